This design comes from an exercise in tuning for small area, a short achievable clock period and few clock cycles on the open sky130 flow, not from production work. Only simulation tests tie the RTL to the original design; equivalence was not proved. Order is by start time. A run may have started before the one above it ended, and the first run may already hold edits. Not every run is shown, and edits may drop behaviour that the tests do not exercise. Power is estimated from default activity; no workload was simulated.

==> flow/design.v <==
module fp64_add (
    input  wire [63:0] a,
    input  wire [63:0] b,
    output reg  [63:0] y
);
    localparam [63:0] QNAN = 64'h7FF8000000000000;
    wire        sa = a[63];
    wire        sb = b[63];
    wire [10:0] ea = a[62:52];
    wire [10:0] eb = b[62:52];
    wire [51:0] fa = a[51:0];
    wire [51:0] fb = b[51:0];
    wire a_nan = (ea == 11'h7FF) && (fa != 52'd0);
    wire b_nan = (eb == 11'h7FF) && (fb != 52'd0);
    wire a_inf = (ea == 11'h7FF) && (fa == 52'd0);
    wire b_inf = (eb == 11'h7FF) && (fb == 52'd0);
    wire        a_big = (a[62:0] >= b[62:0]);
    wire        sx = a_big ? sa : sb;
    wire        sz = a_big ? sb : sa;
    wire [10:0] ex_raw = a_big ? ea : eb;
    wire [10:0] ez_raw = a_big ? eb : ea;
    wire [51:0] fx = a_big ? fa : fb;
    wire [51:0] fz = a_big ? fb : fa;
    wire [10:0] ex = (ex_raw == 11'd0) ? 11'd1 : ex_raw;
    wire [10:0] ez = (ez_raw == 11'd0) ? 11'd1 : ez_raw;
    wire [52:0] mx = {ex_raw != 11'd0, fx};
    wire [52:0] mz = {ez_raw != 11'd0, fz};
    wire [10:0] d  = ex - ez;
    wire        sub = sx ^ sz;
    reg  [55:0] xw, zw, zsh;
    reg  [56:0] s;
    reg  [55:0] nrm;
    reg  [11:0] e;
    reg  [5:0]  lz;
    reg  [11:0] shl;
    reg         sticky;
    reg  [53:0] m;
    reg         rup;
    integer     i;
    always @* begin
        i = 0;
        sticky = 1'b0;
        lz = 6'd0;
        shl = 12'd0;
        xw = {mx, 3'b000};
        zw = {mz, 3'b000};
        if (d >= 11'd56) begin
            zsh = {55'd0, (mz != 53'd0)};
        end else begin
            zsh = zw >> d;
            for (i = 0; i < 56; i = i + 1)
                if (i < d && zw[i]) sticky = 1'b1;
            zsh[0] = zsh[0] | sticky;
        end
        if (sub) s = {1'b0, xw} - {1'b0, zsh};
        else     s = {1'b0, xw} + {1'b0, zsh};
        e = {1'b0, ex};
        if (s[56]) begin
            nrm = s[56:1];
            nrm[0] = s[1] | s[0];
            e = e + 12'd1;
        end else begin
            lz = 6'd56;
            for (i = 0; i < 56; i = i + 1)
                if (s[i]) lz = 55 - i;
            if ({6'd0, lz} > e - 12'd1) shl = e - 12'd1;
            else                        shl = {6'd0, lz};
            nrm = s[55:0] << shl;
            e = e - shl;
        end
        rup = nrm[2] & (nrm[1] | nrm[0] | nrm[3]);
        m = {1'b0, nrm[55:3]} + {53'd0, rup};
        if (m[53]) begin
            m = m >> 1;
            e = e + 12'd1;
        end
        if (a_nan || b_nan || (a_inf && b_inf && (sa != sb))) begin
            y = QNAN;
        end else if (a_inf) begin
            y = a;
        end else if (b_inf) begin
            y = b;
        end else if (s == 57'd0) begin
            y = {sa & sb, 63'd0};
        end else if (e >= 12'd2047) begin
            y = {sx, 11'h7FF, 52'd0};
        end else if (!m[52]) begin
            y = {sx, 11'd0, m[51:0]};
        end else begin
            y = {sx, e[10:0], m[51:0]};
        end
    end
endmodule
module fp64_mul (
    input  wire [63:0] a,
    input  wire [63:0] b,
    output reg  [63:0] y
);
    localparam [63:0] QNAN = 64'h7FF8000000000000;
    wire        sa = a[63];
    wire        sb = b[63];
    wire [10:0] ea = a[62:52];
    wire [10:0] eb = b[62:52];
    wire [51:0] fa = a[51:0];
    wire [51:0] fb = b[51:0];
    wire a_zero = (a[62:0] == 63'd0);
    wire b_zero = (b[62:0] == 63'd0);
    wire a_nan  = (ea == 11'h7FF) && (fa != 52'd0);
    wire b_nan  = (eb == 11'h7FF) && (fb != 52'd0);
    wire a_inf  = (ea == 11'h7FF) && (fa == 52'd0);
    wire b_inf  = (eb == 11'h7FF) && (fb == 52'd0);
    wire sy     = sa ^ sb;
    wire [52:0] ma = {ea != 11'd0, fa};
    wire [52:0] mb = {eb != 11'd0, fb};
    reg  [52:0]  ma_n, mb_n;
    reg  [5:0]   lza, lzb;
    reg  signed [12:0] e;
    reg  [105:0] p;
    reg  [55:0]  x;
    reg  [12:0]  sh;
    reg          stk;
    reg  [53:0]  m;
    reg          rup;
    integer i;
    always @* begin
        lza = 6'd0;
        lzb = 6'd0;
        for (i = 0; i < 53; i = i + 1) begin
            if (ma[i]) lza = 52 - i;
            if (mb[i]) lzb = 52 - i;
        end
        ma_n = ma << lza;
        mb_n = mb << lzb;
        e = $signed({2'b00, (ea == 11'd0) ? 11'd1 : ea}) - $signed({7'd0, lza})
          + $signed({2'b00, (eb == 11'd0) ? 11'd1 : eb}) - $signed({7'd0, lzb})
          - 13'sd1023;
        p = ma_n * mb_n;
        if (p[105]) begin
            x = {p[105:51], p[50:0] != 51'd0};
            e = e + 13'sd1;
        end else begin
            x = {p[104:50], p[49:0] != 50'd0};
        end
        stk = 1'b0;
        sh  = 13'd0;
        if (e <= 13'sd0) begin
            sh = 13'd1 - e;
            if (sh >= 13'd56) begin
                x = {55'd0, (x != 56'd0)};
            end else begin
                for (i = 0; i < 56; i = i + 1)
                    if (i < sh && x[i]) stk = 1'b1;
                x = x >> sh;
                x[0] = x[0] | stk;
            end
            e = 13'sd1;
        end
        rup = x[2] & (x[1] | x[0] | x[3]);
        m = {1'b0, x[55:3]} + {53'd0, rup};
        if (m[53]) begin
            m = m >> 1;
            e = e + 13'sd1;
        end
        if (a_nan || b_nan || (a_inf && b_zero) || (a_zero && b_inf))
            y = QNAN;
        else if (a_inf || b_inf)
            y = {sy, 11'h7FF, 52'd0};
        else if (a_zero || b_zero)
            y = {sy, 63'd0};
        else if (e >= 13'sd2047)
            y = {sy, 11'h7FF, 52'd0};
        else if (!m[52])
            y = {sy, 11'd0, m[51:0]};
        else
            y = {sy, e[10:0], m[51:0]};
    end
endmodule
module fp64_div (
    input  wire        clk,
    input  wire        rst,
    input  wire        start,
    input  wire [63:0] a,
    input  wire [63:0] b,
    output reg         done,
    output reg  [63:0] y
);
    localparam [63:0] QNAN = 64'h7FF8000000000000;
    localparam [1:0] S_IDLE = 2'd0, S_RUN = 2'd1, S_FIN = 2'd2;
    wire        sa = a[63];
    wire        sb = b[63];
    wire [10:0] ea = a[62:52];
    wire [10:0] eb = b[62:52];
    wire [51:0] fa = a[51:0];
    wire [51:0] fb = b[51:0];
    wire a_zero = (a[62:0] == 63'd0);
    wire b_zero = (b[62:0] == 63'd0);
    wire a_nan  = (ea == 11'h7FF) && (fa != 52'd0);
    wire b_nan  = (eb == 11'h7FF) && (fb != 52'd0);
    wire a_inf  = (ea == 11'h7FF) && (fa == 52'd0);
    wire b_inf  = (eb == 11'h7FF) && (fb == 52'd0);
    wire sq     = sa ^ sb;
    wire [52:0] ma = {ea != 11'd0, fa};
    wire [52:0] mb = {eb != 11'd0, fb};
    reg  [52:0] ma_n, mb_n;
    reg  [5:0]  lza, lzb;
    reg  signed [12:0] ea_n, eb_n, eq0;
    integer i, j;
    always @* begin
        i = 0;
        lza = 6'd0;
        lzb = 6'd0;
        for (i = 0; i < 53; i = i + 1) begin
            if (ma[i]) lza = 52 - i;
            if (mb[i]) lzb = 52 - i;
        end
        ma_n = ma << lza;
        mb_n = mb << lzb;
        ea_n = $signed({2'b00, (ea == 11'd0) ? 11'd1 : ea}) - $signed({7'd0, lza});
        eb_n = $signed({2'b00, (eb == 11'd0) ? 11'd1 : eb}) - $signed({7'd0, lzb});
        eq0  = ea_n - eb_n + 13'sd1023;
    end
    reg  [1:0]  state;
    reg  [5:0]  cnt;
    reg  [53:0] rem;
    reg  [52:0] div;
    reg  [55:0] q;
    reg  signed [12:0] eq;
    reg         sgn;
    wire        ge   = (rem >= {1'b0, div});
    wire [53:0] diff = rem - {1'b0, div};
    reg  [55:0] x;
    reg  [12:0] sh;
    reg         stk;
    reg  [53:0] m;
    reg  signed [12:0] e;
    reg         rup;
    reg  [63:0] res;
    always @* begin
        j   = 0;
        x   = {q[55:1], q[0] | (rem != 54'd0)};
        e   = eq;
        stk = 1'b0;
        sh  = 13'd0;
        if (eq <= 13'sd0) begin
            sh = 13'd1 - eq;
            if (sh >= 13'd56) begin
                x = {55'd0, (x != 56'd0)};
            end else begin
                for (j = 0; j < 56; j = j + 1)
                    if (j < sh && x[j]) stk = 1'b1;
                x = x >> sh;
                x[0] = x[0] | stk;
            end
            e = 13'sd1;
        end
        rup = x[2] & (x[1] | x[0] | x[3]);
        m = {1'b0, x[55:3]} + {53'd0, rup};
        if (m[53]) begin
            m = m >> 1;
            e = e + 13'sd1;
        end
        if (e >= 13'sd2047)
            res = {sgn, 11'h7FF, 52'd0};
        else if (!m[52])
            res = {sgn, 11'd0, m[51:0]};
        else
            res = {sgn, e[10:0], m[51:0]};
    end
    always @(posedge clk) begin
        if (rst) begin
            state <= S_IDLE;
            done  <= 1'b0;
            cnt   <= 6'd0;
            y     <= 64'd0;
        end else begin
            done <= 1'b0;
            case (state)
                S_IDLE: if (start) begin
                    sgn <= sq;
                    if (a_nan || b_nan || (a_inf && b_inf) || (a_zero && b_zero)) begin
                        y    <= QNAN;
                        done <= 1'b1;
                    end else if (a_inf || b_zero) begin
                        y    <= {sq, 11'h7FF, 52'd0};
                        done <= 1'b1;
                    end else if (a_zero || b_inf) begin
                        y    <= {sq, 63'd0};
                        done <= 1'b1;
                    end else begin
                        div <= mb_n;
                        q   <= 56'd0;
                        cnt <= 6'd0;
                        if (ma_n < mb_n) begin
                            rem <= {ma_n, 1'b0};
                            eq  <= eq0 - 13'sd1;
                        end else begin
                            rem <= {1'b0, ma_n};
                            eq  <= eq0;
                        end
                        state <= S_RUN;
                    end
                end
                S_RUN: begin
                    q   <= {q[54:0], ge};
                    rem <= ge ? {diff[52:0], 1'b0} : {rem[52:0], 1'b0};
                    cnt <= cnt + 6'd1;
                    if (cnt == 6'd55) state <= S_FIN;
                end
                S_FIN: begin
                    y     <= res;
                    done  <= 1'b1;
                    state <= S_IDLE;
                end
                default: state <= S_IDLE;
            endcase
        end
    end
endmodule
module fp64_sqrt (
    input  wire        clk,
    input  wire        rst,
    input  wire        start,
    input  wire [63:0] a,
    output reg         done,
    output reg  [63:0] y
);
    localparam [63:0] QNAN = 64'h7FF8000000000000;
    localparam [1:0] S_IDLE = 2'd0, S_RUN = 2'd1, S_FIN = 2'd2;
    wire        sa = a[63];
    wire [10:0] ea = a[62:52];
    wire [51:0] fa = a[51:0];
    wire a_zero = (a[62:0] == 63'd0);
    wire a_nan  = (ea == 11'h7FF) && (fa != 52'd0);
    wire a_inf  = (ea == 11'h7FF) && (fa == 52'd0);
    wire [52:0] ma = {ea != 11'd0, fa};
    reg  [52:0] ma_n;
    reg  [5:0]  lza;
    reg  signed [12:0] ua;
    reg  [53:0] mrad;          
    reg  signed [12:0] uh;     
    integer i;
    always @* begin
        lza = 6'd0;
        for (i = 0; i < 53; i = i + 1)
            if (ma[i]) lza = 52 - i;
        ma_n = ma << lza;
        ua = $signed({2'b00, (ea == 11'd0) ? 11'd1 : ea}) - $signed({7'd0, lza}) - 13'sd1023;
        if (ua[0]) begin
            mrad = {ma_n, 1'b0};
            uh   = (ua - 13'sd1) >>> 1;
        end else begin
            mrad = {1'b0, ma_n};
            uh   = ua >>> 1;
        end
    end
    reg  [1:0]   state;
    reg  [5:0]   cnt;
    reg  [107:0] rad;          
    reg  [57:0]  rem;
    reg  [53:0]  root;
    reg  signed [12:0] eh;
    wire [57:0] rem_in = {rem[55:0], rad[107:106]};
    wire [57:0] trial  = {2'b00, root, 2'b01};
    wire        ge     = (rem_in >= trial);
    reg  [53:0] m;
    reg  signed [12:0] e;
    reg         rup;
    always @* begin
        rup = root[0] & ((rem != 58'd0) | root[1]);
        m = {1'b0, root[53:1]} + {53'd0, rup};
        e = eh + 13'sd1023;
        if (m[53]) begin
            m = m >> 1;
            e = e + 13'sd1;
        end
    end
    always @(posedge clk) begin
        if (rst) begin
            state <= S_IDLE;
            done  <= 1'b0;
            cnt   <= 6'd0;
            y     <= 64'd0;
        end else begin
            done <= 1'b0;
            case (state)
                S_IDLE: if (start) begin
                    if (a_nan || (sa && !a_zero)) begin
                        y    <= QNAN;
                        done <= 1'b1;
                    end else if (a_zero || a_inf) begin
                        y    <= a;
                        done <= 1'b1;
                    end else begin
                        rad   <= {mrad, 54'd0};
                        rem   <= 58'd0;
                        root  <= 54'd0;
                        eh    <= uh;
                        cnt   <= 6'd0;
                        state <= S_RUN;
                    end
                end
                S_RUN: begin
                    rad  <= {rad[105:0], 2'b00};
                    rem  <= ge ? (rem_in - trial) : rem_in;
                    root <= {root[52:0], ge};
                    cnt  <= cnt + 6'd1;
                    if (cnt == 6'd53) state <= S_FIN;
                end
                S_FIN: begin
                    y     <= {1'b0, e[10:0], m[51:0]};
                    done  <= 1'b1;
                    state <= S_IDLE;
                end
                default: state <= S_IDLE;
            endcase
        end
    end
endmodule
module fp64_gt (
    input  wire [63:0] a,
    input  wire [63:0] b,
    output wire        gt
);
    wire a_nan = (a[62:52] == 11'h7FF) && (a[51:0] != 52'd0);
    wire b_nan = (b[62:52] == 11'h7FF) && (b[51:0] != 52'd0);
    wire both_zero = (a[62:0] == 63'd0) && (b[62:0] == 63'd0);
    reg  r;
    always @* begin
        if (a_nan || b_nan || both_zero)
            r = 1'b0;
        else if (a[63] != b[63])
            r = !a[63];
        else if (!a[63])
            r = (a[62:0] > b[62:0]);
        else
            r = (a[62:0] < b[62:0]);
    end
    assign gt = r;
endmodule
module fp64_from_u16 (
    input  wire [15:0] n,
    output reg  [63:0] y
);
    reg [3:0]  msb;
    reg [15:0] sh;
    integer i;
    always @* begin
        msb = 4'd0;
        for (i = 0; i < 16; i = i + 1)
            if (n[i]) msb = i;
        sh = n << (4'd15 - msb);
        if (n == 16'd0)
            y = 64'd0;
        else
            y = {1'b0, 11'd1023 + {7'd0, msb}, sh[14:0], 37'd0};
    end
endmodule
module gotune_gate (
    input  wire        clk,
    input  wire        rst,
    input  wire        start_valid,
    output wire        start_ready,
    input  wire [15:0] cfg_n,
    input  wire [63:0] cfg_silence,
    input  wire        s_valid,
    output wire        s_ready,
    input  wire [63:0] s_data,
    output reg         r_valid,
    output reg  [63:0] r_rms,
    output reg         r_silent
);
    localparam [2:0] S_IDLE   = 3'd0,
                     S_STREAM = 3'd1,
                     S_DRAIN  = 3'd2,
                     S_DIV    = 3'd3,
                     S_DIVW   = 3'd4,
                     S_SQRTW  = 3'd5,
                     S_EMPTY  = 3'd6;
    reg  [2:0]  state;
    reg  [15:0] n_len;
    reg  [63:0] silence;
    reg  [15:0] cnt;           
    reg  [63:0] sq;            
    reg         sq_v;
    reg  [63:0] acc;           
    assign start_ready = (state == S_IDLE);
    assign s_ready     = (state == S_STREAM);
    wire in_fire = s_valid && s_ready;
    wire [63:0] sq_w, acc_w, n_f, mean, rms;
    wire        div_done, sqrt_done, below;
    fp64_mul      u_mul  (.a(s_data), .b(s_data), .y(sq_w));
    fp64_add      u_add  (.a(acc), .b(sq), .y(acc_w));
    fp64_from_u16 u_cvt  (.n(n_len), .y(n_f));
    fp64_div      u_div  (.clk(clk), .rst(rst), .start(state == S_DIV),
                          .a(acc), .b(n_f), .done(div_done), .y(mean));
    fp64_sqrt     u_sqrt (.clk(clk), .rst(rst), .start(div_done),
                          .a(mean), .done(sqrt_done), .y(rms));
    fp64_gt       u_gt   (.a(silence), .b(rms), .gt(below));
    always @(posedge clk) begin
        if (rst) begin
            state    <= S_IDLE;
            r_valid  <= 1'b0;
            r_rms    <= 64'd0;
            r_silent <= 1'b0;
            sq_v     <= 1'b0;
            cnt      <= 16'd0;
            acc      <= 64'd0;
        end else begin
            r_valid <= 1'b0;
            sq_v    <= in_fire;
            if (in_fire) sq <= sq_w;
            if (sq_v)    acc <= acc_w;
            case (state)
                S_IDLE: if (start_valid) begin
                    n_len   <= cfg_n;
                    silence <= cfg_silence;
                    cnt     <= 16'd0;
                    acc     <= 64'd0;
                    state   <= (cfg_n == 16'd0) ? S_EMPTY : S_STREAM;
                end
                S_STREAM: if (in_fire) begin
                    cnt <= cnt + 16'd1;
                    if (cnt == n_len - 16'd1) state <= S_DRAIN;
                end
                S_DRAIN: state <= S_DIV;
                S_DIV:   state <= S_DIVW;
                S_DIVW:  if (div_done) state <= S_SQRTW;
                S_SQRTW: if (sqrt_done) begin
                    r_valid  <= 1'b1;
                    r_rms    <= rms;
                    r_silent <= below;
                    state    <= S_IDLE;
                end
                S_EMPTY: begin
                    r_valid  <= 1'b1;
                    r_rms    <= 64'd0;
                    r_silent <= 1'b1;
                    state    <= S_IDLE;
                end
                default: state <= S_IDLE;
            endcase
        end
    end
endmodule
==> flow/run.sh <==
#!/bin/bash
# synth_recipe.tcl (not shown) runs the flow's synth.tcl, then flattens the netlist and writes it again
# the make line also repeats each setting of config.mk as NAME=value (left out here)
make -C /OpenROAD-flow-scripts/flow DESIGN_CONFIG=/design/flow/config.mk WORK_HOME=/design/flow/orfs CLKGATE_MAP_FILE= SYNTH_SCRIPT=/design/flow/synth_recipe.tcl finish
==> flow/config.mk <==
export PLATFORM = sky130hd
export DESIGN_NAME = gotune_gate
export DESIGN_NICKNAME = gotune_gate
export VERILOG_FILES = /design/flow/design.v
export SDC_FILE = /design/flow/constraint.sdc
export NUM_CORES = 4
export LEC_CHECK = 0
export CAP_MARGIN = 20
export CORE_MARGIN = 2
export CORE_UTILIZATION = 25
export PLACE_DENSITY = 0.35
export SLEW_MARGIN = 20
==> flow/constraint.sdc <==
create_clock -name core_clock -period 40.0 [get_ports {clk}]
set_input_delay 8.0000 -clock core_clock [delete_from_list [all_inputs] [get_ports {clk}]]
set_output_delay 8.0000 -clock core_clock [all_outputs]
set_load 0.01 [all_outputs]
==> summary.txt, run 1 <==
status=timing/DRC/antenna clean; Cell Area, Synth=0.1662 mm²; vias in the first global route=152100; number of buffers created by CTS=about 110; CP Max Fanout=51; root buf cell=clkbuf_16; unique cell type count in the Yosys netlist=between 100 and 150; Yosys top cell area share=29.34%; yosys warns=7; CTS Hold Bufs=0; Post-layout nets=23590; crit-path most repeated cell=buf_4; Synth area leaders=fa_1 29%, edfxtp_1 8.3%, inv_1 7.7%; number of port buffers=roughly 210; initial antenna violation count=57; Routed WL=805500 µm; layer with the highest usage=met2; final non-filler cell total=about 29000; width of the chip=819.3 µm; Core ar.=between 0.6 and 0.7 mm²; global-route wire length before repair=1154000 µm; Via Count=roughly 150k; final setup fails=0; post-synth top area cell=fa_1; Ports=about 220; Placer Congestion=0.9633; Routed WL per cell=roughly 28 µm; Setup CP Type=in -> reg; Final Critical Period=34.14 ns; Total GRT Usage=between 20% and 30%; crit path DAT=34.64 ns; Post-CTS Resized=0; Reg clk slew, reported paths=0.06 ns; HPWL Detailed=649600 µm; Worst-Margin Slew=~1.3 ns; Pins Over Slew Limit=0; max-cap violation count=0; initial core utilization=between 20% and 30%; CP Launch Type=input pin; Pre-Repair DR Iteration Count=6; DIE AREA=0.6713 mm²; met3 Use GR=3.139%; flop2flop setup slack=around 13 ns; GR Util met2=37.13%; Longest Clk Path Bufs=4; Final Core Density=27.77%; WHS=0.4535 ns; Slowest-stage cell, CP=a211oi_1; CTS H-Tree Depth=3; chip height=about 800 µm; most frequent cell after synthesis=inv_1; Num Clock Sinks=between 700 and 800; Rel. slew slack=15.26%; CP Capture Type=flop; GRT Residual Overflow=0; Synth async-reset ratio=0%; final period utilization=between 80 and 90%; routing usage on met1=33.55%; Post-CTS Setup Bufs=0; Setup TNS=0 ns; endpoints failing hold=0; count of state elements after synthesis=~760; Post-Syn Area per Cell=8.199 µm²; sequential cell area fraction in the yosys report=11.88%; Synth Instances=20270; Fillers=72250; WP data required=40.50 ns; share of layout cells above drive strength 1=under 10%; DR DRC count=0; initial DRC count=~13000; FP Rows=299; largest net degree at the start of global routing=82; area growth from synthesis to layout=10.70%; unrepaired setup endpoints after global routing=no; Hold Crit Class=reg -> reg; Synth top cells by count=3418 x inv_1, 2436 x fa_1, 2138 x nand2_1; TritonCTS clock tree=done; Post-synth EDFFs=460; ys flop type=edfxtp_1; cell count after placement=28850; antenna viol nets, final=0; Setup Skew=roughly 0.10 ns; clock latency (worst-skew pair)=around 0.87 ns; CP peak stage delay=0.84 ns; Max Fclk=29.29 MHz; vias per inst=roughly 5.1
final timing paths:
kind,from,cells past startpoint,endpoint
max,s_data[55],72,sq[47]
min,r_rms[50],2,r_rms[50]
max reg2reg,sq[57],79,acc[28]
min reg2reg,r_rms[50],2,r_rms[50]
registers in the layout (all words and copies together), names as in the netlist, 3 cells and up:
register	cells
cnt	16
state	3
silence	64
u_div.y	64
n_len	16
u_div.div	16
u_sqrt.eh	11
u_div.rem	54
u_sqrt.y	64
sq	63
r_rms	64
u_sqrt.rad	54
u_div.q	56
u_sqrt.rem	58
u_sqrt.root	54
u_sqrt.cnt	6
u_div.eq	13
u_div.cnt	6
acc	64
cells by family after synthesis:
group	Yosys count	share of synthesized area, %
AO/OA/AOI/OAI	3966	15.39
adder cells (fa/ha/maj)	3365	36.34
AND/OR/NAND/NOR	6168	16.71
other	2	0.004519
buffers and inverters	4506	10.32
flip-flops	756	11.88
multiplexers	964	6.497
XOR/XNOR	543	2.866
area by class of cell:
type                            count  area (µm²)  area share [%]
Tap cell                         8879       11110           6.039
Antenna cell                       28       70.07         0.03809
Timing Repair Buffer              745        6127           3.330
Inverter                         3456       12980           7.055
Sequential cell                   756       19740           10.73
Clock inverter                     49       538.0          0.2924
Multi-Input combinational cell  15010      130400           70.88
Clock buffer                      142        3013           1.638
critical path: cells and delay by family:
kind                     cells  cell delay (ns)
AO/OA/AOI/OAI               18             8.75
adder cells (fa/ha/maj)     11             4.88
buffers and inverters       16             4.62
multiplexers                 5             1.79
AND/OR/NAND/NOR             22             6.35
metrics by stage:
| stage | area [µm²] | setup slack, ns |
|---|---|---|
| after floorplan | 166200 | 10.43 |
| after global placement | 180300 | 4.899 |
| after detailed placement | 180300 | 4.984 |
| after CTS | 183900 | 5.741 |
| after global routing | 183900 | 4.419 |
| final | 184000 | 5.856 |
per-layer routing:
layer | routed length (µm) | vias up
met5 | 71 | -
met4 | 24940 | 10
met3 | 46860 | 802
met2 | 359100 | 4555
met1 | 374600 | 76220
li1 | - | 67170
placed cells by master (no fill, tap or decap), types with 418 or more instances in the layout:
master,netlist,routed
a21oi_1,1225,1202
edfxtp_1,460,460
ha_1,927,923
o21ai_0,808,794
nor3_1,422,418
mux2i_1,733,726
inv_1,3418,3406
nand2_1,2138,2131
fa_1,2436,2436
buf_4,17,529
nor2_1,1958,1923
Testbench counts, summed over its fixed seeds: cycles 84,793.
Power of run 1 is left out: the tool's default activity adds up to more than one toggle a clock period on the data nets, which glitch-free logic cannot reach.
==> run 2: too many edits to list; what changed since run 1 <==
flow/design.v: 544 -> 1632 lines; modules unchanged: 0
  acc_add: new, 45 lines
  sq53: new, 1283 lines, shown in part
  rms_unit: new, 133 lines
  sq_stage1: new, 21 lines
  sq_stage2: new, 36 lines
  gotune_gate: edited, 87 -> 114 lines
  removed: fp64_add, fp64_mul, fp64_div, fp64_sqrt, fp64_gt, fp64_from_u16
==> module acc_add as of run 2 <==
module acc_add (
    input  wire [63:0]        a,
    input  wire [51:0]        bf,
    input  wire signed [11:0] be,
    input  wire               binf,
    input  wire               bnan,
    output wire [63:0]        y
);
    localparam [63:0] QNAN = 64'h7FF8000000000000;
    localparam [63:0] PINF = 64'h7FF0000000000000;
    wire [10:0] ae = a[62:52];
    wire [51:0] af = a[51:0];
    wire a_nan = (ae == 11'h7FF) && (af != 52'd0);
    wire a_inf = (ae == 11'h7FF) && (af == 52'd0);
    wire signed [12:0] ea  = {2'b00, (ae == 11'd0) ? 11'd1 : ae};
    wire signed [12:0] eb  = {be[11], be};
    wire signed [12:0] dab = ea - eb;
    wire signed [12:0] dba = eb - ea;
    wire        a_ge = !dab[12];
    wire [11:0] d    = a_ge ? dab[11:0] : dba[11:0];
    wire [11:0] ex   = a_ge ? ea[11:0] : eb[11:0];
    wire [52:0] ma   = {ae != 11'd0, af};
    wire [52:0] mb   = {1'b1, bf};
    wire [52:0] mx   = a_ge ? ma : mb;
    wire [52:0] mz   = a_ge ? mb : ma;
    wire [55:0] zw  = {mz, 3'b000};
    wire        far = (d >= 12'd56);
    wire [5:0]  ds  = d[5:0];
    reg  [55:0] lowm;
    integer i;
    always @* begin
        for (i = 0; i < 56; i = i + 1)
            lowm[i] = (i < ds);
    end
    wire        stk = far ? (mz != 53'd0) : |(zw & lowm);
    wire [55:0] zsh = far ? 56'd0 : (zw >> ds);
    wire [56:0] s   = {1'b0, mx, 3'b000} + {1'b0, zsh[55:1], zsh[0] | stk};
    wire [55:0] n  = s[56] ? {s[56:2], s[1] | s[0]} : s[55:0];
    wire [11:0] e  = ex + {11'd0, s[56]};
    wire [10:0] ef = n[55] ? e[10:0] : 11'd0;
    wire        rup = n[2] & (n[1] | n[0] | n[3]);
    wire [62:0] r  = {ef, n[54:3]} + {62'd0, rup};
    assign y = (a_nan || bnan) ? QNAN :
               (a_inf || binf || (e >= 12'd2047)) ? PINF : {1'b0, r};
endmodule
==> module sq53 as of run 2, first 17 of 1283 lines <==
module sq53 (
    input  wire [52:0]  m,
    output wire [105:0] p
);
    wire w1 = (m[0]&m[37]) ^ (m[1]&m[36]); wire w2 = (m[0]&m[37]) & (m[1]&m[36]);
    wire w3 = (m[0]&m[38]) ^ (m[1]&m[37]); wire w4 = (m[0]&m[38]) & (m[1]&m[37]);
    wire w5 = (m[0]&m[39]) ^ (m[1]&m[38]) ^ (m[2]&m[37]); wire w6 = ((m[0]&m[39]) & (m[1]&m[38])) | ((m[0]&m[39]) & (m[2]&m[37])) | ((m[1]&m[38]) & (m[2]&m[37]));
    wire w7 = (m[3]&m[36]) ^ (m[4]&m[35]); wire w8 = (m[3]&m[36]) & (m[4]&m[35]);
    wire w9 = (m[0]&m[40]) ^ (m[1]&m[39]) ^ (m[2]&m[38]); wire w10 = ((m[0]&m[40]) & (m[1]&m[39])) | ((m[0]&m[40]) & (m[2]&m[38])) | ((m[1]&m[39]) & (m[2]&m[38]));
    wire w11 = (m[3]&m[37]) ^ (m[4]&m[36]); wire w12 = (m[3]&m[37]) & (m[4]&m[36]);
    wire w13 = (m[0]&m[41]) ^ (m[1]&m[40]) ^ (m[2]&m[39]); wire w14 = ((m[0]&m[41]) & (m[1]&m[40])) | ((m[0]&m[41]) & (m[2]&m[39])) | ((m[1]&m[40]) & (m[2]&m[39]));
    wire w15 = (m[3]&m[38]) ^ (m[4]&m[37]) ^ (m[5]&m[36]); wire w16 = ((m[3]&m[38]) & (m[4]&m[37])) | ((m[3]&m[38]) & (m[5]&m[36])) | ((m[4]&m[37]) & (m[5]&m[36]));
    wire w17 = (m[6]&m[35]) ^ (m[7]&m[34]); wire w18 = (m[6]&m[35]) & (m[7]&m[34]);
    wire w19 = (m[0]&m[42]) ^ (m[1]&m[41]) ^ (m[2]&m[40]); wire w20 = ((m[0]&m[42]) & (m[1]&m[41])) | ((m[0]&m[42]) & (m[2]&m[40])) | ((m[1]&m[41]) & (m[2]&m[40]));
    wire w21 = (m[3]&m[39]) ^ (m[4]&m[38]) ^ (m[5]&m[37]); wire w22 = ((m[3]&m[39]) & (m[4]&m[38])) | ((m[3]&m[39]) & (m[5]&m[37])) | ((m[4]&m[38]) & (m[5]&m[37]));
    wire w23 = (m[6]&m[36]) ^ (m[7]&m[35]); wire w24 = (m[6]&m[36]) & (m[7]&m[35]);
    wire w25 = (m[0]&m[43]) ^ (m[1]&m[42]) ^ (m[2]&m[41]); wire w26 = ((m[0]&m[43]) & (m[1]&m[42])) | ((m[0]&m[43]) & (m[2]&m[41])) | ((m[1]&m[42]) & (m[2]&m[41]));
==> module rms_unit as of run 2 <==
module rms_unit (
    input  wire        clk,
    input  wire        rst,
    input  wire        job,         
    input  wire        job_empty,   
    input  wire [15:0] n_in,        
    input  wire [63:0] s_in,
    input  wire [63:0] acc,         
    output wire        take,        
    output wire        idle,
    output reg         r_valid,
    output wire [63:0] r_rms,
    output reg         r_silent
);
    localparam [62:0] QNAN = 63'h7FF8000000000000;
    localparam [62:0] PINF = 63'h7FF0000000000000;
    localparam [2:0] B_IDLE = 3'd0, B_WAIT = 3'd1, B_DIV = 3'd2, B_DPACK = 3'd3,
                     B_SQRT = 3'd4, B_SPACK = 3'd5, B_FIN = 3'd6;
    reg  [2:0]  state;
    reg  [5:0]  it;
    reg         started;
    reg         empty_q;
    reg  [11:0] ex;           
    reg  [53:0] w;            
    reg  [62:0] r;            
    reg  [54:0] sr;           
    reg  [62:0] s_back;       
    assign take  = (state == B_WAIT) && (it == 6'd0);
    assign idle  = (state == B_IDLE);
    assign r_rms = {1'b0, r};
    wire [10:0] pe = acc[62:52];
    wire        p_nan  = (pe == 11'h7FF) && (acc[51:0] != 52'd0);
    wire        p_inf  = (pe == 11'h7FF) && (acc[51:0] == 52'd0);
    wire        p_zero = (acc[62:0] == 63'd0);
    wire [15:0] dv    = sr[54:39];
    wire [16:0] rin   = {sr[15:0], w[53]};
    wire [17:0] dsub  = {1'b0, rin} - {2'b00, dv};
    wire        qb    = !dsub[17];
    wire [53:0] rq    = {r[52:0], qb};
    wire [11:0] ex_m1 = ex - 12'd1;
    wire        use_q = (state == B_DPACK);
    wire        stk   = use_q ? (sr[15:0] != 16'd0) : (sr != 55'd0);
    wire [10:0] pk_e  = r[53] ? ex[10:0] : 11'd0;
    wire [62:0] pk    = {pk_e, r[52:1]} + {62'd0, r[0] & (r[1] | stk)};
    wire [10:0] qe    = pk[62:52];
    wire [10:0] qeu   = (qe == 11'd0) ? 11'd1 : qe;
    wire [52:0] qm    = {qe != 11'd0, pk[51:0]};
    wire [11:0] re    = ({1'b0, qeu} + 12'd1022 + {11'd0, qeu[0]}) >> 1;
    wire [1:0]  pair  = w[53:52];
    wire [56:0] sin   = {sr, pair};
    wire [56:0] trial = {1'b0, r[53:0], 2'b01};
    wire [57:0] ssub  = {1'b0, sin} - {1'b0, trial};
    wire        rb    = !ssub[57];
    wire        cnt_it = started || (pair != 2'b00);
    always @(posedge clk) begin
        if (rst) begin
            state   <= B_IDLE;
            r_valid <= 1'b0;
        end else begin
            r_valid <= 1'b0;
            case (state)
                B_IDLE: begin
                    sr[54:39] <= n_in;
                    s_back    <= (!s_in[63] && !((s_in[62:52] == 11'h7FF) && (s_in[51:0] != 52'd0)))
                                 ? s_in[62:0] : 63'd0;
                    if (job) begin
                        empty_q <= job_empty;
                        it      <= 6'd2;
                        state   <= B_WAIT;
                    end
                end
                B_WAIT: begin
                    it <= it - 6'd1;
                    if (it == 6'd0) begin
                        w        <= {(pe != 11'd0), acc[51:0], 1'b0};
                        ex       <= {1'b0, (pe == 11'd0) ? 11'd1 : pe} + 12'd54;
                        r        <= 63'd0;
                        sr[15:0] <= 16'd0;
                        if (empty_q || p_zero) begin
                            state <= B_FIN;
                        end else if (p_nan) begin
                            r     <= QNAN;
                            state <= B_FIN;
                        end else if (p_inf) begin
                            r     <= PINF;
                            state <= B_FIN;
                        end else begin
                            state <= B_DIV;
                        end
                    end
                end
                B_DIV: begin
                    sr[15:0] <= qb ? dsub[15:0] : rin[15:0];
                    w        <= {w[52:0], 1'b0};
                    r[53:0]  <= rq;
                    ex       <= ex_m1;
                    if (rq[53] || (ex_m1 == 12'd1)) state <= B_DPACK;
                end
                B_DPACK: begin
                    w       <= qeu[0] ? {1'b0, qm} : {qm, 1'b0};
                    ex      <= re;
                    r       <= 63'd0;
                    sr      <= 55'd0;
                    it      <= 6'd0;
                    started <= 1'b0;
                    state   <= (pk == 63'd0) ? B_FIN : B_SQRT;
                end
                B_SQRT: begin
                    w       <= {w[51:0], 2'b00};
                    sr      <= rb ? ssub[54:0] : sin[54:0];
                    r[53:0] <= {r[52:0], rb};
                    started <= cnt_it;
                    if (cnt_it) begin
                        it <= it + 6'd1;
                        if (it == 6'd53) state <= B_SPACK;
                    end else begin
                        ex <= ex_m1;
                    end
                end
                B_SPACK: begin
                    r     <= pk;
                    state <= B_FIN;
                end
                B_FIN: begin
                    r_valid  <= 1'b1;
                    r_silent <= empty_q || (s_back > r);
                    state    <= B_IDLE;
                end
                default: state <= B_IDLE;
            endcase
        end
    end
endmodule
==> module sq_stage1 as of run 2 <==
module sq_stage1 (
    input  wire [63:0]        x,
    output wire [54:0]        xf,      
    output wire signed [12:0] e,
    output wire               zero,    
    output wire               inf,
    output wire               nan
);
    wire [10:0] ex = x[62:52];
    wire [51:0] fx = x[51:0];
    wire [52:0] m  = {1'b1, fx};
    wire [105:0] p;
    sq53 u_sq (.m(m), .p(p));
    wire st50 = |m[24:0];      
    wire st51 = |m[25:0];      
    assign xf   = p[105] ? {p[104:51], st51} : {p[103:50], st50};
    assign e    = $signed({1'b0, ex, 1'b0}) - 13'sd1023 + $signed({12'd0, p[105]});
    assign zero = (ex == 11'd0);
    assign inf  = (ex == 11'h7FF) && (fx == 52'd0);
    assign nan  = (ex == 11'h7FF) && (fx != 52'd0);
endmodule
==> module sq_stage2 as of run 2 <==
module sq_stage2 (
    input  wire [54:0]        xf,
    input  wire signed [12:0] e,
    input  wire               zero_i,
    input  wire               inf_i,
    input  wire               nan_i,
    output wire [51:0]        f,
    output wire signed [11:0] eo,
    output wire               zero,
    output wire               inf,
    output wire               nan
);
    wire [55:0] x = {1'b1, xf};
    wire        sub    = (e <= 13'sd0);
    wire [12:0] sh13   = 13'd1 - e;
    wire        sh_big = sub && (sh13 >= 13'd54);
    wire [5:0]  sh     = sub ? sh13[5:0] : 6'd0;
    wire [6:0]  pos    = {1'b0, sh} + 7'd3;           
    reg  [55:0] mask;
    integer i;
    always @* begin
        for (i = 0; i < 56; i = i + 1)
            mask[i] = (i < pos);
    end
    wire        guard  = x[pos - 7'd1];
    wire        lsb    = (pos <= 7'd55) ? x[pos[5:0]] : 1'b0;
    wire        sticky = |(x & {1'b0, mask[55:1]});
    wire        rup    = guard & (sticky | lsb);
    wire [56:0] y      = ({1'b0, x | mask} + {56'd0, rup}) & {1'b0, ~mask};
    wire signed [13:0] e1 = $signed({e[12], e}) + $signed({13'd0, y[56]});
    assign f    = y[54:3];
    assign eo   = e1[11:0];
    assign nan  = nan_i;
    assign inf  = !nan_i && (inf_i || (!zero_i && e1 >= 14'sd2047));
    assign zero = !nan_i && !inf_i && (zero_i || sh_big || (y[56:55] == 2'b00));
endmodule
==> module gotune_gate as of run 2 <==
module gotune_gate (
    input  wire        clk,
    input  wire        rst,
    input  wire        start_valid,
    output wire        start_ready,
    input  wire [15:0] cfg_n,
    input  wire [63:0] cfg_silence,
    input  wire        s_valid,
    output wire        s_ready,
    input  wire [63:0] s_data,
    output wire        r_valid,
    output wire [63:0] r_rms,
    output wire        r_silent
);
    reg         st_rdy;        
    reg         sm_rdy;        
    reg         pend;          
    reg         pend_empty;
    reg         job, job_empty;
    reg  [15:0] cnt;           
    reg  [15:0] n_front;
    reg  [63:0] s_front;
    assign start_ready = st_rdy;
    assign s_ready     = sm_rdy;
    wire start_fire = start_valid && st_rdy;
    wire s_fire     = s_valid && sm_rdy;
    reg  [63:0] xin;
    reg         vin;
    reg  [54:0] p_f;
    reg  [12:0] p_e;
    reg         p_z, p_inf, p_nan, p_v;
    reg  [51:0] q_f;
    reg  [11:0] q_e;
    reg         q_z, q_inf, q_nan, q_v;
    reg  [63:0] acc;
    wire [54:0] s1_f;
    wire [12:0] s1_e;
    wire        s1_z, s1_inf, s1_nan;
    sq_stage1 u_s1 (.x(xin), .xf(s1_f), .e(s1_e), .zero(s1_z), .inf(s1_inf), .nan(s1_nan));
    wire [51:0] s2_f;
    wire [11:0] s2_e;
    wire        s2_z, s2_inf, s2_nan;
    sq_stage2 u_s2 (.xf(p_f), .e(p_e), .zero_i(p_z), .inf_i(p_inf), .nan_i(p_nan),
                    .f(s2_f), .eo(s2_e), .zero(s2_z), .inf(s2_inf), .nan(s2_nan));
    wire [63:0] sum;
    acc_add u_add (.a(acc), .bf(q_f), .be(q_e), .binf(q_inf), .bnan(q_nan), .y(sum));
    wire take, b_idle;
    rms_unit u_rms (.clk(clk), .rst(rst), .job(job), .job_empty(job_empty),
                    .n_in(n_front), .s_in(s_front), .acc(acc), .take(take), .idle(b_idle),
                    .r_valid(r_valid), .r_rms(r_rms), .r_silent(r_silent));
    wire free    = b_idle && !job;
    wire is_last = vin ? (cnt == 16'd2) : (cnt == 16'd1);
    wire is_zero = (cnt == 16'd0) && !vin;
    always @(posedge clk) begin
        xin <= s_data;
        p_f <= s1_f;
        p_e <= s1_e;
        p_z <= s1_z;
        p_inf <= s1_inf;
        p_nan <= s1_nan;
        q_f <= s2_f;
        q_e <= s2_e;
        q_z <= s2_z;
        q_inf <= s2_inf;
        q_nan <= s2_nan;
        if (st_rdy) begin
            cnt     <= cfg_n;
            n_front <= cfg_n;
            s_front <= cfg_silence;
        end else begin
            cnt <= cnt - {15'd0, vin};
        end
        if (rst) begin
            st_rdy <= 1'b1;
            sm_rdy <= 1'b0;
            pend   <= 1'b0;
            job    <= 1'b0;
            vin    <= 1'b0;
            p_v    <= 1'b0;
            q_v    <= 1'b0;
            acc    <= 64'd0;
        end else begin
            vin <= s_fire;
            p_v <= vin;
            q_v <= p_v;
            if (take)
                acc <= 64'd0;
            else if (q_v && !q_z)
                acc <= sum;
            job <= 1'b0;
            if (start_fire) begin
                st_rdy <= 1'b0;
                sm_rdy <= 1'b1;
            end
            if (sm_rdy && ((s_fire && is_last) || is_zero)) begin
                sm_rdy <= 1'b0;
                if (free) begin
                    job       <= 1'b1;
                    job_empty <= is_zero;
                    st_rdy    <= 1'b1;
                end else begin
                    pend       <= 1'b1;
                    pend_empty <= is_zero;
                end
            end
            if (pend && free) begin
                pend      <= 1'b0;
                job       <= 1'b1;
                job_empty <= pend_empty;
                st_rdy    <= 1'b1;
            end
        end
    end
endmodule
==> run 2 against run 1 <==
  * Still clean on timing, DRC and antenna
  * Clock skew down 0.020 ns
  * Synthesized cell count down 47%
  * Cell count down 47%
  * Area after synthesis down 45%
  * Non-clock buffer count down 327
  * Critical path type is now reg -> reg
  * Largest cell class unchanged
==> summary.txt, run 2 <==
status=timing/DRC/antenna clean; cell count after placement=around 15000; Synth top cells by count=1489 x inv_1, 1223 x nor2_1, 1215 x fa_1; CTS Hold Bufs=0; CP Max Fanout=65; Core ar.=approximately 0.36 mm²; Place WS=roughly 24 ns; Rel. slew slack=25.45%; share of layout cells above drive strength 1=6.112%; global-route wire length before repair=599800 µm; CP Launch Type=flop; ys flop type=edfxtp_1; Routed WL=413900 µm; most frequent cell after synthesis=inv_1; TritonCTS clock tree=done; Reg clk slew, reported paths=0.06 ns; Worst-Margin Slew=approximately 1.1 ns; Total GRT Usage=22.30%; unique cell type count in the Yosys netlist=107; delay-heaviest family, CP=simple AND/OR/NAND/NOR gates; count of state elements after synthesis=629; area occupied by multi-input gates=0.06687 mm²; Pins Over Slew Limit=0; WHS=0.4224 ns; Post-CTS Setup Bufs=0; initial core utilization=25.08%; Placer Congestion=between 0.9 and 1; Routed WL per cell=26.70 µm; GRT Residual Overflow=0; root buf cell=clkbuf_16; vias in the first global route=approximately 83000; vias per inst=about 5.1; commonest non-fill, non-tap cell in the layout=inv_1; most frequent cells in the layout=1476 x inv_1, 1217 x nor2_1, 1215 x fa_1; number of buffers created by CTS=92; crit path DAT=16.93 ns; Pre-Repair DR Iteration Count=6; chip height=606.6 µm; Max Fclk=slightly above 60 MHz; clock latency (worst-skew pair)=around 0.84 ns; largest net degree at the start of global routing=82; Slowest-stage cell, CP=nor3_1; Post-synth EDFFs=338; Setup TNS=0 ns; Ports=roughly 220; Via Count=79390; Hold Crit Class=reg -> reg; sequential cell area fraction in the yosys report=between 10% and 20%; WP data required=40.68 ns; max FFs per register=64; Final WS setup=23.75 ns; DR DRC count=0; CP peak stage delay=0.96 ns; HPWL Detailed=304700 µm; Post-layout nets=12390; width of the chip=606.6 µm; yosys warns=4; Yosys top cell area share=between 20% and 30%; crit-path most repeated cell=buf_4; worst path buffer plus inverter count=6; final non-filler cell total=15500; Synth Instances=10760; register area=between 0.015 and 0.02 mm²; Setup CP Type=reg -> reg; Synth area leaders=fa_1 27%, edfxtp_1 11%, dfxtp_1 6.4%; FP Rows=approximately 220; number of port buffers=~210; CP Capture Type=flop; Post-Syn Area per Cell=about 8.4 µm²; initial DRC count=between 6000 and 7000; endpoints failing hold=0; Largest Register=s_front; Fillers=between 30000 and 40000; final setup fails=0; DIE AREA=0.3680 mm²; CTS H-Tree Depth=3; Num Clock Sinks=629; Cell Area, Synth=0.09079 mm²; Setup Skew=0.08156 ns; final period utilization=40.63%; post-synth top area cell=fa_1; Longest Clk Path Bufs=4; antenna viol nets, final=0; initial antenna violation count=25; max-cap violation count=0; Final Critical Period=~16 ns; Synth async-reset ratio=0%; unrepaired setup endpoints after global routing=no; area growth from synthesis to layout=11.57%; Post-CTS Resized=0
## run 2: metal layers
layer	track usage (%)	vias to the layer above	part of all wire (%)
li1	-	35520	-
met1	29.69	40930	44
met2	37.81	2403	48
met3	2.134	527	4.8
met4	7.235	10	3.7
met5	0	-	0.013
## run 2: cells by family after synthesis
logic type	synth area share, %
muxes	4.193
AOI/OAI and AO/OA	14.03
and+or+nand+nor	19.41
xor gates and xnor gates	3.492
other	0.004130
buffers and inverters	8.986
DFF	17.60
adders and majority gates	32.29
## run 2: final cells by class
class / count / area share (%)
clock inverter: 45 / 0.5101
tap: 4794 / 5.921
multi-input combinational: 7980 / 66.01
antenna: 9 / 0.02223
inverter: 1509 / 5.591
sequential: 629 / 15.79
timing repair buffer: 418 / 3.628
clock buffer: 120 / 2.520
## run 2: path summary, 6_finish.rpt
path	startpoint	slack, ns	endpoint	cells past startpoint
setup / recovery	acc[59]	23.75	acc[58]	48
hold / removal	job_empty	0.42	u_rms.empty_q	0
setup reg to reg	acc[59]	23.75	acc[58]	48
hold reg to reg	job_empty	0.42	u_rms.empty_q	0
## run 2: per-stage QoR
step / instance area, µm² / util (%)
2_1_floorplan: 90790 / -
3_3_place_gp: 98170 / 27.12
3_5_place_dp: 98210 / 27.13
4_1_cts: 101300 / 27.98
5_1_grt: 101300 / 27.98
6_report: 101300 / 27.99
Testbench counts for the RTL of run 2, summed over its fixed seeds: cycles 70,934.
Power of run 2 is not shown: the default activity estimate is doubtful for this run.
==> run 3: changes to the inputs <==
--- a/flow/design.v
+++ b/flow/design.v
@@ -1,51 +1,102 @@
-module acc_add (
-    input  wire [63:0]        a,
-    input  wire [51:0]        bf,
-    input  wire signed [11:0] be,
-    input  wire               binf,
-    input  wire               bnan,
-    output wire [63:0]        y
+module acc_sum (
+    input  wire               clk,
+    input  wire               rst,
+    input  wire               take,      
+    input  wire               b_v,       
+    input  wire [51:0]        b_f,
+    input  wire signed [11:0] b_e,
+    input  wire               b_inf,
+    input  wire               b_nan,
+    output wire [63:0]        acc        
 );
     localparam [63:0] QNAN = 64'h7FF8000000000000;
     localparam [63:0] PINF = 64'h7FF0000000000000;
-    wire [10:0] ae = a[62:52];
-    wire [51:0] af = a[51:0];
-    wire a_nan = (ae == 11'h7FF) && (af != 52'd0);
-    wire a_inf = (ae == 11'h7FF) && (af == 52'd0);
-    wire signed [12:0] ea  = {2'b00, (ae == 11'd0) ? 11'd1 : ae};
-    wire signed [12:0] eb  = {be[11], be};
-    wire signed [12:0] dab = ea - eb;
-    wire signed [12:0] dba = eb - ea;
-    wire        a_ge = !dab[12];
-    wire [11:0] d    = a_ge ? dab[11:0] : dba[11:0];
-    wire [11:0] ex   = a_ge ? ea[11:0] : eb[11:0];
-    wire [52:0] ma   = {ae != 11'd0, af};
-    wire [52:0] mb   = {1'b1, bf};
-    wire [52:0] mx   = a_ge ? ma : mb;
-    wire [52:0] mz   = a_ge ? mb : ma;
-    wire [55:0] zw  = {mz, 3'b000};
-    wire        far = (d >= 12'd56);
-    wire [5:0]  ds  = d[5:0];
+    reg         z_v;
+    reg  [55:0] z_m;        
+    reg         z_neg;      
+    reg         z_m1;       
+    reg  [5:0]  z_sa;       
+    reg         z_big;      
+    reg  [10:0] z_e;
+    reg         z_inf, z_nan;
+    reg  [52:0] a_m;
+    reg  [10:0] a_e;
+    reg         a_c;
+    reg         a_inf, a_nan;
+    assign acc = a_nan ? QNAN : a_inf ? PINF : {1'b0, a_m[52] ? a_e : 11'd0, a_m[51:0]};
+    wire        case_a = !z_neg || (z_m1 && a_c);         
+    wire [55:0] za     = (!z_neg && a_c) ? {1'b0, z_m[55:2], z_m[1] | z_m[0]} : z_m;
+    wire [55:0] aw     = {a_m, 3'b000};
     reg  [55:0] lowm;
     integer i;
     always @* begin
         for (i = 0; i < 56; i = i + 1)
-            lowm[i] = (i < ds);
+            lowm[i] = (i < z_sa);
+    end
+    wire        astk   = z_big ? (a_m != 53'd0) : |(aw & lowm);
+    wire [55:0] ash    = z_big ? 56'd0 : (aw >> z_sa);
+    wire [55:0] zb     = a_c ? {ash[55:1], ash[0] | astk}
+                             : {1'b0, ash[55:2], ash[1] | ash[0] | astk};
+    wire [55:0] x      = case_a ? aw : z_m;
+    wire [55:0] z      = case_a ? za : zb;
+    wire [10:0] eb     = case_a ? a_e : z_e;
+    wire [53:0] u      = {1'b0, x[55:3]} + {1'b0, z[55:3]};
+    wire [53:0] u1     = {1'b0, x[55:3]} + {1'b0, z[55:3]} + 54'd1;
+    wire        zst    = z[1] | z[0];
+    wire        rup0   = z[2] & (zst | u[0]);             
+    wire        rup1   = u[0] & (z[2] | zst | u[1]);      
+    wire        cy     = u[53];
+    wire [52:0] m_new  = cy ? (rup1 ? u1[53:1] : u[53:1])
+                            : (rup0 ? (u1[53] ? {1'b1, 52'd0} : u1[52:0]) : u[52:0]);
+    wire        c_new  = cy | (rup0 & u1[53]);
+    wire [10:0] eb_p1  = eb + 11'd1;
+    wire [10:0] e2     = c_new ? eb_p1 : eb;
+    wire        ovf    = c_new && (eb == 11'd2046);
+    wire        clr    = rst || take;
+    wire [10:0] e_next = clr ? 11'd1 : (z_v ? eb : a_e);
+    wire signed [12:0] d = $signed({2'b00, e_next}) - $signed({b_e[11], b_e});
+    wire [12:0] nd     = -d;
+    wire [12:0] ndm1   = nd - 13'd1;
+    wire [55:0] bw     = {1'b1, b_f, 3'b000};
+    wire [5:0]  ds     = d[5:0];
+    reg  [55:0] lowb;
+    always @* begin
+        for (i = 0; i < 56; i = i + 1)
+            lowb[i] = (i < ds);
+    end
+    wire        bfar   = (d >= 13'sd56);
+    wire [55:0] bsh    = bfar ? 56'd1 : ((bw >> ds) | {55'd0, |(bw & lowb)});
+    always @(posedge clk) begin
+        z_v    <= b_v && !rst;
+        z_m    <= d[12] ? bw : bsh;
+        z_neg  <= d[12];
+        z_m1   <= (d == -13'sd1);
+        z_sa   <= (nd >= 13'd64) ? 6'd63 : ndm1[5:0];
+        z_big  <= (nd >= 13'd57);
+        z_e    <= b_e[10:0];
+        z_inf  <= b_inf;
+        z_nan  <= b_nan;
+        if (clr) begin
+            a_m   <= 53'd0;
+            a_e   <= 11'd1;
+            a_c   <= 1'b0;
+            a_inf <= 1'b0;
+            a_nan <= 1'b0;
+        end else if (z_v) begin
+            a_m   <= m_new;
+            a_e   <= e2;
+            a_c   <= c_new;
+            a_inf <= a_inf || z_inf || ovf;
+            a_nan <= a_nan || z_nan;
+        end else begin
+            a_c   <= 1'b0;
+        end
     end
-    wire        stk = far ? (mz != 53'd0) : |(zw & lowm);
-    wire [55:0] zsh = far ? 56'd0 : (zw >> ds);
-    wire [56:0] s   = {1'b0, mx, 3'b000} + {1'b0, zsh[55:1], zsh[0] | stk};
-    wire [55:0] n  = s[56] ? {s[56:2], s[1] | s[0]} : s[55:0];
-    wire [11:0] e  = ex + {11'd0, s[56]};
-    wire [10:0] ef = n[55] ? e[10:0] : 11'd0;
-    wire        rup = n[2] & (n[1] | n[0] | n[3]);
-    wire [62:0] r  = {ef, n[54:3]} + {62'd0, rup};
-    assign y = (a_nan || bnan) ? QNAN :
-               (a_inf || binf || (e >= 12'd2047)) ? PINF : {1'b0, r};
 endmodule
 module sq53 (
     input  wire [52:0]  m,
-    output wire [105:0] p
+    output wire [105:0] pa,
+    output wire [105:0] pb
 );
     wire w1 = (m[0]&m[37]) ^ (m[1]&m[36]); wire w2 = (m[0]&m[37]) & (m[1]&m[36]);
     wire w3 = (m[0]&m[38]) ^ (m[1]&m[37]); wire w4 = (m[0]&m[38]) & (m[1]&m[37]);
@@ -1322,13 +1373,13 @@
     wire w2545 = w2350 ^ w2351 ^ m[50]; wire w2546 = (w2350 & w2351) | (w2350 & m[50]) | (w2351 & m[50]);
     wire w2547 = w2352 ^ (m[48]&m[52]) ^ (m[49]&m[51]); wire w2548 = (w2352 & (m[48]&m[52])) | (w2352 & (m[49]&m[51])) | ((m[48]&m[52]) & (m[49]&m[51]));
     wire w2549 = (m[49]&m[52]) ^ (m[50]&m[51]) ^ m[51]; wire w2550 = ((m[49]&m[52]) & (m[50]&m[51])) | ((m[49]&m[52]) & m[51]) | ((m[50]&m[51]) & m[51]);
-    wire [105:0] ra = {1'b0, (m[51]&m[52]), w2550, w2548, w2546, w2544, w2542, w2540, w2538, w2536, w2534, w2532, w2530, w2528, w2526, w2524, w2522, w2520, w2518, w2516, w2514, w2512, w2510, w2508, w2506, w2504, w2502, w2500, w2498, w2496, w2494, w2492, w2490, w2488, w2486, w2484, w2482, w2480, w2478, w2476, w2474, w2472, w2470, w2468, w2466, w2464, w2462, w2460, w2458, w2456, w2454, w2452, w2450, w2448, w2446, w2444, w2442, w2440, w2438, w2436, w2434, w2432, w2430, w2428, w2426, w2424, w2422, w2420, w2418, w2416, w2414, w2412, w2410, w2408, w2406, w2404, w2402, w2400, w2398, w2396, w2394, w2392, w2390, w2388, w2386, w2384, w2382, w2380, w2378, w2376, w2374, w2372, w2370, w2368, w2366, w2364, w2362, w2360, w2358, w2356, w2354, w2353, (m[0]&m[2]), (m[0]&m[1]), 1'b0, m[0]};
-    wire [105:0] rb = {1'b0, m[52], (m[50]&m[52]), w2549, w2547, w2545, w2543, w2541, w2539, w2537, w2535, w2533, w2531, w2529, w2527, w2525, w2523, w2521, w2519, w2517, w2515, w2513, w2511, w2509, w2507, w2505, w2503, w2501, w2499, w2497, w2495, w2493, w2491, w2489, w2487, w2485, w2483, w2481, w2479, w2477, w2475, w2473, w2471, w2469, w2467, w2465, w2463, w2461, w2459, w2457, w2455, w2453, w2451, w2449, w2447, w2445, w2443, w2441, w2439, w2437, w2435, w2433, w2431, w2429, w2427, w2425, w2423, w2421, w2419, w2417, w2415, w2413, w2411, w2409, w2407, w2405, w2403, w2401, w2399, w2397, w2395, w2393, w2391, w2389, w2387, w2385, w2383, w2381, w2379, w2377, w2375, w2373, w2371, w2369, w2367, w2365, w2363, w2361, w2359, w2357, w2355, m[2], 1'b0, m[1], 1'b0, 1'b0};
-    assign p = ra + rb;
+    assign pa = {1'b0, (m[51]&m[52]), w2550, w2548, w2546, w2544, w2542, w2540, w2538, w2536, w2534, w2532, w2530, w2528, w2526, w2524, w2522, w2520, w2518, w2516, w2514, w2512, w2510, w2508, w2506, w2504, w2502, w2500, w2498, w2496, w2494, w2492, w2490, w2488, w2486, w2484, w2482, w2480, w2478, w2476, w2474, w2472, w2470, w2468, w2466, w2464, w2462, w2460, w2458, w2456, w2454, w2452, w2450, w2448, w2446, w2444, w2442, w2440, w2438, w2436, w2434, w2432, w2430, w2428, w2426, w2424, w2422, w2420, w2418, w2416, w2414, w2412, w2410, w2408, w2406, w2404, w2402, w2400, w2398, w2396, w2394, w2392, w2390, w2388, w2386, w2384, w2382, w2380, w2378, w2376, w2374, w2372, w2370, w2368, w2366, w2364, w2362, w2360, w2358, w2356, w2354, w2353, (m[0]&m[2]), (m[0]&m[1]), 1'b0, m[0]};
+    assign pb = {1'b0, m[52], (m[50]&m[52]), w2549, w2547, w2545, w2543, w2541, w2539, w2537, w2535, w2533, w2531, w2529, w2527, w2525, w2523, w2521, w2519, w2517, w2515, w2513, w2511, w2509, w2507, w2505, w2503, w2501, w2499, w2497, w2495, w2493, w2491, w2489, w2487, w2485, w2483, w2481, w2479, w2477, w2475, w2473, w2471, w2469, w2467, w2465, w2463, w2461, w2459, w2457, w2455, w2453, w2451, w2449, w2447, w2445, w2443, w2441, w2439, w2437, w2435, w2433, w2431, w2429, w2427, w2425, w2423, w2421, w2419, w2417, w2415, w2413, w2411, w2409, w2407, w2405, w2403, w2401, w2399, w2397, w2395, w2393, w2391, w2389, w2387, w2385, w2383, w2381, w2379, w2377, w2375, w2373, w2371, w2369, w2367, w2365, w2363, w2361, w2359, w2357, w2355, m[2], 1'b0, m[1], 1'b0, 1'b0};
 endmodule
 module rms_unit (
     input  wire        clk,
-    input  wire        rst,
+    input  wire        rst,         
+    input  wire        rst_out,     
     input  wire        job,         
     input  wire        job_empty,   
     input  wire [15:0] n_in,        
@@ -1343,7 +1394,7 @@
     localparam [62:0] QNAN = 63'h7FF8000000000000;
     localparam [62:0] PINF = 63'h7FF0000000000000;
     localparam [2:0] B_IDLE = 3'd0, B_WAIT = 3'd1, B_DIV = 3'd2, B_DPACK = 3'd3,
-                     B_SQRT = 3'd4, B_SPACK = 3'd5, B_FIN = 3'd6;
+                     B_SQRT = 3'd4, B_SPACK = 3'd5, B_FIN = 3'd6, B_DUNPK = 3'd7;
     reg  [2:0]  state;
     reg  [5:0]  it;
     reg         started;
@@ -1370,9 +1421,9 @@
     wire        stk   = use_q ? (sr[15:0] != 16'd0) : (sr != 55'd0);
     wire [10:0] pk_e  = r[53] ? ex[10:0] : 11'd0;
     wire [62:0] pk    = {pk_e, r[52:1]} + {62'd0, r[0] & (r[1] | stk)};
-    wire [10:0] qe    = pk[62:52];
+    wire [10:0] qe    = r[62:52];
     wire [10:0] qeu   = (qe == 11'd0) ? 11'd1 : qe;
-    wire [52:0] qm    = {qe != 11'd0, pk[51:0]};
+    wire [52:0] qm    = {qe != 11'd0, r[51:0]};
     wire [11:0] re    = ({1'b0, qeu} + 12'd1022 + {11'd0, qeu[0]}) >> 1;
     wire [1:0]  pair  = w[53:52];
     wire [56:0] sin   = {sr, pair};
@@ -1381,11 +1432,10 @@
     wire        rb    = !ssub[57];
     wire        cnt_it = started || (pair != 2'b00);
     always @(posedge clk) begin
+        r_valid <= 1'b0;
         if (rst) begin
             state   <= B_IDLE;
-            r_valid <= 1'b0;
         end else begin
-            r_valid <= 1'b0;
             case (state)
                 B_IDLE: begin
                     sr[54:39] <= n_in;
@@ -1393,7 +1443,7 @@
                                  ? s_in[62:0] : 63'd0;
                     if (job) begin
                         empty_q <= job_empty;
-                        it      <= 6'd2;
+                        it      <= 6'd3;
                         state   <= B_WAIT;
                     end
                 end
@@ -1425,13 +1475,17 @@
                     if (rq[53] || (ex_m1 == 12'd1)) state <= B_DPACK;
                 end
                 B_DPACK: begin
+                    r     <= pk;
+                    state <= B_DUNPK;
+                end
+                B_DUNPK: begin
                     w       <= qeu[0] ? {1'b0, qm} : {qm, 1'b0};
                     ex      <= re;
                     r       <= 63'd0;
                     sr      <= 55'd0;
                     it      <= 6'd0;
                     started <= 1'b0;
-                    state   <= (pk == 63'd0) ? B_FIN : B_SQRT;
+                    state   <= (r == 63'd0) ? B_FIN : B_SQRT;
                 end
                 B_SQRT: begin
                     w       <= {w[51:0], 2'b00};
@@ -1450,7 +1504,7 @@
                     state <= B_FIN;
                 end
                 B_FIN: begin
-                    r_valid  <= 1'b1;
+                    r_valid  <= !rst_out;
                     r_silent <= empty_q || (s_back > r);
                     state    <= B_IDLE;
                 end
@@ -1460,29 +1514,36 @@
     end
 endmodule
 module sq_stage1 (
-    input  wire [63:0]        x,
-    output wire [54:0]        xf,      
-    output wire signed [12:0] e,
-    output wire               zero,    
-    output wire               inf,
-    output wire               nan
+    input  wire [63:0]  x,
+    output wire [55:0]  ha,
+    output wire [55:0]  hb,
+    output wire         cin,
+    output wire         st50,    
+    output wire [10:0]  ex,
+    output wire         zero,    
+    output wire         inf,
+    output wire         nan
 );
-    wire [10:0] ex = x[62:52];
-    wire [51:0] fx = x[51:0];
-    wire [52:0] m  = {1'b1, fx};
-    wire [105:0] p;
-    sq53 u_sq (.m(m), .p(p));
-    wire st50 = |m[24:0];      
-    wire st51 = |m[25:0];      
-    assign xf   = p[105] ? {p[104:51], st51} : {p[103:50], st50};
-    assign e    = $signed({1'b0, ex, 1'b0}) - 13'sd1023 + $signed({12'd0, p[105]});
+    wire [51:0]  fx = x[51:0];
+    wire [52:0]  m  = {1'b1, fx};
+    wire [105:0] pa, pb;
+    sq53 u_sq (.m(m), .pa(pa), .pb(pb));
+    wire [50:0]  lo = {1'b0, pa[49:0]} + {1'b0, pb[49:0]};
+    assign ha   = pa[105:50];
+    assign hb   = pb[105:50];
+    assign cin  = lo[50];
+    assign st50 = |m[24:0];
+    assign ex   = x[62:52];
     assign zero = (ex == 11'd0);
     assign inf  = (ex == 11'h7FF) && (fx == 52'd0);
     assign nan  = (ex == 11'h7FF) && (fx != 52'd0);
 endmodule
 module sq_stage2 (
-    input  wire [54:0]        xf,
-    input  wire signed [12:0] e,
+    input  wire [55:0]        ha,
+    input  wire [55:0]        hb,
+    input  wire               cin,
+    input  wire               st50,
+    input  wire [10:0]        ex,
     input  wire               zero_i,
     input  wire               inf_i,
     input  wire               nan_i,
@@ -1492,29 +1553,30 @@
     output wire               inf,
     output wire               nan
 );
-    wire [55:0] x = {1'b1, xf};
-    wire        sub    = (e <= 13'sd0);
-    wire [12:0] sh13   = 13'd1 - e;
-    wire        sh_big = sub && (sh13 >= 13'd54);
-    wire [5:0]  sh     = sub ? sh13[5:0] : 6'd0;
-    wire [6:0]  pos    = {1'b0, sh} + 7'd3;           
+    wire [55:0] q    = ha + hb + {55'd0, cin};    
+    wire        p105 = q[55];
+    wire signed [12:0] g = 13'sd1026 - $signed({1'b0, ex, 1'b0});
+    wire        g_big = (g >= 13'sd57);
+    wire        g_hi  = (g >= 13'sd3);
+    wire [5:0]  lp    = g_hi ? g[5:0] : {4'd0, 1'b1, p105};    
     reg  [55:0] mask;
     integer i;
     always @* begin
         for (i = 0; i < 56; i = i + 1)
-            mask[i] = (i < pos);
+            mask[i] = (i < lp);
     end
-    wire        guard  = x[pos - 7'd1];
-    wire        lsb    = (pos <= 7'd55) ? x[pos[5:0]] : 1'b0;
-    wire        sticky = |(x & {1'b0, mask[55:1]});
+    wire        guard  = q[lp - 6'd1];
+    wire        lsb    = (lp <= 6'd55) ? q[lp] : 1'b0;
+    wire        sticky = (|(q & {1'b0, mask[55:1]})) | st50;
     wire        rup    = guard & (sticky | lsb);
-    wire [56:0] y      = ({1'b0, x | mask} + {56'd0, rup}) & {1'b0, ~mask};
-    wire signed [13:0] e1 = $signed({e[12], e}) + $signed({13'd0, y[56]});
-    assign f    = y[54:3];
-    assign eo   = e1[11:0];
+    wire [56:0] y      = ({1'b0, q | mask} + {56'd0, rup}) & {1'b1, ~mask};
+    wire [1:0]  lead = y[56] ? 2'd2 : (y[55] ? 2'd1 : 2'd0);
+    wire signed [13:0] e = $signed({2'b00, ex, 1'b0}) - 14'sd1023 + $signed({12'd0, lead});
+    assign f    = y[56] ? 52'd0 : (y[55] ? y[54:3] : y[53:2]);
+    assign eo   = e[11:0];
     assign nan  = nan_i;
-    assign inf  = !nan_i && (inf_i || (!zero_i && e1 >= 14'sd2047));
-    assign zero = !nan_i && !inf_i && (zero_i || sh_big || (y[56:55] == 2'b00));
+    assign inf  = !nan_i && (inf_i || (!zero_i && e >= 14'sd2047));
+    assign zero = !nan_i && !inf_i && (zero_i || g_big || (y[56:54] == 3'b000));
 endmodule
 module gotune_gate (
     input  wire        clk,
@@ -1530,6 +1592,7 @@
     output wire [63:0] r_rms,
     output wire        r_silent
 );
+    reg         rst_q;
     reg         st_rdy;        
     reg         sm_rdy;        
     reg         pend;          
@@ -1544,41 +1607,49 @@
     wire s_fire     = s_valid && sm_rdy;
     reg  [63:0] xin;
     reg         vin;
-    reg  [54:0] p_f;
-    reg  [12:0] p_e;
+    reg  [55:0] p_a, p_b;
+    reg         p_cin, p_st;
+    reg  [10:0] p_e;
     reg         p_z, p_inf, p_nan, p_v;
     reg  [51:0] q_f;
     reg  [11:0] q_e;
     reg         q_z, q_inf, q_nan, q_v;
-    reg  [63:0] acc;
-    wire [54:0] s1_f;
-    wire [12:0] s1_e;
+    wire [55:0] s1_a, s1_b;
+    wire        s1_cin, s1_st;
+    wire [10:0] s1_e;
     wire        s1_z, s1_inf, s1_nan;
-    sq_stage1 u_s1 (.x(xin), .xf(s1_f), .e(s1_e), .zero(s1_z), .inf(s1_inf), .nan(s1_nan));
+    sq_stage1 u_s1 (.x(xin), .ha(s1_a), .hb(s1_b), .cin(s1_cin), .st50(s1_st), .ex(s1_e),
+                    .zero(s1_z), .inf(s1_inf), .nan(s1_nan));
     wire [51:0] s2_f;
     wire [11:0] s2_e;
     wire        s2_z, s2_inf, s2_nan;
-    sq_stage2 u_s2 (.xf(p_f), .e(p_e), .zero_i(p_z), .inf_i(p_inf), .nan_i(p_nan),
+    sq_stage2 u_s2 (.ha(p_a), .hb(p_b), .cin(p_cin), .st50(p_st), .ex(p_e),
+                    .zero_i(p_z), .inf_i(p_inf), .nan_i(p_nan),
                     .f(s2_f), .eo(s2_e), .zero(s2_z), .inf(s2_inf), .nan(s2_nan));
-    wire [63:0] sum;
-    acc_add u_add (.a(acc), .bf(q_f), .be(q_e), .binf(q_inf), .bnan(q_nan), .y(sum));
-    wire take, b_idle;
-    rms_unit u_rms (.clk(clk), .rst(rst), .job(job), .job_empty(job_empty),
+    wire [63:0] acc;
+    wire        take, b_idle;
+    acc_sum u_sum (.clk(clk), .rst(rst_q), .take(take), .b_v(q_v && !q_z), .b_f(q_f), .b_e(q_e),
+                   .b_inf(q_inf), .b_nan(q_nan), .acc(acc));
+    rms_unit u_rms (.clk(clk), .rst(rst_q), .rst_out(rst || rst_q), .job(job), .job_empty(job_empty),
                     .n_in(n_front), .s_in(s_front), .acc(acc), .take(take), .idle(b_idle),
                     .r_valid(r_valid), .r_rms(r_rms), .r_silent(r_silent));
     wire free    = b_idle && !job;
     wire is_last = vin ? (cnt == 16'd2) : (cnt == 16'd1);
     wire is_zero = (cnt == 16'd0) && !vin;
     always @(posedge clk) begin
-        xin <= s_data;
-        p_f <= s1_f;
-        p_e <= s1_e;
-        p_z <= s1_z;
+        rst_q <= rst;
+        xin   <= s_data;
+        p_a   <= s1_a;
+        p_b   <= s1_b;
+        p_cin <= s1_cin;
+        p_st  <= s1_st;
+        p_e   <= s1_e;
+        p_z   <= s1_z;
         p_inf <= s1_inf;
         p_nan <= s1_nan;
-        q_f <= s2_f;
-        q_e <= s2_e;
-        q_z <= s2_z;
+        q_f   <= s2_f;
+        q_e   <= s2_e;
+        q_z   <= s2_z;
         q_inf <= s2_inf;
         q_nan <= s2_nan;
         if (st_rdy) begin
@@ -1588,24 +1659,25 @@
         end else begin
             cnt <= cnt - {15'd0, vin};
         end
+        job_empty <= pend ? pend_empty : is_zero;
+        if (!pend) pend_empty <= is_zero;
+        vin <= s_fire && !rst;
+        if (rst_q) begin
+            p_v  <= 1'b0;
+            q_v  <= 1'b0;
+            pend <= 1'b0;
+        end else begin
+            p_v <= vin;
+            q_v <= p_v;
+        end
+        job <= 1'b0;
         if (rst) begin
+            st_rdy <= 1'b0;
+            sm_rdy <= 1'b0;
+        end else if (rst_q) begin
             st_rdy <= 1'b1;
             sm_rdy <= 1'b0;
-            pend   <= 1'b0;
-            job    <= 1'b0;
-            vin    <= 1'b0;
-            p_v    <= 1'b0;
-            q_v    <= 1'b0;
-            acc    <= 64'd0;
         end else begin
-            vin <= s_fire;
-            p_v <= vin;
-            q_v <= p_v;
-            if (take)
-                acc <= 64'd0;
-            else if (q_v && !q_z)
-                acc <= sum;
-            job <= 1'b0;
             if (start_fire) begin
                 st_rdy <= 1'b0;
                 sm_rdy <= 1'b1;
@@ -1613,18 +1685,15 @@
             if (sm_rdy && ((s_fire && is_last) || is_zero)) begin
                 sm_rdy <= 1'b0;
                 if (free) begin
-                    job       <= 1'b1;
-                    job_empty <= is_zero;
-                    st_rdy    <= 1'b1;
+                    job    <= 1'b1;
+                    st_rdy <= 1'b1;
                 end else begin
-                    pend       <= 1'b1;
-                    pend_empty <= is_zero;
+                    pend   <= 1'b1;
                 end
             end
             if (pend && free) begin
                 pend      <= 1'b0;
                 job       <= 1'b1;
-                job_empty <= pend_empty;
                 st_rdy    <= 1'b1;
             end
         end
==> run 3 against run 2 <==
  * Worst hold slack worse by 0.12 ns
  * Final area is 7.2% higher
  * Count of clock-buffer cells in the layout is 17 higher
  * First-iteration DRC count is 3.9% higher
  * Global-route usage is 1.0 points lower
  * Wire length is 2.8% higher
  * Die area is 6.7% higher
  * Non-clock buffer count is 38 higher
  * Maximum frequency is 52% higher
  * Register-to-register slack better by 5.6 ns
  * Largest cell class unchanged
==> summary.txt, run 3 <==
Via Count=around 83000; CP Launch Type=flop; final non-filler cell total=16510; status=timing/DRC/antenna clean; number of buffers created by CTS=between 100 and 150; final period utilization=a little over a quarter; WP data required=40.70 ns; Total GRT Usage=21.30%; width of the chip=626.7 µm; Synth area leaders=fa_1 25%, edfxtp_1 10%, dfxtp_1 8.9%; max FFs per register=64; Cell Area, Synth=0.09694 mm²; vias in the first global route=slightly below 90000; count of state elements after synthesis=766; clock latency (worst-skew pair)=around 0.95 ns; Setup CP Type=reg -> reg; sequential share of power=~17%; Setup TNS=0 ns; Num Clock Sinks=around 770; GRT Residual Overflow=0; crit path DAT=11.37 ns; CTS H-Tree Depth=3; global-route wire length before repair=617300 µm; Largest Register=s_front; share of layout cells above drive strength 1=6.110%; Post-CTS Setup Bufs=0; vias per inst=between 5 and 6; Routed WL=425300 µm; post-synth top area cell=fa_1; area growth from synthesis to layout=12.04%; DIE AREA=0.3928 mm²; unrepaired setup endpoints after global routing=no; Placer Congestion=between 0.8 and 0.9; sequential cell area fraction in the yosys report=19.30%; Reg clk slew, reported paths=0.06 ns; largest net degree at the start of global routing=75; yosys warns=4; Synth async-reset ratio=0%; commonest non-fill, non-tap cell in the layout=inv_1; endpoints failing hold=0; Worst-Margin Slew=1.344 ns; Fillers=41420; Post-synth EDFFs=337; antenna viol nets, final=0; Final Critical Period=10.67 ns; initial antenna violation count=31; TritonCTS clock tree=done; number of port buffers=between 200 and 250; Setup Skew=0.1488 ns; Hold Crit Class=reg -> reg; area occupied by multi-input gates=a little under 0.07 mm²; Pwr Total=7.157 mW; Routed WL per cell=25.76 µm; Yosys top cell area share=25.13%; CP Capture Type=flop; Synth Instances=11380; register area=around 0.019 mm²; Post-Syn Area per Cell=8.516 µm²; Pre-Repair DR Iteration Count=10; PwrDens=roughly 66 mW/mm²; most frequent cell after synthesis=inv_1; switching pwr=3.661 mW; DR DRC count=0; Ports=216; Peak VDD IR=66.00 µV; most frequent cells in the layout=1610 x inv_1, 1218 x nand2_1, 1216 x fa_1; initial core utilization=roughly a quarter; chip height=626.7 µm; Post-CTS Resized=0; Longest Clk Path Bufs=4; final setup fails=0; WHS=0.3070 ns; Final Core Density=28.14%; Max Fclk=93.75 MHz; Rel. slew slack=9.596%; initial DRC count=6459; ys flop type=dfxtp_1; Switching Share=51.15%; Synth top cells by count=1612 x inv_1, 1220 x nand2_1, 1217 x fa_1; max-cap violation count=0; Post-layout nets=roughly 13000; CTS Hold Bufs=0; clock share of power=14.6%; Pleak=46.25 nW; Core ar.=approximately 0.39 mm²; Pins Over Slew Limit=0; Power Internal=~3.5 mW; CP Max Fanout=56; HPWL Detailed=~320000 µm; Logic pwr share=68.4%; cell count after placement=16300; unique cell type count in the Yosys netlist=118; FP Rows=228; root buf cell=clkbuf_16
==> run 3: per-stage QoR <==
stage | setup WS (ns) | instance area, µm²
2_1_floorplan | 29.84 | 96940
3_3_place_gp | 29.64 | 104800
3_5_place_dp | 29.61 | 104800
4_1_cts | 29.39 | 108600
5_1_grt | 28.88 | 108600
6_report | 29.33 | 108600
==> run 3: kinds of logic (layout without fill, tap and decap cells) <==
kind of cell / after synthesis / after routing / share of synthesized area, %
buf+inv: 2341 / 2284 / 9.202
other cells: 1 / 14 / 0.003868
flops: 766 / 766 / 19.30
mux: 361 / 361 / 4.966
xor+xnor: 373 / 373 / 3.370
compound gates: 2077 / 2077 / 14.05
fa+ha+maj: 1606 / 1606 / 30.15
simple gates: 3858 / 3858 / 18.96
==> run 3: final timing paths <==
check             endpoint  cells after the start          start  slack (ns)
max reg2reg  u_sum.a_m[21]                     24  u_sum.z_sa[0]       29.33
min           u_sum.z_e[4]                      0         q_e[4]        0.31
max          u_sum.a_m[21]                     24  u_sum.z_sa[0]       29.33
min reg2reg   u_sum.z_e[4]                      0         q_e[4]        0.31
==> run 3: power groups by stage <==
stage | combinational (mW) | sequential, mW | clock, mW
after floorplan | 3.23 | 1.14 | 0
after global placement | 4.93 | 1.23 | 0
after detailed placement | 4.93 | 1.23 | 0
after CTS | 4.96 | 1.21 | 1.09
after global routing | 5.51 | 1.23 | 1.11
final | 4.89 | 1.21 | 1.05
==> run 3: layer usage <==
| layer | track usage [%] | vias up | part of all wire [%] |
|---|---|---|---|
| met4 | 6.308 | 4 | 3.3 |
| met5 | 0 | - | 0.0063 |
| li1 | - | 37550 | - |
| met1 | 28.09 | 42720 | 44 |
| met2 | 36.48 | 2591 | 48 |
| met3 | 2.358 | 557 | 5.0 |
==> run 3: cell type report <==
| class | instances | share of cell area, % |
|---|---|---|
| multi-input combinational | 8276 | 64.00 |
| sequential | 766 | 17.26 |
| tap | 5175 | 5.962 |
| inverter | 1631 | 5.638 |
| timing repair buffer | 456 | 3.673 |
| clock buffer | 137 | 2.779 |
| clock inverter | 60 | 0.6636 |
| antenna | 13 | 0.02995 |
==> run 3: worst max-delay path, stage by stage (launching register included) <==
cell       delay (ns)
dfxtp_4          0.63
buf_4            0.72
mux4_2           0.66
mux4_2           0.51
mux2i_1          0.24
o21ai_0          0.26
a221oi_1         0.50
a31oi_1          0.10
ha_1             0.48
nand2_1          0.22
o21bai_1         0.24
a21oi_1          0.20
nor3_1           0.25
a21boi_1         0.64
o21ai_0          0.25
xnor2_1          0.51
nand4b_1         0.39
nor4_1           0.98
nand4bb_1        0.50
nor4_2           0.47
a21boi_1         0.33
buf_4            0.35
or2_0            0.43
a221oi_1         0.39
o21ai_0          0.12
Testbench counts for the RTL of run 3, summed over its fixed seeds: cycles 70,950.
## Run 4: large edit since run 3, in outline
flow/design.v: 1701 -> 2093 lines; modules unchanged: 0
  acc_sum: edited, 95 -> 88 lines
  sq53: edited, 1283 -> 1687 lines, shown in part
  rms_unit: edited, 137 -> 138 lines
  sq_stage1: edited, 25 -> 27 lines
  sq_stage2: edited, 40 -> 41 lines
  gotune_gate: edited, 121 -> 112 lines
==> module acc_sum as of run 4 <==
module acc_sum (
    input  wire               clk,
    input  wire               rst,
    input  wire               take,      
    input  wire               b_v,       
    input  wire [51:0]        b_f,
    input  wire signed [11:0] b_e,
    input  wire               b_inf,
    input  wire               b_nan,
    output wire [63:0]        acc        
);
    localparam [63:0] QNAN = 64'h7FF8000000000000;
    localparam [63:0] PINF = 64'h7FF0000000000000;
    reg         z_v;
    reg  [51:0] z_f;
    reg  [10:0] z_e;
    reg         z_inf, z_nan;
    reg         z_neg;      
    reg         z_m1;       
    reg  [5:0]  z_s;        
    reg         z_big;      
    reg  [52:0] a_m;
    reg  [10:0] a_e;
    reg         a_c;
    reg         a_inf, a_nan;
    assign acc = a_nan ? QNAN : a_inf ? PINF : {1'b0, a_m[52] ? a_e : 11'd0, a_m[51:0]};
    wire        case_a = !z_neg || (z_m1 && a_c);
    wire [55:0] aw     = {a_m, 3'b000};
    wire [55:0] bw     = {1'b1, z_f, 3'b000};
    wire [55:0] pre    = case_a ? bw : aw;
    wire [55:0] x      = case_a ? aw : bw;
    wire        extra  = case_a ? (!z_neg && a_c) : !a_c;
    reg  [55:0] lowm;
    integer i;
    always @* begin
        for (i = 0; i < 56; i = i + 1)
            lowm[i] = (i < z_s);
    end
    wire        stk1   = z_big ? (pre != 56'd0) : |(pre & lowm);
    wire [55:0] sh1    = z_big ? 56'd0 : (pre >> z_s);
    wire [55:0] z      = extra ? {1'b0, sh1[55:2], sh1[1] | sh1[0] | stk1}
                               : {sh1[55:1], sh1[0] | stk1};
    wire [10:0] eb     = case_a ? a_e : z_e;
    wire [53:0] u      = {1'b0, x[55:3]} + {1'b0, z[55:3]};
    wire [54:0] u1c    = {1'b0, x[55:3], 1'b1} + {1'b0, z[55:3], 1'b1};
    wire [53:0] u1     = u1c[54:1];
    wire        zst    = z[1] | z[0];
    wire        rup0   = z[2] & (zst | u[0]);             
    wire        rup1   = u[0] & (z[2] | zst | u[1]);      
    wire        cy     = u[53];
    wire [52:0] m_new  = cy ? (rup1 ? u1[53:1] : u[53:1])
                            : (rup0 ? {u1[53] | u1[52], u1[51:0]} : u[52:0]);
    wire        c_new  = cy | (rup0 & u1[53]);
    wire [10:0] eb_p1  = eb + 11'd1;
    wire [10:0] e2     = c_new ? eb_p1 : eb;
    wire        ovf    = c_new && (eb == 11'd2046);
    wire        clr    = rst || take;
    wire [10:0] e_next = clr ? 11'd1 : (z_v ? eb : a_e);
    wire signed [12:0] d = $signed({2'b00, e_next}) - $signed({b_e[11], b_e});
    wire [12:0] ndm1   = -d - 13'd1;
    wire [12:0] sd     = d[12] ? ndm1 : d;
    always @(posedge clk) begin
        z_v   <= b_v && !rst;
        z_f   <= b_f;
        z_e   <= b_e[10:0];
        z_inf <= b_inf;
        z_nan <= b_nan;
        z_neg <= d[12];
        z_m1  <= (d == -13'sd1);
        z_s   <= (sd >= 13'd63) ? 6'd63 : sd[5:0];
        z_big <= (sd >= 13'd56);
        if (clr) begin
            a_m   <= 53'd0;
            a_e   <= 11'd1;
            a_c   <= 1'b0;
            a_inf <= 1'b0;
            a_nan <= 1'b0;
        end else if (z_v) begin
            a_m   <= m_new;
            a_e   <= e2;
            a_c   <= c_new;
            a_inf <= a_inf || z_inf || ovf;
            a_nan <= a_nan || z_nan;
        end else begin
            a_c   <= 1'b0;
        end
    end
endmodule
==> module sq53 as of run 4, first 32 of 1687 lines <==
module sq53 (
    input  wire [52:0]  m,
    output wire [105:0] pa,
    output wire [105:0] pb
);
    wire one0 = m[0] ^ 1'b0;
    wire two0 = (m[1] & ~m[0] & ~1'b0) | (~m[1] & m[0] & 1'b0);
    wire neg0 = m[1] & ~(m[0] & 1'b0);
    wire v0_0 = (~m[1] & ~m[0] & 1'b0) | (~m[1] & m[0] & ~1'b0) | (m[1] & ~m[0] & 1'b0) | (m[1] & m[0] & ~1'b0);
    wire v0_2 = (~m[1] & m[0] & 1'b0) | (m[1] & ~m[0] & ~1'b0);
    wire v0_3 = (m[1] & ~m[0] & 1'b0) | (m[1] & m[0] & ~1'b0);
    wire v0_4 = (~m[1] & ~m[0] & ~1'b0) | (~m[1] & ~m[0] & 1'b0) | (~m[1] & m[0] & ~1'b0) | (~m[1] & m[0] & 1'b0) | (m[1] & m[0] & 1'b0);
    wire x0_0 = ((one0 & m[2])) ^ neg0;
    wire x0_1 = ((one0 & m[3]) | (two0 & m[2])) ^ neg0;
    wire x0_2 = ((one0 & m[4]) | (two0 & m[3])) ^ neg0;
    wire x0_3 = ((one0 & m[5]) | (two0 & m[4])) ^ neg0;
    wire x0_4 = ((one0 & m[6]) | (two0 & m[5])) ^ neg0;
    wire x0_5 = ((one0 & m[7]) | (two0 & m[6])) ^ neg0;
    wire x0_6 = ((one0 & m[8]) | (two0 & m[7])) ^ neg0;
    wire x0_7 = ((one0 & m[9]) | (two0 & m[8])) ^ neg0;
    wire x0_8 = ((one0 & m[10]) | (two0 & m[9])) ^ neg0;
    wire x0_9 = ((one0 & m[11]) | (two0 & m[10])) ^ neg0;
    wire x0_10 = ((one0 & m[12]) | (two0 & m[11])) ^ neg0;
    wire x0_11 = ((one0 & m[13]) | (two0 & m[12])) ^ neg0;
    wire x0_12 = ((one0 & m[14]) | (two0 & m[13])) ^ neg0;
    wire x0_13 = ((one0 & m[15]) | (two0 & m[14])) ^ neg0;
    wire x0_14 = ((one0 & m[16]) | (two0 & m[15])) ^ neg0;
    wire x0_15 = ((one0 & m[17]) | (two0 & m[16])) ^ neg0;
    wire x0_16 = ((one0 & m[18]) | (two0 & m[17])) ^ neg0;
    wire x0_17 = ((one0 & m[19]) | (two0 & m[18])) ^ neg0;
    wire x0_18 = ((one0 & m[20]) | (two0 & m[19])) ^ neg0;
    wire x0_19 = ((one0 & m[21]) | (two0 & m[20])) ^ neg0;
==> module rms_unit, changes in run 4 <==
@@ -28,7 +28,7 @@
     reg  [62:0] s_back;       
     assign take  = (state == B_WAIT) && (it == 6'd0);
     assign idle  = (state == B_IDLE);
-    assign r_rms = {1'b0, r};
+    assign r_rms = {1'b0, s_back};
     wire [10:0] pe = acc[62:52];
     wire        p_nan  = (pe == 11'h7FF) && (acc[51:0] != 52'd0);
     wire        p_inf  = (pe == 11'h7FF) && (acc[51:0] == 52'd0);
@@ -65,7 +65,7 @@
                                  ? s_in[62:0] : 63'd0;
                     if (job) begin
                         empty_q <= job_empty;
-                        it      <= 6'd3;
+                        it      <= 6'd2;
                         state   <= B_WAIT;
                     end
                 end
@@ -128,6 +128,7 @@
                 B_FIN: begin
                     r_valid  <= !rst_out;
                     r_silent <= empty_q || (s_back > r);
+                    s_back   <= r;
                     state    <= B_IDLE;
                 end
                 default: state <= B_IDLE;
==> module sq_stage1, changes in run 4 <==
@@ -4,6 +4,7 @@
     output wire [55:0]  hb,
     output wire         cin,
     output wire         st50,    
+    output wire         p105,    
     output wire [10:0]  ex,
     output wire         zero,    
     output wire         inf,
@@ -18,6 +19,7 @@
     assign hb   = pb[105:50];
     assign cin  = lo[50];
     assign st50 = |m[24:0];
+    assign p105 = (m >= 53'h16A09E667F3BCD);
     assign ex   = x[62:52];
     assign zero = (ex == 11'd0);
     assign inf  = (ex == 11'h7FF) && (fx == 52'd0);
==> module sq_stage2 as of run 4 <==
module sq_stage2 (
    input  wire [55:0]        ha,
    input  wire [55:0]        hb,
    input  wire               cin,
    input  wire               st50,
    input  wire               p105,
    input  wire [10:0]        ex,
    input  wire               zero_i,
    input  wire               inf_i,
    input  wire               nan_i,
    output wire [51:0]        f,
    output wire signed [11:0] eo,
    output wire               zero,
    output wire               inf,
    output wire               nan
);
    wire [55:0] q    = ha + hb + {55'd0, cin};    
    wire signed [12:0] g = 13'sd1026 - $signed({1'b0, ex, 1'b0});
    wire        g_big = (g >= 13'sd57);
    wire        g_hi  = (g >= 13'sd3);
    wire [5:0]  lp    = g_hi ? g[5:0] : {4'd0, 1'b1, p105};    
    reg  [55:0] mask;
    integer i;
    always @* begin
        for (i = 0; i < 56; i = i + 1)
            mask[i] = (i < lp);
    end
    wire        guard  = q[lp - 6'd1];
    wire        lsb    = (lp <= 6'd55) ? q[lp] : 1'b0;
    wire        sticky = (|(q & {1'b0, mask[55:1]})) | st50;
    wire        rup    = guard & (sticky | lsb);
    wire [56:0] y      = ({1'b0, q | mask} + {56'd0, rup}) & {1'b1, ~mask};
    wire        rc   = p105 ? y[56] : y[55];
    wire signed [13:0] e0 = $signed({2'b00, ex, 1'b0}) - 14'sd1023 + $signed({13'd0, p105});
    wire signed [13:0] e  = rc ? e0 + 14'sd1 : e0;
    assign f    = p105 ? y[54:3] : y[53:2];
    assign eo   = e[11:0];
    assign nan  = nan_i;
    assign inf  = !nan_i && (inf_i || (!zero_i && e >= 14'sd2047));
    assign zero = !nan_i && !inf_i && (zero_i || g_big || (y[56:54] == 3'b000));
endmodule
==> module gotune_gate, changes in run 4 <==
@@ -28,28 +28,25 @@
     reg  [63:0] xin;
     reg         vin;
     reg  [55:0] p_a, p_b;
-    reg         p_cin, p_st;
+    reg         p_cin, p_st, p_105;
     reg  [10:0] p_e;
     reg         p_z, p_inf, p_nan, p_v;
-    reg  [51:0] q_f;
-    reg  [11:0] q_e;
-    reg         q_z, q_inf, q_nan, q_v;
     wire [55:0] s1_a, s1_b;
-    wire        s1_cin, s1_st;
+    wire        s1_cin, s1_st, s1_105;
     wire [10:0] s1_e;
     wire        s1_z, s1_inf, s1_nan;
-    sq_stage1 u_s1 (.x(xin), .ha(s1_a), .hb(s1_b), .cin(s1_cin), .st50(s1_st), .ex(s1_e),
+    sq_stage1 u_s1 (.x(xin), .ha(s1_a), .hb(s1_b), .cin(s1_cin), .st50(s1_st), .p105(s1_105), .ex(s1_e),
                     .zero(s1_z), .inf(s1_inf), .nan(s1_nan));
     wire [51:0] s2_f;
     wire [11:0] s2_e;
     wire        s2_z, s2_inf, s2_nan;
-    sq_stage2 u_s2 (.ha(p_a), .hb(p_b), .cin(p_cin), .st50(p_st), .ex(p_e),
+    sq_stage2 u_s2 (.ha(p_a), .hb(p_b), .cin(p_cin), .st50(p_st), .p105(p_105), .ex(p_e),
                     .zero_i(p_z), .inf_i(p_inf), .nan_i(p_nan),
                     .f(s2_f), .eo(s2_e), .zero(s2_z), .inf(s2_inf), .nan(s2_nan));
     wire [63:0] acc;
     wire        take, b_idle;
-    acc_sum u_sum (.clk(clk), .rst(rst_q), .take(take), .b_v(q_v && !q_z), .b_f(q_f), .b_e(q_e),
-                   .b_inf(q_inf), .b_nan(q_nan), .acc(acc));
+    acc_sum u_sum (.clk(clk), .rst(rst_q), .take(take), .b_v(p_v && !s2_z), .b_f(s2_f), .b_e(s2_e),
+                   .b_inf(s2_inf), .b_nan(s2_nan), .acc(acc));
     rms_unit u_rms (.clk(clk), .rst(rst_q), .rst_out(rst || rst_q), .job(job), .job_empty(job_empty),
                     .n_in(n_front), .s_in(s_front), .acc(acc), .take(take), .idle(b_idle),
                     .r_valid(r_valid), .r_rms(r_rms), .r_silent(r_silent));
@@ -63,16 +60,12 @@
         p_b   <= s1_b;
         p_cin <= s1_cin;
         p_st  <= s1_st;
+        p_105 <= s1_105;
         p_e   <= s1_e;
         p_z   <= s1_z;
         p_inf <= s1_inf;
         p_nan <= s1_nan;
-        q_f   <= s2_f;
-        q_e   <= s2_e;
-        q_z   <= s2_z;
-        q_inf <= s2_inf;
-        q_nan <= s2_nan;
-        if (st_rdy) begin
+        if (!sm_rdy && !pend) begin
             cnt     <= cfg_n;
             n_front <= cfg_n;
             s_front <= cfg_silence;
@@ -84,11 +77,9 @@
         vin <= s_fire && !rst;
         if (rst_q) begin
             p_v  <= 1'b0;
-            q_v  <= 1'b0;
             pend <= 1'b0;
         end else begin
             p_v <= vin;
-            q_v <= p_v;
         end
         job <= 1'b0;
         if (rst) begin
--- a/flow/config.mk
+++ b/flow/config.mk
@@ -5,8 +5,9 @@
 export SDC_FILE = /design/flow/constraint.sdc
 export NUM_CORES = 4
 export LEC_CHECK = 0
+export ABC_AREA = 1
 export CAP_MARGIN = 20
 export CORE_MARGIN = 2
-export CORE_UTILIZATION = 25
-export PLACE_DENSITY = 0.35
+export CORE_UTILIZATION = 40
+export PLACE_DENSITY = 0.5
 export SLEW_MARGIN = 20
==> run 4 against run 3 <==
  * Clock power decreased by 19%
  * Area after synthesis down 13%
  * Die area is 45% lower
  * Cell count fell by 13%
  * Critical path depth fell by 23
  * Largest cell class unchanged
  * Still clean on timing, DRC and antenna
  * Worst setup slack better by 0.85 ns
  * Critical path type is now reg -> out
  * Flip-flop and latch count decreased by 68
  * Sequential share of layout area up 1.4 points
==> summary.txt, run 4 <==
vias in the first global route=~81000; crit path DAT=between 1.5 and 2 ns; Post-CTS Setup Bufs=0; Peak VDD IR=158.7 µV; Yosys top cell area share=15.25%; Slowest-stage cell, CP=clkdlybuf4s50_1; Cell Area, Synth=0.08481 mm²; CP Max Fanout=2; commonest non-fill, non-tap cell in the layout=nand2_1; HPWL Detailed=282700 µm; Post-layout nets=12720; post-synth top area cell=fa_1; chip height=roughly 460 µm; Switching Share=55.04%; WP data required=32.00 ns; cell count after placement=14200; root buf cell=clkbuf_16; clock share of power=11.0%; vias per inst=roughly 5.7; final non-filler cell total=14370; sequential cell area fraction in the yosys report=approximately a fifth; CP Launch Type=flop; DIE AREA=0.2157 mm²; Final Core Density=44.04%; Pins Over Slew Limit=0; GRT Residual Overflow=0; Routed WL per cell=25.33 µm; CTS H-Tree Depth=3; clock latency (worst-skew pair)=0.74 ns; Setup Skew=0.06793 ns; unrepaired setup endpoints after global routing=no; Power Internal=3.509 mW; sequential share of power=between 10 and 15%; number of buffers created by CTS=84; Pre-Repair DR Iteration Count=9; Placer Congestion=1.025; most frequent cells in the layout=1878 x nand2_1, 1802 x inv_1, 948 x o21ai_0; delay-heaviest family, CP=buffers and inverters; Synth top cells by count=1882 x nand2_1, 1809 x inv_1, 949 x o21ai_0; Via Count=82450; Num Clock Sinks=approximately 700; area growth from synthesis to layout=9.797%; switching pwr=4.296 mW; PwrDens=approximately 84 mW/mm²; max FFs per register=64; Core ar.=0.2115 mm²; count of state elements after synthesis=698; share of layout cells above drive strength 1=about 4.5%; endpoints failing hold=0; status=timing/DRC/antenna clean; final period utilization=24.55%; Largest Register=s_front; final setup fails=0; FP Rows=roughly 170; Total GRT Usage=between 30% and 40%; Max Fclk=approximately 100 MHz; Setup CP Type=reg -> out; TritonCTS clock tree=done; width of the chip=about 460 µm; Routed WL=363900 µm; Pwr Total=between 7 and 8 mW; global-route wire length before repair=531400 µm; Reg clk slew, reported paths=roughly 0.060 ns; ys flop type=dfxtp_1; most frequent cell after synthesis=nand2_1; Synth async-reset ratio=0%; Final Critical Period=~10 ns; Rel. slew slack=15.63%; Synth area leaders=fa_1 15%, edfxtp_1 12%, xor2_1 8.9%; Logic pwr share=74.2%; CP peak stage delay=0.74 ns; Setup TNS=0 ns; unique cell type count in the Yosys netlist=between 70 and 80; worst path buffer plus inverter count=1; largest net degree at the start of global routing=131; DR DRC count=0; number of port buffers=213; antenna viol nets, final=0; CTS Hold Bufs=0; Post-Syn Area per Cell=7.338 µm²; Pleak=41.71 nW; initial DRC count=7995; initial antenna violation count=9; Worst-Margin Slew=1.252 ns; Hold Crit Class=reg -> reg; initial core utilization=40.11%; max-cap violation count=0; Longest Clk Path Bufs=3; crit-path cells=clkdlybuf4s50_1; yosys warns=4; CP Capture Type=primary output; Post-CTS Resized=0; Post-synth EDFFs=337; Synth Instances=11560; Ports=216
==> run 4: final cells by class <==
cell class | count | area [µm²]
Multi-Input combinational cell | 8358 | 58270
Antenna cell | 6 | 15.01
Fill cell | 21910 | 118300
Clock inverter | 51 | 780.7
Inverter | 1909 | 7168
Timing Repair Buffer | 418 | 3711
Tap cell | 2821 | 3530
Sequential cell | 698 | 17350
Clock buffer | 105 | 2295
==> run 4: cells by family (layout without fill, tap and decap cells) <==
logic type	count (synthesis)	count (layout)	share of synthesized area (%)
simple gates	3603	3603	17.96
compound gates	2694	2694	18.52
buf+inv	2502	2483	11.13
fa+ha+maj	1108	1108	22.06
xor+xnor	927	927	9.582
flops	698	698	20.45
mux	25	25	0.2980
other cells	1	7	0.004422
==> run 4: power groups by stage <==
| stage | Sequential (mW) | Combinational (mW) | Clock, mW |
|---|---|---|---|
| after global placement | 1.17 | 5.70 | 0 |
| final | 1.16 | 5.79 | 0.855 |
| after detailed placement | 1.18 | 5.73 | 0 |
| after global routing | 1.18 | 6.47 | 0.898 |
| after floorplan | 1.12 | 3.67 | 0 |
| after CTS | 1.16 | 5.76 | 0.873 |
==> run 4: worst paths after layout <==
check,end,slack [ns],cells past startpoint,startpoint
worst max-delay path,r_rms[60],30.18,1,u_rms.s_back[60]
worst min-delay path,p_e[2],0.38,0,xin[54]
worst max register to register,u_sum.z_s[3],30.93,43,p_e[1]
worst min register to register,p_e[2],0.38,0,xin[54]
==> run 4: per-layer routing <==
metal / vias to the layer above / wire [µm] / GRT usage, % / part of all wire (%)
li1: 38160 / - / - / -
met1: 39880 / 144900 / 40.64 / 40
met2: 3573 / 171900 / 55.04 / 47
met3: 840 / 26060 / 4.788 / 7.2
met4: 2 / 20950 / 16.25 / 5.8
met5: - / 16 / 0 / 0.0044
==> run 4: through the flow <==
stage	cell area, µm²	worst slack [ns]	hold slack [ns]
3_3_place_gp	89970	30.75	0.3711
5_1_grt	93110	30.09	0.3804
4_1_cts	93050	30.12	0.3783
3_5_place_dp	89970	30.79	0.3718
2_1_floorplan	84810	31.40	0.3308
6_report	93120	30.18	0.3780
Testbench counts for the RTL of run 4, summed over its fixed seeds: cycles 70,942.
==> run 5: changes to the inputs <==
==> flow/flow/run.sh (new file) <==
#!/bin/bash
# The standard layout (standard.sh, unchanged synthesis and steps),
# with one difference: the buffer that the flow puts on every input and output
# port is a sky130_fd_sc_hd__buf_2 instead of the flow's default choice.
# make's full output goes to standard_flow.log; each ORFS step keeps its own
# log under orfs/logs/.
set -euo pipefail
export BUFFER_PORTS_ARGS="-buffer_cell sky130_fd_sc_hd__buf_2"
bash standard.sh > standard_flow.log 2>&1
==> flow/standard.sh (new file) <==
#!/bin/bash
# synth_recipe.tcl (not shown) runs the flow's synth.tcl, then flattens the netlist and writes it again
# the make line also repeats each setting of config.mk as NAME=value (left out here)
make -C /OpenROAD-flow-scripts/flow DESIGN_CONFIG=/design/flow/config.mk WORK_HOME=/design/flow/orfs CLKGATE_MAP_FILE= SYNTH_SCRIPT=/design/flow/synth_recipe.tcl "${@:-finish}"
removed: flow/run.sh
==> run 5 against run 4 <==
  * Synthesized cell count stayed put
  * Still clean on timing, DRC and antenna
  * Total power is 0.97% lower
  * Combinational power hardly changed
  * Die area stayed put
  * Area after synthesis stayed put
  * Critical path type unchanged
==> summary.txt, run 5 <==
Yosys top cell area share=15.25%; Routed WL per cell=25.51 µm; Fillers=~22000; Cell Area, Synth=0.08481 mm²; root buf cell=clkbuf_16; CP Capture Type=primary output; crit path DAT=roughly 1.4 ns; Synth area leaders=fa_1 15%, edfxtp_1 12%, xor2_1 8.9%; clock latency (worst-skew pair)=0.75 ns; Pleak=41.62 nW; Logic pwr share=74.7%; switching pwr=between 4 and 5 mW; Placement Cell Area=approximately 0.089 mm²; Placer Congestion=1.002; CP Max Fanout=2; unrepaired setup endpoints after global routing=no; Reg clk slew, reported paths=approximately 0.060 ns; antenna viol nets, final=0; PwrDens=approximately 84 mW/mm²; Peak VDD IR=127.8 µV; initial antenna violation count=10; WHS=0.3547 ns; Largest Register=s_front; worst path buffer plus inverter count=1; CTS H-Tree Depth=3; Final WS setup=30.58 ns; Switching Share=between 50% and 60%; most frequent cells in the layout=1878 x nand2_1, 1801 x inv_1, 946 x o21ai_0; number of port buffers=213; Final Critical Period=9.419 ns; Synth top cells by count=1882 x nand2_1, 1809 x inv_1, 949 x o21ai_0; TritonCTS clock tree=done; number of buffers created by CTS=between 80 and 90; Rel. slew slack=15.26%; most frequent cell after synthesis=nand2_1; DR DRC count=0; Routed WL=about 370000 µm; WP data required=~32 ns; Post-Syn Area per Cell=between 7 and 8 µm²; Synth async-reset ratio=0%; ys flop type=dfxtp_1; Setup CP Type=reg -> out; initial DRC count=roughly 8000; Post-synth EDFFs=between 300 and 400; Core ar.=0.2115 mm²; DIE AREA=0.2157 mm²; Slowest-stage cell, CP=edfxtp_1; post-synth top area cell=fa_1; crit-path cells=buf_2; FP Rows=169; final setup fails=0; global-route wire length before repair=537300 µm; CP Launch Type=flop; share of layout cells above drive strength 1=6.282%; Setup TNS=0 ns; Total GRT Usage=33.03%; clock share of power=10.2%; largest net degree at the start of global routing=103; Pins Over Slew Limit=0; area growth from synthesis to layout=8.198%; max FFs per register=64; Ports=216; max-cap violation count=0; Hold Crit Class=reg -> reg; design area=slightly above 0.09 mm²; Num Clock Sinks=698; Via Count=82690; Post-CTS Setup Bufs=0; unique cell type count in the Yosys netlist=77; chip height=464.5 µm; Final Core Density=43.40%; count of state elements after synthesis=between 600 and 700; Max Fclk=around 110 MHz; Synth Instances=11560; Post-CTS Resized=0; Longest Clk Path Bufs=3; commonest non-fill, non-tap cell in the layout=nand2_1; width of the chip=464.5 µm; sequential cell area fraction in the yosys report=approximately 20%; delay-heaviest family, CP=flip-flops; Setup Skew=around 0.047 ns; vias per inst=5.756; yosys warns=4; Place WS=between 30 and 40 ns; Pre-Repair DR Iteration Count=6; CTS Hold Bufs=0; register area=approximately 0.017 mm²; initial core utilization=approximately 40%; CP peak stage delay=0.48 ns; Worst-Margin Slew=1.258 ns; GRT Residual Overflow=0; HPWL Detailed=around 280000 µm; area occupied by multi-input gates=about 0.058 mm²; Power Internal=approximately 3.4 mW; Post-layout nets=12730; vias in the first global route=82140; final period utilization=a little under a quarter; status=timing/DRC/antenna clean; endpoints failing hold=0; sequential share of power=15.0%
## run 5: final timing paths
kind	from	to	slack, ns	cells past startpoint
setup / recovery	u_rms.s_back[42]	r_rms[42]	30.58	1
hold / removal	xin[58]	p_e[6]	0.35	0
setup reg to reg	p_e[1]	u_sum.z_s[1]	30.72	41
hold reg to reg	xin[58]	p_e[6]	0.35	0
## run 5: kinds of logic after synthesis
| logic type | Yosys count | share of synthesized area, % |
|---|---|---|
| and+or+nand+nor | 3603 | 17.96 |
| buffers and inverters | 2502 | 11.13 |
| adders and majority gates | 1108 | 22.06 |
| xor gates and xnor gates | 927 | 9.582 |
| AOI/OAI and AO/OA | 2694 | 18.52 |
| muxes | 25 | 0.2980 |
| DFF | 698 | 20.45 |
| other | 1 | 0.004422 |
## run 5: power by group through the flow
stage          combinational (mW)  clock [mW]  sequential (mW)
6_report                     5.77       0.791             1.16
5_1_grt                      6.49       0.837             1.18
4_1_cts                      5.76       0.810             1.16
3_5_place_dp                 5.73           0             1.18
3_3_place_gp                 5.69           0             1.18
2_1_floorplan                3.67           0             1.12
## run 5: per-stage QoR
| step | instances | power (mW) |
|---|---|---|
| after floorplan | 11560 | 4.788 |
| after global placement | 14210 | 6.862 |
| after detailed placement | 14210 | 6.908 |
| after CTS | 14360 | 7.736 |
| after global routing | 14360 | 8.505 |
| final | 14370 | 7.729 |
## run 5: metal layers
| metal | GRT usage (%) | vias to the layer above | wire (µm) |
|---|---|---|---|
| li1 | - | 38110 | - |
| met1 | 41.81 | 40050 | 148200 |
| met2 | 54.57 | 3631 | 170200 |
| met3 | 5.127 | 898 | 26670 |
| met4 | 16.54 | 6 | 21430 |
| met5 | 0 | - | 34 |
## run 5: final cells by class
class / instances / area share, %
clock buffer: 113 / 2.565
inverter: 1909 / 7.812
clock inverter: 41 / 0.4868
multi-input combinational: 8358 / 63.49
antenna: 6 / 0.01636
sequential: 698 / 18.91
timing repair buffer: 421 / 2.877
tap: 2821 / 3.846
==> run 6: changes to the inputs <==
--- a/flow/design.v
+++ b/flow/design.v
@@ -7,10 +7,11 @@
     input  wire signed [11:0] b_e,
     input  wire               b_inf,
     input  wire               b_nan,
-    output wire [63:0]        acc        
+    output reg  [52:0]        a_m,
+    output reg  [10:0]        a_e,
+    output reg                a_inf,
+    output reg                a_nan
 );
-    localparam [63:0] QNAN = 64'h7FF8000000000000;
-    localparam [63:0] PINF = 64'h7FF0000000000000;
     reg         z_v;
     reg  [51:0] z_f;
     reg  [10:0] z_e;
@@ -19,11 +20,7 @@
     reg         z_m1;       
     reg  [5:0]  z_s;        
     reg         z_big;      
-    reg  [52:0] a_m;
-    reg  [10:0] a_e;
-    reg         a_c;
-    reg         a_inf, a_nan;
-    assign acc = a_nan ? QNAN : a_inf ? PINF : {1'b0, a_m[52] ? a_e : 11'd0, a_m[51:0]};
+    reg         a_c;        
     wire        case_a = !z_neg || (z_m1 && a_c);
     wire [55:0] aw     = {a_m, 3'b000};
     wire [55:0] bw     = {1'b1, z_f, 3'b000};
@@ -1781,7 +1778,10 @@
     input  wire        job_empty,   
     input  wire [15:0] n_in,        
     input  wire [63:0] s_in,
-    input  wire [63:0] acc,         
+    input  wire [52:0] a_m,         
+    input  wire [10:0] a_e,         
+    input  wire        a_inf,       
+    input  wire        a_nan,
     output wire        take,        
     output wire        idle,
     output reg         r_valid,
@@ -1791,23 +1791,21 @@
     localparam [62:0] QNAN = 63'h7FF8000000000000;
     localparam [62:0] PINF = 63'h7FF0000000000000;
     localparam [2:0] B_IDLE = 3'd0, B_WAIT = 3'd1, B_DIV = 3'd2, B_DPACK = 3'd3,
-                     B_SQRT = 3'd4, B_SPACK = 3'd5, B_FIN = 3'd6, B_DUNPK = 3'd7;
+                     B_SQRT = 3'd4, B_SPACK = 3'd5, B_FIN = 3'd6;
+    localparam [1:0] K_ZERO = 2'd0, K_NAN = 2'd1, K_INF = 2'd2;
     reg  [2:0]  state;
     reg  [5:0]  it;
     reg         started;
     reg         empty_q;
+    reg  [1:0]  kind;
     reg  [11:0] ex;           
     reg  [53:0] w;            
-    reg  [62:0] r;            
+    reg  [53:0] r;            
     reg  [54:0] sr;           
     reg  [62:0] s_back;       
     assign take  = (state == B_WAIT) && (it == 6'd0);
     assign idle  = (state == B_IDLE);
     assign r_rms = {1'b0, s_back};
-    wire [10:0] pe = acc[62:52];
-    wire        p_nan  = (pe == 11'h7FF) && (acc[51:0] != 52'd0);
-    wire        p_inf  = (pe == 11'h7FF) && (acc[51:0] == 52'd0);
-    wire        p_zero = (acc[62:0] == 63'd0);
     wire [15:0] dv    = sr[54:39];
     wire [16:0] rin   = {sr[15:0], w[53]};
     wire [17:0] dsub  = {1'b0, rin} - {2'b00, dv};
@@ -1818,13 +1816,13 @@
     wire        stk   = use_q ? (sr[15:0] != 16'd0) : (sr != 55'd0);
     wire [10:0] pk_e  = r[53] ? ex[10:0] : 11'd0;
     wire [62:0] pk    = {pk_e, r[52:1]} + {62'd0, r[0] & (r[1] | stk)};
-    wire [10:0] qe    = r[62:52];
+    wire [10:0] qe    = pk[62:52];
     wire [10:0] qeu   = (qe == 11'd0) ? 11'd1 : qe;
-    wire [52:0] qm    = {qe != 11'd0, r[51:0]};
+    wire [52:0] qm    = {qe != 11'd0, pk[51:0]};
     wire [11:0] re    = ({1'b0, qeu} + 12'd1022 + {11'd0, qeu[0]}) >> 1;
     wire [1:0]  pair  = w[53:52];
     wire [56:0] sin   = {sr, pair};
-    wire [56:0] trial = {1'b0, r[53:0], 2'b01};
+    wire [56:0] trial = {1'b0, r, 2'b01};
     wire [57:0] ssub  = {1'b0, sin} - {1'b0, trial};
     wire        rb    = !ssub[57];
     wire        cnt_it = started || (pair != 2'b00);
@@ -1847,47 +1845,37 @@
                 B_WAIT: begin
                     it <= it - 6'd1;
                     if (it == 6'd0) begin
-                        w        <= {(pe != 11'd0), acc[51:0], 1'b0};
-                        ex       <= {1'b0, (pe == 11'd0) ? 11'd1 : pe} + 12'd54;
-                        r        <= 63'd0;
+                        w        <= {a_m, 1'b0};
+                        ex       <= {1'b0, a_e} + 12'd54;
+                        r        <= 54'd0;
                         sr[15:0] <= 16'd0;
-                        if (empty_q || p_zero) begin
+                        kind     <= empty_q ? K_ZERO : a_nan ? K_NAN : a_inf ? K_INF : K_ZERO;
+                        if (empty_q || a_nan || a_inf || (a_m == 53'd0))
                             state <= B_FIN;
-                        end else if (p_nan) begin
-                            r     <= QNAN;
-                            state <= B_FIN;
-                        end else if (p_inf) begin
-                            r     <= PINF;
-                            state <= B_FIN;
-                        end else begin
+                        else
                             state <= B_DIV;
-                        end
                     end
                 end
                 B_DIV: begin
                     sr[15:0] <= qb ? dsub[15:0] : rin[15:0];
                     w        <= {w[52:0], 1'b0};
-                    r[53:0]  <= rq;
+                    r        <= rq;
                     ex       <= ex_m1;
                     if (rq[53] || (ex_m1 == 12'd1)) state <= B_DPACK;
                 end
                 B_DPACK: begin
-                    r     <= pk;
-                    state <= B_DUNPK;
-                end
-                B_DUNPK: begin
                     w       <= qeu[0] ? {1'b0, qm} : {qm, 1'b0};
                     ex      <= re;
-                    r       <= 63'd0;
+                    r       <= 54'd0;
                     sr      <= 55'd0;
                     it      <= 6'd0;
                     started <= 1'b0;
-                    state   <= (r == 63'd0) ? B_FIN : B_SQRT;
+                    state   <= (pk == 63'd0) ? B_FIN : B_SQRT;
                 end
                 B_SQRT: begin
                     w       <= {w[51:0], 2'b00};
                     sr      <= rb ? ssub[54:0] : sin[54:0];
-                    r[53:0] <= {r[52:0], rb};
+                    r       <= {r[52:0], rb};
                     started <= cnt_it;
                     if (cnt_it) begin
                         it <= it + 6'd1;
@@ -1897,13 +1885,15 @@
                     end
                 end
                 B_SPACK: begin
-                    r     <= pk;
-                    state <= B_FIN;
+                    r_valid  <= !rst_out;
+                    r_silent <= empty_q || (s_back > pk);
+                    s_back   <= pk;
+                    state    <= B_IDLE;
                 end
                 B_FIN: begin
                     r_valid  <= !rst_out;
-                    r_silent <= empty_q || (s_back > r);
-                    s_back   <= r;
+                    r_silent <= empty_q || ((kind == K_ZERO) && (s_back != 63'd0));
+                    s_back   <= (kind == K_NAN) ? QNAN : (kind == K_INF) ? PINF : 63'd0;
                     state    <= B_IDLE;
                 end
                 default: state <= B_IDLE;
@@ -1913,11 +1903,8 @@
 endmodule
 module sq_stage1 (
     input  wire [63:0]  x,
-    output wire [55:0]  ha,
-    output wire [55:0]  hb,
-    output wire         cin,
+    output wire [55:0]  q,       
     output wire         st50,    
-    output wire         p105,    
     output wire [10:0]  ex,
     output wire         zero,    
     output wire         inf,
@@ -1927,23 +1914,17 @@
     wire [52:0]  m  = {1'b1, fx};
     wire [105:0] pa, pb;
     sq53 u_sq (.m(m), .pa(pa), .pb(pb));
-    wire [50:0]  lo = {1'b0, pa[49:0]} + {1'b0, pb[49:0]};
-    assign ha   = pa[105:50];
-    assign hb   = pb[105:50];
-    assign cin  = lo[50];
+    wire [105:0] p  = pa + pb;
+    assign q    = p[105:50];
     assign st50 = |m[24:0];
-    assign p105 = (m >= 53'h16A09E667F3BCD);
     assign ex   = x[62:52];
     assign zero = (ex == 11'd0);
     assign inf  = (ex == 11'h7FF) && (fx == 52'd0);
     assign nan  = (ex == 11'h7FF) && (fx != 52'd0);
 endmodule
 module sq_stage2 (
-    input  wire [55:0]        ha,
-    input  wire [55:0]        hb,
-    input  wire               cin,
+    input  wire [55:0]        q,        
     input  wire               st50,
-    input  wire               p105,
     input  wire [10:0]        ex,
     input  wire               zero_i,
     input  wire               inf_i,
@@ -1954,7 +1935,7 @@
     output wire               inf,
     output wire               nan
 );
-    wire [55:0] q    = ha + hb + {55'd0, cin};    
+    wire        p105 = q[55];
     wire signed [12:0] g = 13'sd1026 - $signed({1'b0, ex, 1'b0});
     wire        g_big = (g >= 13'sd57);
     wire        g_hi  = (g >= 13'sd3);
@@ -2008,28 +1989,32 @@
     wire s_fire     = s_valid && sm_rdy;
     reg  [63:0] xin;
     reg         vin;
-    reg  [55:0] p_a, p_b;
-    reg         p_cin, p_st, p_105;
+    reg  [55:0] p_q;
+    reg         p_st;
     reg  [10:0] p_e;
     reg         p_z, p_inf, p_nan, p_v;
-    wire [55:0] s1_a, s1_b;
-    wire        s1_cin, s1_st, s1_105;
+    wire [55:0] s1_q;
+    wire        s1_st;
     wire [10:0] s1_e;
     wire        s1_z, s1_inf, s1_nan;
-    sq_stage1 u_s1 (.x(xin), .ha(s1_a), .hb(s1_b), .cin(s1_cin), .st50(s1_st), .p105(s1_105), .ex(s1_e),
+    sq_stage1 u_s1 (.x(xin), .q(s1_q), .st50(s1_st), .ex(s1_e),
                     .zero(s1_z), .inf(s1_inf), .nan(s1_nan));
     wire [51:0] s2_f;
     wire [11:0] s2_e;
     wire        s2_z, s2_inf, s2_nan;
-    sq_stage2 u_s2 (.ha(p_a), .hb(p_b), .cin(p_cin), .st50(p_st), .p105(p_105), .ex(p_e),
+    sq_stage2 u_s2 (.q(p_q), .st50(p_st), .ex(p_e),
                     .zero_i(p_z), .inf_i(p_inf), .nan_i(p_nan),
                     .f(s2_f), .eo(s2_e), .zero(s2_z), .inf(s2_inf), .nan(s2_nan));
-    wire [63:0] acc;
+    wire [52:0] a_m;
+    wire [10:0] a_e;
+    wire        a_inf, a_nan;
     wire        take, b_idle;
     acc_sum u_sum (.clk(clk), .rst(rst_q), .take(take), .b_v(p_v && !s2_z), .b_f(s2_f), .b_e(s2_e),
-                   .b_inf(s2_inf), .b_nan(s2_nan), .acc(acc));
+                   .b_inf(s2_inf), .b_nan(s2_nan),
+                   .a_m(a_m), .a_e(a_e), .a_inf(a_inf), .a_nan(a_nan));
     rms_unit u_rms (.clk(clk), .rst(rst_q), .rst_out(rst || rst_q), .job(job), .job_empty(job_empty),
-                    .n_in(n_front), .s_in(s_front), .acc(acc), .take(take), .idle(b_idle),
+                    .n_in(n_front), .s_in(s_front), .a_m(a_m), .a_e(a_e), .a_inf(a_inf), .a_nan(a_nan),
+                    .take(take), .idle(b_idle),
                     .r_valid(r_valid), .r_rms(r_rms), .r_silent(r_silent));
     wire free    = b_idle && !job;
     wire is_last = vin ? (cnt == 16'd2) : (cnt == 16'd1);
@@ -2037,11 +2022,8 @@
     always @(posedge clk) begin
         rst_q <= rst;
         xin   <= s_data;
-        p_a   <= s1_a;
-        p_b   <= s1_b;
-        p_cin <= s1_cin;
+        p_q   <= s1_q;
         p_st  <= s1_st;
-        p_105 <= s1_105;
         p_e   <= s1_e;
         p_z   <= s1_z;
         p_inf <= s1_inf;
==> run 6 against run 5 <==
  * Global-route usage shrank 0.39 points
  * Non-clock buffer count shrank 23
  * Maximum frequency shrank 5.7%
  * Die area shrank 2.5%
  * Largest cell class unchanged
  * Critical path depth grew 27
  * First-iteration DRC count is essentially flat
  * Area after synthesis shrank 2.5%
  * Worst setup slack lost 0.57 ns
  * Still clean
  * Final area shrank 2.7%
==> summary.txt, run 6 <==
Core ar.=0.2050 mm²; Pins Over Slew Limit=0; initial core utilization=between 40% and 50%; chip height=458.6 µm; crit path DAT=10.60 ns; CP peak stage delay=approximately 1.1 ns; width of the chip=458.6 µm; Largest Register=s_front; Reg-to-Reg Start=xin[17]; number of buffers created by CTS=80; Yosys top cell area share=15.60%; Post-CTS Setup Bufs=0; final non-filler cell total=13950; r2r endpoint=p_q[53]; number of port buffers=around 210; most frequent cells in the layout=1805 x nand2_1, 1788 x inv_1, 912 x xor2_1; Synth Instances=11270; Rel. slew slack=18.23%; antenna viol nets, final=0; cell count after placement=13790; sequential cell area fraction in the yosys report=19.33%; Final Critical Period=9.991 ns; GRT Residual Overflow=0; Total GRT Usage=32.65%; Reg clk slew, reported paths=0.06 ns; Longest Clk Path Bufs=3; Placement Cell Area=0.08649 mm²; unique cell type count in the Yosys netlist=76; Hold Crit Class=reg -> reg; Num Clock Sinks=633; CTS Hold Bufs=0; Worst Setup SP=xin[17]; Hold Path Sink=p_e[0]; CP Capture Type=flop; max FFs per register=64; Worst-Margin Slew=1.214 ns; hold-critical path depth=0; WP data required=around 41 ns; vias per inst=around 5.8; design area=0.08929 mm²; FP Rows=approximately 170; Post-synth EDFFs=330; max-cap violation count=0; Post-CTS Resized=0; initial antenna violation count=8; CP Max Fanout=20; Routed WL per cell=~25 µm; largest net degree at the start of global routing=131; Fillers=21240; Synth top cells by count=1807 x nand2_1, 1794 x inv_1, 912 x xor2_1; Final Core Density=between 40% and 50%; DR DRC count=0; root buf cell=clkbuf_16; Ports=216; Synth area leaders=fa_1 16%, edfxtp_1 12%, xor2_1 9.7%; global-route wire length before repair=slightly above 500000 µm; status=timing/DRC/antenna clean; final setup fails=0; most frequent cell after synthesis=nand2_1; CTS H-Tree Depth=3; initial DRC count=between 7000 and 8000; Post-layout nets=12430; Routed WL=roughly 350000 µm; flop2flop setup slack=30.01 ns; yosys warns=4; Synth async-reset ratio=0%; unrepaired setup endpoints after global routing=no; Slowest-stage cell, CP=nor2_2; TritonCTS clock tree=done; CP Launch Type=flop; Setup CP Type=reg -> reg; worst reg2reg path depth=28; Post-Syn Area per Cell=7.335 µm²; final period utilization=approximately a quarter; Setup TNS=0 ns; Max Fclk=100.1 MHz; Cell Area, Synth=~0.083 mm²; share of layout cells above drive strength 1=approximately 6.3%; vias in the first global route=78580; ys flop type=edfxtp_1; clock latency (worst-skew pair)=0.75 ns; post-synth top area cell=fa_1; area growth from synthesis to layout=8.019%; hold_sp=xin[52]; endpoints failing hold=0; HPWL Detailed=272000 µm; count of state elements after synthesis=633; Placer Congestion=0.9678; Via Count=80640; DIE AREA=0.2103 mm²; top flop regs=s_front x64, u_rms.s_back x63, xin x63; Setup Skew=0.04642 ns; Pre-Repair DR Iteration Count=6; commonest non-fill, non-tap cell in the layout=nand2_1
[run 6: changes by cell type after synthesis, sizes merged, moves of 41 or more]
cell / change
o21ai: -56
xor2: +47
nand3: -177
nand2: -73
o22ai: +41
dfxtp: -58
[run 6: kinds of logic (layout without fill, tap and decap cells)]
family	Yosys count	after routing	share of synthesized area (%)
multiplexers	29	29	0.3527
buffers and inverters	2439	2423	11.16
AO/OA/AOI/OAI	2685	2685	18.90
AND/OR/NAND/NOR	3392	3392	17.26
XOR/XNOR	993	993	10.53
other	1	5	0.004537
adder cells (fa/ha/maj)	1098	1098	22.46
flip-flops	633	633	19.33
[run 6: final cells by class]
type | instances | area, µm² | area share, %
clock buffer | 95 | 2173 | 2.434
multi-input combinational | 8198 | 57660 | 64.58
timing repair buffer | 398 | 2459 | 2.754
tap | 2688 | 3363 | 3.767
inverter | 1877 | 7047 | 7.892
antenna | 4 | 10.01 | 0.01121
sequential | 633 | 15980 | 17.89
clock inverter | 53 | 601.8 | 0.6740
[run 6: critical path: cells and delay by family (launching register included)]
kind	cells	cell delay, ns
fa+ha+maj	6	2.91
compound gates	11	2.91
buf+inv	5	1.86
simple gates	4	1.35
flops	1	0.48
xor+xnor	2	0.38
[run 6: through the flow]
stage          hold WS [ns]  setup slack, ns
3_5_place_dp         0.3356            30.17
6_report             0.3487            30.01
4_1_cts              0.3495            30.15
2_1_floorplan        0.3308            31.33
5_1_grt              0.3572            29.64
3_3_place_gp         0.3450            30.14
[run 6: worst max path at each step]
| stage | to | slack, ns | depth (start not counted) |
|---|---|---|---|
| 6_report | p_q[53] | 30.01 | 28 |
| 5_1_grt | p_q[53] | 29.64 | 28 |
| 4_1_cts | p_q[53] | 30.15 | 28 |
| 3_5_place_dp | p_q[53] | 30.17 | 28 |
| 3_3_place_gp | p_q[53] | 30.14 | 28 |
| 2_1_floorplan | st_rdy | 31.33 | 5 |
[run 6: routing by layer]
layer	share of wire, %	global-route usage, %
met3	7.5	5.253
met5	0.064	0
met1	42	42.60
met2	46	52.89
met4	5.2	14.95
Testbench counts for the RTL of run 6, summed over its fixed seeds: cycles 70,926.
Power of run 6 is left out: the tool's default activity adds up to more than one toggle a clock period on the data nets, which glitch-free logic cannot reach.
==> run 7: changes to the inputs <==
--- a/flow/design.v
+++ b/flow/design.v
@@ -1808,14 +1808,17 @@
     assign r_rms = {1'b0, s_back};
     wire [15:0] dv    = sr[54:39];
     wire [16:0] rin   = {sr[15:0], w[53]};
-    wire [17:0] dsub  = {1'b0, rin} - {2'b00, dv};
-    wire        qb    = !dsub[17];
+    wire [16:0] dsub;
+    wire        qb;                         
+    bk_add #(17, 32) u_dsub (.a(rin), .b(~{1'b0, dv}), .ci(1'b1), .s(dsub), .co(qb));
     wire [53:0] rq    = {r[52:0], qb};
     wire [11:0] ex_m1 = ex - 12'd1;
     wire        use_q = (state == B_DPACK);
     wire        stk   = use_q ? (sr[15:0] != 16'd0) : (sr != 55'd0);
     wire [10:0] pk_e  = r[53] ? ex[10:0] : 11'd0;
-    wire [62:0] pk    = {pk_e, r[52:1]} + {62'd0, r[0] & (r[1] | stk)};
+    wire [62:0] pk;
+    wire        pk_co;
+    bk_add #(63, 64) u_pk (.a({pk_e, r[52:1]}), .b(63'd0), .ci(r[0] & (r[1] | stk)), .s(pk), .co(pk_co));
     wire [10:0] qe    = pk[62:52];
     wire [10:0] qeu   = (qe == 11'd0) ? 11'd1 : qe;
     wire [52:0] qm    = {qe != 11'd0, pk[51:0]};
@@ -1823,8 +1826,12 @@
     wire [1:0]  pair  = w[53:52];
     wire [56:0] sin   = {sr, pair};
     wire [56:0] trial = {1'b0, r, 2'b01};
-    wire [57:0] ssub  = {1'b0, sin} - {1'b0, trial};
-    wire        rb    = !ssub[57];
+    wire [56:0] ssub;
+    wire        rb;                         
+    bk_add #(57, 64) u_ssub (.a(sin), .b(~trial), .ci(1'b1), .s(ssub), .co(rb));
+    wire [62:0] cmp_s;
+    wire        rms_ge_s;
+    bk_add #(63, 64) u_cmp (.a(pk), .b(~s_back), .ci(1'b1), .s(cmp_s), .co(rms_ge_s));
     wire        cnt_it = started || (pair != 2'b00);
     always @(posedge clk) begin
         r_valid <= 1'b0;
@@ -1886,7 +1893,7 @@
                 end
                 B_SPACK: begin
                     r_valid  <= !rst_out;
-                    r_silent <= empty_q || (s_back > pk);
+                    r_silent <= empty_q || !rms_ge_s;
                     s_back   <= pk;
                     state    <= B_IDLE;
                 end
@@ -1903,8 +1910,11 @@
 endmodule
 module sq_stage1 (
     input  wire [63:0]  x,
-    output wire [55:0]  q,       
+    output wire [55:0]  ha,
+    output wire [55:0]  hb,
+    output wire         cin,
     output wire         st50,    
+    output wire         p105,    
     output wire [10:0]  ex,
     output wire         zero,    
     output wire         inf,
@@ -1914,17 +1924,23 @@
     wire [52:0]  m  = {1'b1, fx};
     wire [105:0] pa, pb;
     sq53 u_sq (.m(m), .pa(pa), .pb(pb));
-    wire [105:0] p  = pa + pb;
-    assign q    = p[105:50];
+    wire [50:0]  lo = {1'b0, pa[49:0]} + {1'b0, pb[49:0]};
+    assign ha   = pa[105:50];
+    assign hb   = pb[105:50];
+    assign cin  = lo[50];
     assign st50 = |m[24:0];
+    assign p105 = (m >= 53'h16A09E667F3BCD);
     assign ex   = x[62:52];
     assign zero = (ex == 11'd0);
     assign inf  = (ex == 11'h7FF) && (fx == 52'd0);
     assign nan  = (ex == 11'h7FF) && (fx != 52'd0);
 endmodule
 module sq_stage2 (
-    input  wire [55:0]        q,        
+    input  wire [55:0]        ha,
+    input  wire [55:0]        hb,
+    input  wire               cin,
     input  wire               st50,
+    input  wire               p105,
     input  wire [10:0]        ex,
     input  wire               zero_i,
     input  wire               inf_i,
@@ -1935,7 +1951,7 @@
     output wire               inf,
     output wire               nan
 );
-    wire        p105 = q[55];
+    wire [55:0] q    = ha + hb + {55'd0, cin};    
     wire signed [12:0] g = 13'sd1026 - $signed({1'b0, ex, 1'b0});
     wire        g_big = (g >= 13'sd57);
     wire        g_hi  = (g >= 13'sd3);
@@ -1950,7 +1966,10 @@
     wire        lsb    = (lp <= 6'd55) ? q[lp] : 1'b0;
     wire        sticky = (|(q & {1'b0, mask[55:1]})) | st50;
     wire        rup    = guard & (sticky | lsb);
-    wire [56:0] y      = ({1'b0, q | mask} + {56'd0, rup}) & {1'b1, ~mask};
+    wire [56:0] yi;
+    wire        yi_co;
+    bk_add #(57, 64) u_inc (.a({1'b0, q | mask}), .b(57'd0), .ci(rup), .s(yi), .co(yi_co));
+    wire [56:0] y      = yi & {1'b1, ~mask};
     wire        rc   = p105 ? y[56] : y[55];
     wire signed [13:0] e0 = $signed({2'b00, ex, 1'b0}) - 14'sd1023 + $signed({13'd0, p105});
     wire signed [13:0] e  = rc ? e0 + 14'sd1 : e0;
@@ -1960,6 +1979,33 @@
     assign inf  = !nan_i && (inf_i || (!zero_i && e >= 14'sd2047));
     assign zero = !nan_i && !inf_i && (zero_i || g_big || (y[56:54] == 3'b000));
 endmodule
+module bk_add #(parameter N = 8, parameter M = 8) (    
+    input  wire [N-1:0] a,
+    input  wire [N-1:0] b,
+    input  wire         ci,
+    output wire [N-1:0] s,
+    output wire         co
+);
+    reg [N-1:0] g, p;
+    integer d, i;
+    always @* begin
+        g = a & b;
+        p = a ^ b;
+        g[0] = g[0] | (p[0] & ci);
+        for (d = 1; d < M; d = d * 2)
+            for (i = 2 * d - 1; i < N; i = i + 2 * d) begin
+                g[i] = g[i] | (p[i] & g[i - d]);
+                p[i] = p[i] & p[i - d];
+            end
+        for (d = M / 4; d >= 1; d = d / 2)
+            for (i = 3 * d - 1; i < N; i = i + 2 * d) begin
+                g[i] = g[i] | (p[i] & g[i - d]);
+                p[i] = p[i] & p[i - d];
+            end
+    end
+    assign s  = (a ^ b) ^ {g[N-2:0], ci};
+    assign co = g[N-1];
+endmodule
 module gotune_gate (
     input  wire        clk,
     input  wire        rst,
@@ -1989,20 +2035,20 @@
     wire s_fire     = s_valid && sm_rdy;
     reg  [63:0] xin;
     reg         vin;
-    reg  [55:0] p_q;
-    reg         p_st;
+    reg  [55:0] p_a, p_b;
+    reg         p_cin, p_st, p_105;
     reg  [10:0] p_e;
     reg         p_z, p_inf, p_nan, p_v;
-    wire [55:0] s1_q;
-    wire        s1_st;
+    wire [55:0] s1_a, s1_b;
+    wire        s1_cin, s1_st, s1_105;
     wire [10:0] s1_e;
     wire        s1_z, s1_inf, s1_nan;
-    sq_stage1 u_s1 (.x(xin), .q(s1_q), .st50(s1_st), .ex(s1_e),
+    sq_stage1 u_s1 (.x(xin), .ha(s1_a), .hb(s1_b), .cin(s1_cin), .st50(s1_st), .p105(s1_105), .ex(s1_e),
                     .zero(s1_z), .inf(s1_inf), .nan(s1_nan));
     wire [51:0] s2_f;
     wire [11:0] s2_e;
     wire        s2_z, s2_inf, s2_nan;
-    sq_stage2 u_s2 (.q(p_q), .st50(p_st), .ex(p_e),
+    sq_stage2 u_s2 (.ha(p_a), .hb(p_b), .cin(p_cin), .st50(p_st), .p105(p_105), .ex(p_e),
                     .zero_i(p_z), .inf_i(p_inf), .nan_i(p_nan),
                     .f(s2_f), .eo(s2_e), .zero(s2_z), .inf(s2_inf), .nan(s2_nan));
     wire [52:0] a_m;
@@ -2022,8 +2068,11 @@
     always @(posedge clk) begin
         rst_q <= rst;
         xin   <= s_data;
-        p_q   <= s1_q;
+        p_a   <= s1_a;
+        p_b   <= s1_b;
+        p_cin <= s1_cin;
         p_st  <= s1_st;
+        p_105 <= s1_105;
         p_e   <= s1_e;
         p_z   <= s1_z;
         p_inf <= s1_inf;
==> run 7 against run 6 <==
  * Still clean on timing, DRC and antenna
  * Cell count grew 0.53%
  * Synthesized cell count is 0.28% lower
  * Non-clock buffer count is 9 higher
  * Area after synthesis grew 1.3%
  * Wire length grew 0.60%
  * Worst setup slack gained 0.53 ns
  * Die area rose by 1.3%
  * Worst hold slack improved by 0.0035 ns
  * Flip-flop and latch count is 58 higher
  * Via count down 1.1%
  * Critical path type is now reg -> out
==> summary.txt, run 7 <==
status=timing/DRC/antenna clean; antenna viol nets, final=0; Post-layout nets=12500; clock share of power=around an eighth; Post-CTS Resized=0; vias in the first global route=77800; max-cap violation count=0; area growth from synthesis to layout=8.576%; Largest Register=s_front; delay-heaviest family, CP=flip-flops; CP Launch Type=flop; WHS=0.3522 ns; final setup fails=0; initial antenna violation count=12; Fillers=21520; post-synth top area cell=fa_1; Worst Setup SP=u_rms.s_back[25]; sequential cell area fraction in the yosys report=20.46%; crit path DAT=1.46 ns; Slowest-stage cell, CP=edfxtp_1; Switching Share=54.33%; most frequent cell after synthesis=inv_1; Reg-to-Reg Start=p_e[1]; Via Count=79770; register area=~0.017 mm²; CTS H-Tree Depth=3; switching pwr=4.011 mW; Setup Skew=0.07340 ns; Peak VDD IR=301.8 µV; Post-Syn Area per Cell=about 7.5 µm²; Ports=216; chip height=461.6 µm; Pins Over Slew Limit=0; initial DRC count=a little under 9000; r2r endpoint=u_sum.z_s[3]; CTS Hold Bufs=0; Hold Crit Class=reg -> reg; area occupied by multi-input gates=0.05665 mm²; Rel. slew slack=roughly a fifth; unique cell type count in the Yosys netlist=76; final period utilization=23.65%; Post-synth EDFFs=330; max FFs per register=64; Pleak=43.00 nW; Core ar.=0.2077 mm²; root buf cell=clkbuf_16; largest net degree at the start of global routing=between 100 and 150; GRT Residual Overflow=0; ys flop type=dfxtp_1; commonest non-fill, non-tap cell in the layout=inv_1; worst reg2reg path depth=53; flop2flop setup slack=roughly 32 ns; Yosys top cell area share=16.23%; share of layout cells above drive strength 1=between 6 and 7%; top flop regs=s_front x64, u_rms.s_back x63, xin x63; Place WS=30.90 ns; DIE AREA=0.2131 mm²; critical path depth=1; Final WS setup=30.54 ns; Synth async-reset ratio=0%; Final Critical Period=9.461 ns; TritonCTS clock tree=done; Routed WL per cell=25.32 µm; HPWL Detailed=273500 µm; PwrDens=81.17 mW/mm²; Num Clock Sinks=691; Critical Path Sink=r_rms[25]; Routed WL=355000 µm; WP data required=32.00 ns; Longest Clk Path Bufs=3; CP Max Fanout=2; CP Capture Type=primary output; Post-CTS Setup Bufs=0; worst path buffer plus inverter count=1; Setup CP Type=reg -> out; global-route wire length before repair=just over 500000 µm; CP peak stage delay=0.52 ns; sequential share of power=~15%; Synth area leaders=fa_1 16%, edfxtp_1 12%, inv_1 9.2%; Synth Instances=around 11000; Cell Area, Synth=roughly 0.084 mm²; width of the chip=461.6 µm; DR DRC count=0; Max Fclk=105.7 MHz; Pwr Total=7.382 mW; vias per inst=between 5 and 6; yosys warns=7; Placer Congestion=0.9741; Synth top cells by count=2042 x inv_1, 1848 x nand2_1, 835 x xor2_1; number of port buffers=213; Pre-Repair DR Iteration Count=7; Worst-Margin Slew=1.183 ns; endpoints failing hold=0; FP Rows=167; initial core utilization=40.33%; Setup TNS=0 ns; unrepaired setup endpoints after global routing=no; clock latency (worst-skew pair)=between 0.7 and 0.8 ns; count of state elements after synthesis=between 600 and 700; Logic pwr share=73.1%; number of buffers created by CTS=just under 90; Total GRT Usage=about a third; Reg clk slew, reported paths=0.06 ns; Power Internal=about 3.4 mW; most frequent cells in the layout=2037 x inv_1, 1847 x nand2_1, 835 x xor2_1; crit-path cells=buf_2
[run 7: cell types whose count changed in the layout (fill, tap and decap cells not counted), moves of 28 or more]
cell / delta
o221ai_1: +46
inv_1: +249
o22ai_1: -49
a221oi_1: +37
nor3_1: -44
ha_1: +62
fa_1: +35
nor2_1: -75
nand2_1: +42
o211ai_1: -28
xor2_1: -77
dfxtp_1: +57
o21ai_0: -73
a21oi_1: -126
[run 7: worst min-delay path by stage]
stage	cells after the start	startpoint	slack, ns	end
floorplan	0	xin[52]	0.33	p_e[0]
global placement	0	xin[59]	0.34	p_e[7]
detailed placement	0	xin[59]	0.34	p_e[7]
CTS	0	xin[59]	0.35	p_e[7]
global route	0	xin[59]	0.37	p_e[7]
finish	0	xin[59]	0.35	p_e[7]
[run 7: final cells by class]
cell class	count	area share (%)
inverter	2118	8.745
sequential	691	18.85
tap	2788	3.836
timing repair buffer	407	2.837
multi-input combinational	7849	62.29
clock buffer	118	2.864
antenna	4	0.01101
clock inverter	45	0.5723
[run 7: per-layer routing]
layer | wire length (µm) | vias up | global-route usage, %
li1 | - | 36580 | -
met1 | 144200 | 38470 | 42.23
met2 | 160200 | 3834 | 52.62
met3 | 28910 | 874 | 5.427
met4 | 21700 | 12 | 16.61
met5 | 73 | - | 0
[run 7: stage by stage]
| stage | instance area (µm²) | util, % | cells |
|---|---|---|---|
| CTS | 90860 | 43.75 | 14010 |
| floorplan | 83760 | - | 11240 |
| global route | 90940 | 43.78 | 14020 |
| finish | 90940 | 43.79 | 14020 |
| detailed placement | 87730 | 42.24 | 13850 |
| global placement | 87710 | 42.23 | 13850 |
[run 7: cells by family after synthesis]
group	after synthesis	share of synthesized area, %
AO/OA/AOI/OAI	2438	17.27
multiplexers	23	0.2793
XOR/XNOR	900	9.411
adder cells (fa/ha/maj)	1195	23.93
buffers and inverters	2699	12.18
other	1	0.004477
AND/OR/NAND/NOR	3292	16.47
flip-flops	691	20.46
[run 7: power groups by stage]
stage          clock network [mW]  logic, mW  registers (mW)
2_1_floorplan                   0       3.43            1.09
4_1_cts                     0.881       5.36            1.13
3_3_place_gp                    0       5.27            1.14
6_report                    0.862       5.39            1.13
3_5_place_dp                    0       5.34            1.14
5_1_grt                     0.904       6.10            1.14
Testbench counts for the RTL of run 7, summed over its fixed seeds: cycles 70,926.
==> run 8: changes to the inputs <==
--- a/flow/config.mk
+++ b/flow/config.mk
@@ -8,6 +8,6 @@
 export ABC_AREA = 1
 export CAP_MARGIN = 20
 export CORE_MARGIN = 2
-export CORE_UTILIZATION = 40
-export PLACE_DENSITY = 0.5
+export CORE_UTILIZATION = 48
+export PLACE_DENSITY = 0.6
 export SLEW_MARGIN = 20
==> run 8 against run 7 <==
  * Still clean on timing, DRC and antenna
  * Wire length shrank 4.7%
  * Area after synthesis stayed put
  * Clock skew is 0.032 ns lower
  * Die area fell by 17%
  * Total power decreased by 2.8%
  * Final area fell by 1.0%
  * First-iteration DRC count fell by 0.53%
  * Critical path type unchanged
  * Critical endpoint is now r_rms[49]
==> summary.txt, run 8 <==
Max Fclk=~110 MHz; register area=0.01714 mm²; HPWL Detailed=260800 µm; Post-CTS Resized=0; Ports=216; Routed WL=338300 µm; Peak VDD IR=288.6 µV; Final WS setup=approximately 31 ns; Post-Syn Area per Cell=7.452 µm²; hold_sp=xin[56]; Fillers=17260; clock latency (worst-skew pair)=approximately 0.74 ns; sequential share of power=15.6%; Final Critical Period=9.382 ns; CP Capture Type=primary output; DR DRC count=0; width of the chip=421.7 µm; chip height=approximately 420 µm; Core ar.=0.1736 mm²; GRT Residual Overflow=0; status=timing/DRC/antenna clean; max-cap violation count=0; Hold Crit Class=reg -> reg; Pre-Repair DR Iteration Count=8; number of port buffers=213; Setup Skew=0.04107 ns; initial antenna violation count=3; Reg clk slew, reported paths=0.06 ns; largest net degree at the start of global routing=110; Largest Register=s_front; Switching Share=54.03%; CP peak stage delay=0.47 ns; unrepaired setup endpoints after global routing=no; worst path buffer plus inverter count=1; switching pwr=3.878 mW; final setup fails=0; Post-layout nets=between 10000 and 15000; delay-heaviest family, CP=flip-flops; Longest Clk Path Bufs=3; vias in the first global route=78150; Logic pwr share=73.4%; top flop regs=s_front x64, u_rms.s_back x63, xin x63; clock share of power=between 10% and 20%; FP Rows=153; unique cell type count in the Yosys netlist=76; yosys warns=7; Post-CTS Setup Bufs=0; TritonCTS clock tree=done; DIE AREA=0.1779 mm²; sequential cell area fraction in the yosys report=~20%; CTS H-Tree Depth=3; global-route wire length before repair=499800 µm; Reg-to-Reg Start=p_e[1]; Worst Setup SP=u_rms.s_back[49]; post-synth top area cell=fa_1; Place WS=30.91 ns; Num Clock Sinks=691; crit-path cells=buf_2; WP data required=32.00 ns; root buf cell=clkbuf_16; vias per inst=5.929; Power Internal=3.299 mW; count of state elements after synthesis=691; PwrDens=79.73 mW/mm²; Placer Congestion=1.025; Pwr Total=just over 7 mW; final period utilization=about a quarter; Pleak=42.86 nW; Final Core Density=51.85%; antenna viol nets, final=0; Setup TNS=0 ns; endpoints failing hold=0; CTS Hold Bufs=0; most frequent cell after synthesis=inv_1; commonest non-fill, non-tap cell in the layout=inv_1; Synth top cells by count=2042 x inv_1, 1848 x nand2_1, 835 x xor2_1; initial core utilization=48.24%; Pins Over Slew Limit=0; CP Max Fanout=2; initial DRC count=8631; Cell Area, Synth=0.08376 mm²; Post-synth EDFFs=330; most frequent cells in the layout=2038 x inv_1, 1847 x nand2_1, 835 x xor2_1; area occupied by multi-input gates=0.05664 mm²; Synth async-reset ratio=0%; Synth Instances=11240; ys flop type=dfxtp_1; CP Launch Type=flop; max FFs per register=64; Slowest-stage cell, CP=edfxtp_1; area growth from synthesis to layout=7.483%; Setup CP Type=reg -> out; Via Count=around 80000; number of buffers created by CTS=84; Worst-Margin Slew=1.288 ns; crit path DAT=1.38 ns; share of layout cells above drive strength 1=under 10%; Yosys top cell area share=16.23%; Routed WL per cell=24.97 µm; Synth area leaders=fa_1 16%, edfxtp_1 12%, inv_1 9.2%; Total GRT Usage=37.04%; Rel. slew slack=13.19%
==> run 8: cells by family (layout without fill, tap and decap cells) <==
logic type	Yosys count	in the layout	share of synthesized area, %
buffers and inverters	2699	2681	12.18
xor gates and xnor gates	900	900	9.411
other	1	2	0.004477
adders and majority gates	1195	1195	23.93
DFF	691	691	20.46
and+or+nand+nor	3292	3292	16.47
muxes	23	23	0.2793
AOI/OAI and AO/OA	2438	2438	17.27
==> run 8: metrics by stage <==
step	hold slack [ns]	instance area (µm²)	instances
4_1_cts	0.3916	89960	13540
3_5_place_dp	0.3716	87120	13390
3_3_place_gp	0.3745	87120	13390
6_report	0.3840	90030	13550
5_1_grt	0.3906	90020	13550
2_1_floorplan	0.3308	83760	11240
==> run 8: area by class of cell <==
type / count / area share, %
diodes: 1 / 0.002780
repair buffers: 406 / 2.826
multi-input cells: 7849 / 62.91
flip-flops and latches: 691 / 19.04
well taps: 2325 / 3.231
inverters: 2118 / 8.834
clock inverters: 43 / 0.5045
clock buffers: 114 / 2.650
==> run 8: final timing paths <==
kind / end / slack, ns / cells past startpoint
setup / recovery: r_rms[49] / 30.62 / 1
hold / removal: p_e[4] / 0.38 / 0
setup reg to reg: u_sum.z_s[3] / 31.61 / 47
hold reg to reg: p_e[4] / 0.38 / 0
==> run 8: power groups by stage <==
stage	Clock [mW]	Combinational, mW	Sequential [mW]
after floorplan	0	3.43	1.09
after global placement	0	5.12	1.13
after detailed placement	0	5.20	1.13
after CTS	0.805	5.23	1.12
after global routing	0.831	5.94	1.13
final	0.790	5.27	1.12
==> run 8: layer usage <==
layer	share of wire [%]	track usage (%)	up-vias
met1	39	46.61	38480
met5	0.0035	0	-
met2	46	60.22	4252
met4	6.8	20.91	2
li1	-	-	36580
met3	8.6	6.234	1002

-- re-timing with driven ports --
No port has a modelled driver above. Below, the same layouts with a new extraction and two added sets of constraints. Step 1: set_driving_cell puts a clkbuf_16 on clk and a buf_2 on each other input, an assumption about the parent block. Step 2 times the ports against the registers' clock, not the clock port: input delays grow and output delays shrink by t, the midpoint of the rising clock arrivals with the driver on. Three values: ideal, step 1, step 2; two values: the first two.
| run | shift t [ns] | setup WS [ns] | clock arrival spread, ns |
|---|---|---|---|
| run 1 | 0.954 | 5.856 / 5.928 / 4.974 | 0.128 / 0.128 |
| run 2 | 0.901 | 23.747 / 23.747 / 23.747 | 0.084 / 0.084 |
| run 3 | 0.984 | 29.333 / 29.333 / 29.333 | 0.151 / 0.151 |
| run 4 | 0.804 | 30.180 / 30.089 / 30.752 | 0.079 / 0.079 |
| run 5 | 0.812 | 30.581 / 30.492 / 30.718 | 0.046 / 0.047 |
| run 6 | 0.810 | 30.009 / 30.009 / 30.009 | 0.051 / 0.051 |
| run 7 | 0.825 | 30.539 / 30.447 / 30.843 | 0.074 / 0.073 |
| run 8 | 0.807 | 30.618 / 30.527 / 30.870 | 0.042 / 0.042 |
After both steps setup and hold are still met in every run listed. For run 1, which loses most, drivers alone change the setup slack by +0.072 ns; drivers and shift together by -0.882 ns.
